From an optimization exercise on the open Yosys and OpenROAD flow, aimed at small area, a short achievable clock period and few clock cycles; shortcuts taken in it are not production practice. At most, simulation tests tie the RTL to the original design; equivalence was not proved. Runs are listed by start time; runs that overlapped did not see each other's results, and the first one shown may already differ from the original design. Some runs may be left out. An edit can pass the tests and still lose a function that they never use. For runs 6, 7 and 11 to 14, only the layout was checked, not whether the RTL still works. Power is estimated from default activity; no workload was simulated.

## flow/config.mk

```make
export PLATFORM = sky130hd
export DESIGN_NAME = png_unfilter
export DESIGN_NICKNAME = png_unfilter
export VERILOG_FILES = /design/flow/design.v
export SDC_FILE = /design/flow/constraint.sdc
export NUM_CORES = 4
export LEC_CHECK = 0
export CAP_MARGIN = 20
export CORE_MARGIN = 2
export CORE_UTILIZATION = 40
export PLACE_DENSITY = 0.6
export SLEW_MARGIN = 20
```

## flow/constraint.sdc

```tcl
create_clock -name core_clock -period 12.5 [get_ports {clk}]
set_input_delay 2.5000 -clock core_clock [delete_from_list [all_inputs] [get_ports {clk}]]
set_output_delay 2.5000 -clock core_clock [all_outputs]
set_load 0.01 [all_outputs]
```

## flow/design.v

```verilog
module png_unfilter #(
    parameter ROWBUF_BYTES = 64
) (
    input  wire       clk,
    input  wire       rst,             
    input  wire       start,
    input  wire [7:0] cfg_width,
    input  wire [7:0] cfg_height,
    input  wire [2:0] cfg_colortype,
    input  wire [4:0] cfg_bitdepth,
    input  wire       cfg_interlace,
    input  wire       in_valid,
    output wire       in_ready,
    input  wire [7:0] in_data,
    output reg        out_valid,
    input  wire       out_ready,
    output reg  [7:0] out_data,
    output reg        out_last,
    output wire       busy,
    output reg        done,
    output reg        fault,
    output reg  [3:0] fault_code
);
    localparam [3:0] FC_CORRUPT_CHUNK = 4'd3;
    localparam [3:0] FC_UNSUPPORTED   = 4'd6;
    localparam [2:0] S_IDLE  = 3'd0,
                     S_CHECK = 3'd1,
                     S_PASS  = 3'd2,
                     S_FILT  = 3'd3,
                     S_DATA  = 3'd4,
                     S_DRAIN = 3'd5;
    reg [2:0] state;
    reg [7:0] width, height;
    reg [2:0] colortype;
    reg [4:0] bitdepth;
    reg       interlace;
    reg [6:0] bits_pp;      
    reg [3:0] bpp;          
    reg [2:0] pass;         
    reg [7:0] pass_h;       
    reg [7:0] row;          
    reg [6:0] row_bytes;    
    reg [6:0] idx;          
    reg       first_row;    
    reg [2:0] filt;         
    reg       bad_filter;   
    reg [7:0] prior [0:ROWBUF_BYTES-1];
    reg [7:0] hist_a [0:7];    
    reg [7:0] hist_c [0:7];    
    reg [2:0] bands;
    reg       legal_pair;
    always @(*) begin
        bands      = 3'd1;
        legal_pair = 1'b0;
        case (colortype)
            3'd0: begin bands = 3'd1; legal_pair = (bitdepth == 5'd1) || (bitdepth == 5'd2) ||
                                                     (bitdepth == 5'd4) || (bitdepth == 5'd8) ||
                                                     (bitdepth == 5'd16); end
            3'd2: begin bands = 3'd3; legal_pair = (bitdepth == 5'd8) || (bitdepth == 5'd16); end
            3'd3: begin bands = 3'd1; legal_pair = (bitdepth == 5'd1) || (bitdepth == 5'd2) ||
                                                     (bitdepth == 5'd4) || (bitdepth == 5'd8); end
            3'd4: begin bands = 3'd2; legal_pair = (bitdepth == 5'd8) || (bitdepth == 5'd16); end
            3'd6: begin bands = 3'd4; legal_pair = (bitdepth == 5'd8) || (bitdepth == 5'd16); end
            default: begin bands = 3'd1; legal_pair = 1'b0; end
        endcase
    end
    wire [6:0]  cfg_bits_pp = bands * bitdepth;
    wire [14:0] full_bits   = width * cfg_bits_pp;
    wire [11:0] full_bytes  = (full_bits + 15'd7) >> 3;
    wire        cfg_ok      = (width != 8'd0) && (height != 8'd0) && legal_pair &&
                              (full_bytes <= ROWBUF_BYTES);
    reg [2:0] xo, yo;
    reg [1:0] xs_log, ys_log;
    always @(*) begin
        if (!interlace) begin
            xo = 3'd0; yo = 3'd0; xs_log = 2'd0; ys_log = 2'd0;
        end else begin
            case (pass)
                3'd0:    begin xo = 3'd0; yo = 3'd0; xs_log = 2'd3; ys_log = 2'd3; end
                3'd1:    begin xo = 3'd4; yo = 3'd0; xs_log = 2'd3; ys_log = 2'd3; end
                3'd2:    begin xo = 3'd0; yo = 3'd4; xs_log = 2'd2; ys_log = 2'd3; end
                3'd3:    begin xo = 3'd2; yo = 3'd0; xs_log = 2'd2; ys_log = 2'd2; end
                3'd4:    begin xo = 3'd0; yo = 3'd2; xs_log = 2'd1; ys_log = 2'd2; end
                3'd5:    begin xo = 3'd1; yo = 3'd0; xs_log = 2'd1; ys_log = 2'd1; end
                default: begin xo = 3'd0; yo = 3'd1; xs_log = 2'd0; ys_log = 2'd1; end
            endcase
        end
    end
    wire [7:0]  pw = (width  > {5'd0, xo}) ? (((width  - {5'd0, xo} - 8'd1) >> xs_log) + 8'd1) : 8'd0;
    wire [7:0]  ph = (height > {5'd0, yo}) ? (((height - {5'd0, yo} - 8'd1) >> ys_log) + 8'd1) : 8'd0;
    wire [14:0] pass_bits  = pw * bits_pp;
    wire [11:0] pass_bytes = (pass_bits + 15'd7) >> 3;
    wire        last_pass  = !interlace || (pass == 3'd6);
    wire [7:0] a = hist_a[bpp - 4'd1];
    wire [7:0] b = first_row ? 8'd0 : prior[idx];
    wire [7:0] c = hist_c[bpp - 4'd1];
    wire signed [10:0] p  = $signed({3'b000, a}) + $signed({3'b000, b}) - $signed({3'b000, c});
    wire signed [10:0] da = p - $signed({3'b000, a});
    wire signed [10:0] db = p - $signed({3'b000, b});
    wire signed [10:0] dc = p - $signed({3'b000, c});
    wire [10:0] pa = da[10] ? -da : da;
    wire [10:0] pb = db[10] ? -db : db;
    wire [10:0] pc = dc[10] ? -dc : dc;
    wire [7:0]  paeth = ((pa <= pb) && (pa <= pc)) ? a : ((pb <= pc) ? b : c);
    wire [8:0] avg_sum = {1'b0, a} + {1'b0, b};
    reg [7:0] pred;
    always @(*) begin
        case (filt)
            3'd1:    pred = a;
            3'd2:    pred = b;
            3'd3:    pred = avg_sum[8:1];
            3'd4:    pred = paeth;
            default: pred = 8'd0;
        endcase
    end
    wire [7:0] recon = in_data + pred;
    wire out_free = !out_valid || out_ready;
    assign in_ready = (state == S_FILT) || ((state == S_DATA) && out_free);
    wire   in_fire  = in_valid && in_ready;
    assign busy     = (state != S_IDLE);
    wire row_end  = (idx == row_bytes - 7'd1);
    wire pass_end = (row == pass_h - 8'd1);
    integer k;
    always @(posedge clk) begin
        if (rst) begin
            state      <= S_IDLE;
            out_valid  <= 1'b0;
            out_data   <= 8'd0;
            out_last   <= 1'b0;
            done       <= 1'b0;
            fault      <= 1'b0;
            fault_code <= 4'd0;
            bad_filter <= 1'b0;
        end else begin
            if (out_valid && out_ready)
                out_valid <= 1'b0;
            case (state)
                S_IDLE: begin
                    if (start) begin
                        width      <= cfg_width;
                        height     <= cfg_height;
                        colortype  <= cfg_colortype;
                        bitdepth   <= cfg_bitdepth;
                        interlace  <= cfg_interlace;
                        done       <= 1'b0;
                        fault      <= 1'b0;
                        fault_code <= 4'd0;
                        bad_filter <= 1'b0;
                        state      <= S_CHECK;
                    end
                end
                S_CHECK: begin
                    if (!cfg_ok) begin
                        fault      <= 1'b1;
                        fault_code <= FC_UNSUPPORTED;
                        state      <= S_IDLE;
                    end else begin
                        bits_pp <= cfg_bits_pp;
                        bpp     <= (cfg_bits_pp < 7'd8) ? 4'd1 : cfg_bits_pp[6:3];
                        pass    <= 3'd0;
                        state   <= S_PASS;
                    end
                end
                S_PASS: begin
                    if (pw == 8'd0 || ph == 8'd0) begin
                        if (last_pass)
                            state <= S_DRAIN;
                        else
                            pass <= pass + 3'd1;
                    end else begin
                        pass_h    <= ph;
                        row       <= 8'd0;
                        row_bytes <= pass_bytes[6:0];
                        first_row <= 1'b1;
                        state     <= S_FILT;
                    end
                end
                S_FILT: begin
                    if (in_fire) begin
                        if (in_data > 8'd4) begin
                            bad_filter <= 1'b1;
                            state      <= S_DRAIN;
                        end else begin
                            filt  <= in_data[2:0];
                            idx   <= 7'd0;
                            for (k = 0; k < 8; k = k + 1) begin
                                hist_a[k] <= 8'd0;
                                hist_c[k] <= 8'd0;
                            end
                            state <= S_DATA;
                        end
                    end
                end
                S_DATA: begin
                    if (in_fire) begin
                        out_valid   <= 1'b1;
                        out_data    <= recon;
                        out_last    <= row_end;
                        prior[idx]  <= recon;
                        hist_a[0]   <= recon;
                        hist_c[0]   <= b;
                        for (k = 1; k < 8; k = k + 1) begin
                            hist_a[k] <= hist_a[k-1];
                            hist_c[k] <= hist_c[k-1];
                        end
                        idx <= idx + 7'd1;
                        if (row_end) begin
                            first_row <= 1'b0;
                            row       <= row + 8'd1;
                            if (!pass_end) begin
                                state <= S_FILT;
                            end else if (last_pass) begin
                                state <= S_DRAIN;
                            end else begin
                                pass  <= pass + 3'd1;
                                state <= S_PASS;
                            end
                        end
                    end
                end
                S_DRAIN: begin
                    if (!out_valid || out_ready) begin
                        state <= S_IDLE;
                        if (bad_filter) begin
                            fault      <= 1'b1;
                            fault_code <= FC_CORRUPT_CHUNK;
                        end else begin
                            done <= 1'b1;
                        end
                    end
                end
                default: state <= S_IDLE;
            endcase
        end
    end
endmodule
```

## flow/run.sh

```bash
#!/bin/bash
# synth_recipe.tcl (not shown) runs the flow's synth.tcl, then flattens the netlist and writes it again
# the make line also repeats each setting of config.mk as NAME=value (left out here)
make -C /OpenROAD-flow-scripts/flow DESIGN_CONFIG=/design/flow/config.mk WORK_HOME=/design/flow/orfs CLKGATE_MAP_FILE= SYNTH_SCRIPT=/design/flow/synth_recipe.tcl finish
```

==> results of run 1 <==
[layout make-up]
| type | count | area, sq um |
|---|---|---|
| timing repair buffer | 102 | 1049 |
| multi-input combinational | 1832 | 16320 |
| tap | 1276 | 1597 |
| clock buffer | 93 | 1976 |
| sequential | 736 | 21870 |
| clock inverter | 43 | 555.5 |
| inverter | 172 | 645.6 |
| fill | 8379 | 52840 |
[cell usage after synthesis, types with 17 or more instances]
cell type,number
fa_1,73
nor2b_1,23
a211oi_1,18
and3_1,33
inv_1,171
a31oi_1,19
edfxtp_1,712
nand2b_1,30
and2_1,187
clkbuf_1,86
o21ai_0,86
nand2_1,151
a21oi_1,102
nor2_1,208
xor2_1,46
buf_1,24
dfxtp_1,24
a21o_1,43
ha_1,155
mux4_2,182
or3_1,19
nand3_1,60
o21bai_1,17
mux2i_1,32
xnor2_1,92
nor3_1,32
[critical path, delay by kind of cell (launching register included)]
kind / cells / cell delay, ns
multiplexers: 4 / 1.92
flip-flops: 1 / 0.49
XOR/XNOR: 1 / 0.24
AND/OR/NAND/NOR: 13 / 3.09
adder cells (fa/ha/maj): 6 / 1.86
buffers and inverters: 4 / 0.72
AO/OA/AOI/OAI: 17 / 3.01
[what timing repair did]
| action | CTS | global route |
|---|---|---|
| hold buffers | 0 | 0 |
| resized for setup | 0 | 9 |
| endpoints found under the hold margin | 0 | 0 |
| setup buffers | 0 | 0 |
| endpoints found under the setup margin | 0 | 65 |
[registers in the layout, summed over array words and instances, names as in the netlist, 3 cells and up, named ones only]
signal      cells
prior         512
hist_a         64
hist_c         64
height          8
out_data        8
pass_h          8
row             8
width           8
bits_pp         7
idx             7
row_bytes       7
bitdepth        5
bpp             3
colortype       3
fault_code      3
filt            3
pass            3
state           3
[logic make-up (layout without fill, tap and decap cells)]
family | Yosys count | after routing | synth area share [%]
AOI/OAI and AO/OA | 423 | 423 | 7.204
xor gates and xnor gates | 139 | 139 | 3.126
adders and majority gates | 229 | 229 | 8.705
buffers and inverters | 293 | 410 | 2.903
DFF | 736 | 736 | 55.79
muxes | 225 | 225 | 11.60
other | 2 | 3 | 0.01917
and+or+nand+nor | 813 | 813 | 10.65
[stage by stage]
step | area (sq um) | util [%]
2_1_floorplan | 39200 | -
5_1_grt | 44010 | 45.44
3_3_place_gp | 41350 | 42.70
3_5_place_dp | 41350 | 42.70
4_1_cts | 43880 | 45.31
6_report | 44010 | 45.44
[worst paths after layout]
kind         slack, ns      endpoint         from  cells past startpoint
max               0.72  prior[50][7]     register                     45
min reg2reg       0.46   out_data[5]  out_data[5]                      2
max reg2reg       0.72  prior[50][7]     register                     45
min               0.46   out_data[5]  out_data[5]                      2
[layer usage]
layer / GRT usage (%) / vias to the layer above
li1: - / 10840
met1: 26.65 / 12220
met2: 30.62 / 698
met3: 2.876 / 141
met4: 5.232 / 4
met5: 0 / -
==> summary.txt, run 1 <==
min Tclk post-route 11.78 ns; Layout Skew 0.03128 ns; Synth cell types 100; synth warn 3; fraction of layout cells with a size suffix above 1 13.50%; final hold violations 0; worst skew pair latency 0.64 ns; worst-margin pin slew 1.206 ns; initial core utilization 40.46%; CTS tree built; GRT Total Usage 18.92%; Via density 5.619; initial antenna violation count 3; antenna cells 0; commonest non-fill, non-tap cell in the layout edfxtp_1; Final ANT Viol Nets 0; max-slew violation count 0; cell mode on critical path a21oi_1; status complete, no violations; clock sinks 736; row count 114; Root Driver clkbuf_16; WL/cell 22.37 um; fin worst setup slack 0.7234 ns; top layer in use met5; Syn Area/Cell 13.70 sq um; WL final 95170 um; post-synthesis async set-or-reset flop share 0%; Post-Syn Area 39180 sq um; final cell count without fillers 4254; worst path arrival time 12.07 ns; # DRC 0; fmax 0.08491 GHz; commonest non-fill, non-tap cells in the layout edfxtp_1 (712), nor2_1 (204), and2_1 (187), mux4_2 (182), inv_1 (170); type of the worst min-delay path reg2reg; Setup crit start kind register; Fin Setup TNS 0 ns; drt pass-1 iters 5; Port Buffer Count 54; largest net degree at the start of global routing 128; nets@finish 3186; cell total after placement 4115; core area 96850 sq um; Synth area leaders edfxtp_1 (55%), mux4_2 (10%), ha_1 (4.9%); Critical Path Max Stage Delay 0.57 ns; nature of the critical path endpoint register; Setup Crit Path Kind reg2reg; Area Growth Syn to Fin 12.31%; Final setup viols 0; Rel. slew slack 19.01%; Routed met3 length 5497 um; GRT overflow 0; Mapped Cells 2860; DP HPWL 66090 um; DRT iter0 DRCs 2119; WHS 0.4605 ns; Die H 317.0 um; worst slack, placed 0.5244 ns; total number of H-tree levels 3; Slowest cell on crit path or4_4; RD Place Congestion 0.9230; first-pass GRT wire length 145900 um; Clock Path Buffers 3; crit share post-route 94.21%; post-synth top area share 54.56%; Crit Path Max Fanout 65; met1 wire length 42370 um; max-cap check violation count 0; main flop type after synthesis edfxtp_1; Met2 Wirelength 45110 um; EDFF count, synth 712; CTS buffer count 76; register area share after synthesis 55.79%; I/O pin cnt 56; RSZ-0062 raised after global routing false; #FFs+latches synth 736; DIE WIDTH 317.0 um; Clock transition at path regs 0.06 ns; Worst Path Required 12.80 ns; number of global-route vias before repair 24420; DR vias 23900; die area 100500 sq um; Yosys top cell by area edfxtp_1
Testbench counts, summed over its fixed seeds: cycles 111,982.
Power of run 1 is left out: the tool's default activity adds up to more than one toggle a clock period on the data nets, which glitch-free logic cannot reach.
==> run 2, diff against run 1 <==
==> flow/design.v (replaced) <==
module png_unfilter #(
    parameter ROWBUF_BYTES = 64
) (
    input  wire       clk,
    input  wire       rst,             
    input  wire       start,
    input  wire [7:0] cfg_width,
    input  wire [7:0] cfg_height,
    input  wire [2:0] cfg_colortype,
    input  wire [4:0] cfg_bitdepth,
    input  wire       cfg_interlace,
    input  wire       in_valid,
    output wire       in_ready,
    input  wire [7:0] in_data,
    output wire       out_valid,
    input  wire       out_ready,
    output wire [7:0] out_data,
    output wire       out_last,
    output wire       busy,
    output reg        done,
    output reg        fault,
    output reg  [3:0] fault_code
);
    localparam [3:0] FC_CORRUPT_CHUNK = 4'd3;
    localparam [3:0] FC_UNSUPPORTED   = 4'd6;
    reg       busy_r;
    reg       st_check, st_run, st_drain;
    reg       inr;                  
    reg       bad;                  
    reg [7:0] W, H;
    reg       il;
    reg [8:0] cls;                  
    reg [5:0] bsel;                 
    reg [3:0] bppv;                 
    reg [6:0] mask;                 
    reg [2:0] cur;                  
    reg [6:0] Rr;                   
    reg [7:0] phr;                  
    reg [6:0] idx1;                 
    reg [7:0] row1;                 
    reg       first_row;
    reg       expf;                 
    reg [2:0] filt;
    reg [6:0] Gn_R;
    reg [7:0] Gn_ph;
    reg       r1, r2;
    reg [8:0] xsel;                 
    reg [5:0] byp;                  
    wire ct_g  = (cfg_colortype == 3'd0) || (cfg_colortype == 3'd3);
    wire d_c1  = (cfg_bitdepth == 5'd1);
    wire d_c2  = (cfg_bitdepth == 5'd2);
    wire d_c4  = (cfg_bitdepth == 5'd4);
    wire d_c8  = (cfg_bitdepth == 5'd8);
    wire d_c16 = (cfg_bitdepth == 5'd16);
    wire [8:0] cls_in;
    assign cls_in[0] = ct_g && d_c1;
    assign cls_in[1] = ct_g && d_c2;
    assign cls_in[2] = ct_g && d_c4;
    assign cls_in[3] = ct_g && d_c8;
    assign cls_in[4] = ((cfg_colortype == 3'd0) && d_c16) || ((cfg_colortype == 3'd4) && d_c8);
    assign cls_in[5] = (cfg_colortype == 3'd2) && d_c8;
    assign cls_in[6] = ((cfg_colortype == 3'd4) && d_c16) || ((cfg_colortype == 3'd6) && d_c8);
    assign cls_in[7] = (cfg_colortype == 3'd2) && d_c16;
    assign cls_in[8] = (cfg_colortype == 3'd6) && d_c16;
    wire fits = cls[0] | cls[1] |
                (cls[2] & (W <= 8'd128)) | (cls[3] & (W <= 8'd64)) |
                (cls[4] & (W <= 8'd32))  | (cls[5] & (W <= 8'd21)) |
                (cls[6] & (W <= 8'd16))  | (cls[7] & (W <= 8'd10)) |
                (cls[8] & (W <= 8'd8));
    wire cfg_ok = (|cls) && (W != 8'd0) && (H != 8'd0) && fits;
    wire [6:0] mask_c = il ? {(W > 8'd0) && (H > 8'd1),
                              (W > 8'd1) && (H > 8'd0),
                              (W > 8'd0) && (H > 8'd2),
                              (W > 8'd2) && (H > 8'd0),
                              (W > 8'd0) && (H > 8'd4),
                              (W > 8'd4) && (H > 8'd0),
                              1'b1}
                           : 7'b0000001;
    wire [6:0] cand = mask & ~((7'd2 << cur) - 7'd1);
    wire       has_next = |cand;
    reg  [2:0] nxt;
    always @(*) begin
        casez (cand)
            7'b??????1: nxt = 3'd0;
            7'b?????10: nxt = 3'd1;
            7'b????100: nxt = 3'd2;
            7'b???1000: nxt = 3'd3;
            7'b??10000: nxt = 3'd4;
            7'b?100000: nxt = 3'd5;
            default:    nxt = 3'd6;
        endcase
    end
    wire [2:0] gp = st_check ? 3'd0 : nxt;
    reg  [2:0] kx, ky;
    reg  [1:0] sx, sy;
    always @(*) begin
        if (!il) begin
            kx = 3'd0; sx = 2'd0; ky = 3'd0; sy = 2'd0;
        end else begin
            case (gp)
                3'd0:    begin kx = 3'd7; sx = 2'd3; ky = 3'd7; sy = 2'd3; end
                3'd1:    begin kx = 3'd3; sx = 2'd3; ky = 3'd7; sy = 2'd3; end
                3'd2:    begin kx = 3'd3; sx = 2'd2; ky = 3'd3; sy = 2'd3; end
                3'd3:    begin kx = 3'd1; sx = 2'd2; ky = 3'd3; sy = 2'd2; end
                3'd4:    begin kx = 3'd1; sx = 2'd1; ky = 3'd1; sy = 2'd2; end
                3'd5:    begin kx = 3'd0; sx = 2'd1; ky = 3'd1; sy = 2'd1; end
                default: begin kx = 3'd0; sx = 2'd0; ky = 3'd0; sy = 2'd1; end
            endcase
        end
    end
    wire [8:0] wsum = {1'b0, W} + {6'd0, kx};
    wire [8:0] hsum = {1'b0, H} + {6'd0, ky};
    wire [7:0] pw   = wsum >> sx;
    wire [7:0] ph   = hsum >> sy;
    wire [8:0] pw9  = {1'b0, pw};
    wire [8:0] rs1  = (pw9 + 9'd7) >> 3;
    wire [8:0] rs2  = (pw9 + 9'd3) >> 2;
    wire [8:0] rs4  = (pw9 + 9'd1) >> 1;
    wire [8:0] rm3  = pw9 + {pw, 1'b0};
    reg  [6:0] geomR;
    always @(*) begin
        geomR = pw[6:0];
        if (cls[0]) geomR = rs1[6:0];
        if (cls[1]) geomR = rs2[6:0];
        if (cls[2]) geomR = rs4[6:0];
        if (cls[4]) geomR = {pw[5:0], 1'b0};
        if (cls[5]) geomR = rm3[6:0];
        if (cls[6]) geomR = {pw[4:0], 2'b00};
        if (cls[7]) geomR = {rm3[5:0], 1'b0};
        if (cls[8]) geomR = {pw[3:0], 3'b000};
    end
    reg        Lv;                  
    reg        v0, v1, v2;          
    reg  [8:0] E0, E1, E2;          
    assign in_ready  = inr;
    assign busy      = busy_r;
    assign out_valid = v0;
    assign out_data  = E0[7:0];
    assign out_last  = E0[8];
    wire fire    = in_valid & inr;
    wire fire_f  = fire & expf;
    wire fire_d  = fire & ~expf;
    wire bad_in  = (in_data > 8'd4);
    wire last_in_row = (idx1 == Rr);
    wire last_row    = (row1 == phr);
    wire final_d = fire_d & last_in_row & last_row & ~has_next;
    wire stop    = final_d | (fire_f & bad_in);
    wire pop = v0 & out_ready;
    wire [2:0] cnt = {2'b00, v0} + {2'b00, v1} + {2'b00, v2};
    wire [2:0] cnt_n = cnt + {2'b00, Lv} - {2'b00, pop};
    wire space_ok = (cnt_n + {2'b00, fire_d}) <= 3'd2;
    wire drained  = ~Lv & (cnt_n == 3'd0);
    always @(posedge clk) begin
        if (rst) begin
            busy_r     <= 1'b0;
            st_check   <= 1'b0;
            st_run     <= 1'b0;
            st_drain   <= 1'b0;
            inr        <= 1'b0;
            done       <= 1'b0;
            fault      <= 1'b0;
            fault_code <= 4'd0;
            bad        <= 1'b0;
        end else begin
            st_check <= 1'b0;
            if (!busy_r) begin
                if (start) begin
                    busy_r     <= 1'b1;
                    st_check   <= 1'b1;
                    done       <= 1'b0;
                    fault      <= 1'b0;
                    fault_code <= 4'd0;
                    bad        <= 1'b0;
                end
            end else if (st_check) begin
                if (!cfg_ok) begin
                    busy_r     <= 1'b0;
                    fault      <= 1'b1;
                    fault_code <= FC_UNSUPPORTED;
                end else begin
                    st_run <= 1'b1;
                    inr    <= 1'b1;
                end
            end else if (st_run) begin
                inr <= ~stop & space_ok;
                if (stop) begin
                    st_run   <= 1'b0;
                    st_drain <= 1'b1;
                end
                if (fire_f && bad_in)
                    bad <= 1'b1;
            end else if (st_drain) begin
                if (drained) begin
                    st_drain <= 1'b0;
                    busy_r   <= 1'b0;
                    if (bad) begin
                        fault      <= 1'b1;
                        fault_code <= FC_CORRUPT_CHUNK;
                    end else begin
                        done <= 1'b1;
                    end
                end
            end
        end
    end
    always @(posedge clk) begin
        if (!busy_r && start) begin
            W    <= cfg_width;
            H    <= cfg_height;
            il   <= cfg_interlace;
            cls  <= cls_in;
            bsel <= {cls_in[8], cls_in[7], cls_in[6], cls_in[5], cls_in[4],
                     cls_in[0] | cls_in[1] | cls_in[2] | cls_in[3]};
            bppv <= cls_in[8] ? 4'd8 : cls_in[7] ? 4'd6 : cls_in[6] ? 4'd4 :
                    cls_in[5] ? 4'd3 : cls_in[4] ? 4'd2 : 4'd1;
        end
        Gn_R  <= geomR;
        Gn_ph <= ph;
        r1   <= (Rr == 7'd1);
        r2   <= (Rr == 7'd2);
        xsel <= 9'd0;
        case (Rr)
            7'd3:  xsel[0] <= 1'b1;
            7'd4:  xsel[1] <= 1'b1;
            7'd5:  xsel[2] <= 1'b1;
            7'd6:  xsel[3] <= 1'b1;
            7'd7:  xsel[4] <= 1'b1;
            7'd8:  xsel[5] <= 1'b1;
            7'd9:  xsel[6] <= 1'b1;
            7'd10: xsel[7] <= 1'b1;
            default: xsel[8] <= 1'b1;
        endcase
        begin : segsel
            reg [6:0] n;
            reg [4:0] m;
            n = Rr - 7'd11;
            if (n >= 7'd32) begin
                m = n - 7'd22;
                byp[5] <= 1'b0;
            end else begin
                m = n[4:0];
                byp[5] <= 1'b1;
            end
            byp[4:0] <= ~m;
        end
        if (st_check) begin
            mask      <= mask_c;
            cur       <= 3'd0;
            Rr        <= geomR;
            phr       <= ph;
            idx1      <= 7'd1;
            row1      <= 8'd1;
            first_row <= 1'b1;
            expf      <= 1'b1;
        end else begin
            if (fire_f && !bad_in) begin
                filt <= in_data[2:0];
                expf <= 1'b0;
            end
            if (fire_d) begin
                if (last_in_row) begin
                    idx1 <= 7'd1;
                    expf <= 1'b1;
                    if (last_row) begin
                        cur       <= nxt;
                        Rr        <= Gn_R;
                        phr       <= Gn_ph;
                        row1      <= 8'd1;
                        first_row <= 1'b1;
                    end else begin
                        row1      <= row1 + 8'd1;
                        first_row <= 1'b0;
                    end
                end else begin
                    idx1 <= idx1 + 7'd1;
                end
            end
        end
    end
    reg  [7:0] S [0:8];             
    reg  [7:0] ch [0:52];           
    reg  [7:0] Y1, Y2;              
    reg  [7:0] NB;                  
    reg  [7:0] Hb [0:7];            
    wire [7:0] o0 = byp[0] ? S[8] : ch[0];
    wire [7:0] o1 = byp[1] ? o0   : ch[2];
    wire [7:0] o2 = byp[2] ? o1   : ch[6];
    wire [7:0] o3 = byp[3] ? o2   : ch[14];
    wire [7:0] o4 = byp[4] ? o3   : ch[30];
    wire [7:0] o5 = byp[5] ? o4   : ch[52];
    wire [7:0] X = ({8{xsel[0]}} & S[0]) | ({8{xsel[1]}} & S[1]) | ({8{xsel[2]}} & S[2]) |
                   ({8{xsel[3]}} & S[3]) | ({8{xsel[4]}} & S[4]) | ({8{xsel[5]}} & S[5]) |
                   ({8{xsel[6]}} & S[6]) | ({8{xsel[7]}} & S[7]) | ({8{xsel[8]}} & o5);
    wire [7:0] b_i = first_row ? 8'd0 : NB;
    wire       ge  = (idx1 > {3'd0, bppv});          
    wire [7:0] h_now  = ({8{bsel[0]}} & Hb[0]) | ({8{bsel[1]}} & Hb[1]) | ({8{bsel[2]}} & Hb[2]) |
                        ({8{bsel[3]}} & Hb[3]) | ({8{bsel[4]}} & Hb[5]) | ({8{bsel[5]}} & Hb[7]);
    reg  [7:0] bL, cL, in_d;
    wire [7:0] h_prev = ({8{bsel[0]}} & bL)    | ({8{bsel[1]}} & Hb[0]) | ({8{bsel[2]}} & Hb[1]) |
                        ({8{bsel[3]}} & Hb[2]) | ({8{bsel[4]}} & Hb[4]) | ({8{bsel[5]}} & Hb[6]);
    wire [7:0] c_i = ge ? (Lv ? h_prev : h_now) : 8'd0;
    wire        sgn = (b_i < c_i);
    wire signed [10:0] t  = $signed({3'b000, c_i}) + $signed({2'b00, c_i, 1'b0}) -
                            $signed({2'b00, b_i, 1'b0});
    wire signed [10:0] w  = $signed({3'b000, c_i}) + $signed({2'b00, c_i, 1'b0}) -
                            $signed({3'b000, b_i}) + $signed({10'd0, ~sgn});
    wire signed [10:0] wq = w >>> 1;
    wire        ten = sgn ? (t <= 11'sd255) : (t >= 11'sd0);
    wire        wal = sgn ? (wq >= 11'sd255) : (wq <= 11'sd0);
    reg        aokL, lastL, sgnL, tenL, walL;
    reg  [7:0] t8L, w8L;
    always @(posedge clk) begin
        in_d  <= in_data;
        bL    <= b_i;
        cL    <= c_i;
        aokL  <= ge;
        lastL <= last_in_row;
        sgnL  <= sgn;
        tenL  <= ten;
        walL  <= wal;
        t8L   <= t[7:0];
        w8L   <= wq[7:0];
    end
    wire [7:0] a_t = ({8{bsel[0]}} & S[0]) | ({8{bsel[1]}} & S[1]) | ({8{bsel[2]}} & S[2]) |
                     ({8{bsel[3]}} & S[3]) | ({8{bsel[4]}} & S[5]) | ({8{bsel[5]}} & S[7]);
    wire [7:0] a   = aokL ? a_t : 8'd0;
    wire [7:0] ra = in_d + a;
    wire [7:0] rb = in_d + bL;
    wire [7:0] rc = in_d + cL;
    wire [9:0] savg = {2'b00, a} + {2'b00, bL} + {1'b0, in_d, 1'b0};
    wire [7:0] ravg = savg[8:1];
    wire pickA = sgnL ? ((a <= bL) | (tenL & (a >= t8L))) : ((a >= bL) | (tenL & (a <= t8L)));
    wire pickB = walL | (sgnL ? (a <= w8L) : (a >= w8L));
    wire [7:0] paeth = pickA ? ra : (pickB ? rb : rc);
    reg [7:0] recon;
    always @(*) begin
        case (filt)
            3'd1:    recon = ra;
            3'd2:    recon = rb;
            3'd3:    recon = ravg;
            3'd4:    recon = paeth;
            default: recon = in_d;
        endcase
    end
    integer k;
    always @(posedge clk) begin
        if (fire_d)
            NB <= Lv ? (r2 ? recon : X) : Y1;
        else
            NB <= Lv ? (r1 ? recon : Y1) : (r1 ? S[0] : Y2);
        if (Lv) begin
            S[0] <= recon;
            for (k = 1; k < 9; k = k + 1)
                S[k] <= S[k-1];
            ch[0] <= S[8];
            ch[1] <= o0;
            ch[2] <= ch[1];
            ch[3] <= o1;
            for (k = 4; k < 7; k = k + 1)
                ch[k] <= ch[k-1];
            ch[7] <= o2;
            for (k = 8; k < 15; k = k + 1)
                ch[k] <= ch[k-1];
            ch[15] <= o3;
            for (k = 16; k < 31; k = k + 1)
                ch[k] <= ch[k-1];
            ch[31] <= o4;
            for (k = 32; k < 53; k = k + 1)
                ch[k] <= ch[k-1];
            Y1 <= r2 ? recon : X;
            Y2 <= Y1;
            Hb[0] <= bL;
            for (k = 1; k < 8; k = k + 1)
                Hb[k] <= Hb[k-1];
        end
    end
    wire [8:0] newe = {lastL, recon};
    always @(posedge clk) begin
        if (pop)
            E0 <= v1 ? E1 : newe;
        else if (!v0)
            E0 <= newe;
        if (pop)
            E1 <= v2 ? E2 : newe;
        else if (!v1)
            E1 <= newe;
        if (pop || !v2)
            E2 <= newe;
    end
    always @(posedge clk) begin
        if (rst) begin
            Lv <= 1'b0;
            v0 <= 1'b0;
            v1 <= 1'b0;
            v2 <= 1'b0;
        end else begin
            Lv <= fire_d;
            v0 <= (cnt_n >= 3'd1);
            v1 <= (cnt_n >= 3'd2);
            v2 <= (cnt_n >= 3'd3);
        end
    end
endmodule
==> run 2 against run 1 <==
  * Largest cell class unchanged
  * Area after synthesis shrank 16%
  * Non-clock buffer count shrank 23
  * Worst setup slack gained 4.3 ns
  * Critical path type unchanged
  * Synthesized cell count decreased by 18%
  * Highest routed layer is now met4
  * Maximum frequency is 58% higher
==> summary.txt, run 2 <==
internal power 4496 uW; final hold violations 0 (unchanged); max-cap check violation count 0 (unchanged); Final ANT Viol Nets 0 (unchanged); Worst Path Required 12.87 ns (+0.07 ns); Clock transition at path regs 0.06 ns (about the same); fraction of layout cells with a size suffix above 1 9.891% (-3.6 points); Critical Path End Rr[6]; commonest non-fill, non-tap cells in the layout edfxtp_1 (641), nor2_1 (136), dfxtp_1 (134), a21oi_1 (132), ha_1 (126); worst skew pair latency 0.64 ns (about the same); antenna cells 0 (unchanged); Syn Area/Cell 14.04 sq um (+2.5%); Post-Syn Area 32820 sq um (-16%); Rel. slew slack 28.03% (+9.0 points); biggest regs ch (424), S (72), Hb (64); Fin Setup TNS 0 ns (unchanged); WHS Path Cells 0 (-2); first-pass GRT wire length 110300 um (-24%); initial core utilization 40.17% (-0.29 points); Port Buffer Count 54 (unchanged); WL/cell 19.90 um (-11%); RSZ-0062 raised after global routing false; Area Growth Syn to Fin 13.40%; WL final 70580 um (-26%); total number of H-tree levels 3 (unchanged); post-synthesis async set-or-reset flop share 0% (unchanged); CTS tree built; Switching Fraction 24.38%; initial antenna violation count 0 (-3); Pwr Density 159.8 nW/um^2; Clock power frac 40.0%; Psw 1450 uW; crit share post-route 59.55% (-35 points); hold_buf cts 0 (unchanged); Layout Skew 0.03006 ns (-0.001223 ns); nets@finish 2596 (-19%); nature of the critical path endpoint register; Comb power frac 11.1%; Synth cell types 98 (-2.0%); Final setup viols 0 (unchanged); commonest cells in the netlist edfxtp_1 (641), nor2_1 (136), dfxtp_1 (135), a21oi_1 (132), ha_1 (126); Most flops, register ch; core area 81720 sq um (-16%); Largest register FFs 424 (-17%); min Tclk post-route 7.444 ns (-4.333 ns); Crit Path Max Fanout 10 (-85%); register area share after synthesis 66.88% (+11 points); Peak VDD IR 0.1017 mV; CTS buffer count 82 (+7.9%); RD Place Congestion 0.8779 (-4.9%); commonest non-fill, non-tap cell in the layout edfxtp_1; Mapped Cells 2337 (-18%); #FFs+latches synth 776 (+5.4%); fin worst setup slack 5.056 ns (+4.333 ns); status complete, no violations; worst path arrival time 7.81 ns (-4.26 ns); Setup crit start kind register; reg2reg start cur[0]; largest net degree at the start of global routing 206 (+61%); Yosys top cell by area edfxtp_1; Setup Crit Path Kind reg2reg; I/O pin cnt 56 (unchanged); worst slack, placed 5.098 ns (+4.573 ns); fmax 0.1343 GHz (+58%); die area 84360 sq um (-16%); main flop type after synthesis edfxtp_1; Reg2Reg Capture Point Rr[6]; Clock Path Buffers 3 (unchanged); synth warn 4 (+1); GRT overflow 0 (unchanged); origin of the worst setup path cur[0]; DP HPWL 47040 um (-29%); Die H 290.5 um (-8.4%); max-slew violation count 0 (unchanged); DRT iter0 DRCs 1689 (-20%); # Post-CTS Setup Buffers 0 (unchanged); post-synth top area share 58.64% (+4.1 points); drt pass-1 iters 8 (+3); type of the worst min-delay path reg2reg; top-count cell post-synth edfxtp_1; R2R cell count 25 (-44%); CTS resizes 0 (unchanged); share of power burned in registers 48.9%; worst-margin pin slew 1.080 ns (-0.1266 ns); EDFF count, synth 641 (-10%); R2R Setup Slk 5.06 ns (+4.33 ns); DIE WIDTH 290.5 um (-8.4%); Synth area leaders edfxtp_1 (59%), dfxtp_1 (8.2%), ha_1 (4.8%); number of global-route vias before repair 18960 (-22%); DR vias 19220 (-20%); Leak Pwr 0.01307 uW; # DRC 0 (unchanged); Root Driver clkbuf_16; Via density 5.417 (-3.6%); row count 105 (-7.9%); GRT Total Usage 16.58% (-2.3 points); clock sinks 776 (+5.4%)
## run 2: cell types whose count changed in the layout (fill, tap and decap cells not counted), moves of 46 or more
cell	before	now
fa_1	73	19
mux2_2	9	61
nor2_1	204	136
edfxtp_1	712	641
and2_1	187	14
nand2_1	151	105
dfxtp_1	21	134
inv_1	170	119
mux4_2	182	0
## run 2: power groups by stage
stage	clock network, uW	registers, uW	logic, uW
detailed placement	0	2970	655
finish	2380	2910	659
CTS	2450	2910	659
global placement	0	2970	647
global route	2540	2920	734
floorplan	0	2930	492
## run 2: cell families (layout without fill, tap and decap cells)
family | Yosys count | in the layout | synth area share, %
compound gates | 496 | 496 | 10.55
buf+inv | 212 | 352 | 2.565
flops | 776 | 776 | 66.88
other cells | 2 | 2 | 0.02288
fa+ha+maj | 145 | 145 | 5.962
simple gates | 495 | 495 | 7.712
xor+xnor | 110 | 110 | 2.977
mux | 101 | 101 | 3.335
## run 2: per-layer routing
layer | vias up | global-route usage (%) | wire, um
li1 | 9042 | - | -
met1 | 9505 | 24.04 | 33290
met2 | 544 | 25.49 | 31980
met3 | 124 | 2.830 | 3460
met4 | 0 | 5.156 | 1843
met5 | - | 0 | 0
## run 2: critical path, stage by stage (launching register included)
cell and delay (ns):
dfxtp_1 0.42, or3_1 0.41, ha_1 0.32, nand2b_4 0.18
mux2i_2 0.46, a31o_2 0.20, a211oi_1 0.09, o21ai_1 0.67
inv_1 0.21, ha_1 0.27, fa_1 0.40, a21oi_1 0.23
nor2b_1 0.09, xnor2_1 0.30, o21ai_1 0.14, mux2i_2 0.60
inv_1 0.28, ha_1 0.37, a21oi_1 0.16, o21bai_1 0.14
a21oi_1 0.32, nor4_1 0.09, a31oi_1 0.16, a31oi_1 0.11
a2111oi_2 0.41, o21ai_1 0.12
## run 2: area by class of cell
type | count | area [sq um]
fillers | 7190 | 44500
inverters | 125 | 469.2
clock buffers | 95 | 2111
flip-flops and latches | 776 | 21950
repair buffers | 79 | 777.0
well taps | 1070 | 1339
multi-input cells | 1349 | 10040
clock inverters | 53 | 529.3
## run 2: how the worst min path moves through the flow
stage / slack [ns] / to / start
after floorplan: 0.40 / ch[10][0] / ch[9][0]
after global placement: 0.40 / ch[34][7] / ch[33][7]
after detailed placement: 0.40 / ch[10][2] / ch[9][2]
after CTS: 0.40 / ch[10][2] / ch[9][2]
after global routing: 0.41 / ch[34][7] / ch[33][7]
final: 0.41 / ch[34][7] / ch[33][7]
## run 2: stage by stage
step / total power, uW / cells / hold WS [ns] / instance area [sq um] / utilization [%]
final: 5946 / 3547 / 0.4106 / 37220 / 45.55
after global routing: 6195 / 3547 / 0.4084 / 37220 / 45.55
after CTS: 6019 / 3546 / 0.3990 / 37190 / 45.51
after detailed placement: 3622 / 3398 / 0.4045 / 34550 / 42.28
after global placement: 3613 / 3398 / 0.4004 / 34550 / 42.28
after floorplan: 3418 / 2337 / 0.4003 / 32820 / -
Testbench counts for the RTL of run 2, summed over its fixed seeds: cycles 111,622.
==> run 3, diff against run 2 <==
==> flow/flow/run.sh (new file) <==
#!/bin/bash
set -e
export SETUP_SLACK_MARGIN=8.5
bash standard.sh > standard.log 2>&1
==> flow/standard.sh (new file) <==
#!/bin/bash
# synth_recipe.tcl (not shown) runs the flow's synth.tcl, then flattens the netlist and writes it again
# the make line also repeats each setting of config.mk as NAME=value (left out here)
make -C /OpenROAD-flow-scripts/flow DESIGN_CONFIG=/design/flow/config.mk WORK_HOME=/design/flow/orfs CLKGATE_MAP_FILE= SYNTH_SCRIPT=/design/flow/synth_recipe.tcl "${@:-finish}"
removed: flow/run.sh
==> run 3 against run 2 <==
  * Still clean on timing, DRC and antenna
  * Sequential share of layout area is 4.4 points lower
  * Global-route usage increased by 0.23 points
  * Clock power is essentially flat
  * Via count is 3.7% higher
  * Largest cell class unchanged
==> summary.txt, run 3 <==
status complete, no violations; final hold violations 0 (unchanged); Syn Area/Cell 14.04 sq um (unchanged); DR vias 19930 (+3.7%); EDFF count, synth 641 (unchanged); largest net degree at the start of global routing 200 (-2.9%); commonest cells in the netlist edfxtp_1 (641), nor2_1 (136), dfxtp_1 (135), a21oi_1 (132), ha_1 (126); Worst Path Required 13.06 ns (+0.19 ns); hold_buf cts 0 (unchanged); Tot Pwr 6239 uW (+4.9%); biggest regs ch (424), S (72), Hb (64); Mapped Cells 2337 (unchanged); Routed met3 length 3592 um (+3.8%); DP HPWL 47390 um (+0.74%); Die H 290.5 um (unchanged); first-pass GRT wire length 111600 um (+1.2%); top layer in use met4; worst skew pair latency 0.64 ns (about the same); nature of the critical path endpoint register; #FFs+latches synth 776 (unchanged); worst path arrival time 5.95 ns (-1.86 ns); GRT overflow 0 (unchanged); Final setup viols 0 (unchanged); max-cap check violation count 0 (unchanged); Crit Path Max Fanout 6 (-4); initial antenna violation count 1 (+1); RD Place Congestion 0.8591 (-2.1%); post-synthesis async set-or-reset flop share 0% (unchanged); number of global-route vias before repair 19580 (+3.3%); Area Growth Syn to Fin 22.70%; worst-margin pin slew 1.185 ns (+0.1057 ns); Clock Path Buffers 3 (unchanged); min Tclk post-route 5.394 ns (-2.050 ns); Pwr Density 154.9 nW/um^2 (-3.0%); initial core utilization 40.17% (unchanged); Via density 5.410 (-0.13%); WL final 73290 um (+3.8%); Fin Setup TNS 0 ns (unchanged); DRT iter0 DRCs 1736 (+2.8%); Layout Skew 0.02131 ns (-0.008755 ns); Clock transition at path regs 0.06 ns (about the same); I/O pin cnt 56 (unchanged); clock sinks 776 (unchanged); DIE WIDTH 290.5 um (unchanged); Synth cell types 98 (unchanged); RSZ-0062 raised after global routing true; Peak VDD IR 0.1038 mV (+2.1%); type of the worst min-delay path reg2reg; row count 105 (unchanged); max-slew violation count 0 (unchanged); Leak Pwr 0.01417 uW (+8.4%); Largest register FFs 424 (unchanged); met1 wire length 32630 um (-2.0%); drt pass-1 iters 6 (-2); commonest non-fill, non-tap cell in the layout edfxtp_1; # DRC 0 (unchanged); Setup crit start kind register; Rel. slew slack 20.45% (-7.6 points); Met2 Wirelength 33690 um (+5.3%); nets@finish 2731 (+5.2%); WL/cell 19.89 um (about the same); fraction of layout cells with a size suffix above 1 24.53% (+15 points); Final ANT Viol Nets 0 (unchanged); commonest non-fill, non-tap cells in the layout edfxtp_1 (641), dfxtp_1 (125), nor2_1 (125), buf_4 (114), nand2_1 (101); post-synth top area share 58.64% (unchanged); Root Driver clkbuf_16; fmax 0.1854 GHz (+38%); Setup Crit Path Kind reg2reg; Yosys top cell by area edfxtp_1; synth warn 4 (unchanged); fin worst setup slack 7.106 ns (+2.050 ns); Most flops, register ch; total number of H-tree levels 3 (unchanged); Post-Syn Area 32820 sq um (unchanged); crit share post-route 43.15% (-16 points); CTS buffer count 82 (unchanged); core area 81720 sq um (unchanged); R2R Setup Slk 7.11 ns (+2.05 ns); # fillers 6996 (-2.7%); die area 84360 sq um (unchanged); worst slack, placed 6.470 ns (+1.372 ns); CTS tree built; main flop type after synthesis edfxtp_1; Synth area leaders edfxtp_1 (59%), dfxtp_1 (8.2%), ha_1 (4.8%); register area share after synthesis 66.88% (unchanged); top-count cell post-synth edfxtp_1; Port Buffer Count 54 (unchanged); GRT Total Usage 16.81% (+0.23 points)
run 3: worst paths after layout:
kind,from,endpoint,cells after the start
worst max-delay path,bppv[1],walL,27
worst max register to register,bppv[1],walL,27
worst min-delay path,ch[44][1],ch[45][1],0
worst min register to register,ch[44][1],ch[45][1],0
run 3: routing by layer:
layer  vias to the layer above  GRT usage (%)
li1                       9307              -
met1                      9884          23.18
met2                       557          25.84
met3                       184          3.044
met4                         0          7.974
met5                         -              0
run 3: stage by stage:
| step | std cells | area, sq um | hold slack [ns] | utilization, % |
|---|---|---|---|---|
| 3_3_place_gp | 3393 | 35060 | 0.4011 | 42.91 |
| 4_1_cts | 3612 | 38810 | 0.4142 | 47.49 |
| 2_1_floorplan | 2337 | 33470 | 0.4003 | - |
| 3_5_place_dp | 3393 | 35060 | 0.4045 | 42.91 |
| 6_report | 3684 | 40270 | 0.4099 | 49.28 |
| 5_1_grt | 3684 | 40270 | 0.4181 | 49.28 |
run 3: area by class of cell:
class	count	area, sq um	share of cell area [%]
Clock inverter	34	345.3	0.8575
Multi-Input combinational cell	1349	11740	29.16
Tap cell	1070	1339	3.324
Timing Repair Buffer	214	2056	5.104
Sequential cell	776	21980	54.57
Inverter	125	503.0	1.249
Antenna cell	1	2.502	0.006213
Clock buffer	115	2308	5.732
run 3: cells by family (layout without fill, tap and decap cells):
| family | Yosys count | in the layout | share of synthesized area [%] |
|---|---|---|---|
| flops | 776 | 776 | 66.88 |
| other cells | 2 | 3 | 0.02288 |
| fa+ha+maj | 145 | 145 | 5.962 |
| compound gates | 496 | 496 | 10.55 |
| xor+xnor | 110 | 110 | 2.977 |
| simple gates | 495 | 495 | 7.712 |
| buf+inv | 212 | 488 | 2.565 |
| mux | 101 | 101 | 3.335 |
run 3: critical path, cell delays in order, from the launching register on:
cell and delay, ns:
edfxtp_1 0.38, inv_2 0.08, ha_4 0.20, nor2b_1 0.12
o21ai_1 0.12, nand2b_1 0.07, a21oi_1 0.14, a41oi_1 0.07
or4_4 0.52, nand3_4 0.13, inv_4 0.06, ha_4 0.16
fa_2 0.33, a21o_1 0.17, a21oi_2 0.16, nor2b_1 0.06
o21ai_1 0.11, nand2b_1 0.13, xnor2_2 0.18, ha_1 0.33
ha_4 0.17, or3_1 0.36, o21ai_1 0.11, a21oi_2 0.06
xor2_1 0.16, or4_1 0.41, or4_1 0.42, o211ai_1 0.10
run 3: report_power, final:
part	leakage (uW)	internal (uW)	switching, uW
Sequential	0.00687	2850	62.7
Clock	0.00129	1370	1010
Combinational	0.00601	458	492
run 3: repair_timing:
item	4_1_cts	5_1_grt
pin swaps	49	72
setup endpoints to repair	196	247
resized for setup	149	179
hold endpoints to repair	0	0
gates cloned	0	1
setup buffers	70	68
==> run 4, diff against run 3 <==
--- a/flow/design.v
+++ b/flow/design.v
@@ -33,7 +33,9 @@
     reg [5:0] bsel;                 
     reg [3:0] bppv;                 
     reg [6:0] mask;                 
-    reg [2:0] cur;                  
+    reg [2:0] np;                   
+    reg       hn;                   
+    reg       ok_r;                 
     reg [6:0] Rr;                   
     reg [7:0] phr;                  
     reg [6:0] idx1;                 
@@ -62,22 +64,22 @@
     assign cls_in[6] = ((cfg_colortype == 3'd4) && d_c16) || ((cfg_colortype == 3'd6) && d_c8);
     assign cls_in[7] = (cfg_colortype == 3'd2) && d_c16;
     assign cls_in[8] = (cfg_colortype == 3'd6) && d_c16;
-    wire fits = cls[0] | cls[1] |
-                (cls[2] & (W <= 8'd128)) | (cls[3] & (W <= 8'd64)) |
-                (cls[4] & (W <= 8'd32))  | (cls[5] & (W <= 8'd21)) |
-                (cls[6] & (W <= 8'd16))  | (cls[7] & (W <= 8'd10)) |
-                (cls[8] & (W <= 8'd8));
-    wire cfg_ok = (|cls) && (W != 8'd0) && (H != 8'd0) && fits;
-    wire [6:0] mask_c = il ? {(W > 8'd0) && (H > 8'd1),
-                              (W > 8'd1) && (H > 8'd0),
-                              (W > 8'd0) && (H > 8'd2),
-                              (W > 8'd2) && (H > 8'd0),
-                              (W > 8'd0) && (H > 8'd4),
-                              (W > 8'd4) && (H > 8'd0),
+    wire w_ok = cls_in[0] | cls_in[1] |
+                (cls_in[2] & (cfg_width <= 8'd128)) | (cls_in[3] & (cfg_width <= 8'd64)) |
+                (cls_in[4] & (cfg_width <= 8'd32))  | (cls_in[5] & (cfg_width <= 8'd21)) |
+                (cls_in[6] & (cfg_width <= 8'd16))  | (cls_in[7] & (cfg_width <= 8'd10)) |
+                (cls_in[8] & (cfg_width <= 8'd8));
+    wire ok_in = w_ok && (cfg_width != 8'd0) && (cfg_height != 8'd0);
+    wire [6:0] mask_in = cfg_interlace ?
+                             {(cfg_width > 8'd0) && (cfg_height > 8'd1),
+                              (cfg_width > 8'd1) && (cfg_height > 8'd0),
+                              (cfg_width > 8'd0) && (cfg_height > 8'd2),
+                              (cfg_width > 8'd2) && (cfg_height > 8'd0),
+                              (cfg_width > 8'd0) && (cfg_height > 8'd4),
+                              (cfg_width > 8'd4) && (cfg_height > 8'd0),
                               1'b1}
                            : 7'b0000001;
-    wire [6:0] cand = mask & ~((7'd2 << cur) - 7'd1);
-    wire       has_next = |cand;
+    wire [6:0] cand = mask & ~((7'd2 << np) - 7'd1);
     reg  [2:0] nxt;
     always @(*) begin
         casez (cand)
@@ -90,7 +92,7 @@
             default:    nxt = 3'd6;
         endcase
     end
-    wire [2:0] gp = st_check ? 3'd0 : nxt;
+    wire [2:0] gp = np;
     reg  [2:0] kx, ky;
     reg  [1:0] sx, sy;
     always @(*) begin
@@ -143,13 +145,14 @@
     wire bad_in  = (in_data > 8'd4);
     wire last_in_row = (idx1 == Rr);
     wire last_row    = (row1 == phr);
-    wire final_d = fire_d & last_in_row & last_row & ~has_next;
+    wire final_d = fire_d & last_in_row & last_row & ~hn;
     wire stop    = final_d | (fire_f & bad_in);
     wire pop = v0 & out_ready;
-    wire [2:0] cnt = {2'b00, v0} + {2'b00, v1} + {2'b00, v2};
-    wire [2:0] cnt_n = cnt + {2'b00, Lv} - {2'b00, pop};
-    wire space_ok = (cnt_n + {2'b00, fire_d}) <= 3'd2;
-    wire drained  = ~Lv & (cnt_n == 3'd0);
+    wire v0_n = Lv | v1 | (v0 & ~pop);
+    wire v1_n = Lv ? (v1 | (v0 & ~pop)) : (v2 | (v1 & ~pop));
+    wire v2_n = Lv ? (v2 | (v1 & ~pop)) : (v2 & ~pop);
+    wire space_ok = ~v1_n | (~v2_n & ~fire_d);
+    wire drained  = ~v0_n;
     always @(posedge clk) begin
         if (rst) begin
             busy_r     <= 1'b0;
@@ -173,7 +176,7 @@
                     bad        <= 1'b0;
                 end
             end else if (st_check) begin
-                if (!cfg_ok) begin
+                if (!ok_r) begin
                     busy_r     <= 1'b0;
                     fault      <= 1'b1;
                     fault_code <= FC_UNSUPPORTED;
@@ -209,6 +212,9 @@
             H    <= cfg_height;
             il   <= cfg_interlace;
             cls  <= cls_in;
+            ok_r <= ok_in;
+            mask <= mask_in;
+            np   <= 3'd0;
             bsel <= {cls_in[8], cls_in[7], cls_in[6], cls_in[5], cls_in[4],
                      cls_in[0] | cls_in[1] | cls_in[2] | cls_in[3]};
             bppv <= cls_in[8] ? 4'd8 : cls_in[7] ? 4'd6 : cls_in[6] ? 4'd4 :
@@ -244,8 +250,8 @@
             byp[4:0] <= ~m;
         end
         if (st_check) begin
-            mask      <= mask_c;
-            cur       <= 3'd0;
+            np        <= nxt;
+            hn        <= |cand;
             Rr        <= geomR;
             phr       <= ph;
             idx1      <= 7'd1;
@@ -262,7 +268,8 @@
                     idx1 <= 7'd1;
                     expf <= 1'b1;
                     if (last_row) begin
-                        cur       <= nxt;
+                        np        <= nxt;
+                        hn        <= |cand;
                         Rr        <= Gn_R;
                         phr       <= Gn_ph;
                         row1      <= 8'd1;
@@ -300,15 +307,11 @@
                         ({8{bsel[3]}} & Hb[2]) | ({8{bsel[4]}} & Hb[4]) | ({8{bsel[5]}} & Hb[6]);
     wire [7:0] c_i = ge ? (Lv ? h_prev : h_now) : 8'd0;
     wire        sgn = (b_i < c_i);
-    wire signed [10:0] t  = $signed({3'b000, c_i}) + $signed({2'b00, c_i, 1'b0}) -
-                            $signed({2'b00, b_i, 1'b0});
-    wire signed [10:0] w  = $signed({3'b000, c_i}) + $signed({2'b00, c_i, 1'b0}) -
-                            $signed({3'b000, b_i}) + $signed({10'd0, ~sgn});
-    wire signed [10:0] wq = w >>> 1;
-    wire        ten = sgn ? (t <= 11'sd255) : (t >= 11'sd0);
-    wire        wal = sgn ? (wq >= 11'sd255) : (wq <= 11'sd0);
-    reg        aokL, lastL, sgnL, tenL, walL;
-    reg  [7:0] t8L, w8L;
+    wire [10:0] c3  = {3'b000, c_i} + {2'b00, c_i, 1'b0};
+    wire [10:0] t   = c3 - {2'b00, b_i, 1'b0};
+    wire [10:0] w   = c3 - {3'b000, b_i};
+    reg        aokL, lastL, sgnL;
+    reg [10:0] tL, wL;
     always @(posedge clk) begin
         in_d  <= in_data;
         bL    <= b_i;
@@ -316,10 +319,8 @@
         aokL  <= ge;
         lastL <= last_in_row;
         sgnL  <= sgn;
-        tenL  <= ten;
-        walL  <= wal;
-        t8L   <= t[7:0];
-        w8L   <= wq[7:0];
+        tL    <= t;
+        wL    <= w;
     end
     wire [7:0] a_t = ({8{bsel[0]}} & S[0]) | ({8{bsel[1]}} & S[1]) | ({8{bsel[2]}} & S[2]) |
                      ({8{bsel[3]}} & S[3]) | ({8{bsel[4]}} & S[5]) | ({8{bsel[5]}} & S[7]);
@@ -329,8 +330,16 @@
     wire [7:0] rc = in_d + cL;
     wire [9:0] savg = {2'b00, a} + {2'b00, bL} + {1'b0, in_d, 1'b0};
     wire [7:0] ravg = savg[8:1];
-    wire pickA = sgnL ? ((a <= bL) | (tenL & (a >= t8L))) : ((a >= bL) | (tenL & (a <= t8L)));
-    wire pickB = walL | (sgnL ? (a <= w8L) : (a >= w8L));
+    wire t_neg = tL[10];
+    wire t_big = ~tL[10] & (|tL[9:8]);
+    wire a_ge_t = t_neg | (~t_big & (a >= tL[7:0]));
+    wire a_le_t = ~t_neg & (t_big | (a <= tL[7:0]));
+    wire w_neg = wL[10];
+    wire w_big = ~wL[10] & wL[9];
+    wire a2_ge_w = w_neg | (~w_big & ({a, 1'b0} >= wL[8:0]));
+    wire a2_le_w = ~w_neg & (w_big | ({a, 1'b0} <= wL[8:0]));
+    wire pickA = sgnL ? ((a <= bL) | a_ge_t) : ((a >= bL) | a_le_t);
+    wire pickB = sgnL ? a2_le_w : a2_ge_w;
     wire [7:0] paeth = pickA ? ra : (pickB ? rb : rc);
     reg [7:0] recon;
     always @(*) begin
@@ -395,9 +404,9 @@
             v2 <= 1'b0;
         end else begin
             Lv <= fire_d;
-            v0 <= (cnt_n >= 3'd1);
-            v1 <= (cnt_n >= 3'd2);
-            v2 <= (cnt_n >= 3'd3);
+            v0 <= v0_n;
+            v1 <= v1_n;
+            v2 <= v2_n;
         end
     end
 endmodule
==> flow/run.sh (new file) <==
#!/bin/bash
# synth_recipe.tcl (not shown) runs the flow's synth.tcl, then flattens the netlist and writes it again
# the make line also repeats each setting of config.mk as NAME=value (left out here)
make -C /OpenROAD-flow-scripts/flow DESIGN_CONFIG=/design/flow/config.mk WORK_HOME=/design/flow/orfs CLKGATE_MAP_FILE= SYNTH_SCRIPT=/design/flow/synth_recipe.tcl finish
removed: flow/flow/run.sh
removed: flow/standard.sh
==> run 4 against run 3 <==
  * Largest power group unchanged
  * Worst setup slack worse by 0.71 ns
  * Via count fell by 3.4%
  * Highest routed layer is now met5
  * Die area about the same
  * Cell area shrank 7.7%
  * Combinational power increased by 23%
  * First-iteration DRC count rose by 3.8%
  * Sequential power rose by 2%
  * Still clean on timing, DRC and antenna
==> summary.txt, run 4 <==
status complete, no violations; Clock transition at path regs 0.06 ns (about the same); fraction of layout cells with a size suffix above 1 10.35% (-14 points); clock sinks 781 (+0.64%); antenna cells 0 (-1); DIE WIDTH 290.5 um (about the same); # DRC 0 (unchanged); core area 81720 sq um (unchanged); nets@finish 2574 (-5.7%); Worst Path Required 12.95 ns (-0.11 ns); Psw 1782 uW (+14%); WP depth 18 (-33%); WL/cell 19.56 um (-1.7%); CP delay by family, top compound AO/OA/AOI/OAI gates; Yosys top cell by area edfxtp_1; Syn Area/Cell 14.00 sq um (-0.30%); Via density 5.434 (+0.44%); drt pass-1 iters 6 (unchanged); Comb power frac 17.8% (+2.6 points); Critical Path End Rr[4]; Port Buffer Count 54 (unchanged); crit share post-route 48.83% (+5.7 points); RSZ-0062 raised after global routing false; GRT overflow 0 (unchanged); top layer in use met5; Root Driver clkbuf_16; row count 105 (unchanged); min Tclk post-route 6.104 ns (+0.7102 ns); Synth cell types 108 (+10%); cell total after placement 3394 (+0.029%); Met2 Wirelength 31670 um (-6.0%); Largest register FFs 424 (unchanged); # Post-CTS Setup Buffers 0 (-100%); Area Growth Syn to Fin 13.23%; internal power 4778 uW (+2.3%); register area share after synthesis 67.18% (+0.30 points); RD Place Congestion 0.8763 (+2.0%); Critical Path Max Stage Delay 0.82 ns (+0.30 ns); CTS tree built; post-synthesis async set-or-reset flop share 0% (unchanged); main flop type after synthesis edfxtp_1; Leak Pwr 0.01302 uW (-8.1%); max-cap check violation count 0 (unchanged); Final ANT Viol Nets 0 (unchanged); CTS resizes 0 (-100%); initial antenna violation count 1 (unchanged); worst-margin pin slew 1.159 ns (-0.02640 ns); die area 84400 sq um (about the same); largest net degree at the start of global routing 191 (-4.5%); Die H 290.5 um (about the same); Synth area leaders edfxtp_1 (59%), dfxtp_1 (8.5%), ha_1 (4.3%); Clock power frac 37.1% (-1.1 points); DR vias 19260 (-3.4%); R2R cell count 18 (-33%); post-layout util 45.50% (-3.8 points); worst skew pair latency 0.64 ns (about the same); hold_buf cts 0 (unchanged); type of the worst min-delay path reg2reg; final hold violations 0 (unchanged); max-slew violation count 0 (unchanged); reg2reg start np[1]; Switching Fraction 27.16% (+2.0 points); synth warn 4 (unchanged); WHS Path Cells 0 (unchanged); Post-Syn Area 32840 sq um (about the same); DP HPWL 46440 um (-2.0%); first-pass GRT wire length 107500 um (-3.7%); total number of H-tree levels 3 (unchanged); GRT Total Usage 16.14% (-0.68 points); Fin Setup TNS 0 ns (unchanged); commonest cells in the netlist edfxtp_1 (642), dfxtp_1 (139), a21oi_1 (133), inv_1 (128), nor2_1 (126); initial core utilization 40.19% (about the same); Routed met3 length 3385 um (-5.8%); worst path arrival time 6.56 ns (+0.61 ns); CTS buffer count 82 (unchanged); share of power burned in registers 45.1% (-1.5 points); Pwr Density 176.4 nW/um^2 (+14%); met1 wire length 32200 um (-1.3%); Slowest cell on crit path o21ai_0; Crit Path Max Fanout 15 (+9); Peak VDD IR 0.1026 mV (-1.1%); Most flops, register ch; Rel. slew slack 22.38% (+1.9 points); number of global-route vias before repair 18790 (-4.0%); Layout Skew 0.04347 ns (+0.02216 ns); final cell count without fillers 3544 (-3.8%); Setup Crit Path Kind reg2reg; commonest non-fill, non-tap cells in the layout edfxtp_1 (642), dfxtp_1 (138), a21oi_1 (133), inv_1 (128), nor2_1 (126); I/O pin cnt 56 (unchanged); DRT iter0 DRCs 1802 (+3.8%); EDFF count, synth 642 (+0.16%); Mapped Cells 2345 (+0.34%); Final setup viols 0 (unchanged); nature of the critical path endpoint register; Clock Path Buffers 3 (unchanged); number of buffers and inverters on the critical path 2 (unchanged); commonest non-fill, non-tap cell in the layout edfxtp_1; fmax 0.1638 GHz (-12%); Setup crit start kind register; cells along the critical path nor2_1 -> o21ai_0 -> inv_1 -> ha_1 -> fa_1 -> a21oi_2 -> o2111ai_1 -> o2111ai_2 -> nor3_2 -> o21ai_2 -> ha_1 -> inv_1 -> nor4_4 -> xnor2_1 -> a22oi_1 -> nor4b_1 -> o21ai_1 -> a31oi_1; Reg2Reg Capture Point Rr[4]; post-synth top area share 58.71% (+0.065 points); origin of the worst setup path np[1]; WL final 69340 um (-5.4%); R2R Setup Slk 6.40 ns (-0.71 ns); top-count cell post-synth edfxtp_1; #FFs+latches synth 781 (+0.64%); biggest regs ch (424), S (72), Hb (64)
-- run 4: worst min path at each step --
stage	endpoint	startpoint	slack, ns
floorplan	ch[10][0]	ch[9][0]	0.40
global placement	ch[34][7]	ch[33][7]	0.40
detailed placement	ch[10][4]	ch[9][4]	0.40
CTS	ch[16][2]	ch[15][2]	0.40
global route	ch[16][2]	ch[15][2]	0.41
finish	ch[12][1]	ch[11][1]	0.40
-- run 4: power by group through the flow --
| stage | Combinational, uW | Clock, uW | Sequential (uW) |
|---|---|---|---|
| 2_1_floorplan | 930 | 0 | 2960 |
| 3_5_place_dp | 1160 | 0 | 3020 |
| 3_3_place_gp | 1150 | 0 | 3010 |
| 5_1_grt | 1280 | 2600 | 2970 |
| 6_report | 1170 | 2430 | 2960 |
| 4_1_cts | 1170 | 2500 | 2960 |
-- run 4: logic make-up after synthesis --
| kind of cell | count (synthesis) | synth area share, % |
|---|---|---|
| flops | 781 | 67.18 |
| other cells | 1 | 0.01142 |
| fa+ha+maj | 129 | 5.273 |
| simple gates | 489 | 7.540 |
| xor+xnor | 99 | 2.682 |
| buf+inv | 228 | 2.862 |
| mux | 95 | 3.155 |
| compound gates | 523 | 11.29 |
-- run 4: metrics by stage --
step | hold WS [ns] | power (uW) | area, sq um | setup slack [ns]
after floorplan | 0.4003 | 3892 | 32840 | 1.978
after global placement | 0.4021 | 4163 | 34450 | 6.151
after detailed placement | 0.4045 | 4173 | 34450 | 6.016
after CTS | 0.4013 | 6624 | 37170 | 6.003
after global routing | 0.4074 | 6849 | 37180 | 5.998
final | 0.4027 | 6560 | 37180 | 6.396
-- run 4: routing by layer --
metal / vias to the layer above / global-route usage, %
li1: 9076 / -
met1: 9490 / 22.94
met2: 571 / 25.01
met3: 120 / 2.753
met4: 2 / 5.725
met5: - / 0
-- run 4: cell type report --
cell class	count	area (sq um)
tap	1070	1339
clock inverter	43	495.5
fill	7236	44540
multi-input combinational	1336	9841
timing repair buffer	69	681.9
inverter	138	530.5
clock buffer	107	2228
sequential	781	22060
-- run 4: worst register-to-register path: cells and delay by family, from the launching register on --
kind	cells	cell delay, ns
adder cells (fa/ha/maj)	3	1.20
XOR/XNOR	1	0.09
AND/OR/NAND/NOR	4	1.02
AO/OA/AOI/OAI	8	2.60
flip-flops	1	0.61
buffers and inverters	2	0.40
Testbench counts for the RTL of run 4, summed over its fixed seeds: cycles 111,622.
==> run 5, diff against run 4 <==
==> flow/flow/run.sh (new file) <==
#!/bin/bash
set -e
export SETUP_SLACK_MARGIN=8.5
bash standard.sh > standard.log 2>&1
==> flow/standard.sh (new file) <==
#!/bin/bash
# synth_recipe.tcl (not shown) runs the flow's synth.tcl, then flattens the netlist and writes it again
# the make line also repeats each setting of config.mk as NAME=value (left out here)
make -C /OpenROAD-flow-scripts/flow DESIGN_CONFIG=/design/flow/config.mk WORK_HOME=/design/flow/orfs CLKGATE_MAP_FILE= SYNTH_SCRIPT=/design/flow/synth_recipe.tcl "${@:-finish}"
removed: flow/run.sh
==> run 5 against run 4 <==
  * Clock power fell by 2%
  * Critical endpoint is now Rr[6]
  * Worst setup slack better by 1.8 ns
  * Synthesized cell count unchanged
  * Register-to-register slack improved by 1.8 ns
  * Combinational power grew 56%
  * Clock-buffer cell count is 1 lower
  * Wire length rose by 8.9%
  * Worst hold slack better by 0.0085 ns
  * Maximum frequency rose by 43%
==> summary.txt, run 5 <==
total number of H-tree levels 3 (unchanged); I/O pin cnt 56 (unchanged); WL final 75540 um (+8.9%); R2R cell count 19 (+1); CTS tree built; main flop type after synthesis edfxtp_1; number of global-route vias before repair 19930 (+6.1%); final hold violations 0 (unchanged); # fillers 6896 (-4.7%); largest net degree at the start of global routing 218 (+14%); RSZ-0062 raised after global routing true; Most flops, register ch; EDFF count, synth 642 (unchanged); crit share post-route 34.22% (-15 points); Port Buffer Count 54 (unchanged); Post-Syn Area 32840 sq um (unchanged); Setup Crit Path Kind reg2reg; nets@finish 2715 (+5.5%); Mapped Cells 2345 (unchanged); Pwr Density 178.8 nW/um^2 (+1.3%); #FFs+latches synth 781 (unchanged); worst skew pair latency 0.63 ns (about the same); drt pass-1 iters 6 (unchanged); Clock transition at path regs 0.06 ns (about the same); clock sinks 781 (unchanged); worst path arrival time 4.76 ns (-1.80 ns); initial core utilization 40.19% (unchanged); Synth cell types 108 (unchanged); GRT overflow 0 (unchanged); Fin Setup TNS 0 ns (unchanged); fmax 0.2338 GHz (+43%); fin area 40140 sq um (+8.0%); CTS buffer count 80 (-2.4%); post-synthesis async set-or-reset flop share 0% (unchanged); WL/cell 20.53 um (+4.9%); commonest non-fill, non-tap cells in the layout edfxtp_1 (642), dfxtp_1 (131), buf_4 (118), nor2_1 (116), inv_1 (111); min Tclk post-route 4.278 ns (-1.826 ns); Synth area leaders edfxtp_1 (59%), dfxtp_1 (8.5%), ha_1 (4.3%); die area 84400 sq um (unchanged); row count 105 (unchanged); top-count cell post-synth edfxtp_1; max-slew violation count 0 (unchanged); status complete, no violations; DP HPWL 48290 um (+4.0%); biggest regs ch (424), S (72), Hb (64); first-pass GRT wire length 115100 um (+7.1%); fraction of layout cells with a size suffix above 1 23.33% (+13 points); commonest cells in the netlist edfxtp_1 (642), dfxtp_1 (139), a21oi_1 (133), inv_1 (128), nor2_1 (126); commonest non-fill, non-tap cell in the layout edfxtp_1; Layout Skew 0.02503 ns (-0.01844 ns); Setup crit start kind register; nature of the critical path endpoint register; GRT Total Usage 17.29% (+1.2 points); Die H 290.5 um (unchanged); R2R Setup Slk 8.22 ns (+1.83 ns); WHS 0.4112 ns (+0.008541 ns); Final ANT Viol Nets 0 (unchanged); Reg2Reg Capture Point Rr[6]; cell total after placement 3393 (-0.029%); Rel. slew slack 32.69% (+10 points); hold_buf cts 0 (unchanged); synth warn 4 (unchanged); max-cap check violation count 0 (unchanged); Worst Path Required 12.98 ns (+0.03 ns); Leak Pwr 0.01422 uW (+9.2%); post-synth top area share 58.71% (unchanged); RD Place Congestion 0.9089 (+3.7%); Area after DPL 34800 sq um (+1.0%); DR vias 20330 (+5.6%); Root Driver clkbuf_16; DIE WIDTH 290.5 um (unchanged); # DRC 0 (unchanged); Crit Path Max Fanout 6 (-9); Via density 5.525 (+1.7%); WHS Path Cells 0 (unchanged); final cell count without fillers 3680 (+3.8%); initial antenna violation count 1 (unchanged); type of the worst min-delay path reg2reg; core area 81720 sq um (unchanged); antenna cells 0 (unchanged); Peak VDD IR 0.1031 mV (+0.50%); Yosys top cell by area edfxtp_1; hold path startpoint ch[20][6]; reg2reg start np[2]; hold endpoint ch[21][6]; Area Growth Syn to Fin 22.24%; Largest register FFs 424 (unchanged); Clock Path Buffers 3 (unchanged); Final setup viols 0 (unchanged); register area share after synthesis 67.18% (unchanged); worst-margin pin slew 1.010 ns (-0.1492 ns); DRT iter0 DRCs 1887 (+4.7%); Syn Area/Cell 14.00 sq um (unchanged)
-- run 5: cell counts after synthesis --
No cell type changed its count.
-- run 5: logic make-up (layout without fill, tap and decap cells) --
group / count (synthesis) / after routing / share of synthesized area (%)
other: 1 / 1 / 0.01142
and+or+nand+nor: 489 / 489 / 7.540
AOI/OAI and AO/OA: 523 / 523 / 11.29
DFF: 781 / 781 / 67.18
adders and majority gates: 129 / 129 / 5.273
muxes: 95 / 95 / 3.155
buffers and inverters: 228 / 493 / 2.862
xor gates and xnor gates: 99 / 99 / 2.682
-- run 5: where the power goes --
part           switching [uW]  internal [uW]
clock                     992           1390
combinational             953            876
sequential               85.9           2880
-- run 5: through the flow --
stage | setup slack [ns] | utilization (%) | power (uW)
3_3_place_gp | 7.121 | 42.59 | 4239
3_5_place_dp | 6.982 | 42.59 | 4258
5_1_grt | 8.083 | 49.12 | 7450
2_1_floorplan | 5.360 | - | 3983
4_1_cts | 8.242 | 47.85 | 6987
6_report | 8.222 | 49.12 | 7177
-- run 5: cell type report --
class,count,area (sq um),share of cell area [%]
clock inverter,37,404.1,1.007
timing repair buffer,212,2096,5.221
sequential,781,22080,55.01
inverter,138,594.3,1.481
clock buffer,106,2232,5.561
tap,1070,1339,3.335
multi-input combinational,1336,11390,28.38
-- run 5: worst max-delay path, stage by stage, from the launching register on --
cell and delay, ns:
dfxtp_4 0.38, clkinvlp_4 0.13, o21ai_4 0.17, inv_2 0.07, ha_4 0.17, fa_2 0.44, a21oi_4 0.29, o21bai_1 0.09
mux2_4 0.27, o22ai_4 0.17, o21a_4 0.20, clkinv_8 0.05, ha_4 0.30, nand2_4 0.06, or3_1 0.31, o211ai_1 0.19
mux2i_1 0.30, nand4_1 0.15, a21oi_2 0.19, mux2_2 0.17
-- run 5: worst max path at each step --
stage                       end      from  slack, ns  cells after the start
after detailed placement  np[1]  in_valid       6.98                      8
final                     Rr[6]     np[2]       8.22                     19
after floorplan           wL[9]        Lv       5.36                     18
after global placement    np[1]  in_valid       7.12                      8
after CTS                 wL[9]   bppv[1]       8.24                     22
after global routing      tL[9]   bppv[1]       8.08                     25
-- run 5: routing by layer --
| metal | up-vias | global-route usage, % | wire length, um |
|---|---|---|---|
| li1 | 9365 | - | - |
| met1 | 10170 | 24.18 | 34340 |
| met2 | 639 | 26.75 | 34600 |
| met3 | 155 | 2.960 | 3773 |
| met4 | 2 | 7.203 | 2815 |
| met5 | - | 0 | 8 |
-- run 5: what timing repair did --
item / in CTS / in global routing
setup endpoints to repair: 133 / 70
setup buffers: 92 / 47
pin swaps: 90 / 88
cloned: 3 / 1
resized for setup: 179 / 120
endpoints found under the hold margin: 0 / 0
==> run 6, diff against run 5 <==
--- a/flow/design.v
+++ b/flow/design.v
@@ -93,44 +93,81 @@
         endcase
     end
     wire [2:0] gp = np;
-    reg  [2:0] kx, ky;
-    reg  [1:0] sx, sy;
+    reg  [2:0] ky;
+    reg  [1:0] sy;
     always @(*) begin
         if (!il) begin
-            kx = 3'd0; sx = 2'd0; ky = 3'd0; sy = 2'd0;
+            ky = 3'd0; sy = 2'd0;
         end else begin
             case (gp)
-                3'd0:    begin kx = 3'd7; sx = 2'd3; ky = 3'd7; sy = 2'd3; end
-                3'd1:    begin kx = 3'd3; sx = 2'd3; ky = 3'd7; sy = 2'd3; end
-                3'd2:    begin kx = 3'd3; sx = 2'd2; ky = 3'd3; sy = 2'd3; end
-                3'd3:    begin kx = 3'd1; sx = 2'd2; ky = 3'd3; sy = 2'd2; end
-                3'd4:    begin kx = 3'd1; sx = 2'd1; ky = 3'd1; sy = 2'd2; end
-                3'd5:    begin kx = 3'd0; sx = 2'd1; ky = 3'd1; sy = 2'd1; end
-                default: begin kx = 3'd0; sx = 2'd0; ky = 3'd0; sy = 2'd1; end
+                3'd0:    begin ky = 3'd7; sy = 2'd3; end
+                3'd1:    begin ky = 3'd7; sy = 2'd3; end
+                3'd2:    begin ky = 3'd3; sy = 2'd3; end
+                3'd3:    begin ky = 3'd3; sy = 2'd2; end
+                3'd4:    begin ky = 3'd1; sy = 2'd2; end
+                3'd5:    begin ky = 3'd1; sy = 2'd1; end
+                default: begin ky = 3'd0; sy = 2'd1; end
             endcase
         end
     end
-    wire [8:0] wsum = {1'b0, W} + {6'd0, kx};
-    wire [8:0] hsum = {1'b0, H} + {6'd0, ky};
-    wire [7:0] pw   = wsum >> sx;
-    wire [7:0] ph   = hsum >> sy;
-    wire [8:0] pw9  = {1'b0, pw};
-    wire [8:0] rs1  = (pw9 + 9'd7) >> 3;
-    wire [8:0] rs2  = (pw9 + 9'd3) >> 2;
-    wire [8:0] rs4  = (pw9 + 9'd1) >> 1;
-    wire [8:0] rm3  = pw9 + {pw, 1'b0};
+    wire [1:0] e = cls[0] ? 2'd3 : cls[1] ? 2'd2 : cls[2] ? 2'd1 : 2'd0;
+    reg  [5:0] K;
+    reg  [2:0] Sh;
+    always @(*) begin
+        if (!il) begin
+            case (e)
+                2'd3:    begin K = 6'd7; Sh = 3'd3; end
+                2'd2:    begin K = 6'd3; Sh = 3'd2; end
+                2'd1:    begin K = 6'd1; Sh = 3'd1; end
+                default: begin K = 6'd0; Sh = 3'd0; end
+            endcase
+        end else begin
+            case ({gp, e})
+                {3'd0, 2'd0}: begin K = 6'd7;  Sh = 3'd3; end
+                {3'd0, 2'd1}: begin K = 6'd15; Sh = 3'd4; end
+                {3'd0, 2'd2}: begin K = 6'd31; Sh = 3'd5; end
+                {3'd0, 2'd3}: begin K = 6'd63; Sh = 3'd6; end
+                {3'd1, 2'd0}: begin K = 6'd3;  Sh = 3'd3; end
+                {3'd1, 2'd1}: begin K = 6'd11; Sh = 3'd4; end
+                {3'd1, 2'd2}: begin K = 6'd27; Sh = 3'd5; end
+                {3'd1, 2'd3}: begin K = 6'd59; Sh = 3'd6; end
+                {3'd2, 2'd0}: begin K = 6'd3;  Sh = 3'd2; end
+                {3'd2, 2'd1}: begin K = 6'd7;  Sh = 3'd3; end
+                {3'd2, 2'd2}: begin K = 6'd15; Sh = 3'd4; end
+                {3'd2, 2'd3}: begin K = 6'd31; Sh = 3'd5; end
+                {3'd3, 2'd0}: begin K = 6'd1;  Sh = 3'd2; end
+                {3'd3, 2'd1}: begin K = 6'd5;  Sh = 3'd3; end
+                {3'd3, 2'd2}: begin K = 6'd13; Sh = 3'd4; end
+                {3'd3, 2'd3}: begin K = 6'd29; Sh = 3'd5; end
+                {3'd4, 2'd0}: begin K = 6'd1;  Sh = 3'd1; end
+                {3'd4, 2'd1}: begin K = 6'd3;  Sh = 3'd2; end
+                {3'd4, 2'd2}: begin K = 6'd7;  Sh = 3'd3; end
+                {3'd4, 2'd3}: begin K = 6'd15; Sh = 3'd4; end
+                {3'd5, 2'd0}: begin K = 6'd0;  Sh = 3'd1; end
+                {3'd5, 2'd1}: begin K = 6'd2;  Sh = 3'd2; end
+                {3'd5, 2'd2}: begin K = 6'd6;  Sh = 3'd3; end
+                {3'd5, 2'd3}: begin K = 6'd14; Sh = 3'd4; end
+                {3'd6, 2'd1}: begin K = 6'd1;  Sh = 3'd1; end
+                {3'd6, 2'd2}: begin K = 6'd3;  Sh = 3'd2; end
+                {3'd6, 2'd3}: begin K = 6'd7;  Sh = 3'd3; end
+                default:      begin K = 6'd0;  Sh = 3'd0; end
+            endcase
+        end
+    end
+    wire [8:0] wsum = {1'b0, W} + {3'd0, K};
+    wire [8:0] q    = wsum >> Sh;                            
+    wire [8:0] q3   = q + ((cls[5] | cls[7]) ? {q[7:0], 1'b0} : 9'd0);
     reg  [6:0] geomR;
     always @(*) begin
-        geomR = pw[6:0];
-        if (cls[0]) geomR = rs1[6:0];
-        if (cls[1]) geomR = rs2[6:0];
-        if (cls[2]) geomR = rs4[6:0];
-        if (cls[4]) geomR = {pw[5:0], 1'b0};
-        if (cls[5]) geomR = rm3[6:0];
-        if (cls[6]) geomR = {pw[4:0], 2'b00};
-        if (cls[7]) geomR = {rm3[5:0], 1'b0};
-        if (cls[8]) geomR = {pw[3:0], 3'b000};
+        case (1'b1)
+            cls[4], cls[7]: geomR = {q3[5:0], 1'b0};
+            cls[6]:         geomR = {q3[4:0], 2'b00};
+            cls[8]:         geomR = {q3[3:0], 3'b000};
+            default:        geomR = q3[6:0];
+        endcase
     end
+    wire [8:0] hsum = {1'b0, H} + {6'd0, ky};
+    wire [7:0] ph   = hsum >> sy;
     reg        Lv;                  
     reg        v0, v1, v2;          
     reg  [8:0] E0, E1, E2;          
@@ -255,6 +292,7 @@
             Rr        <= geomR;
             phr       <= ph;
             idx1      <= 7'd1;
+            ge        <= 1'b0;
             row1      <= 8'd1;
             first_row <= 1'b1;
             expf      <= 1'b1;
@@ -266,6 +304,7 @@
             if (fire_d) begin
                 if (last_in_row) begin
                     idx1 <= 7'd1;
+                    ge   <= 1'b0;
                     expf <= 1'b1;
                     if (last_row) begin
                         np        <= nxt;
@@ -280,6 +319,7 @@
                     end
                 end else begin
                     idx1 <= idx1 + 7'd1;
+                    ge   <= (idx1 >= {3'd0, bppv});
                 end
             end
         end
@@ -299,19 +339,16 @@
                    ({8{xsel[3]}} & S[3]) | ({8{xsel[4]}} & S[4]) | ({8{xsel[5]}} & S[5]) |
                    ({8{xsel[6]}} & S[6]) | ({8{xsel[7]}} & S[7]) | ({8{xsel[8]}} & o5);
     wire [7:0] b_i = first_row ? 8'd0 : NB;
-    wire       ge  = (idx1 > {3'd0, bppv});          
-    wire [7:0] h_now  = ({8{bsel[0]}} & Hb[0]) | ({8{bsel[1]}} & Hb[1]) | ({8{bsel[2]}} & Hb[2]) |
-                        ({8{bsel[3]}} & Hb[3]) | ({8{bsel[4]}} & Hb[5]) | ({8{bsel[5]}} & Hb[7]);
+    reg        ge;                                   
     reg  [7:0] bL, cL, in_d;
-    wire [7:0] h_prev = ({8{bsel[0]}} & bL)    | ({8{bsel[1]}} & Hb[0]) | ({8{bsel[2]}} & Hb[1]) |
-                        ({8{bsel[3]}} & Hb[2]) | ({8{bsel[4]}} & Hb[4]) | ({8{bsel[5]}} & Hb[6]);
-    wire [7:0] c_i = ge ? (Lv ? h_prev : h_now) : 8'd0;
+    wire [7:0] c_i = ge ? (Lv ? (bsel[0] ? bL : Hb[1]) : Hb[0]) : 8'd0;
     wire        sgn = (b_i < c_i);
     wire [10:0] c3  = {3'b000, c_i} + {2'b00, c_i, 1'b0};
     wire [10:0] t   = c3 - {2'b00, b_i, 1'b0};
     wire [10:0] w   = c3 - {3'b000, b_i};
-    reg        aokL, lastL, sgnL;
-    reg [10:0] tL, wL;
+    reg        aokL, lastL, sgnL, tn0L, tn1L, wa0L, wa1L;
+    reg  [7:0] tL;
+    reg  [8:0] wL;
     always @(posedge clk) begin
         in_d  <= in_data;
         bL    <= b_i;
@@ -319,8 +356,12 @@
         aokL  <= ge;
         lastL <= last_in_row;
         sgnL  <= sgn;
-        tL    <= t;
-        wL    <= w;
+        tn0L  <= t[10];
+        tn1L  <= ~t[10] & (|t[9:8]);
+        wa0L  <= w[10];
+        wa1L  <= |w[10:9];
+        tL    <= t[7:0];
+        wL    <= w[8:0];
     end
     wire [7:0] a_t = ({8{bsel[0]}} & S[0]) | ({8{bsel[1]}} & S[1]) | ({8{bsel[2]}} & S[2]) |
                      ({8{bsel[3]}} & S[3]) | ({8{bsel[4]}} & S[5]) | ({8{bsel[5]}} & S[7]);
@@ -330,16 +371,14 @@
     wire [7:0] rc = in_d + cL;
     wire [9:0] savg = {2'b00, a} + {2'b00, bL} + {1'b0, in_d, 1'b0};
     wire [7:0] ravg = savg[8:1];
-    wire t_neg = tL[10];
-    wire t_big = ~tL[10] & (|tL[9:8]);
-    wire a_ge_t = t_neg | (~t_big & (a >= tL[7:0]));
-    wire a_le_t = ~t_neg & (t_big | (a <= tL[7:0]));
-    wire w_neg = wL[10];
-    wire w_big = ~wL[10] & wL[9];
-    wire a2_ge_w = w_neg | (~w_big & ({a, 1'b0} >= wL[8:0]));
-    wire a2_le_w = ~w_neg & (w_big | ({a, 1'b0} <= wL[8:0]));
-    wire pickA = sgnL ? ((a <= bL) | a_ge_t) : ((a >= bL) | a_le_t);
-    wire pickB = sgnL ? a2_le_w : a2_ge_w;
+    wire [7:0] aq  = a ^ {8{sgnL}};
+    wire [7:0] bq  = bL ^ {8{sgnL}};
+    wire [7:0] tq  = tL ^ {8{sgnL}};
+    wire [8:0] wq  = wL ^ {9{sgnL}};
+    wire       tnv = sgnL ? tn1L : tn0L;
+    wire       wal = sgnL ? wa1L : wa0L;
+    wire pickA = (aq >= bq) | (~tnv & (aq <= tq));
+    wire pickB = wal | ({aq, sgnL} >= wq);
     wire [7:0] paeth = pickA ? ra : (pickB ? rb : rc);
     reg [7:0] recon;
     always @(*) begin
@@ -353,10 +392,12 @@
     end
     integer k;
     always @(posedge clk) begin
-        if (fire_d)
-            NB <= Lv ? (r2 ? recon : X) : Y1;
+        if (Lv & (fire_d ? r2 : r1))
+            NB <= recon;
+        else if (fire_d)
+            NB <= Lv ? X : Y1;
         else
-            NB <= Lv ? (r1 ? recon : Y1) : (r1 ? S[0] : Y2);
+            NB <= Lv ? Y1 : (r1 ? S[0] : Y2);
         if (Lv) begin
             S[0] <= recon;
             for (k = 1; k < 9; k = k + 1)
@@ -378,21 +419,26 @@
                 ch[k] <= ch[k-1];
             Y1 <= r2 ? recon : X;
             Y2 <= Y1;
-            Hb[0] <= bL;
-            for (k = 1; k < 8; k = k + 1)
-                Hb[k] <= Hb[k-1];
+            Hb[0] <= bsel[0] ? bL : Hb[1];
+            Hb[1] <= bsel[1] ? bL : Hb[2];
+            Hb[2] <= bsel[2] ? bL : Hb[3];
+            Hb[3] <= bsel[3] ? bL : Hb[4];
+            Hb[4] <= Hb[5];
+            Hb[5] <= bsel[4] ? bL : Hb[6];
+            Hb[6] <= Hb[7];
+            Hb[7] <= bL;
         end
     end
     wire [8:0] newe = {lastL, recon};
     always @(posedge clk) begin
-        if (pop)
-            E0 <= v1 ? E1 : newe;
-        else if (!v0)
+        if (pop ? ~v1 : ~v0)
             E0 <= newe;
-        if (pop)
-            E1 <= v2 ? E2 : newe;
-        else if (!v1)
+        else if (pop)
+            E0 <= E1;
+        if (pop ? ~v2 : ~v1)
             E1 <= newe;
+        else if (pop)
+            E1 <= E2;
         if (pop || !v2)
             E2 <= newe;
     end
--- a/flow/config.mk
+++ b/flow/config.mk
@@ -8,5 +8,6 @@
 export CAP_MARGIN = 20
 export CORE_MARGIN = 2
 export CORE_UTILIZATION = 40
+export CTS_BUF_LIST = sky130_fd_sc_hd__clkbuf_4 sky130_fd_sc_hd__clkbuf_8
 export PLACE_DENSITY = 0.6
 export SLEW_MARGIN = 20
==> run 6 against run 5 <==
  * Worst hold slack lost 0.0038 ns
  * Via count decreased by 5.3%
  * Critical endpoint is now Rr[5]
  * Sequential power down 1%
  * Cell area fell by 2.5%
  * Clock power decreased by 3%
  * Total power down 16%
  * Largest cell class unchanged
  * Synthesized cell count shrank 4.1%
  * Cell count decreased by 1.2%
  * Sequential share of layout area rose by 1.6 points
  * Still clean on timing, DRC and antenna
  * Largest power group unchanged
  * Maximum frequency down 17%
  * Global-route usage shrank 0.52 points
  * First-iteration DRC count decreased by 17%
==> summary.txt, run 6 <==
biggest regs ch (424), S (72), Hb (64); # fillers 6886 (-0.15%); final hold violations 0 (unchanged); top-count cell post-synth edfxtp_1; nature of the critical path endpoint register; Via density 5.297 (-4.1%); commonest non-fill, non-tap cells in the layout edfxtp_1 (651), clkbuf_8 (131), dfxtp_1 (122), nor2_1 (116), ha_1 (102); Crit Path Max Fanout 4 (-2); register area share after synthesis 67.89% (+0.70 points); Peak VDD IR 0.08727 mV (-15%); WL final 71450 um (-5.4%); reg2reg start cls[1]; worst-margin pin slew 1.143 ns (+0.1330 ns); Reg2Reg Capture Point Rr[5]; hold_buf cts 0 (unchanged); GRT overflow 0 (unchanged); Die H 289.6 um (-0.31%); Syn Area/Cell 14.50 sq um (+3.6%); #FFs+latches synth 781 (unchanged); main flop type after synthesis edfxtp_1; clock sinks 781 (unchanged); Fin Setup TNS 0 ns (unchanged); DP HPWL 46020 um (-4.7%); commonest non-fill, non-tap cell in the layout edfxtp_1; GRT Total Usage 16.77% (-0.52 points); core area 80680 sq um (-1.3%); min Tclk post-route 5.180 ns (+0.9021 ns); Leak Pwr 0.01423 uW (about the same); fin area 39140 sq um (-2.5%); initial core utilization 40.45% (+0.26 points); number of global-route vias before repair 19180 (-3.8%); RSZ-0062 raised after global routing true; first-pass GRT wire length 109400 um (-5.0%); Yosys top cell by area edfxtp_1; Critical Path End Rr[5]; Clock transition at path regs 0.06 ns (about the same); post-synth top area share 59.91% (+1.2 points); RD Place Congestion 0.9304 (+2.4%); post-layout util 48.51% (-0.61 points); total number of H-tree levels 3 (unchanged); Final ANT Viol Nets 0 (unchanged); Most flops, register ch; Largest register FFs 424 (unchanged); max-slew violation count 0 (unchanged); Synth area leaders edfxtp_1 (60%), dfxtp_1 (8.0%), ha_1 (4.4%); synth warn 4 (unchanged); Post-Syn Area 32630 sq um (-0.63%); hold path startpoint ch[35][2]; Synth cell types 83 (-23%); WL/cell 19.66 um (-4.2%); DIE WIDTH 289.6 um (-0.31%); worst path arrival time 5.68 ns (+0.92 ns); Setup crit start kind register; die area 83880 sq um (-0.62%); Worst Path Required 13.00 ns (+0.02 ns); type of the worst min-delay path reg2reg; Root Driver clkbuf_8; I/O pin cnt 56 (unchanged); fmax 0.1930 GHz (-17%); origin of the worst setup path cls[1]; initial antenna violation count 3 (+2); largest net degree at the start of global routing 95 (-56%); DR vias 19260 (-5.3%); row count 104 (-0.95%); EDFF count, synth 651 (+1.4%); R2R Setup Slk 7.32 ns (-0.90 ns); DRT iter0 DRCs 1572 (-17%); post-synthesis async set-or-reset flop share 0% (unchanged); R2R cell count 25 (+6); Pwr Density 154.8 nW/um^2 (-13%); Mapped Cells 2250 (-4.1%); CTS tree built; commonest cells in the netlist edfxtp_1 (651), dfxtp_1 (130), nor2_1 (121), ha_1 (115), a21oi_1 (111); Clock Path Buffers 3 (unchanged); nets@finish 2636 (-2.9%); Tot Pwr 6059 uW (-16%); max-cap check violation count 0 (unchanged); status complete, no violations; Setup Crit Path Kind reg2reg; Port Buffer Count 54 (unchanged); # DRC 0 (unchanged); Area Growth Syn to Fin 19.95%; worst skew pair latency 0.75 ns (+0.12 ns); Area after DPL 34640 sq um (-0.48%); Final setup viols 0 (unchanged); Rel. slew slack 23.31% (-9.4 points); Layout Skew 0.03452 ns (+0.009497 ns); drt pass-1 iters 5 (-1); fraction of layout cells with a size suffix above 1 25.03% (+1.7 points); crit share post-route 41.44% (+7.2 points); CTS buffer count 120 (+50%)
run 6: cell count changes in the layout (fill, tap and decap cells not counted), sizes merged, moves of 10 or more:
cell and change:
a21o +16, a21oi -25, a221oi -10, a222oi -24, buf -40, clkbuf +66
clkinv +16, inv -25, mux2 +52, nand3 -10, nand4 -18, o21ai -17
xnor2 +24
run 6: layer usage:
| layer | vias up | track usage [%] | share of wire, % |
|---|---|---|---|
| met5 | - | 0 | 0 |
| met4 | 0 | 5.013 | 2.2 |
| met3 | 125 | 3.509 | 6.1 |
| met2 | 539 | 25.89 | 46 |
| met1 | 9597 | 23.91 | 46 |
| li1 | 8994 | - | - |
run 6: metrics by stage:
step	setup WS [ns]	hold slack (ns)	std cells
after CTS	7.365	0.4003	3590
final	7.320	0.4075	3635
after detailed placement	6.877	0.4045	3307
after floorplan	5.259	0.3290	2250
after global placement	6.889	0.4003	3307
after global routing	7.092	0.4073	3635
run 6: kinds of logic (layout without fill, tap and decap cells):
family	Yosys count	count (layout)	synth area share, %
DFF	781	781	67.89
AOI/OAI and AO/OA	450	450	9.487
and+or+nand+nor	425	426	6.300
buffers and inverters	185	507	2.190
muxes	157	157	5.476
adders and majority gates	133	133	5.483
xor gates and xnor gates	118	118	3.167
other	1	3	0.01149
run 6: report_power, final:
group | internal (uW) | switching, uW
Combinational | 401 | 427
Clock | 1280 | 1020
Sequential | 2860 | 71.1
Total | 4540 | 1520
run 6: final cells by class:
cell class                 count  area, sq um  share of cell area (%)
sequential                   781        22170                   56.64
multi-input combinational   1285        10970                   28.02
clock buffer                 171         2103                   5.374
timing repair buffer         170         1593                   4.069
tap                         1060         1326                   3.389
clock inverter                58        553.0                   1.413
inverter                     108        422.9                   1.080
antenna                        2        5.005                 0.01279
run 6: worst min path at each step:
stage	slack, ns	cells past startpoint	end
floorplan	0.33	0	aokL
global placement	0.40	0	ch[4][3]
detailed placement	0.40	0	Hb[4][4]
CTS	0.40	0	ch[46][4]
global route	0.41	0	ch[46][4]
finish	0.41	0	ch[36][2]
run 6: repair_timing:
item	4_1_cts	5_1_grt
endpoints found under the setup margin	212	87
resized for setup	137	117
setup buffers	52	41
cloned	2	2
pin swaps	38	55
run 6: critical path, stage by stage, from the launching register on:
cell      delay (ns)
edfxtp_1        0.44
or2_4           0.30
clkinv_4        0.07
ha_4            0.16
inv_4           0.04
o31ai_4         0.23
a22oi_2         0.12
ha_1            0.33
a211o_1         0.29
a2111o_1        0.46
o311ai_4        0.10
nand2_1         0.10
and3_4          0.18
o32ai_4         0.27
nor2b_4         0.20
ha_4            0.14
inv_2           0.04
fa_2            0.40
nor2b_1         0.13
o21ai_1         0.07
nand2b_1        0.12
xnor2_2         0.15
mux2i_1         0.10
o211ai_1        0.16
o21ai_1         0.11
mux2_4          0.26
==> run 7, diff against run 6 <==
--- a/flow/config.mk
+++ b/flow/config.mk
@@ -8,6 +8,5 @@
 export CAP_MARGIN = 20
 export CORE_MARGIN = 2
 export CORE_UTILIZATION = 40
-export CTS_BUF_LIST = sky130_fd_sc_hd__clkbuf_4 sky130_fd_sc_hd__clkbuf_8
 export PLACE_DENSITY = 0.6
 export SLEW_MARGIN = 20
==> run 7 against run 6 <==
  * Sequential cell count did not move
  * Worst hold slack got worse by 0.0010 ns
  * Clock power rose by 8.7%
  * Wire length fell by 0.56%
  * First-iteration DRC count fell by 3.2%
  * Cell area rose by 0.19%
  * Utilization rose by 0.091 points
  * Die area did not move
  * Critical path type unchanged
  * Critical endpoint unchanged
  * Largest cell class unchanged
==> summary.txt, run 7 <==
Pwr Density 159.8 nW/um^2 (+3.2%); worst skew pair latency 0.63 ns (-0.12 ns); Port Buffer Count 54 (unchanged); I/O pin cnt 56 (unchanged); final cell count without fillers 3551 (-2.3%); Worst Path Required 12.88 ns (-0.12 ns); Final ANT Viol Nets 0 (unchanged); commonest non-fill, non-tap cells in the layout edfxtp_1 (651), dfxtp_1 (123), nor2_1 (116), ha_1 (101), mux2_2 (100); Final setup viols 0 (unchanged); clock sinks 781 (unchanged); Peak VDD IR 0.1053 mV (+21%); fraction of layout cells with a size suffix above 1 22.81% (-2.2 points); Yosys top cell by area edfxtp_1; number of global-route vias before repair 18840 (-1.8%); synth warn 4 (unchanged); hold_buf cts 0 (unchanged); CTS buffer count 80 (-33%); register area share after synthesis 67.89% (unchanged); CTS tree built; max-cap check violation count 0 (unchanged); Post-Syn Area 32630 sq um (unchanged); Area after DPL 34640 sq um (unchanged); total number of H-tree levels 3 (unchanged); core area 80680 sq um (unchanged); initial core utilization 40.45% (unchanged); drt pass-1 iters 5 (unchanged); RD Place Congestion 0.9304 (unchanged); Crit Path Max Fanout 4 (unchanged); Clock Path Buffers 3 (unchanged); DIE WIDTH 289.6 um (unchanged); type of the worst min-delay path reg2reg; main flop type after synthesis edfxtp_1; # DRC 0 (unchanged); Syn Area/Cell 14.50 sq um (unchanged); Clock transition at path regs 0.06 ns (about the same); commonest cells in the netlist edfxtp_1 (651), dfxtp_1 (130), nor2_1 (121), ha_1 (115), a21oi_1 (111); Leak Pwr 0.01417 uW (-0.41%); die area 83880 sq um (unchanged); Largest register FFs 424 (unchanged); DRT iter0 DRCs 1521 (-3.2%); cell total after placement 3307 (unchanged); worst path arrival time 5.57 ns (-0.11 ns); nets@finish 2598 (-1.4%); fin area 39210 sq um (+0.19%); fmax 0.1926 GHz (-0.23%); Mapped Cells 2250 (unchanged); largest net degree at the start of global routing 188 (+98%); min Tclk post-route 5.192 ns (+0.01180 ns); Rel. slew slack 24.33% (+1.0 points); GRT Total Usage 16.69% (-0.085 points); max-slew violation count 0 (unchanged); Fin Setup TNS 0 ns (unchanged); WL final 71050 um (-0.56%); #FFs+latches synth 781 (unchanged); DP HPWL 46020 um (unchanged); Layout Skew 0.01921 ns (-0.01531 ns); commonest non-fill, non-tap cell in the layout edfxtp_1; DR vias 19030 (-1.2%); post-synth top area share 59.91% (unchanged); initial antenna violation count 1 (-2); nature of the critical path endpoint register; post-synthesis async set-or-reset flop share 0% (unchanged); EDFF count, synth 651 (unchanged); Setup crit start kind register; status complete, no violations; worst-margin pin slew 1.135 ns (-0.007586 ns); RSZ-0062 raised after global routing true; Setup Crit Path Kind reg2reg; GRT overflow 0 (unchanged); row count 104 (unchanged); Area Growth Syn to Fin 20.18%; first-pass GRT wire length 108700 um (-0.67%); Root Driver clkbuf_16; biggest regs ch (424), S (72), Hb (64); Synth area leaders edfxtp_1 (60%), dfxtp_1 (8.0%), ha_1 (4.4%); Most flops, register ch; crit share post-route 41.54% (+0.094 points); Die H 289.6 um (unchanged); top-count cell post-synth edfxtp_1; Synth cell types 83 (unchanged); final hold violations 0 (unchanged); WL/cell 20.01 um (+1.8%); Via density 5.358 (+1.2%)
run 7: changes by cell type in the layout (fill, tap and decap cells not counted), sizes merged, moves of 4 or more:
| cell | delta |
|---|---|
| clkbuf | -69 |
| clkdlybuf4s15 | -9 |
| bufinv | +4 |
| inv | -4 |
| clkinv | -13 |
| dlygate4sd2 | +9 |
run 7: metal layers:
metal | track usage, % | part of all wire, % | up-vias
li1 | - | - | 8891
met1 | 23.83 | 46 | 9522
met2 | 25.97 | 46 | 485
met3 | 3.030 | 5.1 | 130
met4 | 5.179 | 2.6 | 0
met5 | 0 | 0 | -
run 7: worst max-delay path: stages, from the launching register on:
cell and delay, ns:
edfxtp_1 0.44, or2_4 0.30, clkinv_4 0.07, ha_4 0.16
inv_4 0.04, o31ai_4 0.23, a22oi_2 0.12, ha_1 0.33
a211o_1 0.29, a2111o_1 0.46, o311ai_4 0.10, nand2_1 0.10
and3_4 0.18, o32ai_4 0.27, nor2b_4 0.20, ha_4 0.14
inv_2 0.03, fa_2 0.40, nor2b_1 0.13, o21ai_1 0.06
nand2b_1 0.12, xnor2_2 0.15, mux2i_1 0.10, o211ai_1 0.16
o21ai_1 0.10, mux2_4 0.26
run 7: worst paths after layout:
kind	from	endpoint	slack, ns	cells past startpoint
min	ch[1][2]	ch[2][2]	0.41	0
max	cls[1]	Rr[5]	7.31	25
max reg2reg	cls[1]	Rr[5]	7.31	25
min reg2reg	ch[1][2]	ch[2][2]	0.41	0
run 7: final cells by class:
| cell class | count | area, sq um |
|---|---|---|
| Timing Repair Buffer | 172 | 1540 |
| Fill cell | 6830 | 41460 |
| Antenna cell | 1 | 2.502 |
| Inverter | 108 | 422.9 |
| Clock inverter | 45 | 598.1 |
| Multi-Input combinational cell | 1285 | 11000 |
| Sequential cell | 781 | 22170 |
| Clock buffer | 99 | 2157 |
| Tap cell | 1060 | 1326 |
run 7: what timing repair did:
| item | CTS | global route |
|---|---|---|
| gates resized for setup | 154 | 98 |
| setup buffers | 65 | 32 |
| endpoints found under the hold margin | 0 | 0 |
| pin swaps | 52 | 52 |
| gates cloned | 1 | 1 |
| endpoints found under the setup margin | 224 | 73 |
run 7: cell families after synthesis:
logic type	synth area share, %
flops	67.89
simple gates	6.300
compound gates	9.487
other cells	0.01149
xor+xnor	3.167
mux	5.476
fa+ha+maj	5.483
buf+inv	2.190
run 7: where the power goes:
part / switching [uW] / internal (uW) / total [uW] / leakage (uW)
Combinational: 433 / 404 / 837 / 0.00582
Clock: 999 / 1500 / 2500 / 0.00134
Sequential: 70.5 / 2860 / 2930 / 0.00700
Total: 1500 / 4760 / 6260 / 0.0142
run 7: metrics by stage:
step | hold slack, ns | setup WS [ns] | utilization (%) | power (uW)
2_1_floorplan | 0.3290 | 5.259 | - | 3469
3_3_place_gp | 0.4003 | 6.889 | 42.93 | 3637
3_5_place_dp | 0.4045 | 6.877 | 42.93 | 3650
4_1_cts | 0.3977 | 7.351 | 47.77 | 6253
5_1_grt | 0.4195 | 7.056 | 48.60 | 6507
6_report | 0.4064 | 7.308 | 48.61 | 6265
==> run 8, diff against run 7 <==
--- a/flow/design.v
+++ b/flow/design.v
@@ -35,7 +35,10 @@
     reg [6:0] mask;                 
     reg [2:0] np;                   
     reg       hn;                   
-    reg       ok_r;                 
+    reg       init;                 
+    reg       lir;                  
+    reg       lr;                   
+    reg       rr1;                  
     reg [6:0] Rr;                   
     reg [7:0] phr;                  
     reg [6:0] idx1;                 
@@ -43,8 +46,9 @@
     reg       first_row;
     reg       expf;                 
     reg [2:0] filt;
-    reg [6:0] Gn_R;
+    reg [8:0] Gq;                   
     reg [7:0] Gn_ph;
+    reg       Gq1, Gph1;            
     reg       r1, r2;
     reg [8:0] xsel;                 
     reg [5:0] byp;                  
@@ -64,22 +68,21 @@
     assign cls_in[6] = ((cfg_colortype == 3'd4) && d_c16) || ((cfg_colortype == 3'd6) && d_c8);
     assign cls_in[7] = (cfg_colortype == 3'd2) && d_c16;
     assign cls_in[8] = (cfg_colortype == 3'd6) && d_c16;
-    wire w_ok = cls_in[0] | cls_in[1] |
-                (cls_in[2] & (cfg_width <= 8'd128)) | (cls_in[3] & (cfg_width <= 8'd64)) |
-                (cls_in[4] & (cfg_width <= 8'd32))  | (cls_in[5] & (cfg_width <= 8'd21)) |
-                (cls_in[6] & (cfg_width <= 8'd16))  | (cls_in[7] & (cfg_width <= 8'd10)) |
-                (cls_in[8] & (cfg_width <= 8'd8));
-    wire ok_in = w_ok && (cfg_width != 8'd0) && (cfg_height != 8'd0);
-    wire [6:0] mask_in = cfg_interlace ?
-                             {(cfg_width > 8'd0) && (cfg_height > 8'd1),
-                              (cfg_width > 8'd1) && (cfg_height > 8'd0),
-                              (cfg_width > 8'd0) && (cfg_height > 8'd2),
-                              (cfg_width > 8'd2) && (cfg_height > 8'd0),
-                              (cfg_width > 8'd0) && (cfg_height > 8'd4),
-                              (cfg_width > 8'd4) && (cfg_height > 8'd0),
+    wire w_ok = cls[0] | cls[1] |
+                (cls[2] & (W <= 8'd128)) | (cls[3] & (W <= 8'd64)) |
+                (cls[4] & (W <= 8'd32))  | (cls[5] & (W <= 8'd21)) |
+                (cls[6] & (W <= 8'd16))  | (cls[7] & (W <= 8'd10)) |
+                (cls[8] & (W <= 8'd8));
+    wire cfg_ok = w_ok && (W != 8'd0) && (H != 8'd0);
+    wire [6:0] mask_c = il ? {(W > 8'd0) && (H > 8'd1),
+                              (W > 8'd1) && (H > 8'd0),
+                              (W > 8'd0) && (H > 8'd2),
+                              (W > 8'd2) && (H > 8'd0),
+                              (W > 8'd0) && (H > 8'd4),
+                              (W > 8'd4) && (H > 8'd0),
                               1'b1}
                            : 7'b0000001;
-    wire [6:0] cand = mask & ~((7'd2 << np) - 7'd1);
+    wire [6:0] cand = (st_check ? mask_c : mask) & ~((7'd2 << np) - 7'd1);
     reg  [2:0] nxt;
     always @(*) begin
         casez (cand)
@@ -156,7 +159,7 @@
     end
     wire [8:0] wsum = {1'b0, W} + {3'd0, K};
     wire [8:0] q    = wsum >> Sh;                            
-    wire [8:0] q3   = q + ((cls[5] | cls[7]) ? {q[7:0], 1'b0} : 9'd0);
+    wire [8:0] q3   = Gq + ((cls[5] | cls[7]) ? {Gq[7:0], 1'b0} : 9'd0);
     reg  [6:0] geomR;
     always @(*) begin
         case (1'b1)
@@ -166,6 +169,7 @@
             default:        geomR = q3[6:0];
         endcase
     end
+    wire geomR1 = Gq1 & (cls[0] | cls[1] | cls[2] | cls[3]);
     wire [8:0] hsum = {1'b0, H} + {6'd0, ky};
     wire [7:0] ph   = hsum >> sy;
     reg        Lv;                  
@@ -180,9 +184,8 @@
     wire fire_f  = fire & expf;
     wire fire_d  = fire & ~expf;
     wire bad_in  = (in_data > 8'd4);
-    wire last_in_row = (idx1 == Rr);
-    wire last_row    = (row1 == phr);
-    wire final_d = fire_d & last_in_row & last_row & ~hn;
+    wire last_in_row = lir;
+    wire final_d = fire_d & lir & lr & ~hn;
     wire stop    = final_d | (fire_f & bad_in);
     wire pop = v0 & out_ready;
     wire v0_n = Lv | v1 | (v0 & ~pop);
@@ -213,7 +216,7 @@
                     bad        <= 1'b0;
                 end
             end else if (st_check) begin
-                if (!ok_r) begin
+                if (!cfg_ok) begin
                     busy_r     <= 1'b0;
                     fault      <= 1'b1;
                     fault_code <= FC_UNSUPPORTED;
@@ -249,16 +252,16 @@
             H    <= cfg_height;
             il   <= cfg_interlace;
             cls  <= cls_in;
-            ok_r <= ok_in;
-            mask <= mask_in;
             np   <= 3'd0;
             bsel <= {cls_in[8], cls_in[7], cls_in[6], cls_in[5], cls_in[4],
                      cls_in[0] | cls_in[1] | cls_in[2] | cls_in[3]};
             bppv <= cls_in[8] ? 4'd8 : cls_in[7] ? 4'd6 : cls_in[6] ? 4'd4 :
                     cls_in[5] ? 4'd3 : cls_in[4] ? 4'd2 : 4'd1;
         end
-        Gn_R  <= geomR;
+        Gq    <= q;
+        Gq1   <= (q == 9'd1);
         Gn_ph <= ph;
+        Gph1  <= (ph == 8'd1);
         r1   <= (Rr == 7'd1);
         r2   <= (Rr == 7'd2);
         xsel <= 9'd0;
@@ -286,39 +289,46 @@
             end
             byp[4:0] <= ~m;
         end
+        init <= st_check;
         if (st_check) begin
+            mask      <= mask_c;
             np        <= nxt;
             hn        <= |cand;
-            Rr        <= geomR;
-            phr       <= ph;
             idx1      <= 7'd1;
             ge        <= 1'b0;
-            row1      <= 8'd1;
-            first_row <= 1'b1;
             expf      <= 1'b1;
         end else begin
             if (fire_f && !bad_in) begin
                 filt <= in_data[2:0];
                 expf <= 1'b0;
             end
+            if (init || (fire_d && lir && lr)) begin
+                Rr        <= geomR;
+                phr       <= Gn_ph;
+                lir       <= geomR1;
+                rr1       <= geomR1;
+                lr        <= Gph1;
+                row1      <= 8'd1;
+                first_row <= 1'b1;
+                if (!init) begin
+                    np <= nxt;
+                    hn <= |cand;
+                end
+            end
             if (fire_d) begin
-                if (last_in_row) begin
+                if (lir) begin
                     idx1 <= 7'd1;
                     ge   <= 1'b0;
                     expf <= 1'b1;
-                    if (last_row) begin
-                        np        <= nxt;
-                        hn        <= |cand;
-                        Rr        <= Gn_R;
-                        phr       <= Gn_ph;
-                        row1      <= 8'd1;
-                        first_row <= 1'b1;
-                    end else begin
+                    if (!lr) begin
                         row1      <= row1 + 8'd1;
+                        lr        <= (row1 + 8'd1 == phr);
+                        lir       <= rr1;
                         first_row <= 1'b0;
                     end
                 end else begin
                     idx1 <= idx1 + 7'd1;
+                    lir  <= (idx1 + 7'd1 == Rr);
                     ge   <= (idx1 >= {3'd0, bppv});
                 end
             end
==> run 8 against run 7 <==
  * Clock skew increased by 0.011 ns
  * Largest cell class unchanged
  * Highest routed layer unchanged
  * Combinational power decreased by 16%
  * Still clean
  * Sequential share of layout area increased by 2.3 points
  * Synthesized cell count increased by 2.1%
  * Sequential power increased by 3%
  * Non-clock buffer count decreased by 81
  * Sequential cell count increased by 6
  * Maximum frequency increased by 31%
==> summary.txt, run 8 <==
status complete, no violations; Synth area leaders edfxtp_1 (60%), dfxtp_1 (7.9%), ha_1 (4.4%); Yosys top cell by area edfxtp_1; commonest non-fill, non-tap cells in the layout edfxtp_1 (657), nor2_1 (125), nand2_1 (122), dfxtp_1 (119), ha_1 (112); Final setup viols 0 (unchanged); row count 105 (+0.96%); nets@finish 2558 (-1.5%); post-layout util 46.58% (-2.0 points); Area Growth Syn to Fin 15.83%; CTS tree built; Pwr Density 162.6 nW/um^2 (+1.8%); initial core utilization 40.22% (-0.23 points); Die H 290.4 um (+0.27%); R2R cell count 16 (-36%); Setup Crit Path Kind in2reg; largest net degree at the start of global routing 210 (+12%); FF/Latch Area 22350 sq um (+0.82%); Mapped Cells 2298 (+2.1%); number of global-route vias before repair 18860 (+0.090%); Port Buffer Count 54 (unchanged); origin of the worst setup path in_valid; DR vias 18830 (-1.1%); WL final 69340 um (-2.4%); Clock Path Buffers 3 (unchanged); register area share after synthesis 68.06% (+0.17 points); worst skew pair latency 0.63 ns (about the same); Critical Path Max Stage Delay 0.47 ns (about the same); DRT iter0 DRCs 1362 (-10%); fmax 0.2520 GHz (+31%); crit share post-route 31.75% (-9.8 points); initial antenna violation count 0 (-1); EDFF count, synth 657 (+0.92%); Largest register FFs 424 (unchanged); Most flops, register ch; biggest regs ch (424), S (72), Hb (64); Root Driver clkbuf_16; max-slew violation count 0 (unchanged); Leak Pwr 0.01338 uW (-5.6%); WL/cell 19.66 um (-1.7%); first-pass GRT wire length 108300 um (-0.37%); cell mode on critical path nand2_1; WHS Path Cells 0 (unchanged); nature of the critical path endpoint register; Fin Setup TNS 0 ns (unchanged); reg2reg start cls[2]; Tot Pwr 6179 uW (-1.4%); RSZ-0062 raised after global routing true; core area 81580 sq um (+1.1%); main flop type after synthesis edfxtp_1; # fillers 7059 (+3.4%); Syn Area/Cell 14.28 sq um (-1.5%); Post-Syn Area 32810 sq um (+0.56%); # DRC 0 (unchanged); commonest non-fill, non-tap cell in the layout edfxtp_1; drt pass-1 iters 5 (unchanged); hold path startpoint Gn_ph[3]; RD Place Congestion 0.8855 (-4.8%); Worst Path Required 13.00 ns (+0.12 ns); DP HPWL 46120 um (+0.22%); max-cap check violation count 0 (unchanged); die area 84340 sq um (+0.55%); cells along the critical path clkdlybuf4s50_1 -> nand2_1 -> or2_4 -> nand2_1 -> a21boi_4 -> inv_1 -> o221a_1; Rel. slew slack 23.39% (-0.93 points); GRT overflow 0 (unchanged); top-count cell post-synth edfxtp_1; commonest cells in the netlist edfxtp_1 (657), dfxtp_1 (130), nor2_1 (127), nand2_1 (123), a21oi_1 (119); synth warn 4 (unchanged); min Tclk post-route 3.968 ns (-1.223 ns); GRT Total Usage 16.30% (-0.39 points); Setup crit start kind input pin; Slowest cell on crit path clkdlybuf4s50_1; Peak VDD IR 0.1144 mV (+8.6%); fraction of layout cells with a size suffix above 1 14.98% (-7.8 points); Via density 5.340 (-0.35%); worst-margin pin slew 1.149 ns (+0.01398 ns); type of the worst min-delay path reg2reg; final hold violations 0 (unchanged); post-synthesis async set-or-reset flop share 0% (unchanged); clock sinks 787 (+0.77%); CTS buffer count 83 (+3.8%); DIE WIDTH 290.4 um (+0.27%); antenna cells 0 (-1); total number of H-tree levels 3 (unchanged); Clock transition at path regs 0.06 ns (about the same); Synth cell types 82 (-1.2%); worst path arrival time 4.47 ns (-1.10 ns); post-synth top area share 60.13% (+0.22 points); Multi-input gate area 10290 sq um (-6.4%); Layout Skew 0.03014 ns (+0.01093 ns); Crit Path Max Fanout 25 (+21); #FFs+latches synth 787 (+0.77%); I/O pin cnt 56 (unchanged); Final ANT Viol Nets 0 (unchanged)
-- run 8: cell count changes after synthesis, moves of 7 or more --
cell / delta
a211oi_1: +15
a21oi_1: +8
o22ai_1: -8
nor3b_1: -7
inv_1: -21
mux2_2: -26
or2_2: +7
clkbuf_1: +9
nand2_1: +20
o21ai_0: +28
a311oi_1: -7
-- run 8: area by class of cell --
| type | count | area share [%] |
|---|---|---|
| flip-flops and latches | 787 | 58.80 |
| repair buffers | 91 | 2.380 |
| well taps | 1070 | 3.523 |
| clock inverters | 47 | 1.314 |
| inverters | 89 | 0.8889 |
| multi-input cells | 1335 | 27.09 |
| clock buffers | 107 | 6.002 |
-- run 8: path summary, 6_finish.rpt --
kind         endpoint  slack (ns)
max             NB[7]        8.53
max reg2reg       Gq1        8.62
min reg2reg    phr[3]        0.40
min            phr[3]        0.40
-- run 8: report_power, final --
| group | internal [uW] | total [uW] | switching, uW |
|---|---|---|---|
| logic | 327 | 702 | 375 |
| clock network | 1450 | 2460 | 1010 |
| registers | 2910 | 3020 | 109 |
-- run 8: cell families after synthesis --
| logic type | count (synthesis) | share of synthesized area (%) |
|---|---|---|
| fa+ha+maj | 135 | 5.522 |
| simple gates | 465 | 6.872 |
| flops | 787 | 68.06 |
| buf+inv | 176 | 2.071 |
| other cells | 1 | 0.01143 |
| compound gates | 487 | 9.857 |
| mux | 130 | 4.484 |
| xor+xnor | 117 | 3.123 |
-- run 8: what timing repair did --
item | CTS | global route
pin swaps | 2 | 7
gates resized for setup | 58 | 54
endpoints found under the hold margin | 0 | 0
cloned | 0 | 1
setup buffers | 12 | 9
endpoints found under the setup margin | 95 | 77
hold buffers | 0 | 0
-- run 8: stage by stage --
step | std cells | hold slack [ns] | area, sq um | setup WS [ns]
floorplan | 2298 | 0.3290 | 32950 | 5.080
global placement | 3350 | 0.3914 | 34580 | 7.519
detailed placement | 3350 | 0.3921 | 34590 | 7.554
CTS | 3516 | 0.4006 | 37640 | 8.501
global route | 3526 | 0.4066 | 38000 | 8.321
finish | 3526 | 0.3985 | 38000 | 8.532
-- run 8: routing by layer --
| metal | GRT usage [%] | wire length, um |
|---|---|---|
| met2 | 26.36 | 32630 |
| met5 | 0 | 0 |
| met1 | 22.33 | 31100 |
| met4 | 4.891 | 1904 |
| met3 | 3.151 | 3699 |
-- run 8: critical path, delay by kind of cell --
family	cells	cell delay, ns
buf+inv	2	0.63
compound gates	2	0.64
simple gates	3	0.69
Testbench counts for the RTL of run 8, summed over its fixed seeds: cycles 111,622.
==> run 9, diff against run 8 <==
--- a/flow/config.mk
+++ b/flow/config.mk
@@ -8,5 +8,7 @@
 export CAP_MARGIN = 20
 export CORE_MARGIN = 2
 export CORE_UTILIZATION = 40
+export CTS_CLUSTER_DIAMETER = 150
+export CTS_CLUSTER_SIZE = 30
 export PLACE_DENSITY = 0.6
 export SLEW_MARGIN = 20
==> run 9 against run 8 <==
  * Combinational power is 0.7% higher
  * Largest cell class unchanged
  * Total power shrank 20%
  * Maximum frequency grew 0.44%
  * Global-route usage down 0.58 points
  * Via count decreased by 1.8%
  * Sequential share of layout area rose by 3.0 points
  * Critical path depth down 6
  * Still clean on timing, DRC and antenna
  * Utilization fell by 2.3 points
  * Worst hold slack gained 0.020 ns
==> summary.txt, run 9 <==
fraction of layout cells with a size suffix above 1 12.01% (-3.0 points); initial core utilization 40.22% (unchanged); core area 81580 sq um (unchanged); Largest register FFs 424 (unchanged); Rel. slew slack 28.06% (+4.7 points); Final setup viols 0 (unchanged); Setup Crit Path Kind reg2out; worst slack, placed 7.554 ns (unchanged); CTS buffer count 30 (-64%); synth warn 4 (unchanged); worst skew pair latency 0.66 ns (+0.03 ns); WL final 67660 um (-2.4%); Pwr Density 137.0 nW/um^2 (-16%); worst path arrival time 1.45 ns (-3.02 ns); DRT iter0 DRCs 1492 (+9.5%); crit share post-route 31.61% (-0.14 points); fmax 0.2531 GHz (+0.44%); Clock power frac 24.9% (-15 points); max-cap check violation count 0 (unchanged); Clock transition at path regs 0.12 ns (+0.06 ns); cell total after placement 3350 (unchanged); die area 84340 sq um (unchanged); Comb power frac 14.3% (+2.9 points); max-slew violation count 0 (unchanged); RD Place Congestion 0.8855 (unchanged); top-count cell post-synth edfxtp_1; nature of the critical path endpoint primary output; WL/cell 19.70 um (+0.17%); Root Driver clkbuf_16; clock sinks 787 (unchanged); Synth area leaders edfxtp_1 (60%), dfxtp_1 (7.9%), ha_1 (4.4%); Slowest cell on crit path edfxtp_1; first-pass GRT wire length 105100 um (-2.9%); biggest regs ch (424), S (72), Hb (64); commonest cells in the netlist edfxtp_1 (657), dfxtp_1 (130), nor2_1 (127), nand2_1 (123), a21oi_1 (119); R2R cell count 17 (+1); total number of H-tree levels 1 (-2); final cell count without fillers 3435 (-2.6%); # DRC 0 (unchanged); largest net degree at the start of global routing 210 (unchanged); Psw 1248 uW (-17%); post-synth top area share 60.13% (unchanged); R2R Setup Slk 8.62 ns (about the same); GRT overflow 0 (unchanged); reg2reg start bsel[0]; DR vias 18500 (-1.8%); Fin Setup TNS 0 ns (unchanged); Critical Path Max Stage Delay 0.48 ns (about the same); Leak Pwr 0.01249 uW (-6.7%); drt pass-1 iters 5 (unchanged); Port Buffer Count 54 (unchanged); Switching Fraction 25.19% (+0.96 points); DIE WIDTH 290.4 um (unchanged); Syn Area/Cell 14.28 sq um (unchanged); final hold violations 0 (unchanged); Reg2Reg Capture Point wa1L; post-synthesis async set-or-reset flop share 0% (unchanged); #FFs+latches synth 787 (unchanged); Area Growth Syn to Fin 10.23%; Mapped Cells 2298 (unchanged); commonest non-fill, non-tap cells in the layout edfxtp_1 (657), nor2_1 (126), nand2_1 (122), dfxtp_1 (119), ha_1 (112); antenna cells 0 (unchanged); Most flops, register ch; DP HPWL 46120 um (unchanged); number of buffers and inverters on the critical path 1 (-1); Via density 5.385 (+0.84%); internal power 3706 uW (-21%); main flop type after synthesis edfxtp_1; type of the worst min-delay path reg2reg; Clock Path Buffers 3 (unchanged); I/O pin cnt 56 (unchanged); number of global-route vias before repair 18230 (-3.3%); EDFF count, synth 657 (unchanged); register area share after synthesis 68.06% (unchanged); Worst Path Required 10.00 ns (-3.00 ns); CP delay by family, top flip-flops; min Tclk post-route 3.951 ns (-0.01730 ns); RSZ-0062 raised after global routing true; row count 105 (unchanged); Die H 290.4 um (unchanged); Final ANT Viol Nets 0 (unchanged); GRT Total Usage 15.72% (-0.58 points); hold_buf cts 0 (unchanged); Peak VDD IR 0.1077 mV (-5.8%); Layout Skew 0.01794 ns (-0.01221 ns); nets@finish 2512 (-1.8%); initial antenna violation count 0 (unchanged); origin of the worst setup path E0[5]; commonest non-fill, non-tap cell in the layout edfxtp_1; worst-margin pin slew 1.079 ns (-0.06999 ns); Synth cell types 82 (unchanged); fin worst setup slack 8.549 ns (+0.01730 ns); status complete, no violations; WHS 0.4180 ns (+0.01951 ns); # fillers 7208 (+2.1%); Yosys top cell by area edfxtp_1; Post-Syn Area 32810 sq um (unchanged); Critical Path End out_data[5]; Tot Pwr 4954 uW (-20%); share of power burned in registers 60.8% (+12 points); Setup crit start kind register; Crit Path Max Fanout 1 (-96%); cells along the critical path dlygate4sd2_1; WP depth 1 (-6); CTS tree built
[run 9: cell count changes in the layout (fill, tap and decap cells not counted), moves of 4 or more]
| cell | delta |
|---|---|
| clkbuf_16 | -56 |
| clkinv_1 | -16 |
| clkinv_2 | -10 |
| bufinv_16 | -7 |
| buf_4 | +6 |
| clkbuf_1 | +6 |
| clkbuf_8 | -5 |
| clkdlybuf4s15_1 | +4 |
| dfxtp_2 | -4 |
| dfxtp_4 | +4 |
| dlygate4sd2_1 | -4 |
[run 9: kinds of logic after synthesis]
family	count (synthesis)	synth area share, %
and+or+nand+nor	465	6.872
buffers and inverters	176	2.071
other	1	0.01143
AOI/OAI and AO/OA	487	9.857
adders and majority gates	135	5.522
DFF	787	68.06
muxes	130	4.484
xor gates and xnor gates	117	3.123
[run 9: how the worst min path moves through the flow]
| stage | from | endpoint | cells past startpoint |
|---|---|---|---|
| after CTS | ch[21][5] | ch[22][5] | 0 |
| after floorplan | ge | aokL | 0 |
| final | Gn_ph[3] | phr[3] | 0 |
| after global placement | Gn_ph[5] | phr[5] | 0 |
| after global routing | ch[13][5] | ch[14][5] | 0 |
| after detailed placement | Gn_ph[3] | phr[3] | 0 |
[run 9: cell type report]
| cell class | instances | area [sq um] | share of cell area, % |
|---|---|---|---|
| Clock buffer | 52 | 833.3 | 2.304 |
| Clock inverter | 4 | 58.81 | 0.1626 |
| Inverter | 89 | 337.8 | 0.9341 |
| Multi-Input combinational cell | 1335 | 10270 | 28.39 |
| Sequential cell | 787 | 22360 | 61.82 |
| Tap cell | 1070 | 1339 | 3.702 |
| Timing Repair Buffer | 98 | 974.7 | 2.695 |
[run 9: power groups by stage]
| stage | Sequential (uW) | Combinational, uW | Clock, uW |
|---|---|---|---|
| floorplan | 3000 | 551 | 0 |
| global placement | 3070 | 651 | 0 |
| detailed placement | 3080 | 672 | 0 |
| CTS | 3010 | 686 | 1280 |
| global route | 3030 | 789 | 1370 |
| finish | 3010 | 707 | 1230 |
[run 9: per-layer routing]
layer  routed length (um)  vias to the layer above  track usage, %
met5                    0                        -               0
met4                 1589                        0           3.709
met3                 3506                       96           2.608
met2                32140                      461           25.92
met1                30420                     9201           21.78
li1                     -                     8738               -
[run 9: timing repair]
action / in CTS / in global routing
setup buffers: 13 / 15
resized for setup: 65 / 52
pin swaps: 1 / 7
gates cloned: 0 / 1
setup endpoints to repair: 79 / 74
[run 9: through the flow]
step           utilization (%)  instance area, sq um
2_1_floorplan                -                 32950
3_3_place_gp             42.39                 34580
3_5_place_dp             42.40                 34590
4_1_cts                  43.84                 35760
5_1_grt                  44.33                 36170
6_report                 44.33                 36170
==> run 10, diff against run 9 <==
==> flow/flow/run.sh (replaced) <==
#!/bin/bash
set -e
export SETUP_SLACK_MARGIN=8.8
export BUFFER_PORTS_ARGS="-buffer_cell sky130_fd_sc_hd__buf_4"
bash standard.sh > standard.log 2>&1
--- a/flow/config.mk
+++ b/flow/config.mk
@@ -8,7 +8,7 @@
 export CAP_MARGIN = 20
 export CORE_MARGIN = 2
 export CORE_UTILIZATION = 40
-export CTS_CLUSTER_DIAMETER = 150
-export CTS_CLUSTER_SIZE = 30
+export CTS_CLUSTER_DIAMETER = 120
+export CTS_CLUSTER_SIZE = 22
 export PLACE_DENSITY = 0.6
 export SLEW_MARGIN = 20
==> run 10 against run 9 <==
  * Wire length up 3.3%
  * Utilization up 1.5 points
  * Via count grew 1.7%
  * Sequential cell count did not move
  * Non-clock buffer count up 51
  * Clock skew is 0.016 ns higher
  * Cell area rose by 3.4%
  * Clock power rose by 19%
  * Synthesized cell count stayed put
  * Worst hold slack worse by 0.0082 ns
  * Maximum frequency grew 4.4%
  * Critical path type unchanged
  * Largest cell class unchanged
==> summary.txt, run 10 <==
Setup Crit Path Kind reg2out; cell total after placement 3351 (+0.030%); Peak VDD IR 0.09655 mV (-10%); EDFF count, synth 657 (unchanged); CTS tree built; Largest register FFs 424 (unchanged); worst-margin pin slew 1.176 ns (+0.09651 ns); Synth area leaders edfxtp_1 (60%), dfxtp_1 (7.9%), ha_1 (4.4%); fmax 0.2643 GHz (+4.4%); Mapped Cells 2298 (unchanged); first-pass GRT wire length 107000 um (+1.8%); worst skew pair latency 0.62 ns (-0.04 ns); DR vias 18810 (+1.7%); number of global-route vias before repair 18290 (+0.32%); Die H 290.4 um (unchanged); max-slew violation count 0 (unchanged); WL/cell 19.94 um (+1.2%); status complete, no violations; hold path startpoint ch[45][6]; FF/Latch Area 22360 sq um (about the same); worst path arrival time 1.28 ns (-0.17 ns); Tot Pwr 5242 uW (+5.8%); Port Buffer Count 54 (unchanged); type of the worst min-delay path reg2reg; Clock Path Buffers 3 (unchanged); # DRC 0 (unchanged); GRT overflow 0 (unchanged); nets@finish 2574 (+2.5%); Pwr Density 140.2 nW/um^2 (+2.4%); Worst Path Required 10.00 ns (about the same); Fin Setup TNS 0 ns (unchanged); max-cap check violation count 0 (unchanged); I/O pin cnt 56 (unchanged); drt pass-1 iters 8 (+3); WL final 69890 um (+3.3%); Critical Path Max Stage Delay 0.49 ns (about the same); top-count cell post-synth edfxtp_1; Reg2Reg Capture Point E0[7]; post-synth top area share 60.13% (unchanged); hold endpoint ch[46][6]; Area Growth Syn to Fin 13.95%; DIE WIDTH 290.4 um (unchanged); initial core utilization 40.22% (unchanged); Post-Syn Area 32810 sq um (unchanged); clock sinks 787 (unchanged); RD Place Congestion 0.8759 (-1.1%); main flop type after synthesis edfxtp_1; DRT iter0 DRCs 1588 (+6.4%); # fillers 7095 (-1.6%); Multi-input gate area 10770 sq um (+4.9%); number of buffers and inverters on the critical path 1 (unchanged); RSZ-0062 raised after global routing true; Layout Skew 0.03406 ns (+0.01612 ns); commonest non-fill, non-tap cells in the layout edfxtp_1 (657), nor2_1 (122), dfxtp_1 (120), buf_4 (120), nand2_1 (118); commonest non-fill, non-tap cell in the layout edfxtp_1; Rel. slew slack 21.46% (-6.6 points); DP HPWL 46220 um (+0.21%); fraction of layout cells with a size suffix above 1 19.33% (+7.3 points); R2R Setup Slk 8.72 ns (+0.10 ns); Final ANT Viol Nets 0 (unchanged); Syn Area/Cell 14.28 sq um (unchanged); Most flops, register ch; CP delay by family, top flip-flops; reg2reg start cls[6]; biggest regs ch (424), S (72), Hb (64); R2R cell count 13 (-4); WHS Path Cells 0 (unchanged); register area share after synthesis 68.06% (unchanged); crit share post-route 30.27% (-1.3 points); post-layout util 45.83% (+1.5 points); Crit Path Max Fanout 1 (unchanged); #FFs+latches synth 787 (unchanged); Clock transition at path regs 0.10 ns (-0.02 ns); Root Driver clkbuf_16; initial antenna violation count 0 (unchanged); final hold violations 0 (unchanged); die area 84340 sq um (unchanged); antenna cells 0 (unchanged); CTS buffer count 41 (+37%); row count 105 (unchanged); WP depth 1 (unchanged); core area 81580 sq um (unchanged); commonest cells in the netlist edfxtp_1 (657), dfxtp_1 (130), nor2_1 (127), nand2_1 (123), a21oi_1 (119); Slowest cell on crit path edfxtp_1; Leak Pwr 0.01308 uW (+4.8%); Final setup viols 0 (unchanged); post-synthesis async set-or-reset flop share 0% (unchanged); Yosys top cell by area edfxtp_1; Setup crit start kind register; GRT Total Usage 16.13% (+0.42 points); largest net degree at the start of global routing 196 (-6.7%); nature of the critical path endpoint primary output; min Tclk post-route 3.783 ns (-0.1679 ns); total number of H-tree levels 2 (+1); synth warn 4 (unchanged); hold_buf cts 0 (unchanged); final cell count without fillers 3506 (+2.1%); cells along the critical path buf_6; Synth cell types 82 (unchanged); Via density 5.364 (-0.38%)
-- run 10: cell count changes in the layout (fill, tap and decap cells not counted), moves of 9 or more --
cell / delta
a211oi_1: -9
a21oi_2: +10
a21oi_1: -13
buf_4: +89
clkdlybuf4s50_1: -37
buf_6: +9
dlygate4sd2_1: -12
o21ai_0: -12
clkbuf_16: +10
-- run 10: cell families after synthesis --
group                    after synthesis  synth area share [%]
flip-flops                           787                 68.06
AO/OA/AOI/OAI                        487                 9.857
AND/OR/NAND/NOR                      465                 6.872
buffers and inverters                176                 2.071
adder cells (fa/ha/maj)              135                 5.522
multiplexers                         130                 4.484
XOR/XNOR                             117                 3.123
other                                  1               0.01143
-- run 10: worst max path at each step --
stage,from,to,slack [ns]
4_1_cts,E0[2],out_data[2],8.68
2_1_floorplan,Lv,tn1L,5.08
3_3_place_gp,cls[4],E1[3],7.79
6_report,E0[2],out_data[2],8.72
5_1_grt,cls[5],Y1[7],8.50
3_5_place_dp,cls[4],E0[5],7.67
-- run 10: power breakdown --
group,switching [uW],internal (uW),leakage (uW)
sequential,109,2910,0.00707
clock,822,642,0.000578
combinational,398,367,0.00544
-- run 10: repair_timing --
action | CTS | global route
endpoints found under the setup margin | 75 | 64
resized for setup | 115 | 108
setup buffers | 52 | 26
cloned | 1 | 0
hold endpoints to repair | 0 | 0
pin swaps | 42 | 56
-- run 10: area by class of cell --
cell class / count / area share, %
Clock buffer: 72 / 3.082
Clock inverter: 4 / 0.1874
Inverter: 89 / 0.9136
Multi-Input combinational cell: 1335 / 28.81
Sequential cell: 787 / 59.79
Tap cell: 1070 / 3.581
Timing Repair Buffer: 149 / 3.631
-- run 10: layer usage --
metal	global-route usage (%)	share of wire (%)
met4	5.272	3.2
met3	2.738	5.6
met2	24.99	45
met5	0	0
met1	23.13	46
-- run 10: metrics by stage --
stage	setup WS, ns	hold slack, ns	cell area, sq um
floorplan	5.080	0.3290	33020
global placement	7.786	0.3911	34500
detailed placement	7.673	0.3902	34530
CTS	8.685	0.4119	36760
global route	8.496	0.4118	37390
finish	8.717	0.4098	37390
==> run 11, diff against run 10 <==
--- a/flow/design.v
+++ b/flow/design.v
@@ -174,12 +174,14 @@
     wire [7:0] ph   = hsum >> sy;
     reg        Lv;                  
     reg        v0, v1, v2;          
-    reg  [8:0] E0, E1, E2;          
+    reg  [8:0] M0, M1, M2;          
+    reg  [1:0] wp, rp;              
+    reg  [8:0] O;                   
     assign in_ready  = inr;
     assign busy      = busy_r;
     assign out_valid = v0;
-    assign out_data  = E0[7:0];
-    assign out_last  = E0[8];
+    assign out_data  = O[7:0];
+    assign out_last  = O[8];
     wire fire    = in_valid & inr;
     wire fire_f  = fire & expf;
     wire fire_d  = fire & ~expf;
@@ -353,12 +355,18 @@
     reg  [7:0] bL, cL, in_d;
     wire [7:0] c_i = ge ? (Lv ? (bsel[0] ? bL : Hb[1]) : Hb[0]) : 8'd0;
     wire        sgn = (b_i < c_i);
-    wire [10:0] c3  = {3'b000, c_i} + {2'b00, c_i, 1'b0};
-    wire [10:0] t   = c3 - {2'b00, b_i, 1'b0};
-    wire [10:0] w   = c3 - {3'b000, b_i};
-    reg        aokL, lastL, sgnL, tn0L, tn1L, wa0L, wa1L;
-    reg  [7:0] tL;
-    reg  [8:0] wL;
+    wire [10:0] cx  = {3'b000, c_i};
+    wire [10:0] cy  = {2'b00, c_i, 1'b0};
+    wire [10:0] tz  = ~{2'b00, b_i, 1'b0};
+    wire [10:0] wz  = ~{3'b000, b_i};
+    wire [10:0] ts  = cx ^ cy ^ tz;
+    wire [10:0] tk  = (cx & cy) | (cx & tz) | (cy & tz);
+    wire [10:0] ws  = cx ^ cy ^ wz;
+    wire [10:0] wk  = (cx & cy) | (cx & wz) | (cy & wz);
+    wire [10:0] t   = ts + {tk[9:0], 1'b1};
+    wire [10:0] w   = ws + {wk[9:0], 1'b1};
+    reg        aokL, lastL, sgnL;
+    reg [10:0] tL, wL;
     always @(posedge clk) begin
         in_d  <= in_data;
         bL    <= b_i;
@@ -366,12 +374,8 @@
         aokL  <= ge;
         lastL <= last_in_row;
         sgnL  <= sgn;
-        tn0L  <= t[10];
-        tn1L  <= ~t[10] & (|t[9:8]);
-        wa0L  <= w[10];
-        wa1L  <= |w[10:9];
-        tL    <= t[7:0];
-        wL    <= w[8:0];
+        tL    <= t;
+        wL    <= w;
     end
     wire [7:0] a_t = ({8{bsel[0]}} & S[0]) | ({8{bsel[1]}} & S[1]) | ({8{bsel[2]}} & S[2]) |
                      ({8{bsel[3]}} & S[3]) | ({8{bsel[4]}} & S[5]) | ({8{bsel[5]}} & S[7]);
@@ -383,10 +387,10 @@
     wire [7:0] ravg = savg[8:1];
     wire [7:0] aq  = a ^ {8{sgnL}};
     wire [7:0] bq  = bL ^ {8{sgnL}};
-    wire [7:0] tq  = tL ^ {8{sgnL}};
-    wire [8:0] wq  = wL ^ {9{sgnL}};
-    wire       tnv = sgnL ? tn1L : tn0L;
-    wire       wal = sgnL ? wa1L : wa0L;
+    wire [7:0] tq  = tL[7:0] ^ {8{sgnL}};
+    wire [8:0] wq  = wL[8:0] ^ {9{sgnL}};
+    wire       tnv = sgnL ? (~tL[10] & (|tL[9:8])) : tL[10];
+    wire       wal = sgnL ? (|wL[10:9]) : wL[10];
     wire pickA = (aq >= bq) | (~tnv & (aq <= tq));
     wire pickB = wal | ({aq, sgnL} >= wq);
     wire [7:0] paeth = pickA ? ra : (pickB ? rb : rc);
@@ -440,26 +444,36 @@
         end
     end
     wire [8:0] newe = {lastL, recon};
+    wire [1:0] wp1  = (wp == 2'd2) ? 2'd0 : wp + 2'd1;
+    wire [1:0] rp1  = (rp == 2'd2) ? 2'd0 : rp + 2'd1;
+    wire [8:0] m_rp  = (rp  == 2'd0) ? M0 : (rp  == 2'd1) ? M1 : M2;
+    wire [8:0] m_rp1 = (rp1 == 2'd0) ? M0 : (rp1 == 2'd1) ? M1 : M2;
+    wire       new_head = ~(v1 | (v0 & ~pop));    
     always @(posedge clk) begin
-        if (pop ? ~v1 : ~v0)
-            E0 <= newe;
-        else if (pop)
-            E0 <= E1;
-        if (pop ? ~v2 : ~v1)
-            E1 <= newe;
-        else if (pop)
-            E1 <= E2;
-        if (pop || !v2)
-            E2 <= newe;
+        if (Lv) begin
+            if (wp == 2'd0) M0 <= newe;
+            if (wp == 2'd1) M1 <= newe;
+            if (wp == 2'd2) M2 <= newe;
+        end
+        if (new_head)
+            O <= newe;
+        else
+            O <= pop ? m_rp1 : m_rp;
     end
     always @(posedge clk) begin
         if (rst) begin
             Lv <= 1'b0;
+            wp <= 2'd0;
+            rp <= 2'd0;
             v0 <= 1'b0;
             v1 <= 1'b0;
             v2 <= 1'b0;
         end else begin
             Lv <= fire_d;
+            if (Lv)
+                wp <= wp1;
+            if (pop)
+                rp <= rp1;
             v0 <= v0_n;
             v1 <= v1_n;
             v2 <= v2_n;
==> run 11 against run 10 <==
  * Still clean
  * Synthesized cell count increased by 3.3%
  * First-iteration DRC count shrank 3.1%
  * Wire length up 3.0%
  * Cell count is 2.0% higher
  * Worst setup slack lost 0.013 ns
  * Die area is 2.2% higher
  * Cell area is 1.5% higher
  * Clock-buffer cell count fell by 9
  * Maximum frequency shrank 0.33%
  * Total power shrank 0.19%
  * Sequential cell count increased by 14
  * Area after synthesis increased by 2.3%
  * Critical endpoint is now Y1[5]
  * Largest power group unchanged
==> summary.txt, run 11 <==
DRT iter0 DRCs 1539 (-3.1%); crit share post-route 30.37% (+0.10 points); simple-gate area share of the yosys netlist 7.140% (+0.27 points); total number of H-tree levels 2 (unchanged); clock sinks 801 (+1.8%); GRT Total Usage 16.32% (+0.19 points); Largest register FFs 424 (unchanged); Root Driver clkbuf_16; Final ANT Viol Nets 0 (unchanged); WHS 0.4032 ns (-0.006599 ns); first-pass GRT wire length 110100 um (+2.9%); Via density 5.385 (+0.39%); main flop type after synthesis edfxtp_1; fmax 0.2635 GHz (-0.33%); Synth cell types 85 (+3.7%); drt pass-1 iters 5 (-3); Fin Setup TNS 0 ns (unchanged); DR vias 19260 (+2.4%); RD Place Congestion 0.8709 (-0.57%); Crit Path Max Fanout 5 (+4); Worst Path Required 12.85 ns (+2.85 ns); type of the worst min-delay path reg2reg; Final setup viols 0 (unchanged); cell total after placement 3432 (+2.4%); min Tclk post-route 3.796 ns (+0.01253 ns); Port Buffer Count 54 (unchanged); Multi-input gate area 11080 sq um (+2.9%); mux cell area share after synthesis 4.236% (-0.25 points); final cell count without fillers 3577 (+2.0%); number of global-route vias before repair 18930 (+3.5%); hold path startpoint ch[1][7]; Most flops, register ch; commonest cells in the netlist edfxtp_1 (657), nand2_1 (149), dfxtp_1 (144), nor2_1 (136), a21oi_1 (120); # fillers 7340 (+3.5%); worst-margin pin slew 1.012 ns (-0.1634 ns); # DRC 0 (unchanged); Syn Area/Cell 14.13 sq um (-1.0%); commonest non-fill, non-tap cell in the layout edfxtp_1; xor/xnor cell area share of the yosys netlist 3.080% (-0.043 points); die area 86220 sq um (+2.2%); final hold violations 0 (unchanged); largest family of logic cells by synthesized area compound AO/OA/AOI/OAI gates; Layout Skew 0.03199 ns (-0.002066 ns); core area 83290 sq um (+2.1%); top-count cell post-synth edfxtp_1; I/O pin cnt 56 (unchanged); largest net degree at the start of global routing 84 (-57%); Yosys top cell by area edfxtp_1; Clock transition at path regs 0.09 ns (about the same); Synth area leaders edfxtp_1 (59%), dfxtp_1 (8.6%), ha_1 (4.4%); post-synthesis async set-or-reset flop share 0% (unchanged); Area after DPL 35220 sq um (+2.0%); post-synth top area share 58.79% (-1.3 points); fraction of layout cells with a size suffix above 1 17.87% (-1.5 points); max-slew violation count 0 (unchanged); worst path arrival time 4.15 ns (+2.87 ns); WL final 72020 um (+3.0%); row count 106 (+0.95%); Area Growth Syn to Fin 13.14%; Pwr Density 137.8 nW/um^2 (-1.7%); R2R cell count 14 (+1); Compound-Gate Fraction of Synth Area 9.751% (-0.11 points); DIE WIDTH 293.6 um (+1.1%); synth warn 4 (unchanged); Leak Pwr 0.01334 uW (+1.9%); Post-Syn Area 33560 sq um (+2.3%); nature of the critical path endpoint register; worst skew pair latency 0.61 ns (about the same); Setup crit start kind register; Clock Path Buffers 3 (unchanged); Adder-Cell Fraction of Synth Area 6.182% (+0.66 points); DP HPWL 47500 um (+2.8%); WHS Path Cells 0 (unchanged); hold endpoint ch[2][7]; CTS tree built; fin area 37970 sq um (+1.5%); Peak VDD IR 0.1289 mV (+34%); status complete, no violations; Die H 293.6 um (+1.1%); R2R Setup Slk 8.70 ns (about the same); Setup Crit Path Kind reg2reg; register area share after synthesis 67.39% (-0.67 points); Rel. slew slack 30.78% (+9.3 points); initial antenna violation count 1 (+1); initial core utilization 40.29% (+0.070 points); CTS buffer count 42 (+2.4%); Reg2Reg Capture Point Y1[5]; #FFs+latches synth 801 (+1.8%); FF/Latch Area 22640 sq um (+1.3%); RSZ-0062 raised after global routing true; biggest regs ch (424), S (72), Hb (64); EDFF count, synth 657 (unchanged); WL/cell 20.13 um (+1.0%); Mapped Cells 2374 (+3.3%); commonest non-fill, non-tap cells in the layout edfxtp_1 (657), nand2_1 (141), dfxtp_1 (135), nor2_1 (127), buf_4 (111); GRT overflow 0 (unchanged); nets@finish 2657 (+3.2%); max-cap check violation count 0 (unchanged); reg2reg start cls[7]
==> run 11: changes by cell type in the layout (fill, tap and decap cells not counted), sizes merged, moves of 7 or more <==
cell,change
a21o,-14
a22oi,-7
a311oi,+12
and3,+11
buf,-10
clkbuf,-7
dfxtp,+14
fa,+13
inv,+13
nand2,+26
nor2,+9
nor3,-9
==> run 11: through the flow <==
stage / utilization, % / total power [uW] / setup slack [ns]
after floorplan: - / 3531 / 5.472
after global placement: 42.29 / 3702 / 7.621
after detailed placement: 42.29 / 3716 / 7.459
after CTS: 44.58 / 5227 / 8.696
after global routing: 45.58 / 5451 / 8.602
final: 45.58 / 5233 / 8.704
==> run 11: cell families (layout without fill, tap and decap cells) <==
| kind of cell | count (synthesis) | after routing |
|---|---|---|
| AO/OA/AOI/OAI | 490 | 490 |
| XOR/XNOR | 118 | 118 |
| adder cells (fa/ha/maj) | 148 | 148 |
| buffers and inverters | 192 | 314 |
| flip-flops | 801 | 801 |
| multiplexers | 126 | 126 |
| other | 1 | 2 |
| AND/OR/NAND/NOR | 498 | 498 |
==> run 11: worst max-delay path by stage <==
stage / endpoint / depth (start not counted) / startpoint / slack, ns
after floorplan: wL[9] / 16 / Lv / 5.47
after global placement: Y1[5] / 13 / cls[6] / 7.62
after detailed placement: Y1[5] / 13 / cls[6] / 7.46
after CTS: Y1[5] / 13 / cls[6] / 8.70
after global routing: Y1[5] / 18 / cls[7] / 8.60
final: Y1[5] / 14 / cls[7] / 8.70
==> run 11: where the power goes <==
part | total, uW | switching, uW | internal, uW
Clock | 1470 | 818 | 654
Sequential | 3040 | 98.8 | 2940
Combinational | 723 | 380 | 343
Total | 5230 | 1300 | 3940
==> run 11: final cells by class <==
class,instances,area share [%]
Sequential cell,801,59.63
Tap cell,1080,3.559
Antenna cell,1,0.006591
Multi-Input combinational cell,1381,29.19
Inverter,104,1.068
Timing Repair inverter,1,0.01318
Clock buffer,63,3.058
Clock inverter,5,0.1714
Timing Repair Buffer,141,3.306
==> run 11: layer usage <==
metal	routed length (um)	vias to the layer above	track usage [%]
li1	-	9047	-
met1	33260	9627	23.23
met2	32950	486	25.70
met3	3798	103	2.613
met4	2013	0	5.102
met5	0	-	0
==> run 11: worst max-delay path, stage by stage, from the launching register on <==
cell      delay, ns
edfxtp_1       0.48
buf_12         0.19
a22oi_2        0.19
a31oi_4        0.13
fa_2           0.59
ha_4           0.21
a21o_1         0.18
a41o_1         0.24
a21oi_2        0.20
xor2_1         0.23
o21ai_1        0.10
o32ai_2        0.29
a311oi_4       0.06
buf_6          0.19
mux2_4         0.26
==> run 11: repair_timing <==
item | in CTS | in global routing
pin swaps | 21 | 44
cloned | 1 | 1
setup buffers | 34 | 39
hold buffers | 0 | 0
gates resized for setup | 74 | 110
setup endpoints to repair | 261 | 147
==> run 12, diff against run 11 <==
==> flow/flow/run.sh (replaced) <==
#!/bin/bash
set -e
export SETUP_SLACK_MARGIN=8.5
export BUFFER_PORTS_ARGS="-buffer_cell sky130_fd_sc_hd__buf_4"
bash standard.sh > standard.log 2>&1
==> run 12 against run 11 <==
  * Synthesized cell count unchanged
  * Via count decreased by 0.78%
  * Sequential power about the same
  * Register-to-register slack got worse by 0.14 ns
  * Clock power about the same
  * Cell area decreased by 2.1%
  * Cell count decreased by 0.98%
  * Wire length decreased by 0.11%
  * Critical endpoint unchanged
  * Largest power group unchanged
  * Clock-buffer cell count unchanged
  * Area after synthesis unchanged
  * Largest cell class unchanged
  * First-iteration DRC count increased by 5.3%
  * Global-route usage increased by 0.16 points
==> summary.txt, run 12 <==
# fillers 7411 (+0.97%); first-pass GRT wire length 110500 um (+0.41%); share of power burned in registers 58.5% (+0.4 points); Area Growth Syn to Fin 10.71%; Psw 1299 uW (+0.23%); fmax 0.2541 GHz (-3.6%); Comb power frac 13.2% (-0.6 points); die area 86220 sq um (unchanged); Mapped Cells 2374 (unchanged); commonest cells in the netlist edfxtp_1 (657), nand2_1 (149), dfxtp_1 (144), nor2_1 (136), a21oi_1 (120); Setup crit start kind register; Switching Fraction 25.01% (+0.23 points); WL final 71940 um (-0.11%); Die H 293.6 um (unchanged); Largest register FFs 424 (unchanged); DRT iter0 DRCs 1620 (+5.3%); fin worst setup slack 8.564 ns (-0.1403 ns); #FFs+latches synth 801 (unchanged); Crit Path Max Fanout 7 (+2); initial antenna violation count 2 (+1); synth warn 4 (unchanged); Port Buffer Count 54 (unchanged); Pwr Density 139.9 nW/um^2 (+1.5%); Final setup viols 0 (unchanged); met1 wire length 33570 um (+0.94%); Via density 5.396 (+0.20%); R2R Setup Slk 8.56 ns (-0.14 ns); fin area 37150 sq um (-2.1%); main flop type after synthesis edfxtp_1; DP HPWL 48530 um (+2.2%); Post-Syn Area 33560 sq um (unchanged); commonest non-fill, non-tap cells in the layout edfxtp_1 (657), nand2_1 (145), dfxtp_1 (139), nor2_1 (130); CTS tree built; Leak Pwr 0.01307 uW (-2.0%); Synth area leaders edfxtp_1 (59%), dfxtp_1 (8.6%), ha_1 (4.4%); Most flops, register ch; DR vias 19110 (-0.78%); Clock Path Buffers 3 (unchanged); WL/cell 20.31 um (+0.88%); nets@finish 2623 (-1.3%); Final ANT Viol Nets 0 (unchanged); post-layout util 44.60% (-0.98 points); EDFF count, synth 657 (unchanged); Met2 Wirelength 32930 um (about the same); Fin Setup TNS 0 ns (unchanged); max-cap check violation count 0 (unchanged); RD Place Congestion 0.8508 (-2.3%); clock sinks 801 (unchanged); row count 106 (unchanged); I/O pin cnt 56 (unchanged); Root Driver clkbuf_16; post-synth top area share 58.79% (unchanged); Rel. slew slack 27.24% (-3.5 points); type of the worst min-delay path reg2reg; internal power 3897 uW (-1.0%); Multi-input gate area 10680 sq um (-3.7%); commonest non-fill, non-tap cell in the layout edfxtp_1; top layer in use met4; final cell count without fillers 3542 (-0.98%); Worst Path Required 12.87 ns (+0.02 ns); worst skew pair latency 0.62 ns (about the same); post-synthesis async set-or-reset flop share 0% (unchanged); initial core utilization 40.29% (unchanged); Layout Skew 0.02690 ns (-0.005090 ns); antenna cells 0 (-1); max-slew violation count 0 (unchanged); Yosys top cell by area edfxtp_1; crit share post-route 31.49% (+1.1 points); min Tclk post-route 3.936 ns (+0.1403 ns); core area 83290 sq um (unchanged); worst path arrival time 4.30 ns (+0.15 ns); biggest regs ch (424), S (72), Hb (64); cell total after placement 3435 (+0.087%); RSZ-0062 raised after global routing true; nature of the critical path endpoint register; top-count cell post-synth edfxtp_1; Syn Area/Cell 14.13 sq um (unchanged); worst-margin pin slew 1.083 ns (+0.07086 ns); GRT Total Usage 16.48% (+0.16 points); DIE WIDTH 293.6 um (unchanged); Setup Crit Path Kind reg2reg; Peak VDD IR 0.08982 mV (-30%); # DRC 0 (unchanged); largest net degree at the start of global routing 227 (+170%); GRT overflow 0 (unchanged); Area after DPL 35210 sq um (about the same); CTS buffer count 42 (unchanged); Routed met3 length 3607 um (-5.0%); number of global-route vias before repair 18870 (-0.32%); FF/Latch Area 22620 sq um (about the same); status complete, no violations; fraction of layout cells with a size suffix above 1 13.89% (-4.0 points); final hold violations 0 (unchanged); Clock power frac 28.3% (+0.2 points); total number of H-tree levels 2 (unchanged); Synth cell types 85 (unchanged); worst slack, placed 7.472 ns (+0.01374 ns); drt pass-1 iters 8 (+3); register area share after synthesis 67.39% (unchanged); Clock transition at path regs 0.09 ns (about the same)
-- run 12: cell families after synthesis --
logic type / after synthesis / synth area share, %
adders and majority gates: 148 / 6.182
xor gates and xnor gates: 118 / 3.080
DFF: 801 / 67.39
other: 1 / 0.01118
AOI/OAI and AO/OA: 490 / 9.751
and+or+nand+nor: 498 / 7.140
muxes: 126 / 4.236
buffers and inverters: 192 / 2.215
-- run 12: worst max-delay path, stage by stage, from the launching register on --
cell and delay [ns]:
edfxtp_1 0.44, buf_12 0.18, a22oi_1 0.25, a31oi_4 0.18, fa_1 0.52, ha_1 0.31
a21o_1 0.20, a41o_1 0.25, a21oi_2 0.22, xor2_1 0.22, o21ai_0 0.13, o32ai_2 0.36
a311oi_4 0.10, mux2_4 0.32
-- run 12: path summary, 6_finish.rpt --
kind | end | depth (start not counted) | start
max | Y1[5] | 13 | cls[8]
min | ch[33][4] | 0 | ch[32][4]
max reg2reg | Y1[5] | 13 | cls[8]
min reg2reg | ch[33][4] | 0 | ch[32][4]
-- run 12: power by group through the flow --
stage,Clock (uW),Combinational [uW],Sequential (uW)
global route,1610,756,3050
detailed placement,0,620,3110
floorplan,0,501,3030
CTS,1530,651,3040
global placement,0,605,3100
finish,1470,688,3040
-- run 12: layout make-up --
cell class / instances / share of cell area [%]
Clock inverter: 5 / 0.1920
Clock buffer: 63 / 3.041
Inverter: 104 / 1.051
Timing Repair Buffer: 108 / 2.455
Sequential cell: 801 / 60.89
Multi-Input combinational cell: 1381 / 28.73
Tap cell: 1080 / 3.637
-- run 12: timing repair --
action,in CTS,in global routing
setup endpoints to repair,78,62
cloned,0,0
pin swaps,4,16
hold buffers,0,0
gates resized for setup,27,54
setup buffers,23,15
-- run 12: through the flow --
step / hold WS [ns] / power, uW
floorplan: 0.3290 / 3529
global placement: 0.3931 / 3708
detailed placement: 0.3949 / 3726
CTS: 0.4044 / 5221
global route: 0.4244 / 5423
finish: 0.4062 / 5196
-- run 12: routing by layer --
| metal | up-vias | track usage, % |
|---|---|---|
| li1 | 8974 | - |
| met1 | 9537 | 23.65 |
| met2 | 498 | 26.06 |
| met3 | 103 | 2.349 |
| met4 | 0 | 4.903 |
| met5 | - | 0.05672 |
==> run 13, diff against run 12 <==
--- a/flow/design.v
+++ b/flow/design.v
@@ -355,31 +355,27 @@
     reg  [7:0] bL, cL, in_d;
     wire [7:0] c_i = ge ? (Lv ? (bsel[0] ? bL : Hb[1]) : Hb[0]) : 8'd0;
     wire        sgn = (b_i < c_i);
-    wire [10:0] cx  = {3'b000, c_i};
-    wire [10:0] cy  = {2'b00, c_i, 1'b0};
-    wire [10:0] tz  = ~{2'b00, b_i, 1'b0};
-    wire [10:0] wz  = ~{3'b000, b_i};
-    wire [10:0] ts  = cx ^ cy ^ tz;
-    wire [10:0] tk  = (cx & cy) | (cx & tz) | (cy & tz);
-    wire [10:0] ws  = cx ^ cy ^ wz;
-    wire [10:0] wk  = (cx & cy) | (cx & wz) | (cy & wz);
-    wire [10:0] t   = ts + {tk[9:0], 1'b1};
-    wire [10:0] w   = ws + {wk[9:0], 1'b1};
+    wire [10:0] c3  = {3'b000, c_i} + {2'b00, c_i, 1'b0};
+    wire [10:0] t   = c3 - {2'b00, b_i, 1'b0};
+    wire [10:0] w   = c3 - {3'b000, b_i};
     reg        aokL, lastL, sgnL;
+    reg        aokn;                
+    reg  [7:0] A;                   
     reg [10:0] tL, wL;
     always @(posedge clk) begin
         in_d  <= in_data;
         bL    <= b_i;
         cL    <= c_i;
         aokL  <= ge;
+        aokn  <= ~lir & (idx1 >= {3'd0, bppv});
         lastL <= last_in_row;
         sgnL  <= sgn;
         tL    <= t;
         wL    <= w;
     end
-    wire [7:0] a_t = ({8{bsel[0]}} & S[0]) | ({8{bsel[1]}} & S[1]) | ({8{bsel[2]}} & S[2]) |
-                     ({8{bsel[3]}} & S[3]) | ({8{bsel[4]}} & S[5]) | ({8{bsel[5]}} & S[7]);
-    wire [7:0] a   = aokL ? a_t : 8'd0;
+    wire [7:0] a   = A;
+    wire [7:0] a_n = ({8{bsel[1]}} & S[0]) | ({8{bsel[2]}} & S[1]) |
+                     ({8{bsel[3]}} & S[2]) | ({8{bsel[4]}} & S[4]) | ({8{bsel[5]}} & S[6]);
     wire [7:0] ra = in_d + a;
     wire [7:0] rb = in_d + bL;
     wire [7:0] rc = in_d + cL;
@@ -412,6 +408,10 @@
             NB <= Lv ? X : Y1;
         else
             NB <= Lv ? Y1 : (r1 ? S[0] : Y2);
+        if (st_check)
+            A <= 8'd0;
+        else if (Lv)
+            A <= aokn ? (bsel[0] ? recon : a_n) : 8'd0;
         if (Lv) begin
             S[0] <= recon;
             for (k = 1; k < 9; k = k + 1)
==> flow/flow/run.sh (replaced) <==
#!/bin/bash
set -e
export SETUP_SLACK_MARGIN=9.1
export BUFFER_PORTS_ARGS="-buffer_cell sky130_fd_sc_hd__buf_4"
bash standard.sh > standard.log 2>&1
==> run 13 against run 12 <==
  * Global-route usage down 0.28 points
  * Sequential cell count up 8
  * Register-to-register slack better by 0.21 ns
  * Critical path depth up 5
  * Worst setup slack better by 0.21 ns
  * Largest power group unchanged
  * Still clean
  * Maximum frequency up 5.7%
  * Cell count up 3.1%
  * Clock-buffer cell count down 4
  * Wire length up 0.19%
  * Worst hold slack better by 0.0021 ns
==> summary.txt, run 13 <==
row count 106 (unchanged); worst-margin pin slew 1.035 ns (-0.04818 ns); status complete, no violations; WHS Path Cells 0 (unchanged); nature of the critical path endpoint register; commonest non-fill, non-tap cell in the layout edfxtp_1; Final ANT Viol Nets 0 (unchanged); DP HPWL 46660 um (-3.9%); Rel. slew slack 31.01% (+3.8 points); RD Place Congestion 0.8708 (+2.4%); R2R Setup Slk 8.77 ns (+0.21 ns); max-cap check violation count 0 (unchanged); Area Growth Syn to Fin 13.84%; largest net degree at the start of global routing 225 (-0.88%); post-synthesis async set-or-reset flop share 0% (unchanged); GRT overflow 0 (unchanged); DR vias 19980 (+4.6%); Leak Pwr 0.01339 uW (+2.4%); register area share after synthesis 67.53% (+0.14 points); initial core utilization 40.36% (+0.070 points); synth warn 4 (unchanged); Switching Fraction 25.57% (+0.56 points); RSZ-0062 raised after global routing true; commonest non-fill, non-tap cells in the layout edfxtp_1 (657), nand2_1 (172), nor2_1 (146), dfxtp_1 (116), buf_4 (106); final hold violations 0 (unchanged); Synth cell types 88 (+3.5%); Synth area leaders edfxtp_1 (59%), dfxtp_1 (9.0%), ha_1 (4.2%); Port Buffer Count 54 (unchanged); reg2reg start cls[1]; Setup crit start kind register; number of global-route vias before repair 19190 (+1.7%); share of power burned in registers 57.5% (-1.0 points); Setup Crit Path Kind reg2reg; Psw 1368 uW (+5.3%); worst skew pair latency 0.62 ns (about the same); antenna cells 0 (unchanged); post-synth top area share 58.51% (-0.29 points); cells along the critical path nor2b_4 -> or2_4 -> inv_4 -> ha_4 -> a22o_1 -> a21oi_2 -> ha_2 -> inv_2 -> fa_2 -> inv_2 -> a21oi_4 -> o31ai_4 -> a311oi_4 -> o21a_1 -> o311a_1 -> a21oi_2 -> o211ai_1 -> nor4_2; R2R cell count 18 (+5); initial antenna violation count 0 (-2); Final setup viols 0 (unchanged); number of buffers and inverters on the critical path 3 (+2); Yosys top cell by area edfxtp_1; Worst Path Required 13.03 ns (+0.16 ns); Largest register FFs 424 (unchanged); hold endpoint phr[5]; Via density 5.472 (+1.4%); I/O pin cnt 56 (unchanged); core area 83560 sq um (+0.32%); GRT Total Usage 16.21% (-0.28 points); hold path startpoint Gn_ph[5]; DRT iter0 DRCs 1706 (+5.3%); GRT busiest layer met2; worst path arrival time 4.25 ns (-0.05 ns); Root Driver clkbuf_16; die area 86640 sq um (+0.49%); Pwr Density 139.4 nW/um^2 (-0.33%); nets@finish 2721 (+3.7%); GR Util met2 25.95% (-0.11 points); Mapped Cells 2454 (+3.4%); fmax 0.2685 GHz (+5.7%); first-pass GRT wire length 110500 um (about the same); #FFs+latches synth 809 (+1.0%); min Tclk post-route 3.725 ns (-0.2110 ns); Clock power frac 27.8% (-0.5 points); Post-Syn Area 33720 sq um (+0.49%); total number of H-tree levels 2 (unchanged); met3 usage 1.734% (-0.61 points); Fin Setup TNS 0 ns (unchanged); Die H 294.4 um (+0.24%); CTS tree built; type of the worst min-delay path reg2reg; Area after DPL 35620 sq um (+1.2%); DIE WIDTH 294.4 um (+0.24%); drt pass-1 iters 8 (unchanged); biggest regs ch (424), S (72), Hb (64); WL/cell 19.74 um (-2.8%); Slowest cell on crit path edfxtp_1; top-count cell post-synth edfxtp_1; Layout Skew 0.05191 ns (+0.02500 ns); fin area 38390 sq um (+3.3%); Clock transition at path regs 0.10 ns (about the same); crit share post-route 29.80% (-1.7 points); Comb power frac 14.7% (+1.5 points); CTS buffer count 43 (+2.4%); CP delay by family, top compound AO/OA/AOI/OAI gates; Reg2Reg Capture Point Gq1; max-slew violation count 0 (unchanged); WL final 72080 um (+0.19%); main flop type after synthesis edfxtp_1; Peak VDD IR 0.1538 mV (+71%); internal power 3983 uW (+2.2%); Crit Path Max Fanout 5 (-2); Syn Area/Cell 13.74 sq um (-2.8%); Clock Path Buffers 3 (unchanged); # DRC 0 (unchanged); clock sinks 809 (+1.0%); commonest cells in the netlist edfxtp_1 (657), nand2_1 (182), nor2_1 (158), dfxtp_1 (152), a21oi_1 (127); EDFF count, synth 657 (unchanged); Critical Path Max Stage Delay 0.48 ns (-0.04 ns); routing usage on met1 23.17% (-0.48 points); Most flops, register ch; fraction of layout cells with a size suffix above 1 19.40% (+5.5 points)
==> run 13: cell types whose count changed in the layout (fill, tap and decap cells not counted), moves of 13 or more <==
cell	change
nand2_1	+27
dfxtp_1	-23
buf_6	+20
a21oi_2	+19
dfxtp_2	+19
a211oi_1	-16
fa_1	-16
nor2_1	+16
a21oi_1	-15
o211ai_1	+15
o21ai_1	+15
ha_1	-13
inv_1	-13
==> run 13: cell families (layout without fill, tap and decap cells) <==
logic type / Yosys count / in the layout / share of synthesized area [%]
simple gates: 592 / 592 / 8.386
fa+ha+maj: 133 / 133 / 5.299
mux: 108 / 108 / 3.592
other cells: 1 / 1 / 0.01112
xor+xnor: 114 / 114 / 2.961
buf+inv: 192 / 310 / 2.193
compound gates: 505 / 505 / 10.03
flops: 809 / 809 / 67.53
==> run 13: timing repair <==
action / CTS / global route
cloned: 3 / 1
setup endpoints to repair: 362 / 201
gates resized for setup: 114 / 91
pin swaps: 35 / 64
setup buffers: 36 / 39
hold buffers: 0 / 0
==> run 13: final cells by class <==
class | count | area (sq um)
timing repair buffer | 143 | 1373
fill | 7398 | 45170
inverter | 101 | 392.9
timing repair inverter | 1 | 7.507
clock buffer | 59 | 1157
multi-input combinational | 1453 | 11200
sequential | 809 | 22850
clock inverter | 6 | 58.81
tap | 1080 | 1351
==> run 13: worst max-delay path by stage <==
stage	start	to	slack (ns)	cells after the start
after global routing	cls[1]	Gq1	8.58	18
final	cls[1]	Gq1	8.77	18
after global placement	in_data[7]	filt[0]	7.98	6
after detailed placement	sgnL	M0[7]	7.92	12
after CTS	cls[1]	Gq1	8.71	18
after floorplan	Lv	tL[10]	5.47	19
==> run 13: through the flow <==
step | hold WS [ns] | power [uW] | worst slack [ns] | util [%] | cells
2_1_floorplan | 0.3290 | 3625 | 5.469 | - | 2454
3_3_place_gp | 0.3925 | 3811 | 7.982 | 42.63 | 3508
3_5_place_dp | 0.3940 | 3831 | 7.916 | 42.63 | 3508
4_1_cts | 0.4106 | 5348 | 8.705 | 45.01 | 3612
5_1_grt | 0.4211 | 5574 | 8.581 | 45.94 | 3652
6_report | 0.4083 | 5352 | 8.775 | 45.94 | 3652
==> run 13: power groups by stage <==
stage	Combinational (uW)	Sequential [uW]	Clock (uW)
6_report	788	3080	1490
5_1_grt	864	3090	1620
4_1_cts	732	3080	1540
3_5_place_dp	686	3150	0
2_1_floorplan	557	3070	0
3_3_place_gp	668	3140	0
==> run 13: per-layer routing <==
| metal | vias up | wire length [um] | part of all wire (%) |
|---|---|---|---|
| li1 | 9347 | - | - |
| met2 | 511 | 33670 | 47 |
| met5 | - | 0 | 0 |
| met3 | 116 | 3086 | 4.3 |
| met4 | 0 | 2057 | 2.9 |
| met1 | 10010 | 33260 | 46 |
==> run 13: worst register-to-register path, cell delays in order (launching register included) <==
cell,delay (ns)
edfxtp_1,0.48
nor2b_4,0.15
or2_4,0.14
inv_4,0.04
ha_4,0.17
a22o_1,0.21
a21oi_2,0.15
ha_2,0.20
inv_2,0.04
fa_2,0.35
inv_2,0.08
a21oi_4,0.07
o31ai_4,0.24
a311oi_4,0.16
o21a_1,0.24
o311a_1,0.40
a21oi_2,0.16
o211ai_1,0.11
nor4_2,0.25
==> run 14, diff against run 13 <==
==> flow/flow/run.sh (replaced) <==
#!/bin/bash
set -e
export SETUP_SLACK_MARGIN=8.8
export BUFFER_PORTS_ARGS="-buffer_cell sky130_fd_sc_hd__buf_4"
bash standard.sh > standard.log 2>&1
==> run 14 against run 13 <==
  * Non-clock buffer count is 34 lower
  * Clock skew hardly changed
  * Worst hold slack worse by 0.0064 ns
  * Worst setup slack worse by 0.17 ns
  * Sequential cell count stayed put
  * Clock-buffer cell count is 2 lower
  * Critical path type unchanged
  * Total power is 0.78% lower
  * Largest power group unchanged
  * Cell count is 1.0% lower
  * Maximum frequency is 4.4% lower
  * Utilization is 1.1 points lower
  * Die area stayed put
==> summary.txt, run 14 <==
Mapped Cells 2454 (unchanged); DIE WIDTH 294.4 um (unchanged); Yosys top cell by area edfxtp_1; Fin Setup TNS 0 ns (unchanged); drt pass-1 iters 6 (-2); DR vias 19610 (-1.9%); fraction of layout cells with a size suffix above 1 14.91% (-4.5 points); Pwr Density 141.8 nW/um^2 (+1.7%); worst skew pair latency 0.62 ns (about the same); type of the worst min-delay path reg2reg; WL final 70980 um (-1.5%); max-cap check violation count 0 (unchanged); Tot Pwr 5310 uW (-0.78%); FF/Latch Area 22820 sq um (-0.12%); Syn Area/Cell 13.74 sq um (unchanged); worst path arrival time 4.42 ns (+0.17 ns); total number of H-tree levels 2 (unchanged); Leak Pwr 0.01307 uW (-2.4%); worst slack, placed 7.896 ns (-0.01979 ns); core area 83560 sq um (unchanged); top-count cell post-synth edfxtp_1; cell total after placement 3508 (unchanged); DP HPWL 47100 um (+0.95%); antenna cells 0 (unchanged); Final setup viols 0 (unchanged); Post-Syn Area 33720 sq um (unchanged); # fillers 7409 (+0.15%); first-pass GRT wire length 110000 um (-0.39%); crit share post-route 31.16% (+1.4 points); # DRC 0 (unchanged); Multi-input gate area 10720 sq um (-4.2%); final hold violations 0 (unchanged); Port Buffer Count 54 (unchanged); status complete, no violations; WL/cell 19.64 um (-0.51%); WHS 0.4019 ns (-0.006392 ns); #FFs+latches synth 809 (unchanged); Peak VDD IR 0.1112 mV (-28%); number of global-route vias before repair 19330 (+0.71%); row count 106 (unchanged); GRT overflow 0 (unchanged); synth warn 4 (unchanged); I/O pin cnt 56 (unchanged); initial core utilization 40.36% (unchanged); Root Driver clkbuf_16; clock sinks 809 (unchanged); Setup crit start kind register; Synth area leaders edfxtp_1 (59%), dfxtp_1 (9.0%), ha_1 (4.2%); Crit Path Max Fanout 6 (+1); Area Growth Syn to Fin 11.03%; Synth cell types 88 (unchanged); commonest non-fill, non-tap cell in the layout edfxtp_1; Most flops, register ch; main flop type after synthesis edfxtp_1; initial antenna violation count 0 (unchanged); Setup Crit Path Kind reg2reg; max-slew violation count 0 (unchanged); biggest regs ch (424), S (72), Hb (64); Worst Path Required 13.02 ns (about the same); commonest non-fill, non-tap cells in the layout edfxtp_1 (657), nand2_1 (177), nor2_1 (150), dfxtp_1 (132); worst-margin pin slew 1.115 ns (+0.08027 ns); min Tclk post-route 3.895 ns (+0.1695 ns); Die H 294.4 um (unchanged); CTS tree built; post-synthesis async set-or-reset flop share 0% (unchanged); largest net degree at the start of global routing 213 (-5.3%); Largest register FFs 424 (unchanged); RSZ-0062 raised after global routing true; Final ANT Viol Nets 0 (unchanged); post-synth top area share 58.51% (unchanged); register area share after synthesis 67.53% (unchanged); EDFF count, synth 657 (unchanged); fmax 0.2568 GHz (-4.4%); Clock transition at path regs 0.09 ns (about the same); fin worst setup slack 8.605 ns (-0.1695 ns); RD Place Congestion 0.8907 (+2.3%); final cell count without fillers 3615 (-1.0%); CTS buffer count 43 (unchanged); die area 86640 sq um (unchanged); nets@finish 2686 (-1.3%); Rel. slew slack 25.66% (-5.4 points); Clock Path Buffers 3 (unchanged); GRT Total Usage 16.11% (-0.097 points); Via density 5.424 (-0.87%); nature of the critical path endpoint register; DRT iter0 DRCs 1577 (-7.6%); commonest cells in the netlist edfxtp_1 (657), nand2_1 (182), nor2_1 (158), dfxtp_1 (152), a21oi_1 (127); Layout Skew 0.05209 ns (+0.0001830 ns)
[run 14: cell counts after synthesis]
No cell type changed its count.
[run 14: cell type report]
type	count	area share, %
tap	1080	3.609
sequential	809	60.95
clock buffer	57	3.014
timing repair buffer	109	2.533
multi-input combinational	1453	28.64
inverter	101	1.033
clock inverter	6	0.2206
[run 14: worst paths after layout]
check | slack [ns] | cells past startpoint | startpoint | to
worst min-delay path | 0.40 | 0 | ch[36][5] | ch[37][5]
worst min register to register | 0.40 | 0 | ch[36][5] | ch[37][5]
worst max register to register | 8.61 | 19 | cls[1] | Gq1
worst max-delay path | 8.61 | 19 | cls[1] | Gq1
[run 14: kinds of logic (layout without fill, tap and decap cells)]
logic type	Yosys count	count (layout)	share of synthesized area (%)
flops	809	809	67.53
xor+xnor	114	114	2.961
simple gates	592	592	8.386
mux	108	108	3.592
buf+inv	192	273	2.193
other cells	1	1	0.01112
compound gates	505	505	10.03
fa+ha+maj	133	133	5.299
[run 14: where the power goes]
part / total (uW) / switching, uW / internal [uW]
Sequential: 3070 / 100 / 2970
Clock: 1480 / 838 / 647
Combinational: 752 / 414 / 338
Total: 5310 / 1350 / 3960
[run 14: metal layers]
metal	up-vias	global-route usage (%)	wire length (um)
met5	-	0	0
met4	0	5.251	1954
met3	100	2.179	3359
met2	488	25.54	32760
met1	9757	22.90	32910
li1	9263	-	-
[run 14: through the flow]
stage / cell area, sq um / utilization, %
6_report: 37440 / 44.81
5_1_grt: 37440 / 44.81
3_5_place_dp: 35480 / 42.46
2_1_floorplan: 34030 / -
4_1_cts: 37060 / 44.35
3_3_place_gp: 35480 / 42.46
[run 14: critical path, cell delays in order, from the launching register on]
cell and delay (ns):
edfxtp_1 0.51, nor2b_4 0.15, or2_4 0.13, inv_2 0.04, ha_4 0.17, buf_4 0.13, a22o_1 0.18, a21oi_2 0.13
ha_2 0.19, inv_1 0.06, fa_2 0.36, inv_2 0.08, a21oi_4 0.07, o31ai_4 0.25, a311oi_4 0.15, nor3_4 0.28
o31ai_2 0.10, a221oi_2 0.35, nand4_1 0.16, nor4_2 0.30
[run 14: what timing repair did]
| item | 4_1_cts | 5_1_grt |
|---|---|---|
| setup endpoints to repair | 91 | 105 |
| pin swaps | 16 | 22 |
| gates resized for setup | 49 | 45 |
| cloned | 0 | 1 |
| hold buffers | 0 | 0 |
| setup buffers | 24 | 18 |
==> run 15, diff against run 14 <==
--- a/flow/design.v
+++ b/flow/design.v
@@ -40,15 +40,14 @@
     reg       lr;                   
     reg       rr1;                  
     reg [6:0] Rr;                   
-    reg [7:0] phr;                  
+    reg [7:0] rl;                   
     reg [6:0] idx1;                 
-    reg [7:0] row1;                 
     reg       first_row;
     reg       expf;                 
     reg [2:0] filt;
     reg [8:0] Gq;                   
     reg [7:0] Gn_ph;
-    reg       Gq1, Gph1;            
+    reg [1:0] e;                    
     reg       r1, r2;
     reg [8:0] xsel;                 
     reg [5:0] byp;                  
@@ -113,7 +112,6 @@
             endcase
         end
     end
-    wire [1:0] e = cls[0] ? 2'd3 : cls[1] ? 2'd2 : cls[2] ? 2'd1 : 2'd0;
     reg  [5:0] K;
     reg  [2:0] Sh;
     always @(*) begin
@@ -169,7 +167,7 @@
             default:        geomR = q3[6:0];
         endcase
     end
-    wire geomR1 = Gq1 & (cls[0] | cls[1] | cls[2] | cls[3]);
+    wire geomR1 = (Gq == 9'd1) & (cls[0] | cls[1] | cls[2] | cls[3]);
     wire [8:0] hsum = {1'b0, H} + {6'd0, ky};
     wire [7:0] ph   = hsum >> sy;
     reg        Lv;                  
@@ -254,6 +252,7 @@
             H    <= cfg_height;
             il   <= cfg_interlace;
             cls  <= cls_in;
+            e    <= cls_in[0] ? 2'd3 : cls_in[1] ? 2'd2 : cls_in[2] ? 2'd1 : 2'd0;
             np   <= 3'd0;
             bsel <= {cls_in[8], cls_in[7], cls_in[6], cls_in[5], cls_in[4],
                      cls_in[0] | cls_in[1] | cls_in[2] | cls_in[3]};
@@ -261,9 +260,7 @@
                     cls_in[5] ? 4'd3 : cls_in[4] ? 4'd2 : 4'd1;
         end
         Gq    <= q;
-        Gq1   <= (q == 9'd1);
         Gn_ph <= ph;
-        Gph1  <= (ph == 8'd1);
         r1   <= (Rr == 7'd1);
         r2   <= (Rr == 7'd2);
         xsel <= 9'd0;
@@ -306,11 +303,10 @@
             end
             if (init || (fire_d && lir && lr)) begin
                 Rr        <= geomR;
-                phr       <= Gn_ph;
+                rl        <= Gn_ph;
                 lir       <= geomR1;
                 rr1       <= geomR1;
-                lr        <= Gph1;
-                row1      <= 8'd1;
+                lr        <= (Gn_ph == 8'd1);
                 first_row <= 1'b1;
                 if (!init) begin
                     np <= nxt;
@@ -323,8 +319,8 @@
                     ge   <= 1'b0;
                     expf <= 1'b1;
                     if (!lr) begin
-                        row1      <= row1 + 8'd1;
-                        lr        <= (row1 + 8'd1 == phr);
+                        rl        <= rl - 8'd1;
+                        lr        <= (rl == 8'd2);
                         lir       <= rr1;
                         first_row <= 1'b0;
                     end
==> run 15 against run 14 <==
  * Still clean on timing, DRC and antenna
  * Synthesized cell count increased by 0.98%
  * Non-clock buffer count decreased by 25
  * Utilization decreased by 0.63 points
  * Sequential cell count is 6 lower
  * Total power fell by 3.1%
  * Cell area fell by 1.4%
  * Worst hold slack improved by 0.0049 ns
  * First-iteration DRC count rose by 15%
  * Combinational power decreased by about 20%
  * Global-route usage rose by 0.061 points
  * Largest cell class unchanged
  * Largest power group unchanged
==> summary.txt, run 15 <==
first-pass GRT wire length 110800 um (+0.73%); Post-Syn Area 33680 sq um (-0.12%); WL final 70540 um (-0.63%); post-synth top area share 58.04% (-0.47 points); type of the worst min-delay path reg2reg; Synth area leaders edfxtp_1 (58%), dfxtp_1 (9.0%), ha_1 (4.4%); commonest cells in the netlist edfxtp_1 (651), nor2_1 (161), dfxtp_1 (152), a21oi_1 (148), nand2_1 (148); Yosys top cell by area edfxtp_1; max-cap check violation count 0 (unchanged); GRT Total Usage 16.17% (+0.061 points); total number of H-tree levels 2 (unchanged); Synth cell types 83 (-5.7%); CTS tree built; antenna cells 0 (unchanged); fraction of layout cells with a size suffix above 1 11.65% (-3.3 points); Syn Area/Cell 13.59 sq um (-1.1%); GRT overflow 0 (unchanged); DR vias 19830 (+1.1%); RD Place Congestion 0.8636 (-3.0%); CTS buffer count 42 (-2.3%); I/O pin cnt 56 (unchanged); Crit Path Max Fanout 1 (-5); max-slew violation count 0 (unchanged); Root Driver clkbuf_16; CP delay by family, top flip-flops; DP HPWL 47290 um (+0.40%); worst path arrival time 1.16 ns (-3.26 ns); nets@finish 2681 (-0.19%); Pwr Density 139.4 nW/um^2 (-1.7%); final hold violations 0 (unchanged); Peak VDD IR 0.1039 mV (-6.5%); Worst Path Required 10.00 ns (-3.02 ns); row count 106 (unchanged); WHS 0.4069 ns (+0.004927 ns); Leak Pwr 0.01273 uW (-2.5%); Clock Path Buffers 3 (unchanged); Comb power frac 11.7% (-2.5 points); largest net degree at the start of global routing 103 (-52%); WL/cell 19.52 um (-0.57%); EDFF count, synth 651 (-0.91%); Die H 294.2 um (about the same); Rel. slew slack 34.10% (+8.4 points); Via density 5.489 (+1.2%); commonest non-fill, non-tap cell in the layout edfxtp_1; core area 83560 sq um (unchanged); drt pass-1 iters 5 (-1); Largest register FFs 424 (unchanged); Most flops, register ch; Critical Path Max Stage Delay 0.41 ns (-0.10 ns); RSZ-0062 raised after global routing true; Setup crit start kind register; commonest non-fill, non-tap cells in the layout edfxtp_1 (651), nor2_1 (158), nand2_1 (147), a21oi_1 (133), dfxtp_1 (131); Slowest cell on crit path dfxtp_1; Final ANT Viol Nets 0 (unchanged); register area share after synthesis 67.07% (-0.46 points); Clock transition at path regs 0.09 ns (about the same); crit share post-route 29.32% (-1.8 points); fmax 0.2729 GHz (+6.3%); clock sinks 803 (-0.74%); number of buffers and inverters on the critical path 1 (-3); share of power burned in registers 59.3% (+1.4 points); biggest regs ch (424), S (72), Hb (64); Psw 1272 uW (-5.9%); Area Growth Syn to Fin 9.603%; die area 86540 sq um (-0.12%); Layout Skew 0.02964 ns (-0.02245 ns); internal power 3872 uW (-2.2%); worst skew pair latency 0.61 ns (about the same); Switching Fraction 24.73% (-0.73 points); Port Buffer Count 54 (unchanged); #FFs+latches synth 803 (-0.74%); DIE WIDTH 294.2 um (about the same); worst-margin pin slew 0.9884 ns (-0.1267 ns); number of global-route vias before repair 19450 (+0.61%); Clock power frac 29.0% (+1.1 points); main flop type after synthesis edfxtp_1; Fin Setup TNS 0 ns (unchanged); # DRC 0 (unchanged); top-count cell post-synth edfxtp_1; nature of the critical path endpoint primary output; initial core utilization 40.31% (-0.046 points); min Tclk post-route 3.665 ns (-0.2298 ns); DRT iter0 DRCs 1809 (+15%); Setup Crit Path Kind reg2out; Final setup viols 0 (unchanged); post-synthesis async set-or-reset flop share 0% (unchanged); synth warn 4 (unchanged); Mapped Cells 2478 (+0.98%); initial antenna violation count 0 (unchanged); cells along the critical path buf_4; status complete, no violations
[run 15: power by group through the flow]
stage	Sequential [uW]	Combinational [uW]	Clock, uW
4_1_cts	3050	596	1550
2_1_floorplan	3040	473	0
3_5_place_dp	3120	587	0
3_3_place_gp	3120	571	0
5_1_grt	3070	671	1630
6_report	3050	602	1490
[run 15: stage by stage]
stage	setup WS [ns]	power (uW)	cell area (sq um)	std cells	utilization, %
finish	8.835	5144	36920	3613	44.18
global route	8.708	5369	36920	3613	44.18
CTS	8.805	5196	36760	3607	43.99
detailed placement	7.991	3703	35370	3529	42.33
global placement	8.044	3686	35370	3529	42.33
floorplan	5.364	3511	33910	2478	-
[run 15: worst paths after layout]
path,startpoint,slack [ns],cells past startpoint,endpoint
hold / removal,ch[40][1],0.41,0,ch[41][1]
setup / recovery,O[7],8.84,1,out_data[7]
setup reg to reg,in_d[6],8.97,11,M1[7]
hold reg to reg,ch[40][1],0.41,0,ch[41][1]
[run 15: cell families (layout without fill, tap and decap cells)]
family	Yosys count	after routing	share of synthesized area, %
fa+ha+maj	136	136	5.431
buf+inv	196	251	2.236
xor+xnor	98	98	2.548
other cells	1	1	0.01113
flops	803	803	67.07
simple gates	579	579	8.347
mux	102	102	3.247
compound gates	563	563	11.11
[run 15: routing by layer]
metal | track usage [%] | vias up | routed length, um
met1 | 23.20 | 9777 | 32730
met3 | 2.455 | 124 | 3885
li1 | - | 9350 | -
met2 | 25.07 | 582 | 31620
met5 | 0 | - | 0
met4 | 5.513 | 0 | 2305
[run 15: what timing repair did]
action | 4_1_cts | 5_1_grt
endpoints found under the setup margin | 250 | 81
cloned | 1 | 0
hold buffers | 0 | 0
resized for setup | 19 | 27
pin swaps | 3 | 1
setup buffers | 7 | 5
[run 15: layout make-up]
cell class / instances / area (sq um)
clock inverters: 4 / 67.56
repair buffers: 84 / 744.5
fillers: 7540 / 46640
inverters: 97 / 370.4
well taps: 1080 / 1351
flip-flops and latches: 803 / 22630
clock buffers: 66 / 1162
multi-input cells: 1479 / 10590
Testbench counts for the RTL of run 15, summed over its fixed seeds: cycles 111,622.
==> run 16, diff against run 15 <==
==> flow/flow/run.sh (replaced) <==
#!/bin/bash
set -e
export SETUP_SLACK_MARGIN=9.0
export BUFFER_PORTS_ARGS="-buffer_cell sky130_fd_sc_hd__buf_4"
bash standard.sh > standard.log 2>&1
==> run 16 against run 15 <==
  * Cell count grew 1.1%
  * Worst setup slack better by 0.054 ns
  * Still clean on timing, DRC and antenna
  * Combinational power grew 3.8%
  * Wire length grew 2.6%
  * Critical path type unchanged
  * Via count is 0.84% higher
  * Maximum frequency is 1.5% higher
==> summary.txt, run 16 <==
FF/Latch Area 22670 sq um (+0.19%); cells along the critical path buf_6; Critical Path End out_data[3]; core area 83560 sq um (unchanged); GRT overflow 0 (unchanged); Port Buffer Count 54 (unchanged); R2R Setup Slk 9.09 ns (+0.12 ns); nature of the critical path endpoint primary output; antenna cells 0 (unchanged); Mapped Cells 2478 (unchanged); WL/cell 19.81 um (+1.5%); Reg2Reg Capture Point tL[9]; Root Driver clkbuf_16; Critical Path Max Stage Delay 0.38 ns (-0.03 ns); Leak Pwr 0.01301 uW (+2.2%); fraction of layout cells with a size suffix above 1 15.38% (+3.7 points); Rel. slew slack 32.45% (-1.7 points); internal power 3875 uW (about the same); largest net degree at the start of global routing 217 (+110%); main flop type after synthesis edfxtp_1; Fin Setup TNS 0 ns (unchanged); Clock Path Buffers 3 (unchanged); number of buffers and inverters on the critical path 1 (unchanged); worst skew pair latency 0.61 ns (about the same); biggest regs ch (424), S (72), Hb (64); I/O pin cnt 56 (unchanged); Clock transition at path regs 0.09 ns (about the same); WHS 0.4163 ns (+0.009438 ns); routing usage on met1 23.46% (+0.26 points); commonest non-fill, non-tap cells in the layout edfxtp_1 (651), nor2_1 (151), nand2_1 (140), a21oi_1 (130), dfxtp_1 (116); Switching Fraction 25.17% (+0.43 points); EDFF count, synth 651 (unchanged); Layout Skew 0.03170 ns (+0.002060 ns); clock sinks 803 (unchanged); Most flops, register ch; CP delay by family, top flip-flops; DP HPWL 47700 um (+0.88%); CTS buffer count 42 (unchanged); top-count cell post-synth edfxtp_1; Pwr Density 137.6 nW/um^2 (-1.3%); worst path arrival time 1.11 ns (-0.05 ns); Setup crit start kind register; GRT Total Usage 16.48% (+0.31 points); register area share after synthesis 67.07% (unchanged); Setup Crit Path Kind reg2out; Syn Area/Cell 13.59 sq um (unchanged); #FFs+latches synth 803 (unchanged); post-synth top area share 58.04% (unchanged); Comb power frac 12.1% (+0.4 points); nets@finish 2714 (+1.2%); Area after DPL 35490 sq um (+0.32%); initial core utilization 40.31% (unchanged); CTS tree built; # fillers 7435 (-1.4%); R2R cell count 18 (+7); GRT busiest layer met2; max-cap check violation count 0 (unchanged); Multi-input gate area 10930 sq um (+3.2%); synth warn 4 (unchanged); Clock power frac 29.1% (about the same); drt pass-1 iters 7 (+2); Synth cell types 83 (unchanged); DR vias 20000 (+0.84%); share of power burned in registers 58.9% (-0.4 points); reg2reg start bsel[0]; Peak VDD IR 0.1200 mV (+15%); fmax 0.2770 GHz (+1.5%); Worst Path Required 10.00 ns (about the same); DRT iter0 DRCs 1609 (-11%); initial antenna violation count 0 (unchanged); # DRC 0 (unchanged); crit share post-route 28.88% (-0.43 points); Via density 5.473 (-0.29%); total number of H-tree levels 2 (unchanged); WP depth 1 (unchanged); final hold violations 0 (unchanged); RSZ-0062 raised after global routing true; RD Place Congestion 0.8667 (+0.36%); Slowest cell on crit path dfxtp_4; Synth area leaders edfxtp_1 (58%), dfxtp_1 (9.0%), ha_1 (4.4%); Psw 1303 uW (+2.4%); min Tclk post-route 3.611 ns (-0.05424 ns); Area Growth Syn to Fin 11.75%; status complete, no violations; Crit Path Max Fanout 1 (unchanged); fin area 37640 sq um (+2.0%); Final setup viols 0 (unchanged); worst-margin pin slew 1.013 ns (+0.02488 ns); GR Util met2 26.53% (+1.5 points); WL final 72400 um (+2.6%); type of the worst min-delay path reg2reg; DIE WIDTH 294.2 um (unchanged); first-pass GRT wire length 112100 um (+1.2%); Post-Syn Area 33680 sq um (unchanged); Largest register FFs 424 (unchanged); Final ANT Viol Nets 0 (unchanged); Tot Pwr 5178 uW (+0.66%); Die H 294.2 um (unchanged); origin of the worst setup path O[3]; commonest non-fill, non-tap cell in the layout edfxtp_1; hold_buf cts 0 (unchanged); row count 106 (unchanged); met3 usage 1.994% (-0.46 points); number of global-route vias before repair 19530 (+0.45%); Yosys top cell by area edfxtp_1; post-synthesis async set-or-reset flop share 0% (unchanged); commonest cells in the netlist edfxtp_1 (651), nor2_1 (161), dfxtp_1 (152), a21oi_1 (148), nand2_1 (148); die area 86540 sq um (unchanged); max-slew violation count 0 (unchanged)
==> run 16: worst min-delay path by stage <==
stage          startpoint         to  slack (ns)  depth (start not counted)
5_1_grt         ch[20][2]  ch[21][2]        0.42                          0
6_report         Hb[5][7]   Hb[4][7]        0.42                          0
4_1_cts          ch[7][4]   ch[8][4]        0.41                          0
3_5_place_dp     Hb[5][1]   Hb[4][1]        0.40                          0
2_1_floorplan    st_check       init        0.33                          0
3_3_place_gp     ch[7][5]   ch[8][5]        0.40                          0
==> run 16: cells by family (layout without fill, tap and decap cells) <==
logic type | after synthesis | count (layout) | synth area share, %
AO/OA/AOI/OAI | 563 | 563 | 11.11
other | 1 | 1 | 0.01113
adder cells (fa/ha/maj) | 136 | 136 | 5.431
XOR/XNOR | 98 | 98 | 2.548
flip-flops | 803 | 803 | 67.07
buffers and inverters | 196 | 290 | 2.236
multiplexers | 102 | 102 | 3.247
AND/OR/NAND/NOR | 579 | 581 | 8.347
==> run 16: final cells by class <==
type | instances | share of cell area, %
tap | 1080 | 3.590
clock inverter | 4 | 0.1895
inverter | 97 | 1.027
timing repair buffer | 115 | 2.762
sequential | 803 | 60.23
multi-input combinational | 1481 | 29.03
clock buffer | 74 | 3.168
==> run 16: timing repair <==
action	in CTS	in global routing
setup endpoints to repair	122	77
gates resized for setup	69	62
cloned	1	1
setup buffers	21	25
pin swaps	7	36
==> run 16: power groups by stage <==
stage          logic (uW)  registers, uW  clock network [uW]
5_1_grt               697           3060                1650
3_5_place_dp          594           3120                   0
6_report              625           3050                1500
2_1_floorplan         475           3040                   0
4_1_cts               608           3050                1560
3_3_place_gp          578           3110                   0
==> run 16: per-layer routing <==
metal	wire length, um	share of wire (%)	up-vias
met5	0	0	-
met4	1988	2.7	0
met3	3599	5.0	99
met2	33430	46	552
met1	33380	46	9906
li1	-	-	9443
==> run 16: stage by stage <==
stage          util, %  cells  setup WS [ns]
6_report         45.05   3654          8.889
5_1_grt          45.05   3654          8.850
4_1_cts          44.47   3627          8.842
3_5_place_dp     42.47   3527          7.843
3_3_place_gp     42.47   3527          7.915
2_1_floorplan        -   2478          5.364
==> run 17, diff against run 16 <==
==> flow/flow/run.sh (replaced) <==
#!/bin/bash
set -e
export SETUP_SLACK_MARGIN=9.0
export BUFFER_PORTS_ARGS="-buffer_cell sky130_fd_sc_hd__buf_4"
export CTS_ARGS="-sink_clustering_enable -repair_clock_nets -sink_clustering_size 22 -sink_clustering_max_diameter 120 -distance_between_buffers 1000 -branching_point_buffers_distance 1000"
bash standard.sh > standard.log 2>&1
==> run 17 against run 16 <==
  * Sequential cell count unchanged
  * Global-route usage unchanged
  * Cell area unchanged
  * Worst setup slack unchanged
  * Critical path depth unchanged
  * Sequential power about the same
  * Non-clock buffer count unchanged
  * Synthesized cell count unchanged
  * Wire length unchanged
  * Via count unchanged
  * Largest power group unchanged
==> summary.txt, run 17 <==
Clock transition at path regs 0.09 ns (about the same); Mapped Cells 2478 (unchanged); # DRC 0 (unchanged); WHS 0.4163 ns (unchanged); initial antenna violation count 0 (unchanged); Peak VDD IR 0.1200 mV (unchanged); antenna cells 0 (unchanged); Synth cell types 83 (unchanged); final cell count without fillers 3654 (unchanged); Critical Path Max Stage Delay 0.38 ns (about the same); Setup crit start kind register; cells along the critical path buf_6; #FFs+latches synth 803 (unchanged); commonest non-fill, non-tap cells in the layout edfxtp_1 (651), nor2_1 (151), nand2_1 (140), a21oi_1 (130), dfxtp_1 (116); fraction of layout cells with a size suffix above 1 15.38% (unchanged); Most flops, register ch; RSZ-0062 raised after global routing true; Layout Skew 0.03170 ns (unchanged); first-pass GRT wire length 112100 um (unchanged); EDFF count, synth 651 (unchanged); core area 83560 sq um (unchanged); die area 86540 sq um (unchanged); Tot Pwr 5178 uW (unchanged); nature of the critical path endpoint primary output; Fin Setup TNS 0 ns (unchanged); WHS Path Cells 0 (unchanged); GRT overflow 0 (unchanged); commonest cells in the netlist edfxtp_1 (651), nor2_1 (161), dfxtp_1 (152), a21oi_1 (148), nand2_1 (148); Via density 5.473 (unchanged); post-synthesis async set-or-reset flop share 0% (unchanged); Final setup viols 0 (unchanged); total number of H-tree levels 2 (unchanged); top-count cell post-synth edfxtp_1; clock sinks 803 (unchanged); worst-margin pin slew 1.013 ns (unchanged); Slowest cell on crit path dfxtp_4; main flop type after synthesis edfxtp_1; cell total after placement 3527 (unchanged); Area Growth Syn to Fin 11.75% (unchanged); I/O pin cnt 56 (unchanged); initial core utilization 40.31% (unchanged); Root Driver clkbuf_16; crit share post-route 28.88% (unchanged); CTS tree built; row count 106 (unchanged); DRT iter0 DRCs 1609 (unchanged); Rel. slew slack 32.45% (unchanged); GRT Total Usage 16.48% (unchanged); worst path arrival time 1.11 ns (about the same); max-cap check violation count 0 (unchanged); min Tclk post-route 3.611 ns (unchanged); R2R cell count 18 (unchanged); WL final 72400 um (unchanged); Synth area leaders edfxtp_1 (58%), dfxtp_1 (9.0%), ha_1 (4.4%); fmax 0.2770 GHz (unchanged); Setup Crit Path Kind reg2out; final hold violations 0 (unchanged); WL/cell 19.81 um (unchanged); synth warn 4 (unchanged); Crit Path Max Fanout 1 (unchanged); number of global-route vias before repair 19530 (unchanged); DR vias 20000 (unchanged); Clock Path Buffers 3 (unchanged); commonest non-fill, non-tap cell in the layout edfxtp_1; RD Place Congestion 0.8667 (unchanged); DIE WIDTH 294.2 um (unchanged); number of buffers and inverters on the critical path 1 (unchanged); Final ANT Viol Nets 0 (unchanged); biggest regs ch (424), S (72), Hb (64); DP HPWL 47700 um (unchanged); Port Buffer Count 54 (unchanged); register area share after synthesis 67.07% (unchanged); post-synth top area share 58.04% (unchanged); largest net degree at the start of global routing 217 (unchanged); max-slew violation count 0 (unchanged); Leak Pwr 0.01301 uW (unchanged); CP delay by family, top flip-flops; drt pass-1 iters 7 (unchanged); worst skew pair latency 0.61 ns (about the same); nets@finish 2714 (unchanged); CTS buffer count 42 (unchanged); type of the worst min-delay path reg2reg; Post-Syn Area 33680 sq um (unchanged); Yosys top cell by area edfxtp_1; status complete, no violations; Die H 294.2 um (unchanged); Syn Area/Cell 13.59 sq um (unchanged); Worst Path Required 10.00 ns (about the same); Pwr Density 137.6 nW/um^2 (unchanged); WP depth 1 (unchanged); Largest register FFs 424 (unchanged)
[run 17: cell counts after synthesis]
Identical to the previous run, type by type.
[run 17: final timing paths]
path	startpoint	endpoint	slack [ns]
max reg2reg	bsel[0]	tL[9]	9.09
min	Hb[5][7]	Hb[4][7]	0.42
min reg2reg	Hb[5][7]	Hb[4][7]	0.42
max	O[3]	out_data[3]	8.89
[run 17: area by class of cell]
class / count / area [sq um]
Fill cell: 7435 / 45910
Inverter: 97 / 386.6
Sequential cell: 803 / 22670
Clock inverter: 4 / 71.32
Tap cell: 1080 / 1351
Multi-Input combinational cell: 1481 / 10930
Timing Repair Buffer: 115 / 1040
Clock buffer: 74 / 1192
[run 17: per-stage QoR]
step           worst slack [ns]  instance area, sq um  util, %
2_1_floorplan             5.364                 34100        -
3_3_place_gp              7.915                 35490    42.47
3_5_place_dp              7.843                 35490    42.47
4_1_cts                   8.842                 37160    44.47
5_1_grt                   8.850                 37640    45.05
6_report                  8.889                 37640    45.05
[run 17: logic make-up after synthesis]
family                   synth area share (%)
AO/OA/AOI/OAI                           11.11
XOR/XNOR                                2.548
adder cells (fa/ha/maj)                 5.431
buffers and inverters                   2.236
flip-flops                              67.07
multiplexers                            3.247
other                                 0.01113
AND/OR/NAND/NOR                         8.347
[run 17: timing repair]
action,CTS,global route
endpoints found under the setup margin,122,77
gates cloned,1,1
pin swaps,7,36
setup buffers,21,25
gates resized for setup,69,62
hold buffers,0,0
[run 17: per-layer routing]
layer	vias up	share of wire, %	global-route usage (%)
met1	9906	46	23.46
met5	-	0	0
li1	9443	-	-
met4	0	2.7	4.766
met2	552	46	26.53
met3	99	5.0	1.994
[run 17: worst register-to-register path, cell delays in order, from the launching register on]
cell	delay [ns]
edfxtp_1	0.42
buf_12	0.18
mux2i_4	0.19
a21oi_2	0.16
nand2_2	0.10
inv_4	0.13
ha_4	0.14
inv_2	0.03
fa_2	0.52
inv_2	0.07
fa_2	0.36
a21o_1	0.17
a21oi_2	0.16
o21ai_1	0.09
a21oi_2	0.18
nor2b_1	0.06
o21ai_1	0.14
nand2b_1	0.09
xnor2_1	0.12
[run 17: power by group]
group          internal (uW)  switching (uW)  leakage [uW]  total [uW]
logic                    270             355       0.00531         625
registers               2940             107       0.00711        3050
clock network            664             841      0.000596        1500
total                   3870            1300        0.0130        5180
==> run 18, diff against run 17 <==
--- a/flow/config.mk
+++ b/flow/config.mk
@@ -7,8 +7,8 @@
 export LEC_CHECK = 0
 export CAP_MARGIN = 20
 export CORE_MARGIN = 2
-export CORE_UTILIZATION = 40
+export CORE_UTILIZATION = 55
 export CTS_CLUSTER_DIAMETER = 120
 export CTS_CLUSTER_SIZE = 22
-export PLACE_DENSITY = 0.6
+export PLACE_DENSITY = 0.72
 export SLEW_MARGIN = 20
==> run 18 against run 17 <==
  * Worst setup slack improved by 0.028 ns
  * Wire length down 4.4%
  * Clock-buffer cell count down 9
  * Cell area decreased by 1.0%
  * Critical path depth unchanged
  * Combinational power is essentially flat
  * Sequential power about the same
  * Critical endpoint is now in_ready
==> summary.txt, run 18 <==
status complete, no violations; first-pass GRT wire length 107000 um (-4.6%); Largest register FFs 424 (unchanged); Die H 251.5 um (-15%); Area Growth Syn to Fin 10.62%; worst skew pair latency 0.61 ns (about the same); RD Place Congestion 0.8999 (+3.8%); Post-Syn Area 33680 sq um (unchanged); Final ANT Viol Nets 0 (unchanged); commonest cells in the netlist edfxtp_1 (651), nor2_1 (161), dfxtp_1 (152), a21oi_1 (148), nand2_1 (148); Synth area leaders edfxtp_1 (58%), dfxtp_1 (9.0%), ha_1 (4.4%); # DRC 0 (unchanged); Clock transition at path regs 0.09 ns (about the same); fraction of layout cells with a size suffix above 1 15.78% (+0.39 points); RSZ-0062 raised after global routing true; core area 60470 sq um (-28%); crit share post-route 28.66% (-0.22 points); WL final 69240 um (-4.4%); drt pass-1 iters 8 (+1); final hold violations 0 (unchanged); Root Driver clkbuf_16; Leak Pwr 0.01302 uW (about the same); DIE WIDTH 251.5 um (-15%); Syn Area/Cell 13.59 sq um (unchanged); min Tclk post-route 3.583 ns (-0.02778 ns); worst path arrival time 1.08 ns (-0.03 ns); Final setup viols 0 (unchanged); initial antenna violation count 0 (unchanged); R2R cell count 14 (-4); WL/cell 20.67 um (+4.3%); Mapped Cells 2478 (unchanged); Layout Skew 0.02206 ns (-0.009643 ns); post-synthesis async set-or-reset flop share 0% (unchanged); post-synth top area share 58.04% (unchanged); worst-margin pin slew 1.076 ns (+0.06272 ns); Rel. slew slack 28.26% (-4.2 points); total number of H-tree levels 2 (unchanged); max-slew violation count 0 (unchanged); synth warn 4 (unchanged); DRT iter0 DRCs 1894 (+18%); I/O pin cnt 56 (unchanged); antenna cells 0 (unchanged); type of the worst min-delay path reg2reg; CTS buffer count 42 (unchanged); Clock Path Buffers 3 (unchanged); initial core utilization 55.70% (+15 points); hold path startpoint ch[21][0]; CTS tree built; Fin Setup TNS 0 ns (unchanged); main flop type after synthesis edfxtp_1; commonest non-fill, non-tap cell in the layout edfxtp_1; Critical Path Max Stage Delay 0.37 ns (about the same); fmax 0.2791 GHz (+0.78%); Pwr Density 137.7 nW/um^2 (about the same); #FFs+latches synth 803 (unchanged); largest net degree at the start of global routing 194 (-11%); clock sinks 803 (unchanged); origin of the worst setup path inr; Setup Crit Path Kind reg2out; EDFF count, synth 651 (unchanged); Peak VDD IR 0.1186 mV (-1.2%); die area 63240 sq um (-27%); nets@finish 2716 (+0.074%); register area share after synthesis 67.07% (unchanged); CP delay by family, top flip-flops; number of global-route vias before repair 19170 (-1.9%); WHS 0.4176 ns (+0.001266 ns); hold endpoint ch[22][0]; Crit Path Max Fanout 2 (+1); commonest non-fill, non-tap cells in the layout edfxtp_1 (651), nor2_1 (151), nand2_1 (140), a21oi_1 (131), dfxtp_1 (113); # fillers 4423 (-41%); Slowest cell on crit path dfxtp_4; max-cap check violation count 0 (unchanged); WHS Path Cells 0 (unchanged); top-count cell post-synth edfxtp_1; Tot Pwr 5130 uW (-0.94%); DP HPWL 45110 um (-5.4%); Port Buffer Count 54 (unchanged); Yosys top cell by area edfxtp_1; Setup crit start kind register; biggest regs ch (424), S (72), Hb (64); Worst Path Required 10.00 ns (about the same); Most flops, register ch; cells along the critical path buf_6; nature of the critical path endpoint primary output; GRT Total Usage 21.43% (+5.0 points); Via density 6.073 (+11%); GRT overflow 0 (unchanged); Reg2Reg Capture Point Gq[0]; reg2reg start e[0]; row count 90 (-15%); Synth cell types 83 (unchanged); DR vias 20340 (+1.7%); R2R Setup Slk 9.05 ns (-0.04 ns); number of buffers and inverters on the critical path 1 (unchanged)
==> run 18: cell counts after synthesis <==
No cell type changed its count.
==> run 18: kinds of logic after synthesis <==
family / after synthesis / share of synthesized area [%]
AOI/OAI and AO/OA: 563 / 11.11
xor gates and xnor gates: 98 / 2.548
adders and majority gates: 136 / 5.431
buffers and inverters: 196 / 2.236
DFF: 803 / 67.07
muxes: 102 / 3.247
other: 1 / 0.01113
and+or+nand+nor: 579 / 8.347
==> run 18: worst max-delay path by stage <==
stage                    end  slack, ns  cells after the start
4_1_cts        fault_code[1]       8.89                      1
3_5_place_dp         filt[0]       7.96                      4
6_report            in_ready       8.92                      1
5_1_grt             in_ready       8.88                      1
2_1_floorplan          tL[9]       5.36                     17
3_3_place_gp         filt[1]       7.99                      4
==> run 18: per-layer routing <==
layer  up-vias  share of wire, %  track usage (%)  wire length (um)
met4         0               2.3            5.748              1592
met3       110               6.2            2.786              4261
li1       9422                 -                -                 -
met1     10050                46            31.82             31510
met2       756                46            33.60             31880
met5         -                 0                0                 0
==> run 18: per-stage QoR <==
stage	cells	setup slack [ns]	util (%)	instance area, sq um
2_1_floorplan	2478	5.364	-	34100
3_3_place_gp	3229	7.991	58.07	35110
3_5_place_dp	3229	7.960	58.07	35110
4_1_cts	3319	8.891	60.76	36740
5_1_grt	3349	8.878	61.62	37260
6_report	3349	8.917	61.62	37260
==> run 18: cell type report <==
| cell class | instances | area (sq um) | area share, % |
|---|---|---|---|
| Clock inverter | 4 | 75.07 | 0.2015 |
| Multi-Input combinational cell | 1482 | 10970 | 29.44 |
| Tap cell | 782 | 978.4 | 2.626 |
| Timing Repair Buffer | 116 | 1042 | 2.797 |
| Sequential cell | 803 | 22670 | 60.85 |
| Inverter | 97 | 385.4 | 1.034 |
| Clock buffer | 65 | 1137 | 3.052 |
==> run 18: timing repair <==
action,4_1_cts,5_1_grt
setup buffers,19,29
pin swaps,5,39
cloned,2,1
hold endpoints to repair,0,0
setup endpoints to repair,246,105
gates resized for setup,73,72
hold buffers,0,0
==> run 18: report_power, final <==
part	switching, uW	internal [uW]	total, uW
logic	352	274	626
clock network	815	642	1460
registers	106	2940	3050
==> run 19, diff against run 18 <==
==> flow/flow/run.sh (replaced) <==
#!/bin/bash
set -e
export SETUP_SLACK_MARGIN=9.0
export BUFFER_PORTS_ARGS="-buffer_cell sky130_fd_sc_hd__buf_4"
bash standard.sh > standard.log 2>&1
==> run 19 against run 18 <==
  * Still clean on timing, DRC and antenna
  * Area after synthesis did not move
  * Wire length did not move
  * First-iteration DRC count did not move
  * Cell area did not move
  * Total power did not move
  * Global-route usage did not move
  * Sequential cell count did not move
  * Clock power barely moved
  * Critical path depth did not move
  * Critical path type unchanged
  * Critical endpoint unchanged
  * Largest cell class unchanged
==> summary.txt, run 19 <==
Peak VDD IR 0.1186 mV (unchanged); total number of H-tree levels 2 (unchanged); max-slew violation count 0 (unchanged); number of buffers and inverters on the critical path 1 (unchanged); initial antenna violation count 0 (unchanged); core area 60470 sq um (unchanged); Yosys top cell by area edfxtp_1; Synth cell types 83 (unchanged); status complete, no violations; origin of the worst setup path inr; antenna cells 0 (unchanged); GRT overflow 0 (unchanged); top-count cell post-synth edfxtp_1; commonest cells in the netlist edfxtp_1 (651), nor2_1 (161), dfxtp_1 (152), a21oi_1 (148), nand2_1 (148); Largest register FFs 424 (unchanged); row count 90 (unchanged); number of global-route vias before repair 19170 (unchanged); internal power 3857 uW (unchanged); R2R Setup Slk 9.05 ns (about the same); Reg2Reg Capture Point Gq[0]; worst-margin pin slew 1.076 ns (unchanged); post-synthesis async set-or-reset flop share 0% (unchanged); I/O pin cnt 56 (unchanged); Crit Path Max Fanout 2 (unchanged); DIE WIDTH 251.5 um (unchanged); commonest non-fill, non-tap cells in the layout edfxtp_1 (651), nor2_1 (151), nand2_1 (140), a21oi_1 (131), dfxtp_1 (113); reg2reg start e[0]; Most flops, register ch; CTS tree built; fraction of layout cells with a size suffix above 1 15.78% (unchanged); clock sinks 803 (unchanged); Rel. slew slack 28.26% (unchanged); commonest non-fill, non-tap cell in the layout edfxtp_1; post-synth top area share 58.04% (unchanged); Die H 251.5 um (unchanged); initial core utilization 55.70% (unchanged); Port Buffer Count 54 (unchanged); Clock transition at path regs 0.09 ns (about the same); CP delay by family, top flip-flops; Setup Crit Path Kind reg2out; WP depth 1 (unchanged); Worst Path Required 10.00 ns (about the same); Setup crit start kind register; Mapped Cells 2478 (unchanged); CTS buffer count 42 (unchanged); RSZ-0062 raised after global routing true; type of the worst min-delay path reg2reg; WL/cell 20.67 um (unchanged); Critical Path End in_ready; Switching Fraction 24.81% (unchanged); Psw 1272 uW (unchanged); nets@finish 2716 (unchanged); Via density 6.073 (unchanged); nature of the critical path endpoint primary output; final hold violations 0 (unchanged); fmax 0.2791 GHz (unchanged); Syn Area/Cell 13.59 sq um (unchanged); drt pass-1 iters 8 (unchanged); worst path arrival time 1.08 ns (about the same); max-cap check violation count 0 (unchanged); DP HPWL 45110 um (unchanged); largest net degree at the start of global routing 194 (unchanged); Area Growth Syn to Fin 10.62% (unchanged); crit share post-route 28.66% (unchanged); WHS 0.4176 ns (unchanged); DRT iter0 DRCs 1894 (unchanged); EDFF count, synth 651 (unchanged); Synth area leaders edfxtp_1 (58%), dfxtp_1 (9.0%), ha_1 (4.4%); main flop type after synthesis edfxtp_1; register area share after synthesis 67.07% (unchanged); biggest regs ch (424), S (72), Hb (64); Fin Setup TNS 0 ns (unchanged); Root Driver clkbuf_16; die area 63240 sq um (unchanged); WL final 69240 um (unchanged); min Tclk post-route 3.583 ns (unchanged); # DRC 0 (unchanged); Clock power frac 28.4% (about the same); #FFs+latches synth 803 (unchanged); first-pass GRT wire length 107000 um (unchanged); DR vias 20340 (unchanged); synth warn 4 (unchanged); GRT Total Usage 21.43% (unchanged); Slowest cell on crit path dfxtp_4; Comb power frac 12.2% (about the same); Layout Skew 0.02206 ns (unchanged); Post-Syn Area 33680 sq um (unchanged); R2R cell count 14 (unchanged); Pwr Density 137.7 nW/um^2 (unchanged); Final ANT Viol Nets 0 (unchanged); Final setup viols 0 (unchanged); Clock Path Buffers 3 (unchanged); Critical Path Max Stage Delay 0.37 ns (about the same); worst skew pair latency 0.61 ns (about the same); cells along the critical path buf_6; Leak Pwr 0.01302 uW (unchanged); share of power burned in registers 59.4% (about the same); RD Place Congestion 0.8999 (unchanged)
==> run 19: final cells by class <==
| class | count | area [sq um] |
|---|---|---|
| Fill cell | 4423 | 23210 |
| Clock buffer | 65 | 1137 |
| Timing Repair Buffer | 116 | 1042 |
| Sequential cell | 803 | 22670 |
| Clock inverter | 4 | 75.07 |
| Tap cell | 782 | 978.4 |
| Inverter | 97 | 385.4 |
| Multi-Input combinational cell | 1482 | 10970 |
==> run 19: cells by family (layout without fill, tap and decap cells) <==
family                     Yosys count  after routing  share of synthesized area, %
xor gates and xnor gates            98             98                         2.548
adders and majority gates          136            136                         5.431
muxes                              102            102                         3.247
buffers and inverters              196            282                         2.236
AOI/OAI and AO/OA                  563            564                         11.11
DFF                                803            803                         67.07
and+or+nand+nor                    579            581                         8.347
other                                1              1                       0.01113
==> run 19: routing by layer <==
layer / up-vias / part of all wire [%] / global-route usage [%]
li1: 9422 / - / -
met4: 0 / 2.3 / 5.748
met5: - / 0 / 0
met1: 10050 / 46 / 31.82
met2: 756 / 46 / 33.60
met3: 110 / 6.2 / 2.786
==> run 19: timing repair <==
action / in CTS / in global routing
endpoints found under the setup margin: 246 / 105
gates resized for setup: 73 / 72
setup buffers: 19 / 29
endpoints found under the hold margin: 0 / 0
pin swaps: 5 / 39
gates cloned: 2 / 1
hold buffers: 0 / 0
==> run 19: worst register-to-register path, delay by kind of cell (launching register included) <==
| family | cells | cell delay, ns |
|---|---|---|
| AOI/OAI and AO/OA | 7 | 1.53 |
| and+or+nand+nor | 4 | 0.66 |
| adders and majority gates | 2 | 0.55 |
| DFF | 1 | 0.46 |
| buffers and inverters | 1 | 0.16 |
==> run 19: how the worst min path moves through the flow <==
stage / to / depth (start not counted) / startpoint / slack [ns]
floorplan: init / 0 / st_check / 0.33
global placement: ch[34][6] / 0 / ch[33][6] / 0.40
detailed placement: ch[11][4] / 0 / ch[10][4] / 0.40
CTS: ch[36][4] / 0 / ch[35][4] / 0.42
global route: ch[10][4] / 0 / ch[9][4] / 0.43
finish: ch[22][0] / 0 / ch[21][0] / 0.42
==> run 19: power groups by stage <==
stage | Clock (uW) | Sequential, uW | Combinational (uW)
finish | 1460 | 3050 | 626
global placement | 0 | 3110 | 562
floorplan | 0 | 3040 | 475
global route | 1580 | 3060 | 691
detailed placement | 0 | 3110 | 586
CTS | 1500 | 3050 | 606
==> run 19: per-stage QoR <==
step	instance area [sq um]	power (uW)	util, %	cells	worst slack (ns)
finish	37260	5130	61.62	3349	8.917
global route	37260	5331	61.62	3349	8.878
CTS	36740	5150	60.76	3319	8.891
detailed placement	35110	3698	58.07	3229	7.960
global placement	35110	3673	58.07	3229	7.991
floorplan	34100	3514	-	2478	5.364

[afterwards: timing with drivers on the ports]
No port has a modelled driver above. Below, the same layouts with a new extraction and two added sets of constraints.
Step 1, drivers: a clkbuf_16 drives clk and a buf_2 each remaining input, both assumed.
Step 2 moves the port delays by t, midway between the first and last clock arrival at a register: inputs arrive t later, outputs are due t later. That takes back most of the time a late clock gives input paths.
Slacks: no drivers / after step 1 / after step 2; pairs: no drivers / after step 1.
run	t, ns	setup slack, ns	worst setup path after step 2	worst data-port slew with drivers (ns)
run 1	0.696	0.723 / 0.723 / 0.723	register to register	0.07
run 2	0.689	5.056 / 5.056 / 5.056	register to register	0.04
run 3	0.692	7.106 / 7.106 / 7.106	register to register	0.09
run 4	0.680	6.396 / 6.396 / 6.396	register to register	0.08
run 5	0.686	8.222 / 8.222 / 7.913	input to register	0.07
run 6	0.790	7.320 / 7.320 / 7.320	register to register	0.05
run 7	0.683	7.308 / 7.308 / 7.308	register to register	0.05
run 8	0.688	8.532 / 8.522 / 7.866	input to register	0.07
run 9	0.718	8.549 / 8.479 / 7.866	input to register	0.07
run 10	0.666	8.717 / 8.650 / 8.180	input to register	0.06
run 11	0.660	8.704 / 8.704 / 8.287	input to register	0.06
run 12	0.675	8.564 / 8.564 / 7.974	input to register	0.07
run 13	0.661	8.775 / 8.751 / 8.416	input to register	0.07
run 14	0.662	8.605 / 8.605 / 8.297	input to register	0.04
run 15	0.661	8.835 / 8.768 / 8.198	input to register	0.05
run 16	0.667	8.889 / 8.822 / 8.391	input to register	0.05
run 17	0.667	8.889 / 8.822 / 8.391	input to register	0.05
run 18	0.665	8.917 / 8.851 / 8.355	input to register	0.05
run 19	0.665	8.917 / 8.851 / 8.355	input to register	0.05
After both steps setup and hold are still met in every run listed. For run 9, which loses most, drivers alone change the setup slack by -0.070 ns; drivers and shift together by -0.683 ns.
